What follows belongs to an exercise in optimizing a design on an open flow for small area, a short achievable clock period and few clock cycles; a production flow would make more cautious choices. At most, simulation tests tie the RTL to the original design; equivalence was not proved. Order is by start time. A run may have started before the one above it ended, and the first run may already hold edits. The series may have gaps, and a smaller design here may also do less where the tests do not look. For runs 7 to 12 and 23, only the layout was checked, not whether the RTL still works. Power figures rest on the tool's default switching activity, not on a simulated workload.

==> flow/run.sh <==
#!/bin/bash
# synth_recipe.tcl (not shown) runs the flow's synth.tcl, then flattens the netlist and writes it again
# the make line also repeats each setting of config.mk as NAME=value (left out here)
make -C /OpenROAD-flow-scripts/flow DESIGN_CONFIG=/design/flow/config.mk WORK_HOME=/design/flow/orfs CLKGATE_MAP_FILE= SYNTH_SCRIPT=/design/flow/synth_recipe.tcl finish
==> flow/config.mk <==
export PLATFORM = sky130hd
export DESIGN_NAME = strv2_vlc_dec
export DESIGN_NICKNAME = strv2_vlc_dec
export VERILOG_FILES = /design/flow/design.v
export SDC_FILE = /design/flow/constraint.sdc
export NUM_CORES = 4
export LEC_CHECK = 0
export CAP_MARGIN = 20
export CORE_MARGIN = 2
export CORE_UTILIZATION = 40
export PLACE_DENSITY = 0.6
export SLEW_MARGIN = 20
==> flow/constraint.sdc <==
create_clock -name core_clock -period 8.0 [get_ports {clk}]
set_input_delay 1.6000 -clock core_clock [delete_from_list [all_inputs] [get_ports {clk}]]
set_output_delay 1.6000 -clock core_clock [all_outputs]
set_load 0.01 [all_outputs]
==> flow/design.v <==
module strv2_ac_table (
    input  wire [16:0] win,       
    output reg  [1:0]  kind,      
    output reg  [4:0]  plen,      
    output reg  [5:0]  run,
    output reg  [5:0]  level
);
    always @(*) begin
        kind = 2'd0; plen = 5'd0; run = 6'd0; level = 6'd0;
        casez (win)
            17'b10???????????????: begin kind = 2'd1; plen = 5'd2; end
            17'b000001???????????: begin kind = 2'd2; plen = 5'd6; end
            17'b11???????????????: begin plen = 5'd2; run = 6'd0; level = 6'd1; end
            17'b011??????????????: begin plen = 5'd3; run = 6'd1; level = 6'd1; end
            17'b0100?????????????: begin plen = 5'd4; run = 6'd0; level = 6'd2; end
            17'b0101?????????????: begin plen = 5'd4; run = 6'd2; level = 6'd1; end
            17'b00101????????????: begin plen = 5'd5; run = 6'd0; level = 6'd3; end
            17'b00110????????????: begin plen = 5'd5; run = 6'd4; level = 6'd1; end
            17'b00111????????????: begin plen = 5'd5; run = 6'd3; level = 6'd1; end
            17'b000100???????????: begin plen = 5'd6; run = 6'd7; level = 6'd1; end
            17'b000101???????????: begin plen = 5'd6; run = 6'd6; level = 6'd1; end
            17'b000110???????????: begin plen = 5'd6; run = 6'd1; level = 6'd2; end
            17'b000111???????????: begin plen = 5'd6; run = 6'd5; level = 6'd1; end
            17'b0000100??????????: begin plen = 5'd7; run = 6'd2; level = 6'd2; end
            17'b0000101??????????: begin plen = 5'd7; run = 6'd9; level = 6'd1; end
            17'b0000110??????????: begin plen = 5'd7; run = 6'd0; level = 6'd4; end
            17'b0000111??????????: begin plen = 5'd7; run = 6'd8; level = 6'd1; end
            17'b00100000?????????: begin plen = 5'd8; run = 6'd13; level = 6'd1; end
            17'b00100001?????????: begin plen = 5'd8; run = 6'd0; level = 6'd6; end
            17'b00100010?????????: begin plen = 5'd8; run = 6'd12; level = 6'd1; end
            17'b00100011?????????: begin plen = 5'd8; run = 6'd11; level = 6'd1; end
            17'b00100100?????????: begin plen = 5'd8; run = 6'd3; level = 6'd2; end
            17'b00100101?????????: begin plen = 5'd8; run = 6'd1; level = 6'd3; end
            17'b00100110?????????: begin plen = 5'd8; run = 6'd0; level = 6'd5; end
            17'b00100111?????????: begin plen = 5'd8; run = 6'd10; level = 6'd1; end
            17'b0000001000???????: begin plen = 5'd10; run = 6'd16; level = 6'd1; end
            17'b0000001001???????: begin plen = 5'd10; run = 6'd5; level = 6'd2; end
            17'b0000001010???????: begin plen = 5'd10; run = 6'd0; level = 6'd7; end
            17'b0000001011???????: begin plen = 5'd10; run = 6'd2; level = 6'd3; end
            17'b0000001100???????: begin plen = 5'd10; run = 6'd1; level = 6'd4; end
            17'b0000001101???????: begin plen = 5'd10; run = 6'd15; level = 6'd1; end
            17'b0000001110???????: begin plen = 5'd10; run = 6'd14; level = 6'd1; end
            17'b0000001111???????: begin plen = 5'd10; run = 6'd4; level = 6'd2; end
            17'b000000010000?????: begin plen = 5'd12; run = 6'd0; level = 6'd11; end
            17'b000000010001?????: begin plen = 5'd12; run = 6'd8; level = 6'd2; end
            17'b000000010010?????: begin plen = 5'd12; run = 6'd4; level = 6'd3; end
            17'b000000010011?????: begin plen = 5'd12; run = 6'd0; level = 6'd10; end
            17'b000000010100?????: begin plen = 5'd12; run = 6'd2; level = 6'd4; end
            17'b000000010101?????: begin plen = 5'd12; run = 6'd7; level = 6'd2; end
            17'b000000010110?????: begin plen = 5'd12; run = 6'd21; level = 6'd1; end
            17'b000000010111?????: begin plen = 5'd12; run = 6'd20; level = 6'd1; end
            17'b000000011000?????: begin plen = 5'd12; run = 6'd0; level = 6'd9; end
            17'b000000011001?????: begin plen = 5'd12; run = 6'd19; level = 6'd1; end
            17'b000000011010?????: begin plen = 5'd12; run = 6'd18; level = 6'd1; end
            17'b000000011011?????: begin plen = 5'd12; run = 6'd1; level = 6'd5; end
            17'b000000011100?????: begin plen = 5'd12; run = 6'd3; level = 6'd3; end
            17'b000000011101?????: begin plen = 5'd12; run = 6'd0; level = 6'd8; end
            17'b000000011110?????: begin plen = 5'd12; run = 6'd6; level = 6'd2; end
            17'b000000011111?????: begin plen = 5'd12; run = 6'd17; level = 6'd1; end
            17'b0000000010000????: begin plen = 5'd13; run = 6'd10; level = 6'd2; end
            17'b0000000010001????: begin plen = 5'd13; run = 6'd9; level = 6'd2; end
            17'b0000000010010????: begin plen = 5'd13; run = 6'd5; level = 6'd3; end
            17'b0000000010011????: begin plen = 5'd13; run = 6'd3; level = 6'd4; end
            17'b0000000010100????: begin plen = 5'd13; run = 6'd2; level = 6'd5; end
            17'b0000000010101????: begin plen = 5'd13; run = 6'd1; level = 6'd7; end
            17'b0000000010110????: begin plen = 5'd13; run = 6'd1; level = 6'd6; end
            17'b0000000010111????: begin plen = 5'd13; run = 6'd0; level = 6'd15; end
            17'b0000000011000????: begin plen = 5'd13; run = 6'd0; level = 6'd14; end
            17'b0000000011001????: begin plen = 5'd13; run = 6'd0; level = 6'd13; end
            17'b0000000011010????: begin plen = 5'd13; run = 6'd0; level = 6'd12; end
            17'b0000000011011????: begin plen = 5'd13; run = 6'd26; level = 6'd1; end
            17'b0000000011100????: begin plen = 5'd13; run = 6'd25; level = 6'd1; end
            17'b0000000011101????: begin plen = 5'd13; run = 6'd24; level = 6'd1; end
            17'b0000000011110????: begin plen = 5'd13; run = 6'd23; level = 6'd1; end
            17'b0000000011111????: begin plen = 5'd13; run = 6'd22; level = 6'd1; end
            17'b00000000010000???: begin plen = 5'd14; run = 6'd0; level = 6'd31; end
            17'b00000000010001???: begin plen = 5'd14; run = 6'd0; level = 6'd30; end
            17'b00000000010010???: begin plen = 5'd14; run = 6'd0; level = 6'd29; end
            17'b00000000010011???: begin plen = 5'd14; run = 6'd0; level = 6'd28; end
            17'b00000000010100???: begin plen = 5'd14; run = 6'd0; level = 6'd27; end
            17'b00000000010101???: begin plen = 5'd14; run = 6'd0; level = 6'd26; end
            17'b00000000010110???: begin plen = 5'd14; run = 6'd0; level = 6'd25; end
            17'b00000000010111???: begin plen = 5'd14; run = 6'd0; level = 6'd24; end
            17'b00000000011000???: begin plen = 5'd14; run = 6'd0; level = 6'd23; end
            17'b00000000011001???: begin plen = 5'd14; run = 6'd0; level = 6'd22; end
            17'b00000000011010???: begin plen = 5'd14; run = 6'd0; level = 6'd21; end
            17'b00000000011011???: begin plen = 5'd14; run = 6'd0; level = 6'd20; end
            17'b00000000011100???: begin plen = 5'd14; run = 6'd0; level = 6'd19; end
            17'b00000000011101???: begin plen = 5'd14; run = 6'd0; level = 6'd18; end
            17'b00000000011110???: begin plen = 5'd14; run = 6'd0; level = 6'd17; end
            17'b00000000011111???: begin plen = 5'd14; run = 6'd0; level = 6'd16; end
            17'b000000000010000??: begin plen = 5'd15; run = 6'd0; level = 6'd40; end
            17'b000000000010001??: begin plen = 5'd15; run = 6'd0; level = 6'd39; end
            17'b000000000010010??: begin plen = 5'd15; run = 6'd0; level = 6'd38; end
            17'b000000000010011??: begin plen = 5'd15; run = 6'd0; level = 6'd37; end
            17'b000000000010100??: begin plen = 5'd15; run = 6'd0; level = 6'd36; end
            17'b000000000010101??: begin plen = 5'd15; run = 6'd0; level = 6'd35; end
            17'b000000000010110??: begin plen = 5'd15; run = 6'd0; level = 6'd34; end
            17'b000000000010111??: begin plen = 5'd15; run = 6'd0; level = 6'd33; end
            17'b000000000011000??: begin plen = 5'd15; run = 6'd0; level = 6'd32; end
            17'b000000000011001??: begin plen = 5'd15; run = 6'd1; level = 6'd14; end
            17'b000000000011010??: begin plen = 5'd15; run = 6'd1; level = 6'd13; end
            17'b000000000011011??: begin plen = 5'd15; run = 6'd1; level = 6'd12; end
            17'b000000000011100??: begin plen = 5'd15; run = 6'd1; level = 6'd11; end
            17'b000000000011101??: begin plen = 5'd15; run = 6'd1; level = 6'd10; end
            17'b000000000011110??: begin plen = 5'd15; run = 6'd1; level = 6'd9; end
            17'b000000000011111??: begin plen = 5'd15; run = 6'd1; level = 6'd8; end
            17'b0000000000010000?: begin plen = 5'd16; run = 6'd1; level = 6'd18; end
            17'b0000000000010001?: begin plen = 5'd16; run = 6'd1; level = 6'd17; end
            17'b0000000000010010?: begin plen = 5'd16; run = 6'd1; level = 6'd16; end
            17'b0000000000010011?: begin plen = 5'd16; run = 6'd1; level = 6'd15; end
            17'b0000000000010100?: begin plen = 5'd16; run = 6'd6; level = 6'd3; end
            17'b0000000000010101?: begin plen = 5'd16; run = 6'd16; level = 6'd2; end
            17'b0000000000010110?: begin plen = 5'd16; run = 6'd15; level = 6'd2; end
            17'b0000000000010111?: begin plen = 5'd16; run = 6'd14; level = 6'd2; end
            17'b0000000000011000?: begin plen = 5'd16; run = 6'd13; level = 6'd2; end
            17'b0000000000011001?: begin plen = 5'd16; run = 6'd12; level = 6'd2; end
            17'b0000000000011010?: begin plen = 5'd16; run = 6'd11; level = 6'd2; end
            17'b0000000000011011?: begin plen = 5'd16; run = 6'd31; level = 6'd1; end
            17'b0000000000011100?: begin plen = 5'd16; run = 6'd30; level = 6'd1; end
            17'b0000000000011101?: begin plen = 5'd16; run = 6'd29; level = 6'd1; end
            17'b0000000000011110?: begin plen = 5'd16; run = 6'd28; level = 6'd1; end
            17'b0000000000011111?: begin plen = 5'd16; run = 6'd27; level = 6'd1; end
            default: begin kind = 2'd3; plen = 5'd12; end
        endcase
    end
endmodule
module strv2_vlc_dec (
    input  wire        clk,
    input  wire        rst,             
    input  wire        start,
    input  wire        cfg_qmode,       
    input  wire [5:0]  cfg_qscale,      
    input  wire [15:0] cfg_mbtotal,     
    input  wire        in_valid,
    output wire        in_ready,
    input  wire [15:0] in_data,
    output reg         out_valid,
    input  wire        out_ready,
    output reg  [15:0] out_data,
    output wire        done,            
    output wire        fault,           
    output reg  [1:0]  err_code,        
    output reg  [31:0] bit_count,       
    output reg  [15:0] esc_zero_count   
);
    localparam [15:0] EOD_WORD = 16'hFE00;
    localparam [2:0] S_IDLE        = 3'd0,
                     S_BLOCK_START = 3'd1,
                     S_READING_AC  = 3'd2,
                     S_BLOCK_DONE  = 3'd3,
                     S_FRAME_DONE  = 3'd4,
                     S_FAULT       = 3'd5;
    reg  [2:0]  state;
    reg         qmode;
    reg  [5:0]  qscale;
    reg  [15:0] mbtotal;
    reg  [15:0] mb;
    reg  [2:0]  blk;
    reg  [39:0] bitbuf;
    reg  [5:0]  bitcnt;
    wire decoding = (state == S_BLOCK_START) || (state == S_READING_AC) ||
                    (state == S_BLOCK_DONE);
    wire idle     = (state == S_IDLE) || (state == S_FRAME_DONE) ||
                    (state == S_FAULT);
    assign in_ready = decoding && (bitcnt <= 6'd24);
    assign done     = (state == S_FRAME_DONE) && !out_valid;
    assign fault    = (state == S_FAULT) && !out_valid;
    wire [1:0] ac_kind;
    wire [4:0] ac_plen;
    wire [5:0] ac_run;
    wire [5:0] ac_level;
    strv2_ac_table u_table (
        .win   (bitbuf[39:23]),
        .kind  (ac_kind),
        .plen  (ac_plen),
        .run   (ac_run),
        .level (ac_level)
    );
    wire        ac_sign = bitbuf[6'd39 - {1'b0, ac_plen}];
    wire [9:0]  ac_mag  = {4'd0, ac_level};
    wire [9:0]  ac_bot  = ac_sign ? (10'd0 - ac_mag) : ac_mag;
    wire [15:0] esc_word = bitbuf[33:18];
    reg        act;         
    reg        emit;        
    reg [15:0] word;
    reg [5:0]  used;        
    reg        corrupt;     
    reg [2:0]  next_state;
    wire out_free = !out_valid || out_ready;
    always @(*) begin
        act        = 1'b0;
        emit       = 1'b0;
        word       = 16'd0;
        used       = 6'd0;
        corrupt    = 1'b0;
        next_state = state;
        case (state)
            S_BLOCK_START: begin
                if (qmode) begin
                    word = bitbuf[39:24];
                    used = 6'd16;
                end else begin
                    word = {qscale, bitbuf[39:30]};
                    used = 6'd10;
                end
                if (out_free && bitcnt >= used) begin
                    act = 1'b1;
                    if (word == EOD_WORD) begin
                        corrupt    = 1'b1;
                        used       = 6'd0;
                        next_state = S_FAULT;
                    end else begin
                        emit       = 1'b1;
                        next_state = S_READING_AC;
                    end
                end else begin
                    used = 6'd0;
                end
            end
            S_READING_AC: begin
                case (ac_kind)
                    2'd0: begin
                        word = {ac_run, ac_bot};
                        used = {1'b0, ac_plen} + 6'd1;
                    end
                    2'd1: begin
                        word = EOD_WORD;
                        used = 6'd2;
                    end
                    2'd2: begin
                        word = esc_word;
                        used = 6'd22;
                    end
                    default: begin
                        used = 6'd12;
                    end
                endcase
                if (out_free && bitcnt >= used) begin
                    act = 1'b1;
                    if (ac_kind == 2'd3 || (ac_kind == 2'd2 && esc_word == EOD_WORD)) begin
                        corrupt    = 1'b1;
                        used       = 6'd0;
                        next_state = S_FAULT;
                    end else begin
                        emit = 1'b1;
                        if (ac_kind == 2'd1)
                            next_state = S_BLOCK_DONE;
                    end
                end else begin
                    used = 6'd0;
                end
            end
            S_BLOCK_DONE: begin
                act = 1'b1;
                if (blk == 3'd5 && mb + 16'd1 == mbtotal)
                    next_state = S_FRAME_DONE;
                else
                    next_state = S_BLOCK_START;
            end
            default: ;
        endcase
    end
    wire [5:0]  cnt_left = bitcnt - used;
    wire [39:0] buf_left = bitbuf << used;
    wire        refill   = in_valid && in_ready;
    wire [39:0] buf_fill = {in_data, 24'd0} >> cnt_left;
    always @(posedge clk) begin
        if (rst) begin
            state     <= S_IDLE;
            out_valid <= 1'b0;
            bitcnt    <= 6'd0;
            err_code  <= 2'd0;
        end else begin
            if (out_valid && out_ready)
                out_valid <= 1'b0;
            if (idle) begin
                if (start) begin
                    if (cfg_mbtotal == 16'd0 || (!cfg_qmode && cfg_qscale == 6'd0)) begin
                        state    <= S_FAULT;
                        err_code <= 2'd2;
                    end else begin
                        state    <= S_BLOCK_START;
                        err_code <= 2'd0;
                    end
                    qmode          <= cfg_qmode;
                    qscale         <= cfg_qmode ? 6'd0 : cfg_qscale;
                    mbtotal        <= cfg_mbtotal;
                    mb             <= 16'd0;
                    blk            <= 3'd0;
                    bitbuf         <= 40'd0;
                    bitcnt         <= 6'd0;
                    bit_count      <= 32'd0;
                    esc_zero_count <= 16'd0;
                end
            end else begin
                state     <= next_state;
                bitbuf    <= refill ? (buf_left | buf_fill) : buf_left;
                bitcnt    <= refill ? (cnt_left + 6'd16) : cnt_left;
                bit_count <= bit_count + {26'd0, used};
                if (corrupt)
                    err_code <= 2'd1;
                if (emit) begin
                    out_valid <= 1'b1;
                    out_data  <= word;
                end
                if (emit && state == S_READING_AC && ac_kind == 2'd2 && esc_word[9:0] == 10'd0)
                    esc_zero_count <= esc_zero_count + 16'd1;
                if (act && state == S_BLOCK_DONE) begin
                    if (blk == 3'd5) begin
                        blk <= 3'd0;
                        mb  <= mb + 16'd1;
                    end else begin
                        blk <= blk + 3'd1;
                    end
                end
            end
        end
    end
endmodule
==> results.json, run 1 <==
{
  "ant_nets": 0,
  "crit_arrival_ps": 7920,
  "hold_path.class": "reg -> reg",
  "utilization": 0.494,
  "finalPower_w": 0.00638,
  "slew_viol_final": 0,
  "setup-violations-final": 0,
  "wl_um": 59200,
  "rsz0062_at_grt": "false",
  "end_kind": "register",
  "slowest_stage": "edfxtp_1",
  "clkLatencyLatePin_ps": 450,
  "synth_comb_area_leader": "simple AND/OR/NAND/NOR gates",
  "layout.nets": 1925,
  "wire_per_inst_um": 25.5,
  "antenna_found_initial": 0,
  "critPathTopFamily": "compound AO/OA/AOI/OAI gates",
  "cap_viol_max_count": 0,
  "muxShareOfSynthArea": 0.142,
  "yosys-top-cells-area": "edfxtp_1 30%, mux2i_1 8.8%, nor2_1 4.8%",
  "ir_drop_mv": 0.201,
  "numClockSinks": 158,
  "synth-adder-area-share": 0.0287,
  "clk_pin_slew_ps": 70,
  "gp_congestion": 0.987,
  "core_um2": 35700,
  "synth_top_area_cell": "edfxtp_1",
  "min-delay-start": "err_code[0]",
  "yosys_most_used_dff": "edfxtp_1",
  "synth_edf_count": 146,
  "p_leak_nw": 6.46,
  "die_w_um": 194,
  "place_inst": 2291,
  "cp_slowest_stage_delay_ps": 890,
  "drive_gt1_frac": 0.153,
  "fin_skew_ps": 11.8,
  "cts_resized": 0,
  "syn_inst": 1672,
  "synth_compound_area_frac": 0.182,
  "num_vias": 14400,
  "crit_buf_inv": 5,
  "critPathLaunchType": "register",
  "cpMostUsedCell": "buf_4",
  "fin_crit_sh": 0.952,
  "timing.setup.critical_path_class": "reg -> reg",
  "hpwlAfterDp_um": 45800,
  "seq_area_frac_synth": 0.319,
  "drt_iter0_drc": 1396,
  "syn_nets": 1748,
  "cts-root-buf": "clkbuf_16",
  "synth_seq_cells": 158,
  "async_flop_share": 0,
  "place.port_buffers": 113,
  "worstPathRequired_ps": 8310,
  "final_cell_mix": "183 x nor2_1, 156 x buf_4, 149 x nand2_1",
  "grt_max_degree": 80,
  "num_rows": 69,
  "cp-startpoint": "bitbuf[30]",
  "finalCriticalPeriod_ps": 7610,
  "status": "complete, no violations",
  "diodes": 0,
  "slew_headroom": 0.171,
  "yosys.area_share.simple": 0.232,
  "grt.total_usage": 0.312,
  "layout_commonest_cell": "nor2_1",
  "netlist_area_um2": 14500,
  "r2r_start": "bitbuf[30]",
  "fin_tns_setup_ps": 0,
  "cts_tree": "built",
  "grt_pass1_vias": 14200,
  "grt_overflow": 0,
  "synth.avg_cell_area_um2": 8.67,
  "path_max_fanout": 22,
  "cts_setup_buffers": 0,
  "dieArea_um2": 37800,
  "initial_core_util": 0.407,
  "firstDrtPassIters": 8,
  "powerDensity_nw_per_um2": 362,
  "synth_xor_area_frac": 0.0502,
  "vias_per_cell": 6.22,
  "numCtsBuffers": 17,
  "worst_slew_pin_slew_ps": 1210,
  "finalHoldViolations": 0,
  "worst_hold_slack_ps": 466,
  "areaGrowthSynthToFinish_pct": 21.4,
  "io_pins": 114,
  "synth_cell_types": 100,
  "synth_top_area_frac": 0.302,
  "cts_max_level": 4,
  "drc": 0,
  "ys_warn_count": 2,
  "clock.fmax_ghz": 0.131,
  "ctsHoldBuffers": 0,
  "grt_pass1_wl_um": 89800,
  "clk_path_buf_depth": 2,
  "die_h_um": 194,
  "instances_no_fill": 2322
}
## routing by layer
| layer | part of all wire | routed length, um | track usage |
|---|---|---|---|
| met1 | 0.42 | 24700 | 0.397 |
| met2 | 0.46 | 27400 | 0.509 |
| met3 | 0.064 | 3800 | 0.0501 |
| met4 | 0.057 | 3370 | 0.168 |
| met5 | 0 | 0 | 0 |
## synthesized netlist by cell type, types with 6 or more instances
master and number:
a221o_1 6, a22oi_1 18, nor3_1 55, mux2_2 33, nor2b_1 28, or2_2 8
mux2i_1 127, and3_1 20, buf_2 24, and4_1 6, nand2_1 149, xor2_1 52
buf_1 23, nand4_1 32, a211oi_1 11, a31oi_1 18, nand3_1 44, o32ai_1 9
a2111oi_0 8, inv_1 33, a211o_1 7, a21o_1 8, nor2_1 186, o21a_1 6
or3_1 16, or4_1 7, mux4_2 16, xnor2_1 31, dfxtp_1 12, ha_1 30
o31ai_1 11, a21oi_1 118, nor3b_1 7, nand2b_1 22, o22ai_1 23, nor4_1 28
clkbuf_1 60, and2_1 20, o211ai_1 13, o21ai_0 69, o21ai_1 8, edfxtp_1 146
o221ai_1 9
## layout make-up
class,instances,area [um2]
fillers,3396,18100
multi-input cells,1357,9240
flip-flops and latches,158,4620
repair buffers,274,2400
well taps,461,577
clock buffers,19,433
clock inverters,12,164
inverters,41,160
## tightest hold or removal path: stages (launching register included)
cell and delay, ps:
dfxtp_1 310, nand2_1 50, a21oi_1 60
## flip-flops by register name (all words and copies together), names as in the netlist
register / count
mbtotal: 16
out_data: 16
bit_count: 32
bitbuf: 40
mb: 16
out_valid: 1
err_code: 2
blk: 3
state: 3
qscale: 6
esc_zero_count: 16
bitcnt: 6
qmode: 1
## final timing paths
check | slack [ps] | to | cells after the start
worst max register to register | 390 | bitbuf[32] | 29
worst max-delay path | 390 | bitbuf[32] | 29
worst min-delay path | 470 | err_code[0] | 2
worst min register to register | 470 | err_code[0] | 2
## logic make-up (layout without fill, tap and decap cells)
family | count (synthesis) | count (layout)
buf+inv | 157 | 346
xor+xnor | 83 | 83
simple gates | 665 | 665
compound gates | 397 | 397
mux | 180 | 180
flops | 158 | 158
fa+ha+maj | 32 | 32
## power breakdown
group          switching (W)  internal [W]
combinational        0.00248       0.00157
sequential          0.000254       0.00122
clock               0.000361      0.000493
total                0.00309       0.00329
## stage by stage
stage	setup slack, ps	cell area [um2]
final	385	17600
after global routing	73.6	17600
after CTS	502	17600
after detailed placement	548	17000
after global placement	623	17000
after floorplan	528	14500
Testbench counts, summed over its fixed seeds: cycles 13,786.
==> run 2: changes to the inputs <==
--- a/flow/design.v
+++ b/flow/design.v
@@ -145,173 +145,118 @@
     output reg  [15:0] esc_zero_count   
 );
     localparam [15:0] EOD_WORD = 16'hFE00;
-    localparam [2:0] S_IDLE        = 3'd0,
-                     S_BLOCK_START = 3'd1,
-                     S_READING_AC  = 3'd2,
-                     S_BLOCK_DONE  = 3'd3,
-                     S_FRAME_DONE  = 3'd4,
-                     S_FAULT       = 3'd5;
+    localparam [2:0] S_IDLE  = 3'd0,
+                     S_DC    = 3'd1,
+                     S_AC    = 3'd2,
+                     S_DONE  = 3'd3,
+                     S_FAULT = 3'd4;
     reg  [2:0]  state;
     reg         qmode;
     reg  [5:0]  qscale;
-    reg  [15:0] mbtotal;
-    reg  [15:0] mb;
+    reg  [15:0] mbleft;       
     reg  [2:0]  blk;
-    reg  [39:0] bitbuf;
+    localparam BW = 40;    
+    reg  [BW-1:0] bitbuf;
     reg  [5:0]  bitcnt;
-    wire decoding = (state == S_BLOCK_START) || (state == S_READING_AC) ||
-                    (state == S_BLOCK_DONE);
-    wire idle     = (state == S_IDLE) || (state == S_FRAME_DONE) ||
-                    (state == S_FAULT);
-    assign in_ready = decoding && (bitcnt <= 6'd24);
-    assign done     = (state == S_FRAME_DONE) && !out_valid;
+    wire st_dc    = (state == S_DC);
+    wire st_ac    = (state == S_AC);
+    wire decoding = st_dc || st_ac;
+    assign in_ready = !decoding || (bitcnt <= BW - 16);
+    assign done     = (state == S_DONE)  && !out_valid;
     assign fault    = (state == S_FAULT) && !out_valid;
     wire [1:0] ac_kind;
     wire [4:0] ac_plen;
     wire [5:0] ac_run;
     wire [5:0] ac_level;
     strv2_ac_table u_table (
-        .win   (bitbuf[39:23]),
+        .win   (bitbuf[BW-1 -: 17]),
         .kind  (ac_kind),
         .plen  (ac_plen),
         .run   (ac_run),
         .level (ac_level)
     );
-    wire        ac_sign = bitbuf[6'd39 - {1'b0, ac_plen}];
-    wire [9:0]  ac_mag  = {4'd0, ac_level};
-    wire [9:0]  ac_bot  = ac_sign ? (10'd0 - ac_mag) : ac_mag;
-    wire [15:0] esc_word = bitbuf[33:18];
-    reg        act;         
-    reg        emit;        
+    wire        take     = in_valid && in_ready;
+    wire [BW-1:0] buf_fill = bitbuf | (take ? ({in_data, {(BW-16){1'b0}}} >> bitcnt) : {BW{1'b0}});
+    wire [5:0]  cnt_fill = bitcnt + (take ? 6'd16 : 6'd0);
+    wire        ac_sign  = buf_fill[BW - 1 - ac_plen];
+    wire [9:0]  ac_mag   = {4'd0, ac_level};
+    wire [9:0]  ac_bot   = ac_sign ? (10'd0 - ac_mag) : ac_mag;
+    wire [15:0] esc_word = buf_fill[BW-7 -: 16];
+    wire [15:0] dc_word  = qmode ? buf_fill[BW-1 -: 16] : {qscale, buf_fill[BW-1 -: 10]};
     reg [15:0] word;
-    reg [5:0]  used;        
-    reg        corrupt;     
-    reg [2:0]  next_state;
+    reg [5:0]  used;
+    reg [5:0]  need;
+    reg        bad;
+    always @(*) begin
+        if (st_dc) begin
+            word = dc_word;
+            used = qmode ? 6'd16 : 6'd10;
+            need = 6'd0;
+            bad  = (dc_word == EOD_WORD);
+        end else begin
+            case (ac_kind)
+                2'd0: begin word = {ac_run, ac_bot}; used = {1'b0, ac_plen} + 6'd1; need = {1'b0, ac_plen}; bad = 1'b0; end
+                2'd1: begin word = EOD_WORD;         used = 6'd2;  need = 6'd2;  bad = 1'b0; end
+                2'd2: begin word = esc_word;         used = 6'd22; need = 6'd6;  bad = (esc_word == EOD_WORD); end
+                default: begin word = esc_word;      used = 6'd12; need = 6'd12; bad = 1'b1; end
+            endcase
+        end
+    end
     wire out_free = !out_valid || out_ready;
-    always @(*) begin
-        act        = 1'b0;
-        emit       = 1'b0;
-        word       = 16'd0;
-        used       = 6'd0;
-        corrupt    = 1'b0;
-        next_state = state;
-        case (state)
-            S_BLOCK_START: begin
-                if (qmode) begin
-                    word = bitbuf[39:24];
-                    used = 6'd16;
-                end else begin
-                    word = {qscale, bitbuf[39:30]};
-                    used = 6'd10;
-                end
-                if (out_free && bitcnt >= used) begin
-                    act = 1'b1;
-                    if (word == EOD_WORD) begin
-                        corrupt    = 1'b1;
-                        used       = 6'd0;
-                        next_state = S_FAULT;
-                    end else begin
-                        emit       = 1'b1;
-                        next_state = S_READING_AC;
-                    end
-                end else begin
-                    used = 6'd0;
-                end
-            end
-            S_READING_AC: begin
-                case (ac_kind)
-                    2'd0: begin
-                        word = {ac_run, ac_bot};
-                        used = {1'b0, ac_plen} + 6'd1;
-                    end
-                    2'd1: begin
-                        word = EOD_WORD;
-                        used = 6'd2;
-                    end
-                    2'd2: begin
-                        word = esc_word;
-                        used = 6'd22;
-                    end
-                    default: begin
-                        used = 6'd12;
-                    end
-                endcase
-                if (out_free && bitcnt >= used) begin
-                    act = 1'b1;
-                    if (ac_kind == 2'd3 || (ac_kind == 2'd2 && esc_word == EOD_WORD)) begin
-                        corrupt    = 1'b1;
-                        used       = 6'd0;
-                        next_state = S_FAULT;
-                    end else begin
-                        emit = 1'b1;
-                        if (ac_kind == 2'd1)
-                            next_state = S_BLOCK_DONE;
-                    end
-                end else begin
-                    used = 6'd0;
-                end
-            end
-            S_BLOCK_DONE: begin
-                act = 1'b1;
-                if (blk == 3'd5 && mb + 16'd1 == mbtotal)
-                    next_state = S_FRAME_DONE;
-                else
-                    next_state = S_BLOCK_START;
-            end
-            default: ;
-        endcase
-    end
-    wire [5:0]  cnt_left = bitcnt - used;
-    wire [39:0] buf_left = bitbuf << used;
-    wire        refill   = in_valid && in_ready;
-    wire [39:0] buf_fill = {in_data, 24'd0} >> cnt_left;
+    wire go       = decoding && out_free && (bitcnt >= need) && (cnt_fill >= used);
+    wire emit     = go && !bad;
+    wire is_eob   = st_ac && (ac_kind == 2'd1);
+    wire last_blk = (blk == 3'd5);
+    wire last_mb  = (mbleft == 16'd1);
+    wire [5:0] use_eff = emit ? used : 6'd0;
     always @(posedge clk) begin
         if (rst) begin
             state     <= S_IDLE;
             out_valid <= 1'b0;
-            bitcnt    <= 6'd0;
-            err_code  <= 2'd0;
         end else begin
             if (out_valid && out_ready)
                 out_valid <= 1'b0;
-            if (idle) begin
+            if (!decoding) begin
                 if (start) begin
                     if (cfg_mbtotal == 16'd0 || (!cfg_qmode && cfg_qscale == 6'd0)) begin
                         state    <= S_FAULT;
                         err_code <= 2'd2;
                     end else begin
-                        state    <= S_BLOCK_START;
+                        state    <= S_DC;
                         err_code <= 2'd0;
                     end
                     qmode          <= cfg_qmode;
-                    qscale         <= cfg_qmode ? 6'd0 : cfg_qscale;
-                    mbtotal        <= cfg_mbtotal;
-                    mb             <= 16'd0;
+                    qscale         <= cfg_qscale;
+                    mbleft         <= cfg_mbtotal;
                     blk            <= 3'd0;
-                    bitbuf         <= 40'd0;
-                    bitcnt         <= 6'd0;
+                    bitbuf         <= in_valid ? {in_data, {(BW-16){1'b0}}} : {BW{1'b0}};
+                    bitcnt         <= in_valid ? 6'd16 : 6'd0;
                     bit_count      <= 32'd0;
                     esc_zero_count <= 16'd0;
                 end
             end else begin
-                state     <= next_state;
-                bitbuf    <= refill ? (buf_left | buf_fill) : buf_left;
-                bitcnt    <= refill ? (cnt_left + 6'd16) : cnt_left;
-                bit_count <= bit_count + {26'd0, used};
-                if (corrupt)
+                bitbuf    <= buf_fill << use_eff;
+                bitcnt    <= cnt_fill - use_eff;
+                bit_count <= bit_count + {26'd0, use_eff};
+                if (go && bad) begin
+                    state    <= S_FAULT;
                     err_code <= 2'd1;
+                end
                 if (emit) begin
                     out_valid <= 1'b1;
                     out_data  <= word;
-                end
-                if (emit && state == S_READING_AC && ac_kind == 2'd2 && esc_word[9:0] == 10'd0)
-                    esc_zero_count <= esc_zero_count + 16'd1;
-                if (act && state == S_BLOCK_DONE) begin
-                    if (blk == 3'd5) begin
-                        blk <= 3'd0;
-                        mb  <= mb + 16'd1;
-                    end else begin
-                        blk <= blk + 3'd1;
+                    if (st_dc)
+                        state <= S_AC;
+                    if (st_ac && ac_kind == 2'd2 && esc_word[9:0] == 10'd0)
+                        esc_zero_count <= esc_zero_count + 16'd1;
+                    if (is_eob) begin
+                        if (last_blk) begin
+                            blk    <= 3'd0;
+                            mbleft <= mbleft - 16'd1;
+                        end else begin
+                            blk <= blk + 3'd1;
+                        end
+                        state <= (last_blk && last_mb) ? S_DONE : S_DC;
                     end
                 end
             end
==> run 2 against run 1 <==
Effect of this change:
- synthesized cell count rose by 8.3%
- worst setup slack improved by 390 ps
- register-to-register slack improved by 390 ps
- first-iteration DRC count rose by 49%
- global-route usage rose by 3.6 points
- clock power shrank 1%
- fmax increased by 5.4%
- clock skew up 5.7 ps
- critical path type unchanged
- largest cell class unchanged
- highest routed layer is now met5
==> results.json, run 2 <==
{
  "grt_pass1_vias": 15300,
  "areaGrowthSynthToFinish_pct": 15.9,
  "hold_path.class": "reg -> reg",
  "grt_overflow": 0,
  "numClockSinks": 142,
  "finalCriticalPeriod_ps": 7230,
  "slew_headroom": 0.292,
  "cts_resized": 0,
  "yosys.area_share.simple": 0.239,
  "io_pins": 114,
  "layout.nets": 1988,
  "synth_cell_types": 115,
  "synth_edf_count": 138,
  "async_flop_share": 0,
  "ctsHoldBuffers": 0,
  "clk_pin_slew_ps": 70,
  "clk_path_buf_depth": 2,
  "end_kind": "register",
  "largest_register_ffs": 40,
  "fin_tns_setup_ps": 0,
  "crit_arrival_ps": 7390,
  "fillers": 3745,
  "grt_max_degree": 84,
  "setup-violations-final": 0,
  "synth.avg_cell_area_um2": 8.46,
  "num_rows": 71,
  "cts_max_level": 4,
  "seq_area_frac_synth": 0.276,
  "vias_per_cell": 6.70,
  "timing.setup.critical_path_class": "reg -> reg",
  "layout_commonest_cell": "nand2_1",
  "drc": 0,
  "slowest_stage": "or4b_1",
  "critPathLaunchType": "register",
  "syn_nets": 1891,
  "firstDrtPassIters": 10,
  "cts-root-buf": "clkbuf_16",
  "synth_comb_area_leader": "compound AO/OA/AOI/OAI gates",
  "cts_setup_buffers": 0,
  "synth_most_common_cell": "nand2_1",
  "clock.fmax_ghz": 0.138,
  "fin_crit_sh": 0.903,
  "cpMostUsedCell": "a21o_1",
  "num_vias": 16300,
  "powerDensity_nw_per_um2": 365,
  "drt_iter0_drc": 2085,
  "p_leak_nw": 6.30,
  "gp_congestion": 1.04,
  "ys_warn_count": 2,
  "synth_top_area_cell": "edfxtp_1",
  "rsz0062_at_grt": "false",
  "worst_slew_pin_slew_ps": 1060,
  "cap_viol_max_count": 0,
  "ir_drop_mv": 0.187,
  "reg_top3": "bitbuf x40, bit_count x32",
  "fin_skew_ps": 17.5,
  "cts_tree": "built",
  "place.port_buffers": 113,
  "hpwlAfterDp_um": 53800,
  "slew_viol_final": 0,
  "wire_per_inst_um": 28.4,
  "initial_core_util": 0.407,
  "muxShareOfSynthArea": 0.111,
  "setup_ws_ps": 775,
  "die_h_um": 200,
  "numCtsBuffers": 17,
  "worstPathRequired_ps": 8170,
  "yosys_most_used_dff": "edfxtp_1",
  "cp_slowest_stage_delay_ps": 720,
  "path_max_fanout": 18,
  "drive_gt1_frac": 0.135,
  "netlist_area_um2": 15300,
  "synth_compound_area_frac": 0.249,
  "synth-adder-area-share": 0.0304,
  "grt_pass1_wl_um": 102000,
  "core_um2": 37700,
  "wl_um": 69100,
  "worst_hold_slack_ps": 572,
  "final_cell_mix": "165 x nand2_1, 156 x nor2_1, 138 x edfxtp_1",
  "synth_top_area_frac": 0.271,
  "ys_top_cells_by_count": "165 x nand2_1, 157 x nor2_1, 138 x edfxtp_1",
  "antenna_found_initial": 2,
  "dieArea_um2": 39900,
  "regMostFlops": "bitbuf",
  "status": "complete, no violations",
  "pre_cts_ws_ps": 608,
  "syn_inst": 1811,
  "clkLatencyLatePin_ps": 450,
  "synth_xor_area_frac": 0.0343,
  "grt.total_usage": 0.347,
  "ant_nets": 0,
  "die_w_um": 200,
  "synth_seq_cells": 142,
  "diodes": 0,
  "yosys-top-cells-area": "edfxtp_1 27%, mux2i_1 5.9%, nand2_1 4.0%",
  "finalHoldViolations": 0
}
## run 2: cell count changes after synthesis, sizes merged, moves of 9 or more
cell and delta:
inv +10, a221oi +9, mux2i -37, nand2 +18
a31oi +27, nand3 +44, a21o +23, a211oi +21
a22oi -11, xor2 -23, o21ai +23, o211ai +34
nor2 -25, buf +20
## run 2: logic make-up after synthesis
| kind of cell | after synthesis |
|---|---|
| flops | 142 |
| xor+xnor | 60 |
| simple gates | 699 |
| mux | 141 |
| compound gates | 544 |
| buf+inv | 189 |
| fa+ha+maj | 36 |
## run 2: final cells by class
| cell class | count | area (um2) | share of cell area |
|---|---|---|---|
| clock inverters | 14 | 174 | 0.00980 |
| clock buffers | 18 | 429 | 0.0242 |
| repair buffers | 217 | 1910 | 0.108 |
| inverters | 50 | 196 | 0.0111 |
| well taps | 511 | 639 | 0.0360 |
| multi-input cells | 1480 | 10200 | 0.573 |
| flip-flops and latches | 142 | 4220 | 0.238 |
## run 2: critical path, delay by kind of cell, from the launching register on
| kind | cells | cell delay [ps] |
|---|---|---|
| xor gates and xnor gates | 1 | 160 |
| buffers and inverters | 2 | 360 |
| DFF | 1 | 660 |
| and+or+nand+nor | 13 | 2830 |
| AOI/OAI and AO/OA | 11 | 2360 |
| adders and majority gates | 2 | 590 |
## run 2: stage by stage
step	instance area (um2)	cells	util	total power [W]
after CTS	17700	2432	0.471	0.00633
after detailed placement	17100	2400	0.455	0.00547
after global placement	17100	2400	0.455	0.00550
after floorplan	15300	1811	-	0.00395
after global routing	17700	2432	0.471	0.00675
final	17700	2432	0.471	0.00648
## run 2: worst paths after layout
| path | cells past startpoint | startpoint | to | slack (ps) |
|---|---|---|---|---|
| setup / recovery | 29 | bitbuf[31] | bit_count[29] | 770 |
| hold / removal | 2 | state[0] | state[1] | 570 |
| setup reg to reg | 29 | bitbuf[31] | bit_count[29] | 770 |
| hold reg to reg | 2 | state[0] | state[1] | 570 |
## run 2: metal layers
| metal | routed length, um | vias up | share of wire | global-route usage |
|---|---|---|---|---|
| met4 | 5000 | 4 | 0.072 | 0.216 |
| met3 | 6470 | 249 | 0.094 | 0.0630 |
| li1 | - | 7168 | - | - |
| met2 | 29500 | 1056 | 0.43 | 0.520 |
| met1 | 28100 | 7814 | 0.41 | 0.463 |
| met5 | 27 | - | 0.00039 | 0 |
## run 2: where the power goes
part | switching (W) | internal (W)
combinational | 0.00286 | 0.00147
clock | 0.000371 | 0.000471
sequential | 0.000211 | 0.00110
Testbench counts for the RTL of run 2, summed over its fixed seeds: cycles 11,952.
==> run 3: changes to the inputs <==
--- a/flow/config.mk
+++ b/flow/config.mk
@@ -5,8 +5,10 @@
 export SDC_FILE = /design/flow/constraint.sdc
 export NUM_CORES = 4
 export LEC_CHECK = 0
+export ABC_CLOCK_PERIOD_IN_PS = 3000
 export CAP_MARGIN = 20
 export CORE_MARGIN = 2
 export CORE_UTILIZATION = 40
 export PLACE_DENSITY = 0.6
+export SETUP_SLACK_MARGIN = 3
 export SLEW_MARGIN = 20
==> run 3 against run 2 <==
Effect of this change:
- hold slack got worse by 0.95 ps
- non-clock buffer count rose by 196
- clock skew rose by 0.86 ps
- count of clock-buffer cells in the layout did not move
- clock power fell by 3.6%
- via count rose by 11%
- sequential power fell by 4%
- final cell count rose by 8.2%
- synthesized cell count did not move
==> results.json, run 3 <==
{
  "path_max_fanout": 6,
  "p_leak_nw": 7.77,
  "yosys_most_used_dff": "edfxtp_1",
  "clk_pin_slew_ps": 80,
  "utilization": 0.570,
  "end_kind": "register",
  "p_comb_frac": 0.746,
  "grt_pass1_vias": 16900,
  "synth_top_area_frac": 0.271,
  "instances_no_fill": 2632,
  "synth_comb_area_leader": "compound AO/OA/AOI/OAI gates",
  "crit_buf_inv": 6,
  "num_rows": 71,
  "drt_iter0_drc": 2648,
  "grt_max_degree": 85,
  "final_cell_mix": "212 x buf_4, 149 x nand2_1, 138 x nor2_1, 138 x edfxtp_1, 96 x clkdlybuf4s50_1",
  "slew_viol_final": 0,
  "drive_gt1_frac": 0.321,
  "synth.avg_cell_area_um2": 8.46,
  "ir_drop_mv": 0.185,
  "synth_compound_area_frac": 0.249,
  "die_w_um": 200,
  "wire_per_inst_um": 29.5,
  "ys_warn_count": 2,
  "numClockSinks": 142,
  "antenna_found_initial": 2,
  "synth_top_area_cell": "edfxtp_1",
  "slew_headroom": 0.170,
  "netlist_area_um2": 15300,
  "numCtsBuffers": 17,
  "seq_power_share": 0.154,
  "ys_top_cells_by_count": "165 x nand2_1, 157 x nor2_1, 138 x edfxtp_1",
  "crit_arrival_ps": 6580,
  "worst_hold_slack_ps": 571,
  "areaGrowthSynthToFinish_pct": 40.2,
  "cts-root-buf": "clkbuf_16",
  "synth_edf_count": 138,
  "grt_overflow": 0,
  "r2r-end": "bitbuf[35]",
  "path_cells": "nor3_1, nor3_1, o21ai_0, and2_1, ha_1, xor2_1, ha_1, o2111ai_1, nor3_4, o211ai_1, a21o_2, nor2_4, buf_6, buf_6, buf_12, inv_16, buf_12, mux2i_4, buf_6, mux2i_2, mux2i_1, o211ai_1",
  "die_h_um": 200,
  "wl_met1_um": 29300,
  "powerDensity_nw_per_um2": 380,
  "holdPathStages": 2,
  "finalCriticalPeriod_ps": 6390,
  "cts_tree": "built",
  "finalHoldViolations": 0,
  "drc": 0,
  "routed-wl-met3_um": 9410,
  "cp_slowest_stage_delay_ps": 680,
  "vias_per_cell": 6.87,
  "largest_register_ffs": 40,
  "whs_endpoint": "state[1]",
  "grt_pass1_wl_um": 111000,
  "layout.nets": 2188,
  "clockPowerShare": 0.100,
  "place_inst": 2387,
  "critPathTopFamily": "simple AND/OR/NAND/NOR gates",
  "timing.setup.critical_path_class": "reg -> reg",
  "clkLatencyLatePin_ps": 450,
  "grt.total_usage": 0.377,
  "ant_nets": 0,
  "p_int_w": 0.00394,
  "fin_crit_sh": 0.799,
  "io_pins": 114,
  "place.port_buffers": 113,
  "cpMostUsedCell": "buf_6",
  "reg2regPathDepth": 22,
  "firstDrtPassIters": 9,
  "worst_slew_pin_slew_ps": 1240,
  "synth_seq_cells": 142,
  "async_flop_share": 0,
  "fin_tns_setup_ps": 0,
  "muxShareOfSynthArea": 0.111,
  "dieArea_um2": 39900,
  "yosys-top-cells-area": "edfxtp_1 27%, mux2i_1 5.9%, nand2_1 4.0%",
  "num_vias": 18100,
  "setup-violations-final": 0,
  "diodes": 0,
  "core_um2": 37700,
  "multi_input_area_um2": 11900,
  "clock.fmax_ghz": 0.156,
  "synth_xor_area_frac": 0.0343,
  "layout_commonest_cell": "buf_4",
  "ctsHoldBuffers": 0,
  "synth_most_common_cell": "nand2_1",
  "cap_viol_max_count": 0,
  "fin_skew_ps": 18.3,
  "seq_area_um2": 4220,
  "critPathLaunchType": "register",
  "seq_area_frac_synth": 0.276,
  "gp_congestion": 1.03,
  "wl_um": 77600,
  "hpwlAfterDp_um": 53200,
  "wl_met2_um": 33600,
  "cts_max_level": 4,
  "regMostFlops": "bitbuf",
  "syn_nets": 1891,
  "initial_core_util": 0.407,
  "synth_cell_types": 115,
  "worstPathRequired_ps": 8190,
  "clk_path_buf_depth": 2,
  "swShare": 0.517,
  "yosys.area_share.simple": 0.239,
  "top_layer_used": "met5",
  "min-delay-start": "state[0]",
  "reg_top3": "bitbuf x40, bit_count x32",
  "reg2reg_slack_ps": 1610,
  "synth-adder-area-share": 0.0304,
  "status": "complete, no violations",
  "r2r_start": "bitcnt[1]",
  "fillers": 3326,
  "p_sw_w": 0.00422,
  "hold_path.class": "reg -> reg",
  "slowest_stage": "edfxtp_1",
  "rsz0062_at_grt": "true",
  "syn_inst": 1811
}
[run 3: stage by stage]
stage                     setup slack [ps]  total power, W  instance area (um2)
after floorplan                       1810         0.00409                15700
after global placement                 472         0.00560                17400
after detailed placement               494         0.00556                17400
after CTS                             1930         0.00729                20300
after global routing                  1480         0.00842                21500
final                                 1610         0.00816                21500
[run 3: how the worst max path moves through the flow]
| stage | depth (start not counted) | end | slack (ps) | from |
|---|---|---|---|---|
| after global placement | 20 | bit_count[11] | 470 | in_data[12] |
| after detailed placement | 19 | bit_count[26] | 490 | in_valid |
| final | 22 | bitbuf[35] | 1610 | bitcnt[1] |
| after global routing | 29 | bitbuf[37] | 1480 | bitbuf[31] |
| after floorplan | 33 | bit_count[11] | 1810 | bitbuf[39] |
| after CTS | 27 | bit_count[21] | 1930 | bitbuf[31] |
[run 3: tightest hold or removal path, stage by stage (launching register included)]
cell     delay [ps]
dfxtp_1         390
nand2_1          90
a21oi_1          50
[run 3: kinds of logic (layout without fill, tap and decap cells)]
logic type                 Yosys count  in the layout
adders and majority gates           36             36
AOI/OAI and AO/OA                  544            545
and+or+nand+nor                    699            701
muxes                              141            141
DFF                                142            142
xor gates and xnor gates            60             60
buffers and inverters              189            496
[run 3: layout make-up]
cell class                 instances  area share
clock buffer                      18      0.0200
clock inverter                    14     0.00629
inverter                          50      0.0102
multi-input combinational       1483       0.552
sequential                       142       0.197
tap                              511      0.0298
timing repair buffer             413       0.185
timing repair inverter             1    0.000408
[run 3: routing by layer]
metal,vias to the layer above,global-route usage
met5,-,0
met4,2,0.190
met3,416,0.0915
met2,1423,0.575
met1,8638,0.496
li1,7591,-
[run 3: what timing repair did]
item                       CTS  global route
gates resized for setup    237           154
setup endpoints to repair  144           143
gates cloned                 8             3
pin swaps                   72           109
setup buffers              154            47
[run 3: power by group through the flow]
stage	sequential (W)	combinational, W	clock (W)
floorplan	0.00123	0.00286	0
global placement	0.00132	0.00428	0
detailed placement	0.00132	0.00423	0
CTS	0.00125	0.00523	0.000814
global route	0.00127	0.00630	0.000843
finish	0.00126	0.00609	0.000813
==> run 4: changes to the inputs <==
--- a/flow/design.v
+++ b/flow/design.v
@@ -155,61 +155,75 @@
     reg  [5:0]  qscale;
     reg  [15:0] mbleft;       
     reg  [2:0]  blk;
-    localparam BW = 40;    
-    reg  [BW-1:0] bitbuf;
-    reg  [5:0]  bitcnt;
+    reg  [4:0]  bits_last;    
+    reg         esc0_last;    
+    reg         eob_last;     
+    reg  [47:0] sbuf;
+    reg  [5:0]  cnt;
     wire st_dc    = (state == S_DC);
     wire st_ac    = (state == S_AC);
     wire decoding = st_dc || st_ac;
-    assign in_ready = !decoding || (bitcnt <= BW - 16);
+    wire room     = (cnt <= 6'd32);
+    assign in_ready = !decoding || room;
     assign done     = (state == S_DONE)  && !out_valid;
     assign fault    = (state == S_FAULT) && !out_valid;
-    wire [1:0] ac_kind;
-    wire [4:0] ac_plen;
-    wire [5:0] ac_run;
-    wire [5:0] ac_level;
+    wire take = in_valid && in_ready;
+    wire [69:0] ext = {sbuf, 22'd0};
+    wire [21:0] win = ext[cnt +: 22];
+    wire [16:0] w = win[21:5];
+    reg  [4:0]  ac_len;      
+    reg         ac_eob, ac_esc, ac_err;
+    always @(*) begin
+        ac_eob = 1'b0; ac_esc = 1'b0; ac_err = 1'b0;
+        casez (w[16:5])
+            12'b10??????????: begin ac_len = 5'd2;  ac_eob = 1'b1; end
+            12'b11??????????: begin ac_len = 5'd3;  end
+            12'b011?????????: begin ac_len = 5'd4;  end
+            12'b010?????????: begin ac_len = 5'd5;  end
+            12'b00100???????: begin ac_len = 5'd9;  end
+            12'b001?????????: begin ac_len = 5'd6;  end
+            12'b0001????????: begin ac_len = 5'd7;  end
+            12'b00001???????: begin ac_len = 5'd8;  end
+            12'b000001??????: begin ac_len = 5'd22; ac_esc = 1'b1; end
+            12'b0000001?????: begin ac_len = 5'd11; end
+            12'b00000001????: begin ac_len = 5'd13; end
+            12'b000000001???: begin ac_len = 5'd14; end
+            12'b0000000001??: begin ac_len = 5'd15; end
+            12'b00000000001?: begin ac_len = 5'd16; end
+            12'b000000000001: begin ac_len = 5'd17; end
+            default:          begin ac_len = 5'd12; ac_err = 1'b1; end
+        endcase
+    end
+    wire [1:0] t_kind;
+    wire [4:0] t_plen;
+    wire [5:0] t_run;
+    wire [5:0] t_level;
     strv2_ac_table u_table (
-        .win   (bitbuf[BW-1 -: 17]),
-        .kind  (ac_kind),
-        .plen  (ac_plen),
-        .run   (ac_run),
-        .level (ac_level)
+        .win   (w),
+        .kind  (t_kind),
+        .plen  (t_plen),
+        .run   (t_run),
+        .level (t_level)
     );
-    wire        take     = in_valid && in_ready;
-    wire [BW-1:0] buf_fill = bitbuf | (take ? ({in_data, {(BW-16){1'b0}}} >> bitcnt) : {BW{1'b0}});
-    wire [5:0]  cnt_fill = bitcnt + (take ? 6'd16 : 6'd0);
-    wire        ac_sign  = buf_fill[BW - 1 - ac_plen];
-    wire [9:0]  ac_mag   = {4'd0, ac_level};
+    wire        ac_sign  = win[5'd21 - t_plen];
+    wire [9:0]  ac_mag   = {4'd0, t_level};
     wire [9:0]  ac_bot   = ac_sign ? (10'd0 - ac_mag) : ac_mag;
-    wire [15:0] esc_word = buf_fill[BW-7 -: 16];
-    wire [15:0] dc_word  = qmode ? buf_fill[BW-1 -: 16] : {qscale, buf_fill[BW-1 -: 10]};
-    reg [15:0] word;
-    reg [5:0]  used;
-    reg [5:0]  need;
-    reg        bad;
-    always @(*) begin
-        if (st_dc) begin
-            word = dc_word;
-            used = qmode ? 6'd16 : 6'd10;
-            need = 6'd0;
-            bad  = (dc_word == EOD_WORD);
-        end else begin
-            case (ac_kind)
-                2'd0: begin word = {ac_run, ac_bot}; used = {1'b0, ac_plen} + 6'd1; need = {1'b0, ac_plen}; bad = 1'b0; end
-                2'd1: begin word = EOD_WORD;         used = 6'd2;  need = 6'd2;  bad = 1'b0; end
-                2'd2: begin word = esc_word;         used = 6'd22; need = 6'd6;  bad = (esc_word == EOD_WORD); end
-                default: begin word = esc_word;      used = 6'd12; need = 6'd12; bad = 1'b1; end
-            endcase
-        end
-    end
+    wire [15:0] esc_word = win[15:0];
+    wire [15:0] dc_word  = qmode ? win[21:6] : {qscale, win[21:12]};
+    wire [15:0] word = st_dc ? dc_word : ac_esc ? esc_word : ac_eob ? EOD_WORD : {t_run, ac_bot};
+    wire [4:0]  len  = st_dc ? (qmode ? 5'd16 : 5'd10) : ac_len;
+    wire [5:0]  left = cnt - {1'b0, len};              
+    wire        have = (cnt >= {1'b0, len});
+    wire        bad  = st_dc ? (dc_word == EOD_WORD) :
+                       (ac_err || (ac_esc && esc_word == EOD_WORD));
     wire out_free = !out_valid || out_ready;
-    wire go       = decoding && out_free && (bitcnt >= need) && (cnt_fill >= used);
+    wire go       = decoding && out_free && have;
     wire emit     = go && !bad;
-    wire is_eob   = st_ac && (ac_kind == 2'd1);
     wire last_blk = (blk == 3'd5);
     wire last_mb  = (mbleft == 16'd1);
-    wire [5:0] use_eff = emit ? used : 6'd0;
     always @(posedge clk) begin
+        if (take)
+            sbuf <= {sbuf[31:0], in_data};
         if (rst) begin
             state     <= S_IDLE;
             out_valid <= 1'b0;
@@ -229,35 +243,46 @@
                     qscale         <= cfg_qscale;
                     mbleft         <= cfg_mbtotal;
                     blk            <= 3'd0;
-                    bitbuf         <= in_valid ? {in_data, {(BW-16){1'b0}}} : {BW{1'b0}};
-                    bitcnt         <= in_valid ? 6'd16 : 6'd0;
+                    cnt            <= in_valid ? 6'd16 : 6'd0;
+                    bits_last      <= 5'd0;
+                    esc0_last      <= 1'b0;
+                    eob_last       <= 1'b0;
                     bit_count      <= 32'd0;
                     esc_zero_count <= 16'd0;
+                end else begin
+                    bits_last <= 5'd0;
+                    esc0_last <= 1'b0;
+                    eob_last  <= 1'b0;
+                    bit_count <= bit_count + {27'd0, bits_last};
+                    esc_zero_count <= esc_zero_count + {15'd0, esc0_last};
                 end
             end else begin
-                bitbuf    <= buf_fill << use_eff;
-                bitcnt    <= cnt_fill - use_eff;
-                bit_count <= bit_count + {26'd0, use_eff};
+                cnt       <= emit ? (left + (take ? 6'd16 : 6'd0)) : (cnt + (take ? 6'd16 : 6'd0));
+                bits_last <= emit ? len : 5'd0;
+                esc0_last <= emit && st_ac && ac_esc && (esc_word[9:0] == 10'd0);
+                eob_last  <= emit && st_ac && ac_eob;
+                bit_count <= bit_count + {27'd0, bits_last};
+                esc_zero_count <= esc_zero_count + {15'd0, esc0_last};
+                if (out_free)
+                    out_data <= word;
+                if (eob_last) begin
+                    if (last_blk) begin
+                        blk    <= 3'd0;
+                        mbleft <= mbleft - 16'd1;
+                    end else begin
+                        blk <= blk + 3'd1;
+                    end
+                end
                 if (go && bad) begin
                     state    <= S_FAULT;
                     err_code <= 2'd1;
                 end
                 if (emit) begin
                     out_valid <= 1'b1;
-                    out_data  <= word;
                     if (st_dc)
                         state <= S_AC;
-                    if (st_ac && ac_kind == 2'd2 && esc_word[9:0] == 10'd0)
-                        esc_zero_count <= esc_zero_count + 16'd1;
-                    if (is_eob) begin
-                        if (last_blk) begin
-                            blk    <= 3'd0;
-                            mbleft <= mbleft - 16'd1;
-                        end else begin
-                            blk <= blk + 3'd1;
-                        end
+                    if (st_ac && ac_eob)
                         state <= (last_blk && last_mb) ? S_DONE : S_DC;
-                    end
                 end
             end
         end
--- a/flow/config.mk
+++ b/flow/config.mk
@@ -5,10 +5,8 @@
 export SDC_FILE = /design/flow/constraint.sdc
 export NUM_CORES = 4
 export LEC_CHECK = 0
-export ABC_CLOCK_PERIOD_IN_PS = 3000
 export CAP_MARGIN = 20
 export CORE_MARGIN = 2
 export CORE_UTILIZATION = 40
 export PLACE_DENSITY = 0.6
-export SETUP_SLACK_MARGIN = 3
 export SLEW_MARGIN = 20
==> run 4 against run 3 <==
Effect of this change:
- still clean
- die area is 14% lower
- hold slack improved by 27 ps
- clock power up 4.6%
- core utilization shrank 9.8 points
- first-iteration DRC count decreased by 47%
- register-to-register slack got worse by 850 ps
- count of clock-buffer cells in the layout is 4 higher
- synthesized area shrank 14%
- largest power group unchanged
==> results.json, run 4 <==
{
  "status": "complete, no violations",
  "r2r_start": "cnt[1]",
  "finalHoldViolations": 0,
  "diodes": 0,
  "die_h_um": 185,
  "ys_top_cells_by_count": "155 x nor2_1, 153 x edfxtp_1, 151 x nand2_1",
  "slowest_stage": "edfxtp_1",
  "hold_path.class": "reg -> reg",
  "min-delay-start": "sbuf[10]",
  "numCtsBuffers": 17,
  "timing.setup.critical_path_class": "reg -> reg",
  "worstPathRequired_ps": 8170,
  "yosys_most_used_dff": "edfxtp_1",
  "ir_drop_mv": 0.229,
  "end_kind": "register",
  "cts_tree": "built",
  "fin_crit_sh": 0.905,
  "grt_pass1_vias": 12000,
  "place_inst": 1898,
  "p_comb_frac": 0.476,
  "ctsHoldBuffers": 0,
  "die_w_um": 185,
  "setup-violations-final": 0,
  "fin_skew_ps": 13.9,
  "areaGrowthSynthToFinish_pct": 16.3,
  "cts-root-buf": "clkbuf_16",
  "wire_per_inst_um": 24.8,
  "cpMostUsedCell": "nand2_1",
  "grt_max_degree": 71,
  "reg_top3": "sbuf x48, bit_count x32",
  "grt_overflow": 0,
  "ys_warn_count": 2,
  "dieArea_um2": 34400,
  "slew_headroom": 0.311,
  "syn_inst": 1394,
  "gp_congestion": 0.991,
  "grt.total_usage": 0.281,
  "cts_setup_buffers": 0,
  "path_max_fanout": 43,
  "synth_cell_types": 96,
  "seq_area_frac_synth": 0.355,
  "core_um2": 32500,
  "drive_gt1_frac": 0.116,
  "drc": 0,
  "synth_top_area_frac": 0.349,
  "place.port_buffers": 113,
  "swShare": 0.417,
  "cp-startpoint": "cnt[1]",
  "crit_arrival_ps": 7410,
  "synth_top_area_cell": "edfxtp_1",
  "yosys-top-cells-area": "edfxtp_1 35%, mux4_2 7.9%, mux2i_1 5.0%",
  "instances_no_fill": 1931,
  "slew_viol_final": 0,
  "cts_max_level": 4,
  "p_int_w": 0.00219,
  "p_leak_nw": 5.32,
  "synth_seq_cells": 157,
  "antenna_found_initial": 1,
  "final_cell_mix": "155 x nor2_1, 153 x edfxtp_1, 151 x nand2_1",
  "cts_resized": 0,
  "wl_um": 47800,
  "layout_commonest_cell": "nor2_1",
  "finalCriticalPeriod_ps": 7240,
  "clock.fmax_ghz": 0.138,
  "hpwlAfterDp_um": 36000,
  "clockPowerShare": 0.226,
  "async_flop_share": 0,
  "layout.nets": 1548,
  "synth_edf_count": 153,
  "fin_tns_setup_ps": 0,
  "powerDensity_nw_per_um2": 246,
  "clkLatencyLatePin_ps": 430,
  "io_pins": 114,
  "clk_pin_slew_ps": 70,
  "initial_core_util": 0.406,
  "regMostFlops": "sbuf",
  "netlist_area_um2": 13200,
  "fillers": 3089,
  "firstDrtPassIters": 5,
  "vias_per_cell": 6.42,
  "grt_pass1_wl_um": 73200,
  "seq_power_share": 0.298,
  "synth_most_common_cell": "nor2_1",
  "syn_nets": 1466,
  "drt_iter0_drc": 1411,
  "worst_slew_pin_slew_ps": 1020,
  "synth.avg_cell_area_um2": 9.45,
  "ant_nets": 0,
  "rsz0062_at_grt": "false",
  "num_vias": 12400,
  "cap_viol_max_count": 0,
  "largest_register_ffs": 48,
  "cp_slowest_stage_delay_ps": 670,
  "numClockSinks": 157,
  "critPathLaunchType": "register",
  "clk_path_buf_depth": 2,
  "p_sw_w": 0.00157,
  "num_rows": 66
}
==> run 4: logic make-up (layout without fill, tap and decap cells) <==
kind of cell	after synthesis	in the layout	synth area share
buf+inv	120	215	0.0449
mux	134	134	0.152
simple gates	560	560	0.206
fa+ha+maj	28	28	0.0295
flops	157	157	0.355
xor+xnor	58	58	0.0386
compound gates	337	337	0.174
==> run 4: worst max-delay path, delay by kind of cell, from the launching register on <==
kind | cells | cell delay, ps
and+or+nand+nor | 13 | 2470
adders and majority gates | 1 | 290
xor gates and xnor gates | 1 | 140
muxes | 3 | 940
DFF | 1 | 670
buffers and inverters | 4 | 910
AOI/OAI and AO/OA | 6 | 1490
==> run 4: area by class of cell <==
class                      count  area, um2  share of cell area
multi-input combinational   1117       7910               0.517
tap                          442        553              0.0361
timing repair buffer         149       1430              0.0936
clock buffer                  22        474              0.0310
clock inverter                10        138             0.00899
sequential                   157       4670               0.305
inverter                      34        128             0.00833
==> run 4: per-layer routing <==
layer | wire length, um | global-route usage | vias to the layer above | share of wire
li1 | - | - | 5548 | -
met1 | 20000 | 0.379 | 6027 | 0.42
met2 | 21900 | 0.440 | 669 | 0.46
met3 | 3430 | 0.0368 | 152 | 0.072
met4 | 2480 | 0.151 | 0 | 0.052
met5 | 0 | 0 | - | 0
==> run 4: final timing paths <==
| check | end | slack (ps) | depth (start not counted) |
|---|---|---|---|
| setup / recovery | cnt[5] | 760 | 28 |
| hold / removal | sbuf[26] | 600 | 0 |
| setup reg to reg | cnt[5] | 760 | 28 |
| hold reg to reg | sbuf[26] | 600 | 0 |
==> run 4: power groups by stage <==
stage          clock network [W]  registers, W  logic [W]
4_1_cts                 0.000866       0.00112    0.00175
5_1_grt                 0.000896       0.00113    0.00192
3_5_place_dp                   0       0.00114    0.00174
6_report                0.000850       0.00112    0.00179
2_1_floorplan                  0       0.00111    0.00116
3_3_place_gp                   0       0.00114    0.00175
==> run 4: stage by stage <==
step                      power [W]  setup slack, ps  cell area (um2)  utilization  hold slack, ps
after floorplan             0.00228             2210            13200            -             493
final                       0.00376              761            15300        0.472             598
after global placement      0.00289              848            14700        0.453             583
after global routing        0.00395              127            15300        0.472             628
after CTS                   0.00374              637            15300        0.471             599
after detailed placement    0.00288              658            14700        0.453             583
Testbench counts for the RTL of run 4, summed over its fixed seeds: cycles 11,840.
==> run 5: changes to the inputs <==
--- a/flow/design.v
+++ b/flow/design.v
@@ -140,16 +140,17 @@
     output reg  [15:0] out_data,
     output wire        done,            
     output wire        fault,           
-    output reg  [1:0]  err_code,        
+    output wire [1:0]  err_code,        
     output reg  [31:0] bit_count,       
     output reg  [15:0] esc_zero_count   
 );
     localparam [15:0] EOD_WORD = 16'hFE00;
-    localparam [2:0] S_IDLE  = 3'd0,
-                     S_DC    = 3'd1,
-                     S_AC    = 3'd2,
-                     S_DONE  = 3'd3,
-                     S_FAULT = 3'd4;
+    localparam [2:0] S_IDLE   = 3'd0,
+                     S_DC     = 3'd1,
+                     S_AC     = 3'd2,
+                     S_DONE   = 3'd3,
+                     S_FAULT1 = 3'd5,      
+                     S_FAULT2 = 3'd6;      
     reg  [2:0]  state;
     reg         qmode;
     reg  [5:0]  qscale;
@@ -163,34 +164,38 @@
     wire st_dc    = (state == S_DC);
     wire st_ac    = (state == S_AC);
     wire decoding = st_dc || st_ac;
+    wire st_fault = (state == S_FAULT1) || (state == S_FAULT2);
     wire room     = (cnt <= 6'd32);
+    wire begin_fr = !decoding && start;
     assign in_ready = !decoding || room;
-    assign done     = (state == S_DONE)  && !out_valid;
-    assign fault    = (state == S_FAULT) && !out_valid;
+    assign done     = (state == S_DONE) && !out_valid;
+    assign fault    = st_fault && !out_valid;
+    assign err_code = {state == S_FAULT2, state == S_FAULT1};
     wire take = in_valid && in_ready;
     wire [69:0] ext = {sbuf, 22'd0};
     wire [21:0] win = ext[cnt +: 22];
     wire [16:0] w = win[21:5];
     reg  [4:0]  ac_len;      
     reg         ac_eob, ac_esc, ac_err;
+    reg         ac_sign;     
     always @(*) begin
-        ac_eob = 1'b0; ac_esc = 1'b0; ac_err = 1'b0;
+        ac_eob = 1'b0; ac_esc = 1'b0; ac_err = 1'b0; ac_sign = 1'b0;
         casez (w[16:5])
             12'b10??????????: begin ac_len = 5'd2;  ac_eob = 1'b1; end
-            12'b11??????????: begin ac_len = 5'd3;  end
-            12'b011?????????: begin ac_len = 5'd4;  end
-            12'b010?????????: begin ac_len = 5'd5;  end
-            12'b00100???????: begin ac_len = 5'd9;  end
-            12'b001?????????: begin ac_len = 5'd6;  end
-            12'b0001????????: begin ac_len = 5'd7;  end
-            12'b00001???????: begin ac_len = 5'd8;  end
+            12'b11??????????: begin ac_len = 5'd3;  ac_sign = w[14]; end
+            12'b011?????????: begin ac_len = 5'd4;  ac_sign = w[13]; end
+            12'b010?????????: begin ac_len = 5'd5;  ac_sign = w[12]; end
+            12'b00100???????: begin ac_len = 5'd9;  ac_sign = w[8]; end
+            12'b001?????????: begin ac_len = 5'd6;  ac_sign = w[11]; end
+            12'b0001????????: begin ac_len = 5'd7;  ac_sign = w[10]; end
+            12'b00001???????: begin ac_len = 5'd8;  ac_sign = w[9]; end
             12'b000001??????: begin ac_len = 5'd22; ac_esc = 1'b1; end
-            12'b0000001?????: begin ac_len = 5'd11; end
-            12'b00000001????: begin ac_len = 5'd13; end
-            12'b000000001???: begin ac_len = 5'd14; end
-            12'b0000000001??: begin ac_len = 5'd15; end
-            12'b00000000001?: begin ac_len = 5'd16; end
-            12'b000000000001: begin ac_len = 5'd17; end
+            12'b0000001?????: begin ac_len = 5'd11; ac_sign = w[6]; end
+            12'b00000001????: begin ac_len = 5'd13; ac_sign = w[4]; end
+            12'b000000001???: begin ac_len = 5'd14; ac_sign = w[3]; end
+            12'b0000000001??: begin ac_len = 5'd15; ac_sign = w[2]; end
+            12'b00000000001?: begin ac_len = 5'd16; ac_sign = w[1]; end
+            12'b000000000001: begin ac_len = 5'd17; ac_sign = w[0]; end
             default:          begin ac_len = 5'd12; ac_err = 1'b1; end
         endcase
     end
@@ -205,7 +210,6 @@
         .run   (t_run),
         .level (t_level)
     );
-    wire        ac_sign  = win[5'd21 - t_plen];
     wire [9:0]  ac_mag   = {4'd0, t_level};
     wire [9:0]  ac_bot   = ac_sign ? (10'd0 - ac_mag) : ac_mag;
     wire [15:0] esc_word = win[15:0];
@@ -221,62 +225,49 @@
     wire emit     = go && !bad;
     wire last_blk = (blk == 3'd5);
     wire last_mb  = (mbleft == 16'd1);
+    wire [5:0] add = take ? 6'd16 : 6'd0;
     always @(posedge clk) begin
         if (take)
             sbuf <= {sbuf[31:0], in_data};
+        if (out_free)
+            out_data <= word;
+        if (begin_fr) begin
+            qmode  <= cfg_qmode;
+            qscale <= cfg_qscale;
+        end
+        cnt       <= begin_fr ? add : emit ? (left + add) : (cnt + add);
+        bits_last <= emit ? len : 5'd0;
+        esc0_last <= emit && st_ac && ac_esc && (esc_word[9:0] == 10'd0);
+        eob_last  <= emit && st_ac && ac_eob;
+        bit_count      <= begin_fr ? 32'd0 : bit_count + {27'd0, bits_last};
+        esc_zero_count <= begin_fr ? 16'd0 : esc_zero_count + {15'd0, esc0_last};
+        if (begin_fr) begin
+            mbleft <= cfg_mbtotal;
+            blk    <= 3'd0;
+        end else if (eob_last) begin
+            if (last_blk) begin
+                blk    <= 3'd0;
+                mbleft <= mbleft - 16'd1;
+            end else begin
+                blk <= blk + 3'd1;
+            end
+        end
+    end
+    always @(posedge clk) begin
         if (rst) begin
             state     <= S_IDLE;
             out_valid <= 1'b0;
         end else begin
             if (out_valid && out_ready)
                 out_valid <= 1'b0;
-            if (!decoding) begin
-                if (start) begin
-                    if (cfg_mbtotal == 16'd0 || (!cfg_qmode && cfg_qscale == 6'd0)) begin
-                        state    <= S_FAULT;
-                        err_code <= 2'd2;
-                    end else begin
-                        state    <= S_DC;
-                        err_code <= 2'd0;
-                    end
-                    qmode          <= cfg_qmode;
-                    qscale         <= cfg_qscale;
-                    mbleft         <= cfg_mbtotal;
-                    blk            <= 3'd0;
-                    cnt            <= in_valid ? 6'd16 : 6'd0;
-                    bits_last      <= 5'd0;
-                    esc0_last      <= 1'b0;
-                    eob_last       <= 1'b0;
-                    bit_count      <= 32'd0;
-                    esc_zero_count <= 16'd0;
-                end else begin
-                    bits_last <= 5'd0;
-                    esc0_last <= 1'b0;
-                    eob_last  <= 1'b0;
-                    bit_count <= bit_count + {27'd0, bits_last};
-                    esc_zero_count <= esc_zero_count + {15'd0, esc0_last};
-                end
-            end else begin
-                cnt       <= emit ? (left + (take ? 6'd16 : 6'd0)) : (cnt + (take ? 6'd16 : 6'd0));
-                bits_last <= emit ? len : 5'd0;
-                esc0_last <= emit && st_ac && ac_esc && (esc_word[9:0] == 10'd0);
-                eob_last  <= emit && st_ac && ac_eob;
-                bit_count <= bit_count + {27'd0, bits_last};
-                esc_zero_count <= esc_zero_count + {15'd0, esc0_last};
-                if (out_free)
-                    out_data <= word;
-                if (eob_last) begin
-                    if (last_blk) begin
-                        blk    <= 3'd0;
-                        mbleft <= mbleft - 16'd1;
-                    end else begin
-                        blk <= blk + 3'd1;
-                    end
-                end
-                if (go && bad) begin
-                    state    <= S_FAULT;
-                    err_code <= 2'd1;
-                end
+            if (begin_fr) begin
+                if (cfg_mbtotal == 16'd0 || (!cfg_qmode && cfg_qscale == 6'd0))
+                    state <= S_FAULT2;
+                else
+                    state <= S_DC;
+            end else if (decoding) begin
+                if (go && bad)
+                    state <= S_FAULT1;
                 if (emit) begin
                     out_valid <= 1'b1;
                     if (st_dc)
--- a/flow/config.mk
+++ b/flow/config.mk
@@ -5,6 +5,7 @@
 export SDC_FILE = /design/flow/constraint.sdc
 export NUM_CORES = 4
 export LEC_CHECK = 0
+export ABC_AREA = 1
 export CAP_MARGIN = 20
 export CORE_MARGIN = 2
 export CORE_UTILIZATION = 40
==> run 5 against run 4 <==
Effect of this change:
- sequential share of layout area decreased by 3.7 points
- final cell count increased by 25%
- via count increased by 12%
- sequential cell count decreased by 2
- first-iteration DRC count increased by 3.5%
- die area decreased by 2.0%
- global-route usage increased by 1.3 points
- fmax increased by 17%
- register-to-register slack improved by 1000 ps
- hold slack got worse by 110 ps
- non-clock buffer count decreased by 26
- highest routed layer unchanged
==> results.json, run 5 <==
{
  "slew_viol_final": 0,
  "ys_top_cells_by_count": "558 x nand2_1, 311 x nand3_1, 206 x nor2_1",
  "synth_top_area_frac": 0.203,
  "numClockSinks": 155,
  "cts-root-buf": "clkbuf_16",
  "hold_path.class": "reg -> reg",
  "synth_most_common_cell": "nand2_1",
  "seq_area_frac_synth": 0.308,
  "path_max_fanout": 50,
  "cts_resized": 0,
  "vias_per_cell": 5.72,
  "synth_seq_cells": 155,
  "setup-violations-final": 0,
  "worst_hold_slack_ps": 485,
  "worst_slew_pin_slew_ps": 1120,
  "rsz0062_at_grt": "false",
  "timing.setup.critical_path_class": "reg -> reg",
  "num_rows": 65,
  "wl_um": 48900,
  "place.port_buffers": 113,
  "finalCriticalPeriod_ps": 6210,
  "drt_iter0_drc": 1460,
  "synth.avg_cell_area_um2": 6.67,
  "cpMostUsedCell": "nand3_1",
  "cts_max_level": 4,
  "regMostFlops": "sbuf",
  "dieArea_um2": 33700,
  "gp_congestion": 0.979,
  "syn_inst": 1933,
  "num_vias": 13800,
  "slowest_stage": "dfxtp_2",
  "cp_slowest_stage_delay_ps": 1050,
  "fin_skew_ps": 11.6,
  "layout_commonest_cell": "nand2_1",
  "antenna_found_initial": 0,
  "layout.nets": 2074,
  "core_um2": 31600,
  "reg2regPathDepth": 26,
  "clk_pin_slew_ps": 60,
  "critPathLaunchType": "register",
  "cts_setup_buffers": 0,
  "reg_top3": "sbuf x48, bit_count x32",
  "initial_core_util": 0.408,
  "largest_register_ffs": 48,
  "crit_arrival_ps": 6490,
  "drive_gt1_frac": 0.102,
  "ys_warn_count": 2,
  "synth_top_area_cell": "edfxtp_1",
  "yosys_most_used_dff": "edfxtp_1",
  "synth_edf_count": 87,
  "clock.fmax_ghz": 0.161,
  "worstPathRequired_ps": 8280,
  "netlist_area_um2": 12900,
  "syn_nets": 2002,
  "grt_pass1_wl_um": 76400,
  "synth_cell_types": 67,
  "ant_nets": 0,
  "final_cell_mix": "558 x nand2_1, 310 x nand3_1, 205 x nor2_1",
  "clkLatencyLatePin_ps": 440,
  "end_kind": "register",
  "die_w_um": 184,
  "clk_path_buf_depth": 2,
  "finalHoldViolations": 0,
  "io_pins": 114,
  "holdPathStages": 1,
  "async_flop_share": 0,
  "numCtsBuffers": 17,
  "areaGrowthSynthToFinish_pct": 15.2,
  "fin_crit_sh": 0.776,
  "grt.total_usage": 0.295,
  "fin_tns_setup_ps": 0,
  "slew_headroom": 0.256,
  "wire_per_inst_um": 20.2,
  "yosys-top-cells-area": "edfxtp_1 20%, nand2_1 16%, nand3_1 12%",
  "hpwlAfterDp_um": 37500,
  "cts_tree": "built",
  "firstDrtPassIters": 5,
  "grt_pass1_vias": 13200,
  "status": "complete, no violations",
  "grt_max_degree": 55,
  "cap_viol_max_count": 0,
  "drc": 0,
  "die_h_um": 184,
  "grt_overflow": 0,
  "ctsHoldBuffers": 0
}
run 5: changes by cell type in the layout (fill, tap and decap cells not counted), sizes merged, moves of 24 or more:
| cell | previous run | this run |
|---|---|---|
| edfxtp | 153 | 87 |
| buf | 36 | 10 |
| inv | 32 | 156 |
| nand2 | 154 | 594 |
| nor2 | 156 | 251 |
| mux4 | 49 | 0 |
| mux2i | 66 | 0 |
| nand4 | 15 | 39 |
| nand3 | 57 | 331 |
| dfxtp | 4 | 68 |
run 5: cell type report:
type                       instances  area [um2]
antenna                            1        2.50
clock buffer                      17         425
timing repair buffer             123        1210
fill                            3204       16800
sequential                       155        3980
inverter                         154         583
tap                              402         503
multi-input combinational       1554        7940
clock inverter                    15         214
run 5: logic make-up (layout without fill, tap and decap cells):
group,after synthesis,after routing,share of synthesized area
AO/OA/AOI/OAI,206,206,0.0957
XOR/XNOR,17,17,0.0115
adder cells (fa/ha/maj),25,25,0.0272
buffers and inverters,224,309,0.0774
flip-flops,155,155,0.308
other,0,1,0
AND/OR/NAND/NOR,1306,1306,0.480
run 5: worst paths after layout:
check	startpoint	end	slack, ps
setup / recovery	cnt[0]	cnt[1]	1790
hold / removal	esc_zero_count[15]	esc_zero_count[15]	480
setup reg to reg	cnt[0]	cnt[1]	1790
hold reg to reg	esc_zero_count[15]	esc_zero_count[15]	480
run 5: through the flow:
stage / util / instance area [um2] / cells / setup slack (ps)
CTS: 0.469 / 14800 / 2420 / 1850
finish: 0.469 / 14900 / 2421 / 1790
global placement: 0.449 / 14200 / 2387 / 2040
detailed placement: 0.449 / 14200 / 2388 / 1860
global route: 0.469 / 14800 / 2420 / 1220
floorplan: - / 12900 / 1933 / 4100
run 5: worst max-delay path: cells and delay by family (launching register included):
kind	cells	cell delay (ps)
compound gates	6	780
fa+ha+maj	2	690
buf+inv	5	1130
flops	1	1050
simple gates	13	2360
run 5: routing by layer:
layer / vias to the layer above / GRT usage / wire, um
li1: 6645 / - / -
met1: 6505 / 0.403 / 22300
met2: 616 / 0.465 / 21600
met3: 78 / 0.0612 / 3810
met4: 0 / 0.0922 / 1290
met5: - / 0 / 0
Testbench counts for the RTL of run 5, summed over its fixed seeds: cycles 11,840.
Power of run 5 is not shown: the default activity estimate is doubtful for this run.
==> run 6: changes to the inputs <==
--- a/flow/config.mk
+++ b/flow/config.mk
@@ -5,9 +5,9 @@
 export SDC_FILE = /design/flow/constraint.sdc
 export NUM_CORES = 4
 export LEC_CHECK = 0
-export ABC_AREA = 1
 export CAP_MARGIN = 20
 export CORE_MARGIN = 2
 export CORE_UTILIZATION = 40
 export PLACE_DENSITY = 0.6
+export SETUP_SLACK_MARGIN = 2
 export SLEW_MARGIN = 20
==> run 6 against run 5 <==
Effect of this change:
- still clean
- final cell count fell by 22%
- core utilization rose by 1.4 points
- sequential share of layout area rose by 0.28 points
- register-to-register slack improved by 470 ps
- sequential cell count did not move
- global-route usage rose by 0.13 points
- critical path depth fell by 3
- fmax rose by 8.2%
- critical endpoint is now state[1]
- largest cell class unchanged
==> results.json, run 6 <==
{
  "netlist_area_um2": 12300,
  "areaGrowthSynthToFinish_pct": 19.8,
  "ys_warn_count": 2,
  "yosys-top-cells-area": "edfxtp_1 21%, dfxtp_1 11%, mux4_2 7.9%",
  "setup-violations-final": 0,
  "use_met2": 0.456,
  "use_met3": 0.0534,
  "firstDrtPassIters": 6,
  "rsz0062_at_grt": "true",
  "fillers": 2947,
  "critPathLaunchType": "register",
  "cts-root-buf": "clkbuf_16",
  "layout.nets": 1548,
  "reg_top3": "sbuf x48, bit_count x32",
  "ys_top_cells_by_count": "150 x nor2_1, 137 x nand2_1, 87 x edfxtp_1",
  "grt_overflow": 0,
  "numClockSinks": 155,
  "synth_edf_count": 87,
  "seq_area_um2": 3980,
  "die_w_um": 179,
  "slew_headroom": 0.313,
  "hold_path.class": "reg -> reg",
  "seq_area_frac_synth": 0.323,
  "drt_iter0_drc": 1534,
  "largest_register_ffs": 48,
  "finalCriticalPeriod_ps": 5740,
  "initial_core_util": 0.404,
  "die_h_um": 179,
  "path_cells": "buf_4, nor2_1, and2_1, o211ai_1, and4_2, o211ai_1, a311o_1, and3_1, a21bo_2, a21o_1, nand3_1, nand2_1, ha_1, a21oi_1, o21ai_0, a211oi_1, nor2_2, inv_1, or4_1, a31oi_1, o22ai_1, nand2_1, a21oi_1",
  "end_kind": "register",
  "critPathTopFamily": "simple AND/OR/NAND/NOR gates",
  "synth_top_area_frac": 0.213,
  "slowest_stage": "or4_1",
  "dieArea_um2": 32100,
  "gp_congestion": 0.997,
  "layout_commonest_cell": "nor2_1",
  "cts_tree": "built",
  "min-delay-start": "bit_count[31]",
  "slew_viol_final": 0,
  "status": "complete, no violations",
  "synth.avg_cell_area_um2": 8.94,
  "io_pins": 114,
  "core_um2": 30400,
  "fin_crit_sh": 0.717,
  "clock.fmax_ghz": 0.174,
  "cap_viol_max_count": 0,
  "setup_ws_ps": 2260,
  "pre_cts_ws_ps": 1220,
  "grt_max_degree": 56,
  "timing.setup.critical_path_class": "reg -> reg",
  "wl_um": 48100,
  "fin_skew_ps": 11.1,
  "ir_drop_mv": 0.187,
  "powerDensity_nw_per_um2": 435,
  "synth_top_area_cell": "edfxtp_1",
  "grt_pass1_wl_um": 71200,
  "synth_seq_cells": 155,
  "crit_buf_inv": 2,
  "drc": 0,
  "synth_cell_types": 86,
  "ctsHoldBuffers": 0,
  "num_vias": 12400,
  "holdPathStages": 2,
  "syn_nets": 1444,
  "worst_slew_pin_slew_ps": 1030,
  "hpwlAfterDp_um": 35200,
  "grt.total_usage": 0.296,
  "num_rows": 64,
  "path_max_fanout": 38,
  "final_cell_mix": "149 x nor2_1, 137 x nand2_1, 113 x clkdlybuf4s50_1",
  "drive_gt1_frac": 0.131,
  "fin_tns_setup_ps": 0,
  "utilization": 0.484,
  "diodes": 0,
  "clkLatencyLatePin_ps": 450,
  "wire_per_inst_um": 25.5,
  "r2r_start": "cnt[0]",
  "cts_max_level": 4,
  "whs_endpoint": "bit_count[31]",
  "place.port_buffers": 113,
  "p_leak_nw": 5.13,
  "multi_input_area_um2": 7860,
  "clk_path_buf_depth": 2,
  "yosys_most_used_dff": "edfxtp_1",
  "regMostFlops": "sbuf",
  "async_flop_share": 0,
  "syn_inst": 1375,
  "numCtsBuffers": 17,
  "r2r-end": "state[1]",
  "reg2reg_slack_ps": 2260,
  "finalPower_w": 0.00640,
  "finalHoldViolations": 0,
  "clk_pin_slew_ps": 80,
  "worstPathRequired_ps": 8330,
  "use_met1": 0.395,
  "vias_per_cell": 6.57,
  "ant_nets": 0,
  "cp_slowest_stage_delay_ps": 540,
  "crit_arrival_ps": 6070,
  "synth_most_common_cell": "nor2_1",
  "grt_pass1_vias": 11500,
  "antenna_found_initial": 0,
  "reg2regPathDepth": 23,
  "busiest_layer": "met2"
}
run 6: cell types whose count changed after synthesis, sizes merged, moves of 19 or more:
cell,delta
xnor2,+20
nand2,-456
nand3,-286
o22ai,+19
mux2i,+63
o21ai,-25
inv,-120
clkbuf,+26
xor2,+19
nor2,-100
o211ai,+21
mux4,+46
nor2b,+20
run 6: how the worst max path moves through the flow:
stage	slack [ps]	cells after the start	end	startpoint
CTS	1960	13	out_data[1]	cnt[4]
global placement	1370	23	state[1]	cnt[1]
floorplan	2150	27	state[1]	cnt[1]
global route	1940	25	state[1]	cnt[1]
detailed placement	1220	23	state[1]	cnt[1]
finish	2260	23	state[1]	cnt[0]
run 6: per-stage QoR:
stage / hold slack, ps / area [um2] / std cells
floorplan: 481 / 12300 / 1375
global placement: 474 / 13800 / 1840
detailed placement: 483 / 13800 / 1840
CTS: 497 / 14500 / 1875
global route: 522 / 14700 / 1888
finish: 501 / 14700 / 1888
run 6: routing by layer:
layer	up-vias	share of wire	wire length, um
li1	5509	-	-
met1	5880	0.41	19700
met2	832	0.45	21500
met3	174	0.089	4300
met4	0	0.055	2630
met5	-	0	0
run 6: repair_timing:
item,CTS,global route
gates cloned,0,1
setup endpoints to repair,24,14
resized for setup,11,17
hold endpoints to repair,0,0
pin swaps,0,1
setup buffers,3,11
run 6: power by group:
part           switching (W)  total (W)  internal, W
Combinational        0.00285    0.00437      0.00152
Sequential          0.000145    0.00122      0.00108
Clock               0.000391   0.000813     0.000422
Total                0.00339    0.00640      0.00301
run 6: layout make-up:
cell class | count | area share
clock buffers | 17 | 0.0289
clock inverters | 15 | 0.0117
inverters | 33 | 0.00876
multi-input cells | 1100 | 0.534
flip-flops and latches | 155 | 0.271
well taps | 396 | 0.0337
repair buffers | 172 | 0.112
run 6: cell families (layout without fill, tap and decap cells):
family | Yosys count | count (layout) | synth area share
DFF | 155 | 155 | 0.323
buffers and inverters | 120 | 237 | 0.0451
adders and majority gates | 25 | 25 | 0.0285
and+or+nand+nor | 530 | 530 | 0.207
AOI/OAI and AO/OA | 364 | 364 | 0.205
muxes | 125 | 125 | 0.151
xor gates and xnor gates | 56 | 56 | 0.0399
run 6: worst reg2reg max path, cell delays in order, from the launching register on:
cell and delay, ps:
dfxtp_1 370, buf_4 480, nor2_1 330, and2_1 230, o211ai_1 380, and4_2 480
o211ai_1 210, a311o_1 470, and3_1 210, a21bo_2 210, a21o_1 150, nand3_1 70
nand2_1 150, ha_1 340, a21oi_1 70, o21ai_0 140, a211oi_1 110, nor2_2 190
inv_1 70, or4_1 540, a31oi_1 200, o22ai_1 90, nand2_1 80, a21oi_1 60
==> run 7: changes to the inputs <==
--- a/flow/design.v
+++ b/flow/design.v
@@ -217,7 +217,10 @@
     wire [15:0] word = st_dc ? dc_word : ac_esc ? esc_word : ac_eob ? EOD_WORD : {t_run, ac_bot};
     wire [4:0]  len  = st_dc ? (qmode ? 5'd16 : 5'd10) : ac_len;
     wire [5:0]  left = cnt - {1'b0, len};              
-    wire        have = (cnt >= {1'b0, len});
+    wire        short_code = |w[16:12];
+    wire        esc_code   = (w[16:11] == 6'b000001);
+    wire        have = st_dc ? (cnt >= 6'd16) :
+                       (cnt >= 6'd22) || (cnt >= 6'd17 && !esc_code) || (cnt >= 6'd9 && short_code);
     wire        bad  = st_dc ? (dc_word == EOD_WORD) :
                        (ac_err || (ac_esc && esc_word == EOD_WORD));
     wire out_free = !out_valid || out_ready;
--- a/flow/config.mk
+++ b/flow/config.mk
@@ -9,5 +9,5 @@
 export CORE_MARGIN = 2
 export CORE_UTILIZATION = 40
 export PLACE_DENSITY = 0.6
-export SETUP_SLACK_MARGIN = 2
+export SETUP_SLACK_MARGIN = 3
 export SLEW_MARGIN = 20
==> run 7 against run 6 <==
Effect of this change:
- final area increased by 9.2%
- power fell by 2.8%
- first-iteration DRC count is 27% higher
- wire length grew 9.5%
- global-route usage rose by 1.8 points
- count of clock-buffer cells in the layout increased by 2
- die area increased by 2.0%
- worst setup slack better by 420 ps
- critical path type unchanged
==> results.json, run 7 <==
{
  "status": "complete, no violations",
  "largest_register_ffs": 48,
  "cts-root-buf": "clkbuf_16",
  "place_inst": 1880,
  "synth_seq_cells": 155,
  "clk_pin_slew_ps": 70,
  "wire_per_inst_um": 26.3,
  "io_pins": 114,
  "hpwlAfterDp_um": 36700,
  "hold_path.class": "reg -> reg",
  "ant_nets": 0,
  "crit_arrival_ps": 5630,
  "finalCriticalPeriod_ps": 5320,
  "drc": 0,
  "fillers": 2925,
  "fin_tns_setup_ps": 0,
  "syn_inst": 1439,
  "ys_warn_count": 2,
  "rsz0062_at_grt": "true",
  "muxShareOfSynthArea": 0.152,
  "place.port_buffers": 113,
  "swShare": 0.499,
  "numClockSinks": 155,
  "r2r_start": "cnt[1]",
  "path_cells": "buf_6, bufbuf_16, mux2_2, mux4_2, nor2_2, or4_4, a32oi_4, a211o_4, buf_6, a2111oi_4, nor2_1, nand2_1, a21oi_2, o31ai_2, ha_1, ha_4, a21o_1, a21oi_2, xnor2_1, mux2i_1, xor2_1, nor2_1",
  "clkLatencyLatePin_ps": 470,
  "numCtsBuffers": 17,
  "gp_congestion": 1.00,
  "crit_buf_inv": 3,
  "synth_xor_area_frac": 0.0412,
  "core_um2": 30700,
  "grt_pass1_wl_um": 79100,
  "end_kind": "register",
  "p_leak_nw": 5.56,
  "layout_commonest_cell": "nor2_1",
  "synth_edf_count": 87,
  "reg_top3": "sbuf x48, bit_count x32",
  "initial_core_util": 0.408,
  "path_max_fanout": 13,
  "num_vias": 13300,
  "cp-startpoint": "cnt[1]",
  "synth_top_area_cell": "edfxtp_1",
  "ctsHoldBuffers": 0,
  "final_cell_mix": "142 x nor2_1, 133 x nand2_1, 113 x clkdlybuf4s50_1",
  "synth-adder-area-share": 0.0237,
  "seq_area_frac_synth": 0.317,
  "finalHoldViolations": 0,
  "slew_viol_final": 0,
  "vias_per_cell": 6.65,
  "synth_comb_area_leader": "simple AND/OR/NAND/NOR gates",
  "synth.avg_cell_area_um2": 8.72,
  "slew_headroom": 0.309,
  "min-delay-start": "blk[2]",
  "synth_compound_area_frac": 0.190,
  "die_h_um": 181,
  "syn_nets": 1505,
  "synth_top_area_frac": 0.208,
  "ir_drop_mv": 0.177,
  "p_comb_frac": 0.680,
  "cts_max_level": 4,
  "grt_overflow": 0,
  "slowest_stage": "mux4_2",
  "yosys-top-cells-area": "edfxtp_1 21%, dfxtp_1 11%, mux4_2 6.3%",
  "areaGrowthSynthToFinish_pct": 28.2,
  "p_sw_w": 0.00310,
  "grt_pass1_vias": 12700,
  "worst_slew_pin_slew_ps": 1040,
  "grt_max_degree": 57,
  "netlist_area_um2": 12500,
  "critPathLaunchType": "register",
  "p_int_w": 0.00311,
  "fin_crit_sh": 0.665,
  "dieArea_um2": 32800,
  "yosys.area_share.simple": 0.232,
  "drt_iter0_drc": 1947,
  "wl_um": 52700,
  "die_w_um": 181,
  "setup-violations-final": 0,
  "synth_most_common_cell": "nor2_1",
  "cts_tree": "built",
  "yosys_most_used_dff": "edfxtp_1",
  "powerDensity_nw_per_um2": 387,
  "clk_path_buf_depth": 2,
  "layout.nets": 1660,
  "drive_gt1_frac": 0.218,
  "num_rows": 64,
  "firstDrtPassIters": 7,
  "synth_cell_types": 91,
  "grt.total_usage": 0.313,
  "clockPowerShare": 0.129,
  "antenna_found_initial": 2,
  "critPathTopFamily": "compound AO/OA/AOI/OAI gates",
  "instances_no_fill": 2005,
  "timing.setup.critical_path_class": "reg -> reg",
  "worstPathRequired_ps": 8310,
  "fin_skew_ps": 35.0,
  "clock.fmax_ghz": 0.188,
  "cap_viol_max_count": 0,
  "async_flop_share": 0,
  "ys_top_cells_by_count": "150 x nor2_1, 143 x nand2_1, 87 x edfxtp_1",
  "regMostFlops": "sbuf",
  "seq_power_share": 0.191,
  "cp_slowest_stage_delay_ps": 500
}
run 7: cell types whose count changed after synthesis, moves of 8 or more:
cell / change
o211ai_1: -9
mux2_2: +17
a31oi_1: +11
mux4_2: -8
clkbuf_1: +9
nor3_1: +11
nand2b_1: +9
run 7: worst register-to-register path: cells and delay by family, from the launching register on:
family | cells | cell delay (ps)
AO/OA/AOI/OAI | 7 | 1690
multiplexers | 3 | 990
AND/OR/NAND/NOR | 5 | 690
buffers and inverters | 3 | 590
adder cells (fa/ha/maj) | 2 | 550
flip-flops | 1 | 450
XOR/XNOR | 2 | 240
run 7: timing repair:
action,CTS,global route
setup buffers,46,38
pin swaps,20,30
setup endpoints to repair,32,17
gates resized for setup,85,74
endpoints found under the hold margin,0,0
gates cloned,5,2
run 7: cell type report:
| type | count | area [um2] | share of cell area |
|---|---|---|---|
| diodes | 2 | 5.00 | 0.000311 |
| clock buffers | 19 | 444 | 0.0276 |
| clock inverters | 13 | 126 | 0.00786 |
| inverters | 33 | 129 | 0.00802 |
| multi-input cells | 1159 | 8640 | 0.537 |
| flip-flops and latches | 155 | 3990 | 0.248 |
| well taps | 396 | 495 | 0.0308 |
| repair buffers | 227 | 2240 | 0.139 |
| repair inverters | 1 | 7.51 | 0.000467 |
run 7: worst paths after layout:
path              endpoint  slack (ps)  cells past startpoint
setup / recovery    cnt[5]        2680                     22
hold reg to reg     blk[2]         490                      2
hold / removal      blk[2]         490                      2
setup reg to reg    cnt[5]        2680                     22
run 7: power by group through the flow:
stage	clock network [W]	logic, W	registers, W
6_report	0.000803	0.00422	0.00119
2_1_floorplan	0	0.00225	0.00116
3_5_place_dp	0	0.00329	0.00122
5_1_grt	0.000853	0.00445	0.00121
3_3_place_gp	0	0.00333	0.00122
4_1_cts	0.000821	0.00367	0.00118
run 7: routing by layer:
metal | vias up | share of wire | GRT usage
li1 | 5794 | - | -
met5 | - | 0 | 0
met4 | 0 | 0.065 | 0.173
met1 | 6337 | 0.40 | 0.409
met3 | 254 | 0.096 | 0.0659
met2 | 941 | 0.44 | 0.486
run 7: cells by family (layout without fill, tap and decap cells):
group	Yosys count	count (layout)
adders and majority gates	22	22
and+or+nand+nor	589	589
xor gates and xnor gates	59	59
buffers and inverters	126	293
DFF	155	155
AOI/OAI and AO/OA	347	348
muxes	141	141
other	0	2
run 7: stage by stage:
stage	worst slack [ps]	hold slack (ps)	utilization	total power, W	instance area, um2
4_1_cts	2700	491	0.501	0.00567	15400
5_1_grt	2510	516	0.523	0.00651	16100
6_report	2680	488	0.523	0.00622	16100
2_1_floorplan	3010	446	-	0.00342	12600
3_5_place_dp	1680	481	0.455	0.00451	14000
3_3_place_gp	1640	464	0.455	0.00454	14000
==> run 8: changes to the inputs <==
--- a/flow/config.mk
+++ b/flow/config.mk
@@ -5,6 +5,7 @@
 export SDC_FILE = /design/flow/constraint.sdc
 export NUM_CORES = 4
 export LEC_CHECK = 0
+export ABC_AREA = 1
 export CAP_MARGIN = 20
 export CORE_MARGIN = 2
 export CORE_UTILIZATION = 40
==> run 8 against run 7 <==
Effect of this change:
- global-route usage down 2.1 points
- via count is 4.9% higher
- wire length decreased by 8.9%
- critical path type unchanged
==> results.json, run 8 <==
{
  "status": "complete, no violations",
  "fin_skew_ps": 14.1,
  "areaGrowthSynthToFinish_pct": 16.0,
  "clk_pin_slew_ps": 60,
  "antenna_found_initial": 1,
  "wl_um": 48000,
  "drt_iter0_drc": 1910,
  "finalCriticalPeriod_ps": 4690,
  "drc": 0,
  "grt.total_usage": 0.292,
  "worstPathRequired_ps": 8190,
  "slew_viol_final": 0,
  "yosys-top-cells-area": "edfxtp_1 21%, nand2_1 16%, nand3_1 14%",
  "drive_gt1_frac": 0.0778,
  "grt_max_degree": 64,
  "critPathLaunchType": "register",
  "clk_path_buf_depth": 2,
  "reg2regPathDepth": 22,
  "num_rows": 64,
  "setup-violations-final": 0,
  "hpwlAfterDp_um": 36700,
  "worst_slew_pin_slew_ps": 1040,
  "ys_top_cells_by_count": "528 x nand2_1, 362 x nand3_1, 230 x nor2_1",
  "regMostFlops": "sbuf",
  "synth_most_common_cell": "nand2_1",
  "diodes": 0,
  "end_kind": "register",
  "initial_core_util": 0.408,
  "clkLatencyLatePin_ps": 440,
  "syn_nets": 1995,
  "cts-root-buf": "clkbuf_16",
  "io_pins": 114,
  "final_cell_mix": "527 x nand2_1, 361 x nand3_1, 229 x nor2_1",
  "wire_per_inst_um": 19.9,
  "slew_headroom": 0.307,
  "synth_top_area_cell": "edfxtp_1",
  "fin_crit_sh": 0.586,
  "layout_commonest_cell": "nand2_1",
  "dieArea_um2": 32700,
  "crit_arrival_ps": 4870,
  "finalHoldViolations": 0,
  "layout.nets": 2071,
  "seq_area_frac_synth": 0.317,
  "synth_edf_count": 87,
  "vias_per_cell": 5.79,
  "async_flop_share": 0,
  "cts_max_level": 4,
  "hold_path.class": "reg -> reg",
  "grt_overflow": 0,
  "fin_tns_setup_ps": 0,
  "die_h_um": 181,
  "holdPathStages": 1,
  "synth_top_area_frac": 0.209,
  "firstDrtPassIters": 6,
  "ant_nets": 0,
  "largest_register_ffs": 48,
  "core_um2": 30700,
  "rsz0062_at_grt": "false",
  "syn_inst": 1929,
  "clock.fmax_ghz": 0.213,
  "synth_cell_types": 57,
  "ys_warn_count": 2,
  "numClockSinks": 155,
  "grt_pass1_wl_um": 75500,
  "num_vias": 14000,
  "cts_tree": "built",
  "netlist_area_um2": 12500,
  "grt_pass1_vias": 13300,
  "synth_seq_cells": 155,
  "die_w_um": 181,
  "reg_top3": "sbuf x48, bit_count x32",
  "utilization": 0.474,
  "numCtsBuffers": 17,
  "fillers": 3231,
  "place.port_buffers": 113,
  "synth.avg_cell_area_um2": 6.49,
  "timing.setup.critical_path_class": "reg -> reg",
  "gp_congestion": 1.04,
  "cap_viol_max_count": 0,
  "path_max_fanout": 50,
  "yosys_most_used_dff": "edfxtp_1"
}
-- run 8: worst paths after layout --
path                      startpoint                 end  slack (ps)
setup / recovery              cnt[0]         out_data[2]        3310
hold / removal    esc_zero_count[15]  esc_zero_count[15]         460
setup reg to reg              cnt[0]         out_data[2]        3310
hold reg to reg   esc_zero_count[15]  esc_zero_count[15]         460
-- run 8: layer usage --
layer	vias to the layer above	GRT usage	wire (um)
met2	684	0.464	21500
met3	130	0.0625	4100
li1	6665	-	-
met5	-	0	10
met4	2	0.105	1760
met1	6495	0.392	20600
-- run 8: kinds of logic after synthesis --
kind of cell / count (synthesis) / synth area share
simple gates: 1288 / 0.465
buf+inv: 232 / 0.0836
compound gates: 217 / 0.0999
flops: 155 / 0.317
fa+ha+maj: 22 / 0.0238
xor+xnor: 15 / 0.0105
-- run 8: timing repair --
item / CTS / global route
resized for setup: 6 / 25
cloned: 0 / 1
hold buffers: 0 / 0
pin swaps: 1 / 1
endpoints found under the setup margin: 4 / 12
setup buffers: 3 / 3
-- run 8: area by class of cell --
class                      count  area, um2  area share
sequential                   155       3980       0.274
clock inverter                10       87.6     0.00603
inverter                     160        629      0.0433
clock buffer                  22        464      0.0320
tap                          396        495      0.0341
timing repair buffer         129       1290      0.0890
multi-input combinational   1542       7570       0.521
-- run 8: per-stage QoR --
step                      std cells  setup WS [ps]  hold WS, ps  area [um2]
after floorplan                1929           4350          451       12500
after global placement         2375           2500          443       13800
after detailed placement       2375           2500          448       13800
after CTS                      2410           3010          462       14400
after global routing           2414           3000          483       14500
final                          2414           3310          458       14500
-- run 8: critical path, stage by stage (launching register included) --
cell	delay (ps)
dfxtp_2	440
buf_12	220
inv_12	110
nand2_1	110
nand3_1	130
nand3_1	150
nand3_1	140
nand3_1	120
nand2_1	90
nand2_1	120
nand2_4	140
inv_2	200
nand3_2	240
nor2_1	850
nand3_1	310
nand3_1	180
nor2_1	60
nand3_1	80
nor2_2	80
ha_1	210
nor2_1	130
xnor2_1	80
o21a_1	190
Power of run 8 is not shown: the default activity estimate is doubtful for this run.
==> run 9: changes to the inputs <==
--- a/flow/config.mk
+++ b/flow/config.mk
@@ -10,5 +10,5 @@
 export CORE_MARGIN = 2
 export CORE_UTILIZATION = 40
 export PLACE_DENSITY = 0.6
-export SETUP_SLACK_MARGIN = 3
+export SETUP_SLACK_MARGIN = 4
 export SLEW_MARGIN = 20
==> run 9 against run 8 <==
Effect of this change:
- register-to-register slack improved by 570 ps
- via count rose by 5.1%
- critical path depth rose by 3
- worst setup slack improved by 570 ps
- non-clock buffer count rose by 82
- critical path type unchanged
==> results.json, run 9 <==
{
  "muxShareOfSynthArea": 0,
  "synth.avg_cell_area_um2": 6.49,
  "cts_max_level": 4,
  "reg2reg_slack_ps": 3880,
  "finalHoldViolations": 0,
  "gp_congestion": 1.04,
  "drt_iter0_drc": 1814,
  "numCtsBuffers": 17,
  "seq_area_frac_synth": 0.317,
  "synth_top_area_cell": "edfxtp_1",
  "worst_slew_pin_slew_ps": 1040,
  "holdPathStages": 1,
  "clkLatencyLatePin_ps": 440,
  "reg2regPathDepth": 25,
  "synth_compound_area_frac": 0.0999,
  "grt.total_usage": 0.306,
  "synth-adder-area-share": 0.0238,
  "layout.nets": 2157,
  "ys_warn_count": 2,
  "num_vias": 14700,
  "fin_skew_ps": 12.7,
  "min-delay-start": "esc_zero_count[15]",
  "num_rows": 64,
  "drive_gt1_frac": 0.250,
  "slew_viol_final": 0,
  "die_w_um": 181,
  "critPathLaunchType": "register",
  "cts-root-buf": "clkbuf_16",
  "largest_register_ffs": 48,
  "netlist_area_um2": 12500,
  "layout_commonest_cell": "nand2_1",
  "fillers": 3003,
  "synth_comb_area_leader": "simple AND/OR/NAND/NOR gates",
  "clock.fmax_ghz": 0.243,
  "setup-violations-final": 0,
  "async_flop_share": 0,
  "hpwlAfterDp_um": 36700,
  "slew_headroom": 0.307,
  "regMostFlops": "sbuf",
  "clk_pin_slew_ps": 60,
  "cts_tree": "built",
  "ys_top_cells_by_count": "528 x nand2_1, 362 x nand3_1, 230 x nor2_1",
  "whs_endpoint": "esc_zero_count[15]",
  "slowest_stage": "fa_1",
  "clk_path_buf_depth": 2,
  "synth_xor_area_frac": 0.0105,
  "fin_tns_setup_ps": 0,
  "worstPathRequired_ps": 8310,
  "firstDrtPassIters": 8,
  "synth_most_common_cell": "nand2_1",
  "end_kind": "register",
  "grt_max_degree": 64,
  "place.port_buffers": 113,
  "rsz0062_at_grt": "true",
  "ant_nets": 0,
  "numClockSinks": 155,
  "r2r_start": "cnt[0]",
  "cp_slowest_stage_delay_ps": 440,
  "io_pins": 114,
  "grt_pass1_wl_um": 78800,
  "syn_inst": 1929,
  "diodes": 0,
  "antenna_found_initial": 0,
  "timing.setup.critical_path_class": "reg -> reg",
  "core_um2": 30700,
  "wl_um": 51300,
  "grt_pass1_vias": 13900,
  "ctsHoldBuffers": 0,
  "status": "complete, no violations",
  "initial_core_util": 0.408,
  "yosys.area_share.simple": 0.465,
  "path_max_fanout": 12,
  "drc": 0,
  "cpMostUsedCell": "nand2_1",
  "yosys-top-cells-area": "edfxtp_1 21%, nand2_1 16%, nand3_1 14%",
  "reg_top3": "sbuf x48, bit_count x32",
  "areaGrowthSynthToFinish_pct": 35.4,
  "crit_arrival_ps": 4430,
  "synth_seq_cells": 155,
  "dieArea_um2": 32700,
  "final_cell_mix": "463 x nand2_1, 201 x nor2_1, 195 x nand3_1",
  "vias_per_cell": 5.87,
  "grt_overflow": 0,
  "syn_nets": 1995,
  "hold_path.class": "reg -> reg",
  "r2r-end": "cnt[5]",
  "synth_top_area_frac": 0.209,
  "die_h_um": 181,
  "synth_cell_types": 57,
  "finalCriticalPeriod_ps": 4120,
  "wire_per_inst_um": 20.5,
  "yosys_most_used_dff": "edfxtp_1",
  "cap_viol_max_count": 0,
  "fin_crit_sh": 0.515,
  "synth_edf_count": 87
}
## run 9: what timing repair did
action	in CTS	in global routing
resized for setup	156	249
setup endpoints to repair	33	21
setup buffers	46	38
gates cloned	7	2
pin swaps	24	48
## run 9: worst max-delay path, delay by kind of cell, from the launching register on
family,cells,cell delay [ps]
AO/OA/AOI/OAI,5,690
buffers and inverters,3,380
AND/OR/NAND/NOR,14,1680
flip-flops,1,390
XOR/XNOR,1,140
adder cells (fa/ha/maj),2,700
## run 9: metrics by stage
step	std cells	hold WS [ps]	setup slack, ps	utilization	cell area (um2)
2_1_floorplan	1929	451	4350	-	12500
3_5_place_dp	2375	448	2500	0.449	13800
5_1_grt	2500	483	3700	0.552	16900
3_3_place_gp	2375	443	2500	0.449	13800
6_report	2500	458	3880	0.552	16900
4_1_cts	2460	462	3960	0.507	15500
## run 9: logic make-up (layout without fill, tap and decap cells)
group | count (synthesis) | count (layout)
AOI/OAI and AO/OA | 217 | 217
adders and majority gates | 22 | 22
and+or+nand+nor | 1288 | 1290
buffers and inverters | 232 | 405
DFF | 155 | 155
xor gates and xnor gates | 15 | 15
## run 9: how the worst max path moves through the flow
stage           start  depth (start not counted)     end  slack, ps
4_1_cts        cnt[0]                         25  cnt[5]       3960
6_report       cnt[0]                         25  cnt[5]       3880
3_3_place_gp   cnt[1]                         23  cnt[5]       2500
5_1_grt        cnt[0]                         25  cnt[5]       3700
2_1_floorplan  cnt[1]                         27  cnt[5]       4350
3_5_place_dp   cnt[1]                         23  cnt[5]       2500
## run 9: per-layer routing
layer	global-route usage	wire length (um)	part of all wire	vias to the layer above
met4	0.112	2170	0.042	0
met3	0.0649	4670	0.091	164
li1	-	-	-	6860
met5	0	0	0	-
met2	0.489	23300	0.46	777
met1	0.406	21100	0.41	6884
## run 9: area by class of cell
class	count	area, um2	share of cell area
Clock buffer	22	464	0.0274
Clock inverter	10	87.6	0.00517
Timing Repair Buffer	211	2080	0.123
Multi-Input combinational cell	1544	9140	0.539
Timing Repair inverter	2	32.5	0.00192
Tap cell	396	495	0.0292
Inverter	160	662	0.0391
Sequential cell	155	3990	0.235
Power of run 9 is not shown: the default activity estimate is doubtful for this run.
==> run 10: changes to the inputs <==
--- a/flow/config.mk
+++ b/flow/config.mk
@@ -8,7 +8,7 @@
 export ABC_AREA = 1
 export CAP_MARGIN = 20
 export CORE_MARGIN = 2
-export CORE_UTILIZATION = 40
-export PLACE_DENSITY = 0.6
-export SETUP_SLACK_MARGIN = 4
+export CORE_UTILIZATION = 65
+export PLACE_DENSITY = 0.75
+export SETUP_SLACK_MARGIN = 3
 export SLEW_MARGIN = 20
==> run 10 against run 9 <==
Effect of this change:
- global-route usage grew 15 points
- hold slack improved by 31 ps
- critical path depth rose by 2
- final cell count down 9.0%
- core utilization increased by 21 points
- critical endpoint is now cnt[4]
==> results.json, run 10 <==
{
  "grt_pass1_wl_um": 72400,
  "finalCriticalPeriod_ps": 4840,
  "end_kind": "register",
  "slew_headroom": 0.301,
  "ys_top_cells_by_count": "528 x nand2_1, 362 x nand3_1, 230 x nor2_1",
  "wl_um": 47200,
  "async_flop_share": 0,
  "numCtsBuffers": 17,
  "crit_arrival_ps": 5130,
  "antenna_found_initial": 0,
  "ant_nets": 0,
  "hold_path.class": "reg -> reg",
  "die_w_um": 143,
  "clock.fmax_ghz": 0.207,
  "drt_iter0_drc": 2694,
  "reg_top3": "sbuf x48, bit_count x32",
  "use_met2": 0.725,
  "setup-violations-final": 0,
  "synth_top_area_frac": 0.209,
  "status": "complete, no violations",
  "slowest_stage": "dfxtp_2",
  "layout.nets": 2069,
  "yosys_most_used_dff": "edfxtp_1",
  "cts-root-buf": "clkbuf_16",
  "seq_area_frac_synth": 0.317,
  "utilization": 0.763,
  "ys_warn_count": 2,
  "initial_core_util": 0.665,
  "critPathTopFamily": "simple AND/OR/NAND/NOR gates",
  "fin_crit_sh": 0.605,
  "synth_most_common_cell": "nand2_1",
  "diodes": 0,
  "cpMostUsedCell": "nand2_1",
  "wire_per_inst_um": 20.8,
  "largest_register_ffs": 48,
  "seq_area_um2": 3980,
  "areaGrowthSynthToFinish_pct": 14.8,
  "ctsHoldBuffers": 0,
  "drc": 0,
  "grt.total_usage": 0.456,
  "finalHoldViolations": 0,
  "hpwlAfterDp_um": 32600,
  "cts_max_level": 4,
  "use_met1": 0.568,
  "core_um2": 18800,
  "fin_tns_setup_ps": 0,
  "timing.setup.critical_path_class": "reg -> reg",
  "clk_path_buf_depth": 2,
  "syn_nets": 1995,
  "instances_no_fill": 2276,
  "dieArea_um2": 20400,
  "use_met3": 0.115,
  "num_vias": 15200,
  "path_max_fanout": 50,
  "worstPathRequired_ps": 8300,
  "final_cell_mix": "528 x nand2_1, 361 x nand3_1, 228 x nor2_1",
  "synth.avg_cell_area_um2": 6.49,
  "die_h_um": 143,
  "slew_viol_final": 0,
  "synth_cell_types": 57,
  "place_inst": 2238,
  "gp_congestion": 1.16,
  "grt_max_degree": 63,
  "synth_top_area_cell": "edfxtp_1",
  "rsz0062_at_grt": "false",
  "place.port_buffers": 113,
  "firstDrtPassIters": 13,
  "fillers": 1319,
  "num_rows": 50,
  "clkLatencyLatePin_ps": 450,
  "layout_commonest_cell": "nand2_1",
  "crit_buf_inv": 3,
  "critPathLaunchType": "register",
  "synth_edf_count": 87,
  "netlist_area_um2": 12500,
  "worst_slew_pin_slew_ps": 1050,
  "fin_skew_ps": 20.0,
  "vias_per_cell": 6.67,
  "cts_tree": "built",
  "synth_seq_cells": 155,
  "clk_pin_slew_ps": 70,
  "multi_input_area_um2": 7560,
  "yosys-top-cells-area": "edfxtp_1 21%, nand2_1 16%, nand3_1 14%",
  "grt_overflow": 0,
  "regMostFlops": "sbuf",
  "numClockSinks": 155,
  "cp_slowest_stage_delay_ps": 440,
  "cap_viol_max_count": 0,
  "syn_inst": 1929,
  "grt_pass1_vias": 14000,
  "io_pins": 114,
  "busiest_layer": "met2",
  "drive_gt1_frac": 0.0779
}
## run 10: cell counts after synthesis
Identical to the previous run, type by type.
## run 10: logic make-up after synthesis
| group | count (synthesis) | share of synthesized area |
|---|---|---|
| compound gates | 217 | 0.0999 |
| buf+inv | 232 | 0.0836 |
| xor+xnor | 15 | 0.0105 |
| fa+ha+maj | 22 | 0.0238 |
| simple gates | 1288 | 0.465 |
| flops | 155 | 0.317 |
## run 10: repair_timing
| item | 4_1_cts | 5_1_grt |
|---|---|---|
| endpoints found under the setup margin | 4 | 10 |
| setup buffers | 2 | 3 |
| pin swaps | 1 | 1 |
| gates resized for setup | 7 | 24 |
| cloned | 0 | 1 |
## run 10: per-layer routing
metal  up-vias  wire length (um)  share of wire
met2      1444             20800           0.44
met1      6732             16800           0.36
li1       6677                 -              -
met5         -                 0              0
met3       336              6440           0.14
met4         0              3170          0.067
## run 10: final timing paths
check | startpoint | to | slack (ps) | cells past startpoint
worst min-delay path | esc_zero_count[15] | esc_zero_count[15] | 490 | 1
worst max register to register | cnt[0] | cnt[4] | 3160 | 27
worst min register to register | esc_zero_count[15] | esc_zero_count[15] | 490 | 1
worst max-delay path | cnt[0] | cnt[4] | 3160 | 27
## run 10: layout make-up
class                      instances  area share
multi-input combinational       1542       0.526
sequential                       155       0.277
timing repair buffer             127      0.0890
inverter                         160      0.0438
clock buffer                      17      0.0296
tap                              260      0.0226
clock inverter                    15      0.0118
## run 10: stage by stage
step                      setup WS (ps)  hold slack, ps  area [um2]
after global placement             2830             442       13600
after global routing               3000             493       14400
after detailed placement           2640             444       13600
final                              3160             489       14400
after CTS                          3000             477       14200
after floorplan                    4350             451       12500
Power of run 10 is not shown: the default activity estimate is doubtful for this run.
==> run 11: changes to the inputs <==
--- a/flow/design.v
+++ b/flow/design.v
@@ -210,8 +210,9 @@
         .run   (t_run),
         .level (t_level)
     );
-    wire [9:0]  ac_mag   = {4'd0, t_level};
-    wire [9:0]  ac_bot   = ac_sign ? (10'd0 - ac_mag) : ac_mag;
+    wire [5:0]  lv_low   = {|t_level[4:0], |t_level[3:0], |t_level[2:0],
+                            |t_level[1:0], t_level[0], 1'b0};    
+    wire [9:0]  ac_bot   = {{4{ac_sign}}, t_level ^ ({6{ac_sign}} & lv_low)};
     wire [15:0] esc_word = win[15:0];
     wire [15:0] dc_word  = qmode ? win[21:6] : {qscale, win[21:12]};
     wire [15:0] word = st_dc ? dc_word : ac_esc ? esc_word : ac_eob ? EOD_WORD : {t_run, ac_bot};
--- a/flow/config.mk
+++ b/flow/config.mk
@@ -8,7 +8,7 @@
 export ABC_AREA = 1
 export CAP_MARGIN = 20
 export CORE_MARGIN = 2
-export CORE_UTILIZATION = 65
-export PLACE_DENSITY = 0.75
+export CORE_UTILIZATION = 40
+export PLACE_DENSITY = 0.6
 export SETUP_SLACK_MARGIN = 3
 export SLEW_MARGIN = 20
==> run 11 against run 10 <==
Effect of this change:
- non-clock buffer count increased by 12
- first-iteration DRC count down 39%
- sequential share of layout area is 1.2 points lower
- global-route usage shrank 16 points
- sequential cell count stayed put
- wire length rose by 4.8%
- critical path depth unchanged
- clock skew decreased by 3.9 ps
- hold slack worse by 29 ps
- fmax is 2.2% higher
- critical path type unchanged
- critical endpoint unchanged
- highest routed layer is now met5
==> results.json, run 11 <==
{
  "cap_viol_max_count": 0,
  "reg_top3": "sbuf x48, bit_count x32",
  "final_cell_mix": "526 x nand2_1, 376 x nand3_1, 219 x nor2_1",
  "crit_arrival_ps": 5060,
  "numCtsBuffers": 17,
  "hpwlAfterDp_um": 38400,
  "grt_max_degree": 58,
  "initial_core_util": 0.407,
  "use_met1": 0.390,
  "setup-violations-final": 0,
  "wire_per_inst_um": 19.9,
  "ant_nets": 0,
  "areaGrowthSynthToFinish_pct": 16.7,
  "clk_pin_slew_ps": 60,
  "num_rows": 65,
  "async_flop_share": 0,
  "io_pins": 114,
  "clk_path_buf_depth": 2,
  "status": "complete, no violations",
  "netlist_area_um2": 12900,
  "end_kind": "register",
  "timing.setup.critical_path_class": "reg -> reg",
  "worst_hold_slack_ps": 460,
  "antenna_found_initial": 2,
  "synth_top_area_frac": 0.203,
  "layout.nets": 2140,
  "synth_cell_types": 60,
  "core_um2": 31600,
  "yosys_most_used_dff": "edfxtp_1",
  "hold_path.class": "reg -> reg",
  "place_inst": 2444,
  "layout_commonest_cell": "nand2_1",
  "wl_um": 49500,
  "pre_cts_ws_ps": 2550,
  "use_met2": 0.477,
  "setup_ws_ps": 3270,
  "syn_inst": 1994,
  "synth.avg_cell_area_um2": 6.46,
  "critPathLaunchType": "register",
  "cts_max_level": 4,
  "seq_area_frac_synth": 0.309,
  "drt_iter0_drc": 1655,
  "regMostFlops": "sbuf",
  "drc": 0,
  "synth_edf_count": 87,
  "num_vias": 14400,
  "finalHoldViolations": 0,
  "slew_headroom": 0.409,
  "instances_no_fill": 2491,
  "grt_pass1_vias": 13800,
  "slew_viol_final": 0,
  "cts_tree": "built",
  "reg2reg_slack_ps": 3270,
  "synth_seq_cells": 155,
  "die_h_um": 183,
  "largest_register_ffs": 48,
  "place.port_buffers": 113,
  "fin_crit_sh": 0.591,
  "ys_top_cells_by_count": "527 x nand2_1, 376 x nand3_1, 225 x nor2_1",
  "synth_top_area_cell": "edfxtp_1",
  "fin_tns_setup_ps": 0,
  "finalCriticalPeriod_ps": 4730,
  "ctsHoldBuffers": 0,
  "grt_pass1_wl_um": 77400,
  "use_met3": 0.0669,
  "gp_congestion": 1.01,
  "drive_gt1_frac": 0.0867,
  "grt_overflow": 0,
  "yosys-top-cells-area": "edfxtp_1 20%, nand2_1 15%, nand3_1 15%",
  "synth_most_common_cell": "nand2_1",
  "busiest_layer": "met2",
  "rsz0062_at_grt": "false",
  "clkLatencyLatePin_ps": 450,
  "path_max_fanout": 28,
  "syn_nets": 2059,
  "firstDrtPassIters": 6,
  "clock.fmax_ghz": 0.211,
  "cts-root-buf": "clkbuf_16",
  "ys_warn_count": 2,
  "worst_slew_pin_slew_ps": 887,
  "worstPathRequired_ps": 8330,
  "numClockSinks": 155,
  "fin_skew_ps": 16.0,
  "grt.total_usage": 0.297,
  "vias_per_cell": 5.79,
  "die_w_um": 183,
  "dieArea_um2": 33600
}
[run 11: cell count changes in the layout (fill, tap and decap cells not counted), moves of 6 or more]
cell	change
buf_4	+8
inv_1	+27
nand2_2	+19
nand3_1	+15
nor2_1	-9
nor3_1	+16
nor4_1	-6
o21ai_0	-7
[run 11: timing repair]
item,CTS,global route
gates cloned,1,1
gates resized for setup,11,25
setup endpoints to repair,4,4
setup buffers,0,11
[run 11: layout make-up]
| type | count | area [um2] |
|---|---|---|
| inverters | 181 | 713 |
| diodes | 1 | 2.50 |
| clock inverters | 11 | 126 |
| well taps | 402 | 503 |
| flip-flops and latches | 155 | 3980 |
| multi-input cells | 1580 | 7810 |
| repair buffers | 139 | 1380 |
| fillers | 3280 | 16600 |
| repair inverters | 1 | 7.51 |
| clock buffers | 21 | 493 |
[run 11: logic make-up after synthesis]
| logic type | share of synthesized area |
|---|---|
| flip-flops | 0.309 |
| buffers and inverters | 0.0878 |
| adder cells (fa/ha/maj) | 0.0222 |
| AND/OR/NAND/NOR | 0.476 |
| XOR/XNOR | 0.0116 |
| AO/OA/AOI/OAI | 0.0936 |
[run 11: path summary, 6_finish.rpt]
path / cells past startpoint / to / start
min reg2reg: 2 / bit_count[31] / bit_count[31]
max: 27 / cnt[4] / cnt[2]
max reg2reg: 27 / cnt[4] / cnt[2]
min: 2 / bit_count[31] / bit_count[31]
[run 11: metal layers]
layer / part of all wire / wire (um) / vias to the layer above
met4: 0.033 / 1650 / 2
met1: 0.43 / 21300 / 6694
met2: 0.45 / 22100 / 724
met5: 0.00016 / 8 / -
li1: - / - / 6885
met3: 0.088 / 4370 / 116
[run 11: metrics by stage]
stage               area, um2   util
floorplan               12900      -
global placement        14200  0.448
detailed placement      14200  0.448
CTS                     14800  0.468
global route            15000  0.475
finish                  15000  0.475
[run 11: critical path, stage by stage, from the launching register on]
cell	delay [ps]
dfxtp_2	450
clkinvlp_4	200
buf_4	270
nand3_1	150
nand3_1	190
nand3_1	160
nand2_1	90
nand2_1	60
nand2_1	200
nor2_8	200
nand2_8	120
nor2_8	280
nand2_4	170
inv_2	110
nor2_2	80
nand2_1	70
inv_1	60
nand3_1	100
nand3b_1	80
a31oi_1	270
ha_1	300
ha_1	350
a21oi_1	160
nand2_1	70
xnor2_1	140
nand2_1	70
o211ai_1	70
o21ai_1	80
Power of run 11 is not shown: the default activity estimate is doubtful for this run.
==> run 12: changes to the inputs <==
==> flow/design.v (replaced) <==
module strv2_ac_table (
    input  wire [16:0] win,       
    output reg  [5:0]  run,
    output reg  [5:0]  level
);
    wire [0:0] i0 = win[15:15];
    reg  [5:0] r0, l0;
    always @(*) begin
        r0 = 6'd0; l0 = 6'd0;
        casez (i0)
            1'b1: begin r0 = 6'd0; l0 = 6'd1; end
        endcase
    end
    wire [1:0] i1 = win[14:13];
    reg  [5:0] r1, l1;
    always @(*) begin
        r1 = 6'd0; l1 = 6'd0;
        casez (i1)
            2'b00: begin r1 = 6'd0; l1 = 6'd2; end
            2'b01: begin r1 = 6'd2; l1 = 6'd1; end
            2'b1?: begin r1 = 6'd1; l1 = 6'd1; end
        endcase
    end
    wire [4:0] i2 = win[13:9];
    reg  [5:0] r2, l2;
    always @(*) begin
        r2 = 6'd0; l2 = 6'd0;
        casez (i2)
            5'b00000: begin r2 = 6'd13; l2 = 6'd1; end
            5'b00001: begin r2 = 6'd0; l2 = 6'd6; end
            5'b00010: begin r2 = 6'd12; l2 = 6'd1; end
            5'b00011: begin r2 = 6'd11; l2 = 6'd1; end
            5'b00100: begin r2 = 6'd3; l2 = 6'd2; end
            5'b00101: begin r2 = 6'd1; l2 = 6'd3; end
            5'b00110: begin r2 = 6'd0; l2 = 6'd5; end
            5'b00111: begin r2 = 6'd10; l2 = 6'd1; end
            5'b01???: begin r2 = 6'd0; l2 = 6'd3; end
            5'b10???: begin r2 = 6'd4; l2 = 6'd1; end
            5'b11???: begin r2 = 6'd3; l2 = 6'd1; end
        endcase
    end
    wire [1:0] i3 = win[12:11];
    reg  [5:0] r3, l3;
    always @(*) begin
        r3 = 6'd0; l3 = 6'd0;
        casez (i3)
            2'b00: begin r3 = 6'd7; l3 = 6'd1; end
            2'b01: begin r3 = 6'd6; l3 = 6'd1; end
            2'b10: begin r3 = 6'd1; l3 = 6'd2; end
            2'b11: begin r3 = 6'd5; l3 = 6'd1; end
        endcase
    end
    wire [1:0] i4 = win[11:10];
    reg  [5:0] r4, l4;
    always @(*) begin
        r4 = 6'd0; l4 = 6'd0;
        casez (i4)
            2'b00: begin r4 = 6'd2; l4 = 6'd2; end
            2'b01: begin r4 = 6'd9; l4 = 6'd1; end
            2'b10: begin r4 = 6'd0; l4 = 6'd4; end
            2'b11: begin r4 = 6'd8; l4 = 6'd1; end
        endcase
    end
    wire [2:0] i6 = win[9:7];
    reg  [5:0] r6, l6;
    always @(*) begin
        r6 = 6'd0; l6 = 6'd0;
        casez (i6)
            3'b000: begin r6 = 6'd16; l6 = 6'd1; end
            3'b001: begin r6 = 6'd5; l6 = 6'd2; end
            3'b010: begin r6 = 6'd0; l6 = 6'd7; end
            3'b011: begin r6 = 6'd2; l6 = 6'd3; end
            3'b100: begin r6 = 6'd1; l6 = 6'd4; end
            3'b101: begin r6 = 6'd15; l6 = 6'd1; end
            3'b110: begin r6 = 6'd14; l6 = 6'd1; end
            3'b111: begin r6 = 6'd4; l6 = 6'd2; end
        endcase
    end
    wire [3:0] i7 = win[8:5];
    reg  [5:0] r7, l7;
    always @(*) begin
        r7 = 6'd0; l7 = 6'd0;
        casez (i7)
            4'b0000: begin r7 = 6'd0; l7 = 6'd11; end
            4'b0001: begin r7 = 6'd8; l7 = 6'd2; end
            4'b0010: begin r7 = 6'd4; l7 = 6'd3; end
            4'b0011: begin r7 = 6'd0; l7 = 6'd10; end
            4'b0100: begin r7 = 6'd2; l7 = 6'd4; end
            4'b0101: begin r7 = 6'd7; l7 = 6'd2; end
            4'b0110: begin r7 = 6'd21; l7 = 6'd1; end
            4'b0111: begin r7 = 6'd20; l7 = 6'd1; end
            4'b1000: begin r7 = 6'd0; l7 = 6'd9; end
            4'b1001: begin r7 = 6'd19; l7 = 6'd1; end
            4'b1010: begin r7 = 6'd18; l7 = 6'd1; end
            4'b1011: begin r7 = 6'd1; l7 = 6'd5; end
            4'b1100: begin r7 = 6'd3; l7 = 6'd3; end
            4'b1101: begin r7 = 6'd0; l7 = 6'd8; end
            4'b1110: begin r7 = 6'd6; l7 = 6'd2; end
            4'b1111: begin r7 = 6'd17; l7 = 6'd1; end
        endcase
    end
    wire [3:0] i8 = win[7:4];
    reg  [5:0] r8, l8;
    always @(*) begin
        r8 = 6'd0; l8 = 6'd0;
        casez (i8)
            4'b0000: begin r8 = 6'd10; l8 = 6'd2; end
            4'b0001: begin r8 = 6'd9; l8 = 6'd2; end
            4'b0010: begin r8 = 6'd5; l8 = 6'd3; end
            4'b0011: begin r8 = 6'd3; l8 = 6'd4; end
            4'b0100: begin r8 = 6'd2; l8 = 6'd5; end
            4'b0101: begin r8 = 6'd1; l8 = 6'd7; end
            4'b0110: begin r8 = 6'd1; l8 = 6'd6; end
            4'b0111: begin r8 = 6'd0; l8 = 6'd15; end
            4'b1000: begin r8 = 6'd0; l8 = 6'd14; end
            4'b1001: begin r8 = 6'd0; l8 = 6'd13; end
            4'b1010: begin r8 = 6'd0; l8 = 6'd12; end
            4'b1011: begin r8 = 6'd26; l8 = 6'd1; end
            4'b1100: begin r8 = 6'd25; l8 = 6'd1; end
            4'b1101: begin r8 = 6'd24; l8 = 6'd1; end
            4'b1110: begin r8 = 6'd23; l8 = 6'd1; end
            4'b1111: begin r8 = 6'd22; l8 = 6'd1; end
        endcase
    end
    wire [3:0] i9 = win[6:3];
    reg  [5:0] r9, l9;
    always @(*) begin
        r9 = 6'd0; l9 = 6'd0;
        casez (i9)
            4'b0000: begin r9 = 6'd0; l9 = 6'd31; end
            4'b0001: begin r9 = 6'd0; l9 = 6'd30; end
            4'b0010: begin r9 = 6'd0; l9 = 6'd29; end
            4'b0011: begin r9 = 6'd0; l9 = 6'd28; end
            4'b0100: begin r9 = 6'd0; l9 = 6'd27; end
            4'b0101: begin r9 = 6'd0; l9 = 6'd26; end
            4'b0110: begin r9 = 6'd0; l9 = 6'd25; end
            4'b0111: begin r9 = 6'd0; l9 = 6'd24; end
            4'b1000: begin r9 = 6'd0; l9 = 6'd23; end
            4'b1001: begin r9 = 6'd0; l9 = 6'd22; end
            4'b1010: begin r9 = 6'd0; l9 = 6'd21; end
            4'b1011: begin r9 = 6'd0; l9 = 6'd20; end
            4'b1100: begin r9 = 6'd0; l9 = 6'd19; end
            4'b1101: begin r9 = 6'd0; l9 = 6'd18; end
            4'b1110: begin r9 = 6'd0; l9 = 6'd17; end
            4'b1111: begin r9 = 6'd0; l9 = 6'd16; end
        endcase
    end
    wire [3:0] i10 = win[5:2];
    reg  [5:0] r10, l10;
    always @(*) begin
        r10 = 6'd0; l10 = 6'd0;
        casez (i10)
            4'b0000: begin r10 = 6'd0; l10 = 6'd40; end
            4'b0001: begin r10 = 6'd0; l10 = 6'd39; end
            4'b0010: begin r10 = 6'd0; l10 = 6'd38; end
            4'b0011: begin r10 = 6'd0; l10 = 6'd37; end
            4'b0100: begin r10 = 6'd0; l10 = 6'd36; end
            4'b0101: begin r10 = 6'd0; l10 = 6'd35; end
            4'b0110: begin r10 = 6'd0; l10 = 6'd34; end
            4'b0111: begin r10 = 6'd0; l10 = 6'd33; end
            4'b1000: begin r10 = 6'd0; l10 = 6'd32; end
            4'b1001: begin r10 = 6'd1; l10 = 6'd14; end
            4'b1010: begin r10 = 6'd1; l10 = 6'd13; end
            4'b1011: begin r10 = 6'd1; l10 = 6'd12; end
            4'b1100: begin r10 = 6'd1; l10 = 6'd11; end
            4'b1101: begin r10 = 6'd1; l10 = 6'd10; end
            4'b1110: begin r10 = 6'd1; l10 = 6'd9; end
            4'b1111: begin r10 = 6'd1; l10 = 6'd8; end
        endcase
    end
    wire [3:0] i11 = win[4:1];
    reg  [5:0] r11, l11;
    always @(*) begin
        r11 = 6'd0; l11 = 6'd0;
        casez (i11)
            4'b0000: begin r11 = 6'd1; l11 = 6'd18; end
            4'b0001: begin r11 = 6'd1; l11 = 6'd17; end
            4'b0010: begin r11 = 6'd1; l11 = 6'd16; end
            4'b0011: begin r11 = 6'd1; l11 = 6'd15; end
            4'b0100: begin r11 = 6'd6; l11 = 6'd3; end
            4'b0101: begin r11 = 6'd16; l11 = 6'd2; end
            4'b0110: begin r11 = 6'd15; l11 = 6'd2; end
            4'b0111: begin r11 = 6'd14; l11 = 6'd2; end
            4'b1000: begin r11 = 6'd13; l11 = 6'd2; end
            4'b1001: begin r11 = 6'd12; l11 = 6'd2; end
            4'b1010: begin r11 = 6'd11; l11 = 6'd2; end
            4'b1011: begin r11 = 6'd31; l11 = 6'd1; end
            4'b1100: begin r11 = 6'd30; l11 = 6'd1; end
            4'b1101: begin r11 = 6'd29; l11 = 6'd1; end
            4'b1110: begin r11 = 6'd28; l11 = 6'd1; end
            4'b1111: begin r11 = 6'd27; l11 = 6'd1; end
        endcase
    end
    always @(*) begin
        casez (win[16:5])
            12'b1???????????: begin run = r0; level = l0; end
            12'b01??????????: begin run = r1; level = l1; end
            12'b001?????????: begin run = r2; level = l2; end
            12'b0001????????: begin run = r3; level = l3; end
            12'b00001???????: begin run = r4; level = l4; end
            12'b0000001?????: begin run = r6; level = l6; end
            12'b00000001????: begin run = r7; level = l7; end
            12'b000000001???: begin run = r8; level = l8; end
            12'b0000000001??: begin run = r9; level = l9; end
            12'b00000000001?: begin run = r10; level = l10; end
            12'b000000000001: begin run = r11; level = l11; end
            default: begin run = 6'd0; level = 6'd0; end
        endcase
    end
endmodule
module strv2_vlc_dec (
    input  wire        clk,
    input  wire        rst,             
    input  wire        start,
    input  wire        cfg_qmode,       
    input  wire [5:0]  cfg_qscale,      
    input  wire [15:0] cfg_mbtotal,     
    input  wire        in_valid,
    output wire        in_ready,
    input  wire [15:0] in_data,
    output reg         out_valid,
    input  wire        out_ready,
    output reg  [15:0] out_data,
    output wire        done,            
    output wire        fault,           
    output wire [1:0]  err_code,        
    output reg  [31:0] bit_count,       
    output reg  [15:0] esc_zero_count   
);
    localparam [15:0] EOD_WORD = 16'hFE00;
    localparam [2:0] S_IDLE   = 3'd0,
                     S_DC     = 3'd1,
                     S_AC     = 3'd2,
                     S_DONE   = 3'd3,
                     S_FAULT1 = 3'd5,      
                     S_FAULT2 = 3'd6;      
    reg  [2:0]  state;
    reg         qmode;
    reg  [5:0]  qscale;
    reg  [15:0] mbleft;       
    reg  [2:0]  blk;
    reg  [4:0]  bits_last;    
    reg         esc0_last;    
    reg         eob_last;     
    reg  [47:0] sbuf;
    reg  [5:0]  cnt;
    wire st_dc    = (state == S_DC);
    wire st_ac    = (state == S_AC);
    wire decoding = st_dc || st_ac;
    wire st_fault = (state == S_FAULT1) || (state == S_FAULT2);
    wire room     = (cnt <= 6'd32);
    wire begin_fr = !decoding && start;
    assign in_ready = !decoding || room;
    assign done     = (state == S_DONE) && !out_valid;
    assign fault    = st_fault && !out_valid;
    assign err_code = {state == S_FAULT2, state == S_FAULT1};
    wire take = in_valid && in_ready;
    wire [69:0] ext = {sbuf, 22'd0};
    wire [21:0] win = ext[cnt +: 22];
    wire [16:0] w = win[21:5];
    reg  [4:0]  ac_len;      
    reg         ac_eob, ac_esc, ac_err;
    reg         ac_sign;     
    always @(*) begin
        ac_eob = 1'b0; ac_esc = 1'b0; ac_err = 1'b0; ac_sign = 1'b0;
        casez (w[16:5])
            12'b10??????????: begin ac_len = 5'd2;  ac_eob = 1'b1; end
            12'b11??????????: begin ac_len = 5'd3;  ac_sign = w[14]; end
            12'b011?????????: begin ac_len = 5'd4;  ac_sign = w[13]; end
            12'b010?????????: begin ac_len = 5'd5;  ac_sign = w[12]; end
            12'b00100???????: begin ac_len = 5'd9;  ac_sign = w[8]; end
            12'b001?????????: begin ac_len = 5'd6;  ac_sign = w[11]; end
            12'b0001????????: begin ac_len = 5'd7;  ac_sign = w[10]; end
            12'b00001???????: begin ac_len = 5'd8;  ac_sign = w[9]; end
            12'b000001??????: begin ac_len = 5'd22; ac_esc = 1'b1; end
            12'b0000001?????: begin ac_len = 5'd11; ac_sign = w[6]; end
            12'b00000001????: begin ac_len = 5'd13; ac_sign = w[4]; end
            12'b000000001???: begin ac_len = 5'd14; ac_sign = w[3]; end
            12'b0000000001??: begin ac_len = 5'd15; ac_sign = w[2]; end
            12'b00000000001?: begin ac_len = 5'd16; ac_sign = w[1]; end
            12'b000000000001: begin ac_len = 5'd17; ac_sign = w[0]; end
            default:          begin ac_len = 5'd12; ac_err = 1'b1; end
        endcase
    end
    wire [5:0] t_run;
    wire [5:0] t_level;
    strv2_ac_table u_table (
        .win   (w),
        .run   (t_run),
        .level (t_level)
    );
    wire [5:0]  lv_low   = {|t_level[4:0], |t_level[3:0], |t_level[2:0],
                            |t_level[1:0], t_level[0], 1'b0};    
    wire [9:0]  ac_bot   = {{4{ac_sign}}, t_level ^ ({6{ac_sign}} & lv_low)};
    wire [15:0] esc_word = win[15:0];
    wire [15:0] dc_word  = qmode ? win[21:6] : {qscale, win[21:12]};
    wire [15:0] word = st_dc ? dc_word : ac_esc ? esc_word : ac_eob ? EOD_WORD : {t_run, ac_bot};
    wire [4:0]  len  = st_dc ? (qmode ? 5'd16 : 5'd10) : ac_len;
    wire [5:0]  left = cnt - {1'b0, len};              
    wire        short_code = |w[16:12];
    wire        esc_code   = (w[16:11] == 6'b000001);
    wire        have = st_dc ? (cnt >= 6'd16) :
                       (cnt >= 6'd22) || (cnt >= 6'd17 && !esc_code) || (cnt >= 6'd9 && short_code);
    wire        bad  = st_dc ? (dc_word == EOD_WORD) :
                       (ac_err || (ac_esc && esc_word == EOD_WORD));
    wire out_free = !out_valid || out_ready;
    wire go       = decoding && out_free && have;
    wire emit     = go && !bad;
    wire last_blk = (blk == 3'd5);
    wire last_mb  = (mbleft == 16'd1);
    wire [5:0] add = take ? 6'd16 : 6'd0;
    always @(posedge clk) begin
        if (take)
            sbuf <= {sbuf[31:0], in_data};
        if (out_free)
            out_data <= word;
        if (begin_fr) begin
            qmode  <= cfg_qmode;
            qscale <= cfg_qscale;
        end
        cnt       <= begin_fr ? add : emit ? (left + add) : (cnt + add);
        bits_last <= emit ? len : 5'd0;
        esc0_last <= emit && st_ac && ac_esc && (esc_word[9:0] == 10'd0);
        eob_last  <= emit && st_ac && ac_eob;
        bit_count      <= begin_fr ? 32'd0 : bit_count + {27'd0, bits_last};
        esc_zero_count <= begin_fr ? 16'd0 : esc_zero_count + {15'd0, esc0_last};
        if (begin_fr) begin
            mbleft <= cfg_mbtotal;
            blk    <= 3'd0;
        end else if (eob_last) begin
            if (last_blk) begin
                blk    <= 3'd0;
                mbleft <= mbleft - 16'd1;
            end else begin
                blk <= blk + 3'd1;
            end
        end
    end
    always @(posedge clk) begin
        if (rst) begin
            state     <= S_IDLE;
            out_valid <= 1'b0;
        end else begin
            if (out_valid && out_ready)
                out_valid <= 1'b0;
            if (begin_fr) begin
                if (cfg_mbtotal == 16'd0 || (!cfg_qmode && cfg_qscale == 6'd0))
                    state <= S_FAULT2;
                else
                    state <= S_DC;
            end else if (decoding) begin
                if (go && bad)
                    state <= S_FAULT1;
                if (emit) begin
                    out_valid <= 1'b1;
                    if (st_dc)
                        state <= S_AC;
                    if (st_ac && ac_eob)
                        state <= (last_blk && last_mb) ? S_DONE : S_DC;
                end
            end
        end
    end
endmodule
==> run 12 against run 11 <==
Effect of this change:
- worst setup slack improved by 58 ps
- critical endpoint unchanged
- sequential cell count unchanged
- fmax grew 1.2%
- global-route usage is 3.7 points lower
- register-to-register slack improved by 60 ps
- final cell count is 8.4% lower
- still clean
==> results.json, run 12 <==
{
  "status": "complete, no violations",
  "hpwlAfterDp_um": 30700,
  "critPathTopFamily": "simple AND/OR/NAND/NOR gates",
  "largest_register_ffs": 48,
  "place_inst": 2227,
  "clkLatencyLatePin_ps": 450,
  "synth_cell_types": 63,
  "grt_max_degree": 64,
  "vias_per_cell": 5.64,
  "synth_edf_count": 87,
  "yosys.area_share.simple": 0.418,
  "timing.setup.critical_path_class": "reg -> reg",
  "grt_pass1_wl_um": 65000,
  "finalCriticalPeriod_ps": 4670,
  "end_kind": "register",
  "ctsHoldBuffers": 0,
  "grt.total_usage": 0.261,
  "seq_area_um2": 3980,
  "min-delay-start": "bit_count[6]",
  "finalHoldViolations": 0,
  "grt_overflow": 0,
  "ys_warn_count": 2,
  "synth.avg_cell_area_um2": 6.90,
  "fin_crit_sh": 0.584,
  "wl_um": 41800,
  "holdPathStages": 1,
  "syn_inst": 1779,
  "num_vias": 12900,
  "reg_top3": "sbuf x48, bit_count x32",
  "numClockSinks": 155,
  "drive_gt1_frac": 0.107,
  "place.port_buffers": 113,
  "dieArea_um2": 32100,
  "crit_buf_inv": 4,
  "critPathLaunchType": "register",
  "worst_slew_pin_slew_ps": 862,
  "grt_pass1_vias": 12100,
  "synth_top_area_frac": 0.213,
  "synth_top_area_cell": "edfxtp_1",
  "whs_endpoint": "bit_count[6]",
  "cts_tree": "built",
  "seq_area_frac_synth": 0.324,
  "clock.fmax_ghz": 0.214,
  "cap_viol_max_count": 0,
  "r2r-end": "cnt[4]",
  "areaGrowthSynthToFinish_pct": 19.3,
  "multi_input_area_um2": 7350,
  "synth_comb_area_leader": "simple AND/OR/NAND/NOR gates",
  "antenna_found_initial": 1,
  "instances_no_fill": 2283,
  "io_pins": 114,
  "die_h_um": 179,
  "regMostFlops": "sbuf",
  "diodes": 0,
  "reg2reg_slack_ps": 3330,
  "setup-violations-final": 0,
  "drt_iter0_drc": 1242,
  "worstPathRequired_ps": 8310,
  "syn_nets": 1869,
  "cts-root-buf": "clkbuf_16",
  "drc": 0,
  "slew_headroom": 0.425,
  "synth_seq_cells": 155,
  "path_max_fanout": 29,
  "hold_path.class": "reg -> reg",
  "ant_nets": 0,
  "reg2regPathDepth": 25,
  "gp_congestion": 0.945,
  "async_flop_share": 0,
  "r2r_start": "cnt[2]",
  "yosys_most_used_dff": "edfxtp_1",
  "layout.nets": 1964,
  "die_w_um": 179,
  "initial_core_util": 0.404,
  "wire_per_inst_um": 18.3,
  "synth_compound_area_frac": 0.114,
  "synth_most_common_cell": "nand2_1",
  "muxShareOfSynthArea": 0.000815,
  "netlist_area_um2": 12300,
  "rsz0062_at_grt": "false",
  "clk_pin_slew_ps": 70,
  "layout_commonest_cell": "nand2_1",
  "cpMostUsedCell": "nand2_1",
  "synth_xor_area_frac": 0.00999,
  "cts_max_level": 4,
  "yosys-top-cells-area": "edfxtp_1 21%, nand2_1 13%, nand3_1 13%",
  "crit_arrival_ps": 4980,
  "numCtsBuffers": 17,
  "slew_viol_final": 0,
  "synth-adder-area-share": 0.0487,
  "slowest_stage": "dfxtp_2",
  "core_um2": 30400,
  "fin_tns_setup_ps": 0,
  "num_rows": 64,
  "fin_skew_ps": 19.7,
  "cp_slowest_stage_delay_ps": 420,
  "ys_top_cells_by_count": "437 x nand2_1, 320 x nand3_1, 158 x nor2_1",
  "fillers": 3151,
  "final_cell_mix": "437 x nand2_1, 320 x nand3_1, 153 x nor2_1",
  "clk_path_buf_depth": 2,
  "firstDrtPassIters": 6
}
run 12: layer usage:
| metal | vias to the layer above | part of all wire | GRT usage |
|---|---|---|---|
| met3 | 82 | 0.074 | 0.0513 |
| met5 | - | 0.00031 | 0 |
| met2 | 527 | 0.46 | 0.420 |
| met1 | 6037 | 0.44 | 0.349 |
| met4 | 2 | 0.027 | 0.0897 |
| li1 | 6222 | - | - |
run 12: worst max path at each step:
stage | start | endpoint | slack (ps) | depth (start not counted)
after floorplan | cnt[4] | cnt[4] | 4000 | 25
after global placement | cnt[0] | cnt[4] | 2650 | 28
after detailed placement | cnt[0] | cnt[4] | 2540 | 28
after CTS | cnt[0] | cnt[5] | 3060 | 26
after global routing | cnt[0] | cnt[5] | 2990 | 24
final | cnt[2] | cnt[4] | 3330 | 25
run 12: kinds of logic after synthesis:
| kind of cell | count (synthesis) |
|---|---|
| fa+ha+maj | 46 |
| buf+inv | 241 |
| mux | 1 |
| simple gates | 1081 |
| compound gates | 241 |
| xor+xnor | 14 |
| flops | 155 |
run 12: repair_timing:
action,4_1_cts,5_1_grt
gates resized for setup,17,25
setup endpoints to repair,4,7
pin swaps,0,4
endpoints found under the hold margin,0,0
gates cloned,0,3
setup buffers,3,18
run 12: stage by stage:
| stage | area, um2 | util | hold WS, ps | worst slack (ps) |
|---|---|---|---|---|
| after global placement | 13600 | 0.448 | 467 | 2650 |
| after global routing | 14700 | 0.482 | 520 | 2990 |
| after detailed placement | 13600 | 0.448 | 476 | 2540 |
| after floorplan | 12300 | - | 451 | 4000 |
| final | 14700 | 0.482 | 498 | 3330 |
| after CTS | 14300 | 0.471 | 494 | 3060 |
run 12: final cells by class:
class                   count  area share
clock inverters            11      0.0105
well taps                 396      0.0338
clock buffers              21      0.0330
inverters                 164      0.0449
repair buffers            153       0.105
multi-input cells        1383       0.501
flip-flops and latches    155       0.272
Power of run 12 is not shown: the default activity estimate is doubtful for this run.
==> run 13: changes to the inputs <==
--- a/flow/design.v
+++ b/flow/design.v
@@ -243,20 +243,21 @@
     reg         esc0_last;    
     reg         eob_last;     
     reg  [47:0] sbuf;
-    reg  [5:0]  cnt;
+    reg  [5:0]  q;
+    wire        q_neg = q[5];
     wire st_dc    = (state == S_DC);
     wire st_ac    = (state == S_AC);
     wire decoding = st_dc || st_ac;
     wire st_fault = (state == S_FAULT1) || (state == S_FAULT2);
-    wire room     = (cnt <= 6'd32);
+    wire room     = q_neg || !q[4];                  
     wire begin_fr = !decoding && start;
     assign in_ready = !decoding || room;
     assign done     = (state == S_DONE) && !out_valid;
     assign fault    = st_fault && !out_valid;
     assign err_code = {state == S_FAULT2, state == S_FAULT1};
     wire take = in_valid && in_ready;
-    wire [69:0] ext = {sbuf, 22'd0};
-    wire [21:0] win = ext[cnt +: 22];
+    wire [52:0] ext = {sbuf, 5'd0};
+    wire [21:0] win = ext[q[4:0] +: 22];
     wire [16:0] w = win[21:5];
     reg  [4:0]  ac_len;      
     reg         ac_eob, ac_esc, ac_err;
@@ -296,11 +297,10 @@
     wire [15:0] dc_word  = qmode ? win[21:6] : {qscale, win[21:12]};
     wire [15:0] word = st_dc ? dc_word : ac_esc ? esc_word : ac_eob ? EOD_WORD : {t_run, ac_bot};
     wire [4:0]  len  = st_dc ? (qmode ? 5'd16 : 5'd10) : ac_len;
-    wire [5:0]  left = cnt - {1'b0, len};              
-    wire        short_code = |w[16:12];
+    wire [5:0]  left = q - {1'b0, len};                
     wire        esc_code   = (w[16:11] == 6'b000001);
-    wire        have = st_dc ? (cnt >= 6'd16) :
-                       (cnt >= 6'd22) || (cnt >= 6'd17 && !esc_code) || (cnt >= 6'd9 && short_code);
+    wire        ge22       = !q_neg && (q[4:0] >= 5'd5);
+    wire        have = !q_neg && (st_dc || !esc_code || ge22);
     wire        bad  = st_dc ? (dc_word == EOD_WORD) :
                        (ac_err || (ac_esc && esc_word == EOD_WORD));
     wire out_free = !out_valid || out_ready;
@@ -309,6 +309,7 @@
     wire last_blk = (blk == 3'd5);
     wire last_mb  = (mbleft == 16'd1);
     wire [5:0] add = take ? 6'd16 : 6'd0;
+    wire [5:0] q0  = take ? 6'b111111 : 6'b101111;    
     always @(posedge clk) begin
         if (take)
             sbuf <= {sbuf[31:0], in_data};
@@ -318,7 +319,7 @@
             qmode  <= cfg_qmode;
             qscale <= cfg_qscale;
         end
-        cnt       <= begin_fr ? add : emit ? (left + add) : (cnt + add);
+        q         <= begin_fr ? q0 : emit ? (left + add) : (q + add);
         bits_last <= emit ? len : 5'd0;
         esc0_last <= emit && st_ac && ac_esc && (esc_word[9:0] == 10'd0);
         eob_last  <= emit && st_ac && ac_eob;
==> run 13 against run 12 <==
Effect of this change:
- sequential share of layout area up 2.3 points
- final area is 8.0% lower
- critical path type unchanged
- register-to-register slack hardly changed
- core utilization rose by 0.082 points
- die area fell by 6.7%
- final cell count fell by 8.2%
- count of clock-buffer cells in the layout fell by 3
- non-clock buffer count fell by 19
==> results.json, run 13 <==
{
  "cts_tree": "built",
  "gp_congestion": 0.982,
  "final_cell_mix": "404 x nand2_1, 239 x nand3_1, 148 x nor2_1",
  "areaGrowthSynthToFinish_pct": 17.8,
  "synth_edf_count": 87,
  "ir_drop_mv": 0.217,
  "diodes": 0,
  "clkLatencyLatePin_ps": 440,
  "worst_hold_slack_ps": 470,
  "reg_top3": "sbuf x48, bit_count x32",
  "worst_slew_pin_slew_ps": 1060,
  "cpMostUsedCell": "nand2_1",
  "grt_overflow": 0,
  "clockPowerShare": 0.161,
  "clk_pin_slew_ps": 60,
  "r2r-end": "q[5]",
  "ant_nets": 0,
  "holdPathStages": 0,
  "async_flop_share": 0,
  "netlist_area_um2": 11400,
  "fin_crit_sh": 0.586,
  "path_cells": "buf_4, clkinvlp_4, buf_4, nand3_1, nand3_1, nand3_2, clkinv_1, ha_1, nand2_1, inv_1, nand3_2, nand2_2, nor2_1, nand4_1, nand4_1, nand4_1, ha_1, fa_1, nand2_1, nand2_1, a21oi_1, xor2_1, nand2_1, o211ai_1",
  "postPlaceCellArea_um2": 12700,
  "grt_pass1_wl_um": 56900,
  "postLayoutCellArea_um2": 13500,
  "synth_seq_cells": 155,
  "drt_iter0_drc": 954,
  "reg2reg_slack_ps": 3310,
  "critPathTopFamily": "simple AND/OR/NAND/NOR gates",
  "drive_gt1_frac": 0.0955,
  "yosys-top-cells-area": "edfxtp_1 23%, nand2_1 13%, dfxtp_1 12%",
  "ys_warn_count": 2,
  "worstPathRequired_ps": 8360,
  "synth_xor_area_frac": 0.0145,
  "path_max_fanout": 33,
  "seq_area_frac_synth": 0.347,
  "r2r_start": "q[3]",
  "p_int_w": 0.00249,
  "synth_compound_area_frac": 0.117,
  "setup_ws_ps": 3310,
  "vias_per_cell": 5.44,
  "yosys_most_used_dff": "edfxtp_1",
  "synth.avg_cell_area_um2": 7.09,
  "grt_pass1_vias": 10800,
  "yosys.area_share.simple": 0.382,
  "min-delay-start": "sbuf[1]",
  "crit_buf_inv": 5,
  "rsz0062_at_grt": "false",
  "clock.fmax_ghz": 0.213,
  "num_rows": 61,
  "fin_tns_setup_ps": 0,
  "antenna_found_initial": 0,
  "cp_slowest_stage_delay_ps": 450,
  "grt_max_degree": 58,
  "layout_commonest_cell": "nand2_1",
  "clk_path_buf_depth": 2,
  "synth_comb_area_leader": "simple AND/OR/NAND/NOR gates",
  "regMostFlops": "sbuf",
  "core_um2": 27900,
  "grt.total_usage": 0.237,
  "firstDrtPassIters": 5,
  "muxShareOfSynthArea": 0,
  "crit_arrival_ps": 5050,
  "numCtsBuffers": 17,
  "reg2regPathDepth": 24,
  "seq_power_share": 0.203,
  "fin_skew_ps": 13.6,
  "setup-violations-final": 0,
  "slowest_stage": "fa_1",
  "timing.setup.critical_path_class": "reg -> reg",
  "pre_cts_ws_ps": 2610,
  "slew_headroom": 0.291,
  "critPathLaunchType": "register",
  "powerDensity_nw_per_um2": 383,
  "ctsHoldBuffers": 0,
  "p_leak_nw": 5.54,
  "numClockSinks": 155,
  "status": "complete, no violations",
  "syn_inst": 1614,
  "synth_top_area_cell": "edfxtp_1",
  "whs_endpoint": "sbuf[17]",
  "hold_path.class": "reg -> reg",
  "wl_um": 36100,
  "end_kind": "register",
  "p_sw_w": 0.00268,
  "die_h_um": 173,
  "wire_per_inst_um": 17.2,
  "num_vias": 11400,
  "drc": 0,
  "dieArea_um2": 30000,
  "layout.nets": 1795,
  "largest_register_ffs": 48,
  "die_w_um": 173,
  "cts-root-buf": "clkbuf_16",
  "synth_most_common_cell": "nand2_1",
  "synth_cell_types": 56,
  "cap_viol_max_count": 0,
  "syn_nets": 1705,
  "finalCriticalPeriod_ps": 4690,
  "finalHoldViolations": 0,
  "io_pins": 114,
  "synth-adder-area-share": 0.0534,
  "hpwlAfterDp_um": 26900,
  "place.port_buffers": 113,
  "ys_top_cells_by_count": "404 x nand2_1, 242 x nand3_1, 151 x nor2_1",
  "p_comb_frac": 0.635,
  "swShare": 0.518,
  "initial_core_util": 0.409,
  "slew_viol_final": 0,
  "synth_top_area_frac": 0.228,
  "cts_max_level": 4
}
-- run 13: changes by cell type after synthesis, sizes merged, moves of 6 or more --
cell / before / now
buf: 57 / 48
o211ai: 11 / 18
inv: 162 / 149
a21oi: 71 / 58
o22ai: 6 / 12
o2111ai: 1 / 8
nand2: 468 / 440
nor2: 178 / 168
nand3b: 7 / 1
nand3: 347 / 255
o21ai: 111 / 105
-- run 13: metrics by stage --
step | instances | utilization | total power (W)
after detailed placement | 2050 | 0.456 | 0.00419
final | 2095 | 0.482 | 0.00517
after global routing | 2095 | 0.482 | 0.00555
after CTS | 2082 | 0.478 | 0.00505
after floorplan | 1614 | - | 0.00334
after global placement | 2050 | 0.456 | 0.00420
-- run 13: final cells by class --
cell class / instances / area [um2]
Clock buffer: 18 / 429
Clock inverter: 14 / 165
Fill cell: 2893 / 14500
Inverter: 151 / 596
Multi-Input combinational cell: 1244 / 6530
Sequential cell: 155 / 3980
Tap cell: 378 / 473
Timing Repair Buffer: 134 / 1310
Timing Repair inverter: 1 / 5.00
-- run 13: kinds of logic after synthesis --
logic type,Yosys count
AND/OR/NAND/NOR,945
AO/OA/AOI/OAI,232
buffers and inverters,216
flip-flops,155
adder cells (fa/ha/maj),47
XOR/XNOR,19
-- run 13: how the worst max path moves through the flow --
stage / startpoint / endpoint / cells past startpoint
floorplan: q[0] / q[5] / 29
global placement: q[3] / q[5] / 23
detailed placement: q[3] / q[5] / 23
CTS: q[3] / q[5] / 24
global route: q[1] / q[5] / 25
finish: q[3] / q[5] / 24
-- run 13: timing repair --
item                       4_1_cts  5_1_grt
setup buffers                    0       11
resized for setup                5       12
setup endpoints to repair        4        8
gates cloned                     0        2
pin swaps                        1        1
-- run 13: power by group through the flow --
| stage | Sequential (W) | Clock, W | Combinational, W |
|---|---|---|---|
| after floorplan | 0.00106 | 0 | 0.00228 |
| after global placement | 0.00106 | 0 | 0.00314 |
| after detailed placement | 0.00107 | 0 | 0.00313 |
| after CTS | 0.00105 | 0.000853 | 0.00315 |
| after global routing | 0.00106 | 0.000881 | 0.00361 |
| final | 0.00105 | 0.000834 | 0.00328 |
-- run 13: worst reg2reg max path: cells and delay by family (launching register included) --
family                   cells  cell delay, ps
AND/OR/NAND/NOR             13            1480
buffers and inverters        5            1260
adder cells (fa/ha/maj)      3            1190
flip-flops                   1             310
AO/OA/AOI/OAI                2             230
XOR/XNOR                     1             170
-- run 13: per-layer routing --
layer / GRT usage / vias up / part of all wire / wire (um)
met2: 0.393 / 418 / 0.47 / 17000
met5: 0 / - / 0 / 0
met1: 0.300 / 5237 / 0.43 / 15500
met4: 0.0978 / 0 / 0.031 / 1130
li1: - / 5655 / - / -
met3: 0.0515 / 77 / 0.067 / 2430
Testbench counts for the RTL of run 13, summed over its fixed seeds: cycles 12,196.
==> run 14: changes to the inputs <==
--- a/flow/design.v
+++ b/flow/design.v
@@ -242,7 +242,7 @@
     reg  [4:0]  bits_last;    
     reg         esc0_last;    
     reg         eob_last;     
-    reg  [47:0] sbuf;
+    reg  [46:0] sbuf;
     reg  [5:0]  q;
     wire        q_neg = q[5];
     wire st_dc    = (state == S_DC);
@@ -256,7 +256,7 @@
     assign fault    = st_fault && !out_valid;
     assign err_code = {state == S_FAULT2, state == S_FAULT1};
     wire take = in_valid && in_ready;
-    wire [52:0] ext = {sbuf, 5'd0};
+    wire [52:0] ext = {sbuf, 6'd0};
     wire [21:0] win = ext[q[4:0] +: 22];
     wire [16:0] w = win[21:5];
     reg  [4:0]  ac_len;      
@@ -299,8 +299,10 @@
     wire [4:0]  len  = st_dc ? (qmode ? 5'd16 : 5'd10) : ac_len;
     wire [5:0]  left = q - {1'b0, len};                
     wire        esc_code   = (w[16:11] == 6'b000001);
-    wire        ge22       = !q_neg && (q[4:0] >= 5'd5);
-    wire        have = !q_neg && (st_dc || !esc_code || ge22);
+    wire        short_code = |w[16:12];
+    wire        ge17       = !q_neg && (q[4:0] != 5'd0);
+    wire        ge22       = !q_neg && (q[4:0] >= 5'd6);
+    wire        have = ge22 || (!q_neg && (st_dc || short_code)) || (ge17 && !esc_code);
     wire        bad  = st_dc ? (dc_word == EOD_WORD) :
                        (ac_err || (ac_esc && esc_word == EOD_WORD));
     wire out_free = !out_valid || out_ready;
@@ -309,10 +311,10 @@
     wire last_blk = (blk == 3'd5);
     wire last_mb  = (mbleft == 16'd1);
     wire [5:0] add = take ? 6'd16 : 6'd0;
-    wire [5:0] q0  = take ? 6'b111111 : 6'b101111;    
+    wire [5:0] q0  = take ? 6'b000000 : 6'b110000;    
     always @(posedge clk) begin
         if (take)
-            sbuf <= {sbuf[31:0], in_data};
+            sbuf <= {sbuf[30:0], in_data};
         if (out_free)
             out_data <= word;
         if (begin_fr) begin
==> run 14 against run 13 <==
Effect of this change:
- via count rose by 1.5%
- die area is 0.49% lower
- still clean on timing, DRC and antenna
- critical path depth up 3
==> results.json, run 14 <==
{
  "worst_slew_pin_slew_ps": 995,
  "grt_pass1_vias": 11200,
  "slew_headroom": 0.337,
  "crit_arrival_ps": 5050,
  "dieArea_um2": 29800,
  "die_h_um": 173,
  "numClockSinks": 154,
  "ant_nets": 0,
  "vias_per_cell": 5.43,
  "multi_input_area_um2": 6460,
  "layout_commonest_cell": "nand2_1",
  "reg_top3": "sbuf x47, bit_count x32",
  "place.port_buffers": 113,
  "fin_crit_sh": 0.594,
  "num_rows": 61,
  "core_um2": 27900,
  "antenna_found_initial": 0,
  "grt.total_usage": 0.253,
  "synth_most_common_cell": "nand2_1",
  "final_cell_mix": "401 x nand2_1, 252 x nand3_1, 149 x nor2_1",
  "path_max_fanout": 52,
  "die_w_um": 173,
  "synth.avg_cell_area_um2": 6.88,
  "synth_edf_count": 86,
  "clk_pin_slew_ps": 60,
  "synth_cell_types": 57,
  "netlist_area_um2": 11400,
  "setup-violations-final": 0,
  "status": "complete, no violations",
  "drt_iter0_drc": 992,
  "slew_viol_final": 0,
  "ys_top_cells_by_count": "402 x nand2_1, 253 x nand3_1, 153 x nor2_1",
  "synth_seq_cells": 154,
  "cap_viol_max_count": 0,
  "grt_pass1_wl_um": 60600,
  "gp_congestion": 0.999,
  "diodes": 0,
  "async_flop_share": 0,
  "areaGrowthSynthToFinish_pct": 17.7,
  "num_vias": 11600,
  "seq_area_frac_synth": 0.347,
  "wl_um": 37800,
  "critPathLaunchType": "register",
  "grt_overflow": 0,
  "seq_area_um2": 3940,
  "synth_top_area_frac": 0.227,
  "fin_tns_setup_ps": 0,
  "firstDrtPassIters": 5,
  "wire_per_inst_um": 17.8,
  "timing.setup.critical_path_class": "reg -> reg",
  "cts-root-buf": "clkbuf_16",
  "hold_path.class": "reg -> reg",
  "end_kind": "register",
  "io_pins": 114,
  "worstPathRequired_ps": 8300,
  "layout.nets": 1827,
  "clkLatencyLatePin_ps": 430,
  "hpwlAfterDp_um": 28300,
  "fin_skew_ps": 12.6,
  "numCtsBuffers": 17,
  "initial_core_util": 0.407,
  "clock.fmax_ghz": 0.210,
  "clk_path_buf_depth": 2,
  "largest_register_ffs": 47,
  "ys_warn_count": 2,
  "syn_inst": 1654,
  "synth_top_area_cell": "edfxtp_1",
  "drc": 0,
  "grt_max_degree": 61,
  "finalCriticalPeriod_ps": 4760,
  "rsz0062_at_grt": "true",
  "finalHoldViolations": 0,
  "cts_max_level": 4,
  "cts_tree": "built",
  "fillers": 2889,
  "instances_no_fill": 2127,
  "yosys_most_used_dff": "edfxtp_1",
  "yosys-top-cells-area": "edfxtp_1 23%, nand2_1 13%, dfxtp_1 12%",
  "place_inst": 2086,
  "syn_nets": 1745,
  "regMostFlops": "sbuf",
  "drive_gt1_frac": 0.0760
}
[run 14: changes by cell type after synthesis, moves of 5 or more]
cell	change
nand3_1	+11
inv_1	+19
nand3_2	-9
a21oi_1	+13
o21ai_0	+9
nor3_1	+7
o21ai_1	+18
nand2_4	-5
o211ai_1	-11
nand2_2	-7
buf_2	+5
[run 14: layout make-up]
type,instances,area share
clock buffers,23,0.0360
repair buffers,134,0.0990
well taps,378,0.0353
flip-flops and latches,154,0.294
multi-input cells,1261,0.482
inverters,168,0.0487
clock inverters,9,0.00467
[run 14: critical path: stages, from the launching register on]
cell	delay [ps]
dfxtp_1	360
buf_12	250
clkinv_8	220
nand2_1	130
nand3_1	100
nand3_1	100
nand2_1	110
nand2_1	100
nand2_1	70
inv_1	60
nand2_1	60
buf_4	190
inv_2	270
nand2_1	140
nor2_2	210
nand2_1	230
nand2_2	180
nor4_1	60
nor3_1	190
o31ai_2	120
ha_1	320
ha_1	230
fa_1	400
nand3_1	90
nand2_1	60
xnor2_1	120
o21ai_0	160
o21ai_1	70
[run 14: path summary, 6_finish.rpt]
kind	slack (ps)	to	from	cells past startpoint
setup / recovery	3240	q[5]	q[0]	27
hold / removal	460	sbuf[19]	sbuf[3]	0
setup reg to reg	3240	q[5]	q[0]	27
hold reg to reg	460	sbuf[19]	sbuf[3]	0
[run 14: per-stage QoR]
stage	setup WS, ps	hold WS (ps)	utilization	area [um2]
floorplan	4100	426	-	11400
global placement	2620	447	0.454	12700
detailed placement	2630	454	0.454	12700
CTS	2960	468	0.475	13300
global route	2880	477	0.480	13400
finish	3240	462	0.480	13400
[run 14: what timing repair did]
item / 4_1_cts / 5_1_grt
setup buffers: 0 / 9
setup endpoints to repair: 5 / 5
pin swaps: 0 / 1
resized for setup: 6 / 17
hold buffers: 0 / 0
[run 14: logic make-up (layout without fill, tap and decap cells)]
logic type / after synthesis / after routing / synth area share
flops: 154 / 154 / 0.347
xor+xnor: 13 / 13 / 0.0100
buf+inv: 239 / 334 / 0.0904
fa+ha+maj: 47 / 47 / 0.0537
simple gates: 941 / 941 / 0.372
compound gates: 260 / 260 / 0.128
[run 14: metal layers]
metal / vias to the layer above / share of wire / track usage
li1: 5759 / - / -
met1: 5328 / 0.45 / 0.335
met2: 394 / 0.46 / 0.418
met3: 76 / 0.063 / 0.0479
met4: 0 / 0.028 / 0.0840
met5: - / 0 / 0
Testbench counts for the RTL of run 14, summed over its fixed seeds: cycles 12,142.
Power of run 14 is not shown: the default activity estimate is doubtful for this run.
==> run 15: changes to the inputs <==
--- a/flow/design.v
+++ b/flow/design.v
@@ -242,7 +242,7 @@
     reg  [4:0]  bits_last;    
     reg         esc0_last;    
     reg         eob_last;     
-    reg  [46:0] sbuf;
+    reg  [47:0] sbuf;
     reg  [5:0]  q;
     wire        q_neg = q[5];
     wire st_dc    = (state == S_DC);
@@ -256,7 +256,7 @@
     assign fault    = st_fault && !out_valid;
     assign err_code = {state == S_FAULT2, state == S_FAULT1};
     wire take = in_valid && in_ready;
-    wire [52:0] ext = {sbuf, 6'd0};
+    wire [52:0] ext = {sbuf, 5'd0};
     wire [21:0] win = ext[q[4:0] +: 22];
     wire [16:0] w = win[21:5];
     reg  [4:0]  ac_len;      
@@ -299,10 +299,8 @@
     wire [4:0]  len  = st_dc ? (qmode ? 5'd16 : 5'd10) : ac_len;
     wire [5:0]  left = q - {1'b0, len};                
     wire        esc_code   = (w[16:11] == 6'b000001);
-    wire        short_code = |w[16:12];
-    wire        ge17       = !q_neg && (q[4:0] != 5'd0);
-    wire        ge22       = !q_neg && (q[4:0] >= 5'd6);
-    wire        have = ge22 || (!q_neg && (st_dc || short_code)) || (ge17 && !esc_code);
+    wire        ge22       = !q_neg && (q[4:0] >= 5'd5);
+    wire        have = !q_neg && (st_dc || !esc_code || ge22);
     wire        bad  = st_dc ? (dc_word == EOD_WORD) :
                        (ac_err || (ac_esc && esc_word == EOD_WORD));
     wire out_free = !out_valid || out_ready;
@@ -311,10 +309,10 @@
     wire last_blk = (blk == 3'd5);
     wire last_mb  = (mbleft == 16'd1);
     wire [5:0] add = take ? 6'd16 : 6'd0;
-    wire [5:0] q0  = take ? 6'b000000 : 6'b110000;    
+    wire [5:0] q0  = take ? 6'b111111 : 6'b101111;    
     always @(posedge clk) begin
         if (take)
-            sbuf <= {sbuf[30:0], in_data};
+            sbuf <= {sbuf[31:0], in_data};
         if (out_free)
             out_data <= word;
         if (begin_fr) begin
--- a/flow/config.mk
+++ b/flow/config.mk
@@ -10,5 +10,5 @@
 export CORE_MARGIN = 2
 export CORE_UTILIZATION = 40
 export PLACE_DENSITY = 0.6
-export SETUP_SLACK_MARGIN = 3
+export SETUP_SLACK_MARGIN = 3.5
 export SLEW_MARGIN = 20
==> run 15 against run 14 <==
Effect of this change:
- largest cell class unchanged
- sequential cell count grew 1
- fmax grew 10%
- highest routed layer unchanged
- register-to-register slack gained 430 ps
- wire length shrank 1.8%
- still clean
- clock skew is essentially flat
- synthesized area grew 0.51%
==> results.json, run 15 <==
{
  "status": "complete, no violations",
  "finalPower_w": 0.00533,
  "place.port_buffers": 113,
  "fillers": 2878,
  "path_cells": "clkbuf_16, nand2_1, nand3_1, nand3_1, nand3_1, nand3_2, nand2_4, nor2_8, nand2_4, inv_2, nand2_2, inv_2, a21oi_2, a31oi_1, o31ai_2, ha_1, ha_1, fa_1, nand2_1, nand2_1, a21oi_1, xor2_1, nand2_1, o211ai_1",
  "num_vias": 11500,
  "drc": 0,
  "synth_edf_count": 87,
  "drive_gt1_frac": 0.110,
  "synth.avg_cell_area_um2": 7.09,
  "reg_top3": "sbuf x48, bit_count x32",
  "cpMostUsedCell": "nand2_1",
  "grt_pass1_vias": 10900,
  "clk_path_buf_depth": 2,
  "cp-startpoint": "q[0]",
  "netlist_area_um2": 11400,
  "synth_most_common_cell": "nand2_1",
  "ir_drop_mv": 0.223,
  "diodes": 0,
  "layout.nets": 1814,
  "use_met3": 0.0526,
  "die_h_um": 173,
  "finalHoldViolations": 0,
  "io_pins": 114,
  "use_met1": 0.303,
  "critPathCapture": "q[5]",
  "clk_pin_slew_ps": 60,
  "areaGrowthSynthToFinish_pct": 20.6,
  "hpwlAfterDp_um": 26900,
  "grt_pass1_wl_um": 57600,
  "hold_path.class": "reg -> reg",
  "postPlaceCellArea_um2": 12700,
  "p_leak_nw": 5.69,
  "reg2reg_slack_ps": 3680,
  "crit_arrival_ps": 4690,
  "grt.total_usage": 0.240,
  "rsz0062_at_grt": "true",
  "ys_warn_count": 2,
  "path_max_fanout": 13,
  "powerDensity_nw_per_um2": 386,
  "cts_max_level": 4,
  "postLayoutCellArea_um2": 13800,
  "slew_headroom": 0.280,
  "r2r-end": "q[5]",
  "cts-root-buf": "clkbuf_16",
  "wire_per_inst_um": 17.5,
  "cp_slowest_stage_delay_ps": 510,
  "largest_register_ffs": 48,
  "slew_viol_final": 0,
  "grt_overflow": 0,
  "syn_inst": 1614,
  "syn_nets": 1705,
  "gp_congestion": 0.982,
  "fin_crit_sh": 0.540,
  "final_cell_mix": "403 x nand2_1, 239 x nand3_1, 148 x nor2_1",
  "worst_slew_pin_slew_ps": 1080,
  "synth_cell_types": 56,
  "clkLatencyLatePin_ps": 440,
  "worstPathRequired_ps": 8360,
  "yosys_most_used_dff": "edfxtp_1",
  "yosys-top-cells-area": "edfxtp_1 23%, nand2_1 13%, dfxtp_1 12%",
  "core_um2": 27900,
  "busiest_layer": "met2",
  "slowest_stage": "dfxtp_4",
  "synth_top_area_cell": "edfxtp_1",
  "critPathLaunchType": "register",
  "drt_iter0_drc": 1109,
  "instances_no_fill": 2114,
  "fin_skew_ps": 12.5,
  "critPathTopFamily": "simple AND/OR/NAND/NOR gates",
  "synth_seq_cells": 155,
  "crit_buf_inv": 3,
  "cts_tree": "built",
  "ant_nets": 0,
  "vias_per_cell": 5.45,
  "numClockSinks": 155,
  "dieArea_um2": 30000,
  "fin_tns_setup_ps": 0,
  "async_flop_share": 0,
  "layout_commonest_cell": "nand2_1",
  "grt_max_degree": 58,
  "num_rows": 61,
  "r2r_start": "q[0]",
  "reg2regPathDepth": 24,
  "setup-violations-final": 0,
  "firstDrtPassIters": 7,
  "die_w_um": 173,
  "cap_viol_max_count": 0,
  "clock.fmax_ghz": 0.231,
  "seq_area_frac_synth": 0.347,
  "timing.setup.critical_path_class": "reg -> reg",
  "place_inst": 2050,
  "wl_um": 37100,
  "utilization": 0.494,
  "finalCriticalPeriod_ps": 4320,
  "synth_top_area_frac": 0.228,
  "numCtsBuffers": 17,
  "initial_core_util": 0.409,
  "ys_top_cells_by_count": "404 x nand2_1, 242 x nand3_1, 151 x nor2_1",
  "use_met2": 0.397,
  "worst-path-stages": 24,
  "antenna_found_initial": 0,
  "regMostFlops": "sbuf",
  "end_kind": "register"
}
## run 15: changes by cell type after synthesis, sizes merged, moves of 4 or more
cell,before,now
nand2,426,440
a21oi,71,58
o211ai,7,18
o21ai,131,105
nor3b,3,7
nor3,37,29
buf,53,48
inv,165,149
## run 15: worst reg2reg max path, cell delays in order (launching register included)
cell       delay [ps]
dfxtp_4           510
clkbuf_16         240
nand2_1            70
nand3_1           120
nand3_1           120
nand3_1           200
nand3_2           120
nand2_4           180
nor2_8             70
nand2_4           130
inv_2              80
nand2_2           160
inv_2             110
a21oi_2           160
a31oi_1           130
o31ai_2           320
ha_1              290
ha_1              240
fa_1              390
nand2_1           100
nand2_1            60
a21oi_1           150
xor2_1            170
nand2_1            70
o211ai_1           80
## run 15: worst min-delay path by stage
stage,from,end,slack (ps),cells past startpoint
final,sbuf[1],sbuf[17],470,0
after global routing,sbuf[1],sbuf[17],490,0
after CTS,sbuf[1],sbuf[17],470,0
after detailed placement,sbuf[1],sbuf[17],450,0
after global placement,sbuf[1],sbuf[17],450,0
after floorplan,sbuf[2],sbuf[18],440,0
## run 15: kinds of logic after synthesis
kind of cell	synth area share
buffers and inverters	0.0857
xor gates and xnor gates	0.0145
adders and majority gates	0.0534
DFF	0.347
and+or+nand+nor	0.382
AOI/OAI and AO/OA	0.117
## run 15: power breakdown
part	total [W]	internal [W]	switching, W
Combinational	0.00343	0.00113	0.00231
Clock	0.000835	0.000492	0.000343
Sequential	0.00106	0.000980	0.0000809
## run 15: layer usage
metal | vias up | wire [um] | part of all wire
met5 | - | 0 | 0
met1 | 5309 | 15700 | 0.42
met3 | 98 | 2620 | 0.071
met2 | 429 | 17500 | 0.47
met4 | 0 | 1320 | 0.036
li1 | 5691 | - | -
## run 15: timing repair
action | in CTS | in global routing
setup buffers | 7 | 17
setup endpoints to repair | 14 | 5
pin swaps | 2 | 7
resized for setup | 15 | 28
endpoints found under the hold margin | 0 | 0
cloned | 1 | 7
hold buffers | 0 | 0
## run 15: per-stage QoR
| step | hold slack (ps) | setup slack, ps |
|---|---|---|
| after global placement | 454 | 2750 |
| final | 468 | 3680 |
| after CTS | 469 | 3550 |
| after floorplan | 435 | 4130 |
| after global routing | 491 | 3410 |
| after detailed placement | 453 | 2610 |
## run 15: cell type report
class,instances,area (um2),area share
Clock buffer,18,429,0.0311
Tap cell,378,473,0.0343
Multi-Input combinational cell,1243,6570,0.476
Timing Repair Buffer,152,1540,0.112
Inverter,151,614,0.0445
Clock inverter,14,165,0.0120
Timing Repair inverter,3,25.0,0.00181
Sequential cell,155,3980,0.289
Testbench counts for the RTL of run 15, summed over its fixed seeds: cycles 12,196.
==> run 16: changes to the inputs <==
--- a/flow/config.mk
+++ b/flow/config.mk
@@ -9,6 +9,7 @@
 export CAP_MARGIN = 20
 export CORE_MARGIN = 2
 export CORE_UTILIZATION = 40
+export CTS_BUF_LIST = sky130_fd_sc_hd__clkbuf_8 sky130_fd_sc_hd__clkbuf_4
 export PLACE_DENSITY = 0.6
-export SETUP_SLACK_MARGIN = 3.5
+export SETUP_SLACK_MARGIN = 3
 export SLEW_MARGIN = 20
==> run 16 against run 15 <==
Effect of this change:
- clock power shrank 25%
- still clean on timing, DRC and antenna
- final cell count shrank 0.90%
- critical endpoint unchanged
- largest cell class unchanged
- final area shrank 3.7%
==> results.json, run 16 <==
{
  "critPathLaunchType": "register",
  "die_h_um": 173,
  "timing.setup.critical_path_class": "reg -> reg",
  "drt_iter0_drc": 971,
  "seq_area_um2": 3980,
  "async_flop_share": 0,
  "synth_xor_area_frac": 0.0145,
  "cp-startpoint": "q[0]",
  "ant_nets": 0,
  "grt_pass1_wl_um": 57000,
  "reg2reg_slack_ps": 3300,
  "cts_tree": "built",
  "fin_skew_ps": 21.4,
  "clock.fmax_ghz": 0.213,
  "powerDensity_nw_per_um2": 372,
  "finalCriticalPeriod_ps": 4700,
  "clockPowerShare": 0.126,
  "grt_overflow": 0,
  "p_int_w": 0.00231,
  "multi_input_area_um2": 6520,
  "layout.nets": 1795,
  "wire_per_inst_um": 17.0,
  "cts-root-buf": "clkbuf_8",
  "yosys.area_share.simple": 0.382,
  "reg_top3": "sbuf x48, bit_count x32",
  "drive_gt1_frac": 0.0961,
  "io_pins": 114,
  "worst_hold_slack_ps": 478,
  "core_um2": 27900,
  "diodes": 0,
  "antenna_found_initial": 0,
  "cts_max_level": 4,
  "syn_nets": 1705,
  "largest_register_ffs": 48,
  "setup-violations-final": 0,
  "use_met2": 0.395,
  "synth_comb_area_leader": "simple AND/OR/NAND/NOR gates",
  "synth_edf_count": 87,
  "worst_slew_pin_slew_ps": 1070,
  "hold_path.class": "reg -> reg",
  "ys_warn_count": 2,
  "synth_compound_area_frac": 0.117,
  "critPathCapture": "q[5]",
  "fin_crit_sh": 0.588,
  "use_met1": 0.300,
  "r2r_start": "q[0]",
  "crit_arrival_ps": 5090,
  "numClockSinks": 155,
  "vias_per_cell": 5.41,
  "num_vias": 11300,
  "final_cell_mix": "404 x nand2_1, 239 x nand3_1, 149 x nor2_1",
  "die_w_um": 173,
  "regMostFlops": "sbuf",
  "clkLatencyLatePin_ps": 470,
  "synth_seq_cells": 155,
  "netlist_area_um2": 11400,
  "yosys_most_used_dff": "edfxtp_1",
  "ir_drop_mv": 0.173,
  "place.port_buffers": 113,
  "grt.total_usage": 0.238,
  "muxShareOfSynthArea": 0,
  "clk_path_buf_depth": 2,
  "worstPathRequired_ps": 8390,
  "p_comb_frac": 0.661,
  "r2r-end": "q[5]",
  "use_met3": 0.0543,
  "areaGrowthSynthToFinish_pct": 16.1,
  "ys_top_cells_by_count": "404 x nand2_1, 242 x nand3_1, 151 x nor2_1",
  "p_sw_w": 0.00263,
  "yosys-top-cells-area": "edfxtp_1 23%, nand2_1 13%, dfxtp_1 12%",
  "dieArea_um2": 30000,
  "gp_congestion": 0.982,
  "grt_max_degree": 58,
  "firstDrtPassIters": 6,
  "grt_pass1_vias": 10800,
  "synth_top_area_cell": "edfxtp_1",
  "hpwlAfterDp_um": 26900,
  "seq_area_frac_synth": 0.347,
  "syn_inst": 1614,
  "fillers": 2923,
  "wl_um": 35700,
  "seq_power_share": 0.212,
  "numCtsBuffers": 17,
  "initial_core_util": 0.409,
  "finalHoldViolations": 0,
  "path_max_fanout": 53,
  "reg2regPathDepth": 26,
  "min-delay-start": "sbuf[1]",
  "slew_headroom": 0.290,
  "end_kind": "register",
  "ctsHoldBuffers": 0,
  "fin_tns_setup_ps": 0,
  "synth_cell_types": 56,
  "slew_viol_final": 0,
  "layout_commonest_cell": "nand2_1",
  "clk_pin_slew_ps": 90,
  "synth-adder-area-share": 0.0534,
  "drc": 0,
  "rsz0062_at_grt": "false",
  "synth_most_common_cell": "nand2_1",
  "cap_viol_max_count": 0,
  "p_leak_nw": 5.46,
  "synth.avg_cell_area_um2": 7.09,
  "busiest_layer": "met2",
  "num_rows": 61,
  "status": "complete, no violations",
  "synth_top_area_frac": 0.228,
  "swShare": 0.532
}
[run 16: cell type report]
cell class	instances	share of cell area
inverter	151	0.0449
clock inverter	14	0.0124
tap	378	0.0356
multi-input combinational	1243	0.491
timing repair buffer	135	0.0983
timing repair inverter	1	0.000377
sequential	155	0.299
clock buffer	18	0.0182
[run 16: kinds of logic (layout without fill, tap and decap cells)]
| family | Yosys count | in the layout |
|---|---|---|
| xor+xnor | 19 | 19 |
| buf+inv | 216 | 319 |
| fa+ha+maj | 47 | 47 |
| compound gates | 232 | 232 |
| simple gates | 945 | 945 |
| flops | 155 | 155 |
[run 16: stage by stage]
step	instance area, um2	worst slack, ps	instances	total power (W)	util
after CTS	13200	3020	2083	0.00485	0.471
final	13300	3300	2095	0.00494	0.475
after floorplan	11400	4130	1614	0.00334	-
after global placement	12700	2750	2050	0.00420	0.456
after global routing	13300	3010	2095	0.00534	0.475
after detailed placement	12700	2610	2050	0.00419	0.456
[run 16: repair_timing]
item / 4_1_cts / 5_1_grt
cloned: 0 / 1
setup endpoints to repair: 4 / 8
pin swaps: 1 / 1
gates resized for setup: 5 / 8
setup buffers: 1 / 11
[run 16: per-layer routing]
metal	up-vias	routed length (um)
met5	-	0
met4	0	1180
met3	83	2580
met2	421	16800
met1	5185	15200
li1	5655	-
[run 16: worst min path at each step]
stage	cells after the start	endpoint
global route	0	sbuf[17]
CTS	0	sbuf[17]
global placement	0	sbuf[17]
finish	0	sbuf[17]
detailed placement	0	sbuf[17]
floorplan	0	sbuf[18]
[run 16: power by group through the flow]
stage	registers [W]	clock network (W)	logic, W
after floorplan	0.00106	0	0.00228
after global placement	0.00106	0	0.00314
after detailed placement	0.00107	0	0.00313
after CTS	0.00105	0.000643	0.00316
after global routing	0.00106	0.000672	0.00360
final	0.00105	0.000624	0.00327
[run 16: worst max-delay path: stages (launching register included)]
cell and delay (ps):
dfxtp_2 390, clkbuf_8 360, nand2_1 110, nand3_1 120, nand3_1 110, nand3_1 110
nand2_1 60, nor2_1 200, nor2_4 100, inv_2 280, ha_1 210, inv_1 50
nor2_1 170, nand3_2 220, nand2_2 150, inv_1 70, a31oi_1 220, o31ai_2 110
ha_1 300, ha_1 240, fa_1 390, nand2_1 100, nand2_1 60, a21oi_1 150
xor2_1 170, nand2_1 70, o211ai_1 80
==> run 17: changes to the inputs <==
--- a/flow/config.mk
+++ b/flow/config.mk
@@ -11,5 +11,5 @@
 export CORE_UTILIZATION = 40
 export CTS_BUF_LIST = sky130_fd_sc_hd__clkbuf_8 sky130_fd_sc_hd__clkbuf_4
 export PLACE_DENSITY = 0.6
-export SETUP_SLACK_MARGIN = 3
+export SETUP_SLACK_MARGIN = 4
 export SLEW_MARGIN = 20
==> run 17 against run 16 <==
Effect of this change:
- register-to-register slack improved by 730 ps
- wire length rose by 7.9%
- sequential power barely moved
- synthesized cell count did not move
- die area did not move
- still clean on timing, DRC and antenna
- combinational power rose by 26%
- clock power barely moved
- critical path depth rose by 3
- final area rose by 10%
- sequential share of layout area fell by 2.7 points
- largest power group unchanged
- clock skew rose by 3.0 ps
- final cell count rose by 3.0%
==> results.json, run 17 <==
{
  "status": "complete, no violations",
  "slew_viol_final": 0,
  "vias_per_cell": 5.54,
  "end_kind": "register",
  "synth.avg_cell_area_um2": 7.09,
  "wire_per_inst_um": 17.8,
  "powerDensity_nw_per_um2": 397,
  "yosys-top-cells-area": "edfxtp_1 23%, nand2_1 13%, dfxtp_1 12%",
  "setup-violations-final": 0,
  "synth_edf_count": 87,
  "worst_slew_pin_slew_ps": 954,
  "syn_nets": 1705,
  "regMostFlops": "sbuf",
  "numClockSinks": 155,
  "grt_pass1_wl_um": 59600,
  "hpwlAfterDp_um": 26900,
  "cts-root-buf": "clkbuf_8",
  "timing.setup.critical_path_class": "reg -> reg",
  "critPathLaunchType": "register",
  "dieArea_um2": 30000,
  "drt_iter0_drc": 1160,
  "crit_buf_inv": 7,
  "io_pins": 114,
  "slew_headroom": 0.356,
  "finalCriticalPeriod_ps": 3980,
  "place.port_buffers": 113,
  "die_h_um": 173,
  "reg_top3": "sbuf x48, bit_count x32",
  "worstPathRequired_ps": 8390,
  "initial_core_util": 0.409,
  "fillers": 2772,
  "synth_top_area_cell": "edfxtp_1",
  "cap_viol_max_count": 0,
  "areaGrowthSynthToFinish_pct": 27.9,
  "ys_top_cells_by_count": "404 x nand2_1, 242 x nand3_1, 151 x nor2_1",
  "num_rows": 61,
  "cts_tree": "built",
  "numCtsBuffers": 17,
  "die_w_um": 173,
  "clk_pin_slew_ps": 80,
  "finalPower_w": 0.00581,
  "async_flop_share": 0,
  "yosys_most_used_dff": "edfxtp_1",
  "fin_tns_setup_ps": 0,
  "drive_gt1_frac": 0.180,
  "synth_seq_cells": 155,
  "layout_commonest_cell": "nand2_1",
  "place_inst": 2050,
  "fin_skew_ps": 24.4,
  "synth_top_area_frac": 0.228,
  "final_cell_mix": "382 x nand2_1, 204 x nand3_1, 140 x nor2_1",
  "num_vias": 12000,
  "drc": 0,
  "ir_drop_mv": 0.187,
  "postPlaceCellArea_um2": 12700,
  "ant_nets": 0,
  "utilization": 0.524,
  "core_um2": 27900,
  "seq_area_frac_synth": 0.347,
  "postLayoutCellArea_um2": 14600,
  "ys_warn_count": 2,
  "synth_cell_types": 56,
  "grt_max_degree": 58,
  "rsz0062_at_grt": "true",
  "gp_congestion": 0.982,
  "hold_path.class": "reg -> reg",
  "grt.total_usage": 0.249,
  "netlist_area_um2": 11400,
  "largest_register_ffs": 48,
  "fin_crit_sh": 0.497,
  "synth_most_common_cell": "nand2_1",
  "antenna_found_initial": 0,
  "ctsHoldBuffers": 0,
  "grt_overflow": 0,
  "firstDrtPassIters": 6,
  "cp_slowest_stage_delay_ps": 520,
  "critPathTopFamily": "simple AND/OR/NAND/NOR gates",
  "grt_pass1_vias": 11200,
  "instances_no_fill": 2158,
  "slowest_stage": "dfxtp_4",
  "path_max_fanout": 6,
  "wl_um": 38500,
  "finalHoldViolations": 0,
  "crit_arrival_ps": 4370,
  "syn_inst": 1614,
  "clkLatencyLatePin_ps": 480,
  "clk_path_buf_depth": 2,
  "clock.fmax_ghz": 0.251,
  "diodes": 0,
  "cts_max_level": 4,
  "layout.nets": 1858,
  "p_leak_nw": 5.99
}
-- run 17: cell counts after synthesis --
No cell type changed its count.
-- run 17: power breakdown --
| part | switching (W) | total [W] | internal, W | leakage (nW) |
|---|---|---|---|---|
| logic | 0.00258 | 0.00412 | 0.00153 | 4.36 |
| registers | 0.0000859 | 0.00107 | 0.000979 | 1.42 |
| clock network | 0.000314 | 0.000627 | 0.000313 | 0.211 |
-- run 17: per-stage QoR --
stage          hold WS, ps  setup WS, ps
6_report               477          4020
5_1_grt                498          3820
4_1_cts                474          3950
3_5_place_dp           453          2610
3_3_place_gp           454          2750
2_1_floorplan          435          4130
-- run 17: repair_timing --
item,CTS,global route
gates resized for setup,84,86
pin swaps,26,39
setup buffers,30,36
gates cloned,6,3
setup endpoints to repair,33,11
-- run 17: layer usage --
layer  GRT usage  routed length (um)
met5           0                   0
met4      0.0879                1410
met3      0.0523                2950
met2       0.422               18400
met1       0.312               15800
-- run 17: cells by family (layout without fill, tap and decap cells) --
group / count (synthesis) / in the layout / share of synthesized area
AND/OR/NAND/NOR: 945 / 945 / 0.382
AO/OA/AOI/OAI: 232 / 232 / 0.117
buffers and inverters: 216 / 382 / 0.0857
flip-flops: 155 / 155 / 0.347
adder cells (fa/ha/maj): 47 / 47 / 0.0534
XOR/XNOR: 19 / 19 / 0.0145
-- run 17: final timing paths --
path / cells past startpoint / end / slack, ps / from
max reg2reg: 29 / q[5] / 4020 / q[0]
max: 29 / q[5] / 4020 / q[0]
min: 0 / sbuf[17] / 480 / sbuf[1]
min reg2reg: 0 / sbuf[17] / 480 / sbuf[1]
-- run 17: final cells by class --
type / instances / area [um2] / area share
Tap cell: 378 / 473 / 0.0323
Timing Repair Buffer: 197 / 2060 / 0.141
Multi-Input combinational cell: 1243 / 7060 / 0.483
Timing Repair inverter: 2 / 12.5 / 0.000856
Clock inverter: 14 / 165 / 0.0113
Clock buffer: 18 / 241 / 0.0165
Inverter: 151 / 629 / 0.0430
Sequential cell: 155 / 3990 / 0.273
==> run 18: changes to the inputs <==
--- a/flow/config.mk
+++ b/flow/config.mk
@@ -11,5 +11,5 @@
 export CORE_UTILIZATION = 40
 export CTS_BUF_LIST = sky130_fd_sc_hd__clkbuf_8 sky130_fd_sc_hd__clkbuf_4
 export PLACE_DENSITY = 0.6
-export SETUP_SLACK_MARGIN = 4
+export SETUP_SLACK_MARGIN = 3.5
 export SLEW_MARGIN = 20
==> run 18 against run 17 <==
Effect of this change:
- still clean on timing, DRC and antenna
- final cell count fell by 1.8%
- hold slack got worse by 2.0 ps
- register-to-register slack got worse by 300 ps
- clock skew fell by 3.3 ps
- final area fell by 6.7%
- wire length fell by 3.4%
- via count fell by 3.2%
- global-route usage fell by 0.91 points
- count of clock-buffer cells in the layout did not move
- worst setup slack got worse by 300 ps
- sequential power barely moved
- largest cell class unchanged
- highest routed layer unchanged
==> results.json, run 18 <==
{
  "ys_warn_count": 2,
  "clk_pin_slew_ps": 90,
  "muxShareOfSynthArea": 0,
  "grt_overflow": 0,
  "synth-adder-area-share": 0.0534,
  "num_vias": 11600,
  "worst_slew_pin_slew_ps": 1100,
  "cap_viol_max_count": 0,
  "utilization": 0.488,
  "worstPathRequired_ps": 8390,
  "synth.avg_cell_area_um2": 7.09,
  "wl_um": 37200,
  "timing.setup.critical_path_class": "reg -> reg",
  "io_pins": 114,
  "syn_nets": 1705,
  "synth_xor_area_frac": 0.0145,
  "synth_compound_area_frac": 0.117,
  "dieArea_um2": 30000,
  "areaGrowthSynthToFinish_pct": 19.3,
  "synth_cell_types": 56,
  "slew_viol_final": 0,
  "netlist_area_um2": 11400,
  "clock.fmax_ghz": 0.234,
  "hold_path.class": "reg -> reg",
  "grt.total_usage": 0.240,
  "drc": 0,
  "reg_top3": "sbuf x48, bit_count x32",
  "cts-root-buf": "clkbuf_8",
  "drt_iter0_drc": 1064,
  "drive_gt1_frac": 0.114,
  "crit_arrival_ps": 4670,
  "vias_per_cell": 5.47,
  "layout_commonest_cell": "nand2_1",
  "synth_seq_cells": 155,
  "fillers": 2904,
  "layout.nets": 1819,
  "synth_comb_area_leader": "simple AND/OR/NAND/NOR gates",
  "cpMostUsedCell": "nand2_1",
  "die_h_um": 173,
  "numCtsBuffers": 17,
  "worst_hold_slack_ps": 475,
  "cts_tree": "built",
  "end_kind": "register",
  "cp_slowest_stage_delay_ps": 520,
  "grt_pass1_wl_um": 57500,
  "cts_max_level": 4,
  "clk_path_buf_depth": 2,
  "path_max_fanout": 11,
  "largest_register_ffs": 48,
  "status": "complete, no violations",
  "ctsHoldBuffers": 0,
  "critPathLaunchType": "register",
  "ys_top_cells_by_count": "404 x nand2_1, 242 x nand3_1, 151 x nor2_1",
  "grt_max_degree": 58,
  "final_cell_mix": "403 x nand2_1, 239 x nand3_1, 148 x nor2_1",
  "finalCriticalPeriod_ps": 4280,
  "slowest_stage": "dfxtp_4",
  "rsz0062_at_grt": "false",
  "synth_top_area_frac": 0.228,
  "synth_most_common_cell": "nand2_1",
  "gp_congestion": 0.982,
  "initial_core_util": 0.409,
  "postLayoutCellArea_um2": 13600,
  "setup-violations-final": 0,
  "place.port_buffers": 113,
  "hpwlAfterDp_um": 26900,
  "clkLatencyLatePin_ps": 470,
  "num_rows": 61,
  "slew_headroom": 0.269,
  "fin_skew_ps": 21.1,
  "finalPower_w": 0.00516,
  "ir_drop_mv": 0.170,
  "seq_area_frac_synth": 0.347,
  "async_flop_share": 0,
  "wire_per_inst_um": 17.5,
  "reg2reg_slack_ps": 3720,
  "fin_crit_sh": 0.535,
  "numClockSinks": 155,
  "yosys_most_used_dff": "edfxtp_1",
  "syn_inst": 1614,
  "fin_tns_setup_ps": 0,
  "antenna_found_initial": 0,
  "die_w_um": 173,
  "grt_pass1_vias": 10900,
  "firstDrtPassIters": 5,
  "yosys.area_share.simple": 0.382,
  "postPlaceCellArea_um2": 12700,
  "powerDensity_nw_per_um2": 378,
  "finalHoldViolations": 0,
  "synth_top_area_cell": "edfxtp_1",
  "synth_edf_count": 87,
  "diodes": 0,
  "yosys-top-cells-area": "edfxtp_1 23%, nand2_1 13%, dfxtp_1 12%",
  "p_leak_nw": 5.63,
  "ant_nets": 0,
  "regMostFlops": "sbuf",
  "core_um2": 27900
}
==> run 18: cell counts after synthesis <==
No cell type changed its count.
==> run 18: layout make-up <==
cell class / instances / area, um2 / area share
Timing Repair Buffer: 156 / 1580 / 0.116
Clock inverter: 14 / 165 / 0.0121
Sequential cell: 155 / 3980 / 0.292
Inverter: 151 / 614 / 0.0450
Timing Repair inverter: 4 / 30.0 / 0.00220
Multi-Input combinational cell: 1243 / 6560 / 0.481
Tap cell: 378 / 473 / 0.0347
Clock buffer: 18 / 241 / 0.0177
==> run 18: per-stage QoR <==
step,setup slack [ps],cells
floorplan,4130,1614
global placement,2750,2050
detailed placement,2610,2050
CTS,3540,2090
global route,3470,2119
finish,3720,2119
==> run 18: path summary, 6_finish.rpt <==
path	from	endpoint	depth (start not counted)
setup / recovery	q[0]	q[5]	25
hold reg to reg	sbuf[1]	sbuf[17]	0
hold / removal	sbuf[1]	sbuf[17]	0
setup reg to reg	q[0]	q[5]	25
==> run 18: kinds of logic after synthesis <==
| logic type | count (synthesis) |
|---|---|
| compound gates | 232 |
| xor+xnor | 19 |
| simple gates | 945 |
| fa+ha+maj | 47 |
| flops | 155 |
| buf+inv | 216 |
==> run 18: repair_timing <==
action,in CTS,in global routing
endpoints found under the hold margin,0,0
gates cloned,1,8
resized for setup,15,31
pin swaps,2,9
setup buffers,7,21
setup endpoints to repair,14,5
==> run 18: critical path: cells and delay by family (launching register included) <==
kind	cells	cell delay, ps
simple gates	14	1730
fa+ha+maj	3	900
compound gates	4	570
flops	1	520
buf+inv	3	320
xor+xnor	1	160
==> run 18: layer usage <==
metal,GRT usage,share of wire
met2,0.398,0.47
met5,0,0
met3,0.0539,0.072
met4,0.0925,0.032
met1,0.303,0.43
==> run 18: where the power goes <==
group / internal (W) / switching (W) / leakage, nW
clock: 0.000313 / 0.000311 / 0.211
sequential: 0.000978 / 0.0000818 / 1.42
combinational: 0.00115 / 0.00232 / 4.00
total: 0.00244 / 0.00271 / 5.63
==> run 19: changes to the inputs <==
--- a/flow/design.v
+++ b/flow/design.v
@@ -242,7 +242,7 @@
     reg  [4:0]  bits_last;    
     reg         esc0_last;    
     reg         eob_last;     
-    reg  [47:0] sbuf;
+    reg  [46:0] sbuf;
     reg  [5:0]  q;
     wire        q_neg = q[5];
     wire st_dc    = (state == S_DC);
@@ -256,7 +256,7 @@
     assign fault    = st_fault && !out_valid;
     assign err_code = {state == S_FAULT2, state == S_FAULT1};
     wire take = in_valid && in_ready;
-    wire [52:0] ext = {sbuf, 5'd0};
+    wire [52:0] ext = {sbuf, 6'd0};
     wire [21:0] win = ext[q[4:0] +: 22];
     wire [16:0] w = win[21:5];
     reg  [4:0]  ac_len;      
@@ -299,8 +299,10 @@
     wire [4:0]  len  = st_dc ? (qmode ? 5'd16 : 5'd10) : ac_len;
     wire [5:0]  left = q - {1'b0, len};                
     wire        esc_code   = (w[16:11] == 6'b000001);
-    wire        ge22       = !q_neg && (q[4:0] >= 5'd5);
-    wire        have = !q_neg && (st_dc || !esc_code || ge22);
+    wire        short_code = |w[16:12];
+    wire        ge17       = !q_neg && (q[4:0] != 5'd0);
+    wire        ge22       = !q_neg && (q[4:0] >= 5'd6);
+    wire        have = ge22 || (!q_neg && (st_dc || short_code)) || (ge17 && !esc_code);
     wire        bad  = st_dc ? (dc_word == EOD_WORD) :
                        (ac_err || (ac_esc && esc_word == EOD_WORD));
     wire out_free = !out_valid || out_ready;
@@ -309,10 +311,10 @@
     wire last_blk = (blk == 3'd5);
     wire last_mb  = (mbleft == 16'd1);
     wire [5:0] add = take ? 6'd16 : 6'd0;
-    wire [5:0] q0  = take ? 6'b111111 : 6'b101111;    
+    wire [5:0] q0  = take ? 6'b000000 : 6'b110000;    
     always @(posedge clk) begin
         if (take)
-            sbuf <= {sbuf[31:0], in_data};
+            sbuf <= {sbuf[30:0], in_data};
         if (out_free)
             out_data <= word;
         if (begin_fr) begin
--- a/flow/config.mk
+++ b/flow/config.mk
@@ -11,5 +11,5 @@
 export CORE_UTILIZATION = 40
 export CTS_BUF_LIST = sky130_fd_sc_hd__clkbuf_8 sky130_fd_sc_hd__clkbuf_4
 export PLACE_DENSITY = 0.6
-export SETUP_SLACK_MARGIN = 3.5
+export SETUP_SLACK_MARGIN = 3.75
 export SLEW_MARGIN = 20
==> run 19 against run 18 <==
Effect of this change:
- still clean on timing, DRC and antenna
- first-iteration DRC count up 9.6%
- synthesized cell count up 2.5%
- die area is 0.49% lower
- global-route usage increased by 1.9 points
- register-to-register slack better by 150 ps
- critical endpoint is now q[5]
- sequential cell count down 1
- hold slack lost 14 ps
- final area is 1.3% higher
- final cell count rose by 1.8%
==> results.json, run 19 <==
{
  "status": "complete, no violations",
  "grt.total_usage": 0.259,
  "vias_per_cell": 5.48,
  "finalCriticalPeriod_ps": 4120,
  "reg_top3": "sbuf x47, bit_count x32",
  "clock.fmax_ghz": 0.243,
  "cts-root-buf": "clkbuf_8",
  "rsz0062_at_grt": "true",
  "synth_edf_count": 86,
  "fin_skew_ps": 17.4,
  "syn_inst": 1654,
  "r2r-end": "q[5]",
  "fin_tns_setup_ps": 0,
  "multi_input_area_um2": 6680,
  "wl_um": 39000,
  "clkLatencyLatePin_ps": 460,
  "clk_pin_slew_ps": 90,
  "antenna_found_initial": 0,
  "async_flop_share": 0,
  "fin_crit_sh": 0.515,
  "cp-startpoint": "q[0]",
  "die_h_um": 173,
  "largest_register_ffs": 47,
  "r2r_start": "q[0]",
  "ant_nets": 0,
  "cts_max_level": 4,
  "postLayoutCellArea_um2": 13800,
  "postPlaceCellArea_um2": 12700,
  "reg2reg_slack_ps": 3880,
  "regMostFlops": "sbuf",
  "fillers": 2875,
  "cap_viol_max_count": 0,
  "core_um2": 27900,
  "ys_top_cells_by_count": "402 x nand2_1, 253 x nand3_1, 153 x nor2_1",
  "setup-violations-final": 0,
  "reg2regPathDepth": 27,
  "numCtsBuffers": 17,
  "gp_congestion": 0.999,
  "numClockSinks": 154,
  "grt_overflow": 0,
  "num_vias": 11800,
  "grt_pass1_wl_um": 61700,
  "place.port_buffers": 113,
  "die_w_um": 173,
  "finalHoldViolations": 0,
  "syn_nets": 1745,
  "synth_cell_types": 57,
  "cts_tree": "built",
  "drive_gt1_frac": 0.117,
  "yosys_most_used_dff": "edfxtp_1",
  "areaGrowthSynthToFinish_pct": 21.5,
  "worst_slew_pin_slew_ps": 1000,
  "ctsHoldBuffers": 0,
  "worstPathRequired_ps": 8330,
  "final_cell_mix": "386 x nand2_1, 245 x nand3_1, 146 x nor2_1",
  "firstDrtPassIters": 8,
  "clk_path_buf_depth": 2,
  "slew_headroom": 0.331,
  "synth_most_common_cell": "nand2_1",
  "synth_top_area_cell": "edfxtp_1",
  "io_pins": 114,
  "dieArea_um2": 29800,
  "path_max_fanout": 15,
  "grt_pass1_vias": 11400,
  "wire_per_inst_um": 18.1,
  "layout_commonest_cell": "nand2_1",
  "ys_warn_count": 2,
  "drt_iter0_drc": 1166,
  "netlist_area_um2": 11400,
  "layout.nets": 1858,
  "diodes": 0,
  "timing.setup.critical_path_class": "reg -> reg",
  "crit_arrival_ps": 4460,
  "hpwlAfterDp_um": 28300,
  "grt_max_degree": 61,
  "yosys-top-cells-area": "edfxtp_1 23%, nand2_1 13%, dfxtp_1 12%",
  "slew_viol_final": 0,
  "seq_area_frac_synth": 0.347,
  "critPathCapture": "q[5]",
  "synth.avg_cell_area_um2": 6.88,
  "initial_core_util": 0.407,
  "critPathLaunchType": "register",
  "hold_path.class": "reg -> reg",
  "synth_top_area_frac": 0.227,
  "seq_area_um2": 3950,
  "num_rows": 61,
  "synth_seq_cells": 154,
  "drc": 0,
  "end_kind": "register"
}
==> run 19: cell types whose count changed in the layout (fill, tap and decap cells not counted), sizes merged, moves of 3 or more <==
cell	delta
a211oi	+3
a21oi	+13
buf	+9
clkinv	-3
inv	+17
nand2	-14
nor3	+8
nor3b	-4
o211ai	-11
o21ai	+26
xnor2	-3
xor2	-3
==> run 19: cell type report <==
class                   instances  share of cell area
inverters                     168              0.0505
multi-input cells            1262               0.483
flip-flops and latches        154               0.286
clock inverters                10             0.00670
well taps                     378              0.0342
clock buffers                  22              0.0201
repair inverters                1            0.000815
repair buffers                163               0.119
==> run 19: kinds of logic (layout without fill, tap and decap cells) <==
family                     count (synthesis)  after routing  share of synthesized area
DFF                                      154            154                      0.347
buffers and inverters                    239            364                     0.0904
AOI/OAI and AO/OA                        260            260                      0.128
adders and majority gates                 47             47                     0.0537
xor gates and xnor gates                  13             13                     0.0100
and+or+nand+nor                          941            942                      0.372
==> run 19: what timing repair did <==
action | 4_1_cts | 5_1_grt
resized for setup | 39 | 65
setup buffers | 6 | 29
pin swaps | 4 | 13
endpoints found under the setup margin | 32 | 8
cloned | 3 | 2
==> run 19: metrics by stage <==
step | hold WS, ps | std cells | setup slack (ps) | utilization
floorplan | 426 | 1654 | 4100 | -
global placement | 447 | 2086 | 2620 | 0.454
detailed placement | 454 | 2086 | 2630 | 0.454
CTS | 471 | 2127 | 3660 | 0.477
global route | 479 | 2158 | 3670 | 0.495
finish | 461 | 2158 | 3880 | 0.495
==> run 19: routing by layer <==
metal  GRT usage  part of all wire  vias up
li1            -                 -     5805
met1       0.343              0.44     5459
met2       0.423              0.47      502
met3      0.0504             0.074       61
met4      0.0876             0.025        0
met5           0                 0        -
==> run 19: worst min path at each step <==
stage	cells after the start	end	slack [ps]	startpoint
after CTS	0	sbuf[19]	470	sbuf[3]
after detailed placement	0	sbuf[19]	450	sbuf[3]
after global routing	0	sbuf[19]	480	sbuf[3]
after global placement	0	sbuf[19]	450	sbuf[3]
after floorplan	0	sbuf[19]	430	sbuf[3]
final	0	sbuf[19]	460	sbuf[3]
==> run 19: worst max-delay path: stages (launching register included) <==
cell	delay, ps
dfxtp_4	400
buf_12	180
buf_6	160
nand2_1	50
and2_1	160
nand2_1	70
nand2_1	70
o21ai_2	170
nand2_1	80
nand2_1	160
nor2_4	60
inv_4	160
ha_1	220
nand2_1	60
nor2_1	120
nand2_2	130
inv_2	100
nor3_1	80
a31oi_2	320
ha_2	220
inv_1	40
ha_2	180
fa_2	340
nand3_1	80
nand2_1	70
xnor2_1	120
o21ai_1	130
o21ai_1	70
Testbench counts for the RTL of run 19, summed over its fixed seeds: cycles 12,142.
Power of run 19 is not shown: the default activity estimate is doubtful for this run.
==> run 20: changes to the inputs <==
--- a/flow/config.mk
+++ b/flow/config.mk
@@ -11,5 +11,5 @@
 export CORE_UTILIZATION = 40
 export CTS_BUF_LIST = sky130_fd_sc_hd__clkbuf_8 sky130_fd_sc_hd__clkbuf_4
 export PLACE_DENSITY = 0.6
-export SETUP_SLACK_MARGIN = 3.75
+export SETUP_SLACK_MARGIN = 4.5
 export SLEW_MARGIN = 20
==> run 20 against run 19 <==
Effect of this change:
- sequential cell count is the same
- hold slack gained 4.0 ps
- via count grew 8.2%
- final area grew 15%
- core utilization grew 7.3 points
- clock skew grew 11 ps
- first-iteration DRC count grew 19%
- count of clock-buffer cells in the layout shrank 4
- critical path type unchanged
- worst setup slack gained 110 ps
- synthesized cell count is the same
- sequential share of layout area shrank 3.6 points
==> results.json, run 20 <==
{
  "hpwlAfterDp_um": 27800,
  "ys_top_cells_by_count": "402 x nand2_1, 253 x nand3_1, 153 x nor2_1",
  "rsz0062_at_grt": "true",
  "num_rows": 61,
  "path_max_fanout": 22,
  "critPathLaunchType": "register",
  "clkLatencyLatePin_ps": 460,
  "numClockSinks": 154,
  "seq_area_frac_synth": 0.347,
  "gp_congestion": 0.956,
  "fin_crit_sh": 0.502,
  "regMostFlops": "sbuf",
  "diodes": 0,
  "ant_nets": 0,
  "synth_cell_types": 57,
  "hold_path.class": "reg -> reg",
  "setup-violations-final": 0,
  "finalHoldViolations": 0,
  "drt_iter0_drc": 1392,
  "reg_top3": "sbuf x47, bit_count x32",
  "worst_slew_pin_slew_ps": 1020,
  "clk_pin_slew_ps": 90,
  "worstPathRequired_ps": 8320,
  "firstDrtPassIters": 8,
  "cts_max_level": 4,
  "die_h_um": 173,
  "initial_core_util": 0.407,
  "largest_register_ffs": 47,
  "grt_pass1_vias": 12200,
  "antenna_found_initial": 0,
  "r2r_start": "q[0]",
  "slew_viol_final": 0,
  "use_met1": 0.361,
  "busiest_layer": "met2",
  "fillers": 2620,
  "syn_inst": 1654,
  "syn_nets": 1745,
  "cts-root-buf": "clkbuf_8",
  "wl_um": 42800,
  "synth_edf_count": 86,
  "end_kind": "register",
  "finalCriticalPeriod_ps": 4010,
  "clk_path_buf_depth": 2,
  "grt_overflow": 0,
  "drive_gt1_frac": 0.263,
  "fin_skew_ps": 28.1,
  "synth_top_area_cell": "edfxtp_1",
  "seq_area_um2": 3960,
  "synth_top_area_frac": 0.227,
  "grt.total_usage": 0.276,
  "status": "complete, no violations",
  "final_cell_mix": "328 x nand2_1, 168 x nand3_1, 132 x inv_1",
  "cap_viol_max_count": 0,
  "areaGrowthSynthToFinish_pct": 39.3,
  "io_pins": 114,
  "netlist_area_um2": 11400,
  "place.port_buffers": 113,
  "layout.nets": 1943,
  "cts_tree": "built",
  "slew_headroom": 0.321,
  "ys_warn_count": 2,
  "grt_max_degree": 61,
  "cp-startpoint": "q[0]",
  "core_um2": 27900,
  "use_met3": 0.0547,
  "synth_most_common_cell": "nand2_1",
  "multi_input_area_um2": 7670,
  "use_met2": 0.446,
  "num_vias": 12800,
  "die_w_um": 173,
  "layout_commonest_cell": "nand2_1",
  "grt_pass1_wl_um": 66000,
  "synth_seq_cells": 154,
  "async_flop_share": 0,
  "synth.avg_cell_area_um2": 6.88,
  "vias_per_cell": 5.71,
  "yosys-top-cells-area": "edfxtp_1 23%, nand2_1 13%, dfxtp_1 12%",
  "numCtsBuffers": 17,
  "clock.fmax_ghz": 0.249,
  "yosys_most_used_dff": "edfxtp_1",
  "crit_arrival_ps": 4330,
  "drc": 0,
  "min-delay-start": "sbuf[3]",
  "timing.setup.critical_path_class": "reg -> reg",
  "fin_tns_setup_ps": 0,
  "dieArea_um2": 29800,
  "wire_per_inst_um": 19.1
}
[run 20: cell counts after synthesis]
Identical to the previous run, type by type.
[run 20: per-stage QoR]
| stage | worst slack, ps | hold slack (ps) | utilization | std cells | area, um2 |
|---|---|---|---|---|---|
| 3_3_place_gp | 2440 | 450 | 0.459 | 2082 | 12800 |
| 6_report | 3990 | 465 | 0.567 | 2243 | 15800 |
| 2_1_floorplan | 4310 | 426 | - | 1654 | 11600 |
| 5_1_grt | 3840 | 478 | 0.567 | 2243 | 15800 |
| 3_5_place_dp | 2340 | 444 | 0.459 | 2082 | 12800 |
| 4_1_cts | 4080 | 475 | 0.532 | 2206 | 14900 |
[run 20: worst paths after layout]
| kind | slack, ps | cells after the start | endpoint |
|---|---|---|---|
| worst max-delay path | 3990 | 25 | q[5] |
| worst min register to register | 460 | 0 | sbuf[19] |
| worst max register to register | 3990 | 25 | q[5] |
| worst min-delay path | 460 | 0 | sbuf[19] |
[run 20: cell families after synthesis]
family                     count (synthesis)  share of synthesized area
adders and majority gates                 47                     0.0537
AOI/OAI and AO/OA                        260                      0.128
and+or+nand+nor                          941                      0.372
xor gates and xnor gates                  13                     0.0100
DFF                                      154                      0.347
buffers and inverters                    239                     0.0904
[run 20: critical path, cell delays in order, from the launching register on]
cell     delay [ps]
dfxtp_4         420
buf_12          190
inv_16           90
nand2_1         120
nand3_2         110
nand3_1         160
nand3_1         120
o21ai_2         100
nand2_1         120
nand2_4         160
buf_4           140
nand2_4          70
nor2_4          210
nand2_4         110
nand2_1         180
nor3_4           80
a31oi_2         230
ha_2            220
inv_1            60
ha_4            170
fa_2            380
nand3_2          80
nand2_1          60
xnor2_1         120
o21ai_1         140
o21ai_1          60
[run 20: per-layer routing]
metal / up-vias / routed length (um)
met5: - / 0
met4: 0 / 1970
met3: 175 / 3880
met2: 709 / 19300
met1: 5904 / 17700
li1: 6011 / -
[run 20: cell type report]
cell class | instances | area share
clock buffers | 18 | 0.0152
clock inverters | 14 | 0.00995
inverters | 168 | 0.0461
multi-input cells | 1262 | 0.484
flip-flops and latches | 154 | 0.250
well taps | 378 | 0.0298
repair buffers | 248 | 0.164
repair inverters | 1 | 0.00126
[run 20: what timing repair did]
action,in CTS,in global routing
setup buffers,83,34
cloned,9,3
setup endpoints to repair,142,38
hold buffers,0,0
pin swaps,74,73
gates resized for setup,184,170
Power of run 20 is not shown: the default activity estimate is doubtful for this run.
==> run 21: changes to the inputs <==
--- a/flow/config.mk
+++ b/flow/config.mk
@@ -8,8 +8,8 @@
 export ABC_AREA = 1
 export CAP_MARGIN = 20
 export CORE_MARGIN = 2
-export CORE_UTILIZATION = 40
+export CORE_UTILIZATION = 50
 export CTS_BUF_LIST = sky130_fd_sc_hd__clkbuf_8 sky130_fd_sc_hd__clkbuf_4
-export PLACE_DENSITY = 0.6
-export SETUP_SLACK_MARGIN = 4.5
+export PLACE_DENSITY = 0.7
+export SETUP_SLACK_MARGIN = 3.75
 export SLEW_MARGIN = 20
==> run 21 against run 20 <==
Effect of this change:
- first-iteration DRC count fell by 5.3%
- critical path depth rose by 1
- critical path type unchanged
- still clean on timing, DRC and antenna
- final area fell by 14%
- non-clock buffer count fell by 91
- sequential cell count did not move
- highest routed layer unchanged
- count of clock-buffer cells in the layout fell by 1
- wire length fell by 13%
- register-to-register slack got worse by 170 ps
==> results.json, run 21 <==
{
  "status": "complete, no violations",
  "cp_slowest_stage_delay_ps": 420,
  "diodes": 0,
  "firstDrtPassIters": 7,
  "path_max_fanout": 14,
  "worstPathRequired_ps": 8350,
  "die_h_um": 155,
  "slowest_stage": "dfxtp_4",
  "syn_nets": 1745,
  "numClockSinks": 154,
  "r2r-end": "q[5]",
  "rsz0062_at_grt": "true",
  "finalCriticalPeriod_ps": 4180,
  "ys_top_cells_by_count": "402 x nand2_1, 253 x nand3_1, 153 x nor2_1",
  "reg2reg_slack_ps": 3820,
  "end_kind": "register",
  "ys_warn_count": 2,
  "critPathLaunchType": "register",
  "vias_per_cell": 5.86,
  "yosys_most_used_dff": "edfxtp_1",
  "setup-violations-final": 0,
  "ant_nets": 0,
  "synth_cell_types": 57,
  "synth.avg_cell_area_um2": 6.88,
  "slew_viol_final": 0,
  "postLayoutCellArea_um2": 13600,
  "whs_endpoint": "sbuf[19]",
  "fin_tns_setup_ps": 0,
  "num_vias": 12100,
  "postPlaceCellArea_um2": 12600,
  "instances_no_fill": 2058,
  "worst_slew_pin_slew_ps": 993,
  "die_w_um": 155,
  "initial_core_util": 0.506,
  "numCtsBuffers": 17,
  "io_pins": 114,
  "num_rows": 55,
  "place_inst": 1994,
  "grt.total_usage": 0.303,
  "grt_max_degree": 53,
  "min-delay-start": "sbuf[3]",
  "drc": 0,
  "clock.fmax_ghz": 0.239,
  "wl_um": 37300,
  "antenna_found_initial": 0,
  "layout.nets": 1851,
  "finalHoldViolations": 0,
  "regMostFlops": "sbuf",
  "layout_commonest_cell": "nand2_1",
  "clk_path_buf_depth": 2,
  "ctsHoldBuffers": 0,
  "netlist_area_um2": 11400,
  "fin_skew_ps": 23.6,
  "synth_seq_cells": 154,
  "pre_cts_ws_ps": 2700,
  "drt_iter0_drc": 1318,
  "core_um2": 22500,
  "timing.setup.critical_path_class": "reg -> reg",
  "place.port_buffers": 113,
  "multi_input_area_um2": 6600,
  "drive_gt1_frac": 0.107,
  "cpMostUsedCell": "nand2_1",
  "hpwlAfterDp_um": 26800,
  "final_cell_mix": "394 x nand2_1, 245 x nand3_1, 147 x nor2_1",
  "cts_max_level": 4,
  "seq_area_frac_synth": 0.347,
  "synth_edf_count": 86,
  "dieArea_um2": 24000,
  "fillers": 2162,
  "seq_area_um2": 3950,
  "grt_pass1_vias": 11000,
  "largest_register_ffs": 47,
  "grt_overflow": 0,
  "areaGrowthSynthToFinish_pct": 19.8,
  "holdPathStages": 0,
  "fin_crit_sh": 0.523,
  "wire_per_inst_um": 18.1,
  "clk_pin_slew_ps": 110,
  "cts_tree": "built",
  "reg2regPathDepth": 26,
  "setup_ws_ps": 3820,
  "cap_viol_max_count": 0,
  "cts-root-buf": "clkbuf_8",
  "hold_path.class": "reg -> reg",
  "grt_pass1_wl_um": 57900,
  "syn_inst": 1654,
  "synth_top_area_cell": "edfxtp_1",
  "gp_congestion": 1.03,
  "crit_arrival_ps": 4530,
  "synth_most_common_cell": "nand2_1",
  "synth_top_area_frac": 0.227,
  "r2r_start": "q[0]",
  "reg_top3": "sbuf x47, bit_count x32",
  "clkLatencyLatePin_ps": 480,
  "yosys-top-cells-area": "edfxtp_1 23%, nand2_1 13%, dfxtp_1 12%",
  "async_flop_share": 0,
  "slew_headroom": 0.338
}
## run 21: cell counts after synthesis
Identical to the previous run, type by type.
## run 21: cells by family (layout without fill, tap and decap cells)
group | Yosys count | count (layout) | synth area share
adders and majority gates | 47 | 47 | 0.0537
xor gates and xnor gates | 13 | 13 | 0.0100
DFF | 154 | 154 | 0.347
buffers and inverters | 239 | 358 | 0.0904
and+or+nand+nor | 941 | 941 | 0.372
AOI/OAI and AO/OA | 260 | 260 | 0.128
## run 21: what timing repair did
item | CTS | global route
setup buffers | 4 | 23
pin swaps | 2 | 10
endpoints found under the setup margin | 31 | 9
gates resized for setup | 34 | 48
cloned | 0 | 5
## run 21: worst max-delay path: cells and delay by family (launching register included)
kind,cells,cell delay (ps)
fa+ha+maj,2,760
flops,1,420
buf+inv,5,560
xor+xnor,1,120
compound gates,3,310
simple gates,15,1850
## run 21: cell type report
class	count	area share
clock buffers	17	0.0172
clock inverters	15	0.0144
inverters	168	0.0503
multi-input cells	1261	0.484
flip-flops and latches	154	0.290
well taps	285	0.0262
repair buffers	157	0.117
repair inverters	1	0.000826
## run 21: how the worst max path moves through the flow
stage | startpoint | end | cells after the start
2_1_floorplan | q[1] | q[5] | 28
3_3_place_gp | q[0] | q[5] | 26
3_5_place_dp | q[0] | q[5] | 27
4_1_cts | q[0] | q[5] | 26
5_1_grt | q[0] | q[5] | 27
6_report | q[0] | q[5] | 26
## run 21: stage by stage
| stage | hold slack, ps | utilization |
|---|---|---|
| floorplan | 426 | - |
| global placement | 431 | 0.559 |
| detailed placement | 435 | 0.559 |
| CTS | 482 | 0.585 |
| global route | 494 | 0.606 |
| finish | 474 | 0.606 |
## run 21: metal layers
metal | vias up | routed length (um) | GRT usage
li1 | 5805 | - | -
met1 | 5549 | 15700 | 0.406
met2 | 598 | 17200 | 0.488
met3 | 111 | 3180 | 0.0596
met4 | 0 | 1260 | 0.110
met5 | - | 0 | 0
Power of run 21 is not shown: the default activity estimate is doubtful for this run.
==> run 22: changes to the inputs <==
--- a/flow/config.mk
+++ b/flow/config.mk
@@ -8,8 +8,9 @@
 export ABC_AREA = 1
 export CAP_MARGIN = 20
 export CORE_MARGIN = 2
-export CORE_UTILIZATION = 50
+export CORE_UTILIZATION = 40
 export CTS_BUF_LIST = sky130_fd_sc_hd__clkbuf_8 sky130_fd_sc_hd__clkbuf_4
-export PLACE_DENSITY = 0.7
+export GPL_ROUTABILITY_DRIVEN = 0
+export PLACE_DENSITY = 0.6
 export SETUP_SLACK_MARGIN = 3.75
 export SLEW_MARGIN = 20
==> run 22 against run 21 <==
Effect of this change:
- highest routed layer unchanged
- critical path type unchanged
- still clean on timing, DRC and antenna
- first-iteration DRC count up 7.8%
- via count down 0.59%
- clock skew up 0.83 ps
==> results.json, run 22 <==
{
  "status": "complete, no violations",
  "synth_comb_area_leader": "simple AND/OR/NAND/NOR gates",
  "layout_commonest_cell": "nand2_1",
  "hold_path.class": "reg -> reg",
  "async_flop_share": 0,
  "slew_viol_final": 0,
  "netlist_area_um2": 11400,
  "end_kind": "register",
  "hpwlAfterDp_um": 26500,
  "drc": 0,
  "synth_seq_cells": 154,
  "cts_tree": "built",
  "grt.total_usage": 0.238,
  "areaGrowthSynthToFinish_pct": 20.9,
  "synth_cell_types": 57,
  "yosys.area_share.simple": 0.372,
  "reg_top3": "sbuf x47, bit_count x32",
  "fin_skew_ps": 24.4,
  "numClockSinks": 154,
  "path_max_fanout": 11,
  "crit_arrival_ps": 4580,
  "slew_headroom": 0.298,
  "muxShareOfSynthArea": 0,
  "seq_area_um2": 3950,
  "use_met3": 0.0547,
  "regMostFlops": "sbuf",
  "clk_path_buf_depth": 2,
  "synth-adder-area-share": 0.0537,
  "yosys-top-cells-area": "edfxtp_1 23%, nand2_1 13%, dfxtp_1 12%",
  "syn_nets": 1745,
  "ctsHoldBuffers": 0,
  "grt_max_degree": 61,
  "cts_max_level": 4,
  "synth_most_common_cell": "nand2_1",
  "synth_top_area_cell": "edfxtp_1",
  "fin_crit_sh": 0.532,
  "clock.fmax_ghz": 0.235,
  "io_pins": 114,
  "die_h_um": 173,
  "synth.avg_cell_area_um2": 6.88,
  "finalHoldViolations": 0,
  "core_um2": 27900,
  "ant_nets": 0,
  "finalCriticalPeriod_ps": 4260,
  "multi_input_area_um2": 6610,
  "wl_um": 37300,
  "final_cell_mix": "390 x nand2_1, 247 x nand3_1, 146 x nor2_1",
  "use_met2": 0.389,
  "cap_viol_max_count": 0,
  "initial_core_util": 0.407,
  "syn_inst": 1654,
  "worst_slew_pin_slew_ps": 1050,
  "synth_xor_area_frac": 0.0100,
  "num_vias": 12000,
  "diodes": 0,
  "die_w_um": 173,
  "num_rows": 61,
  "fin_tns_setup_ps": 0,
  "drt_iter0_drc": 1421,
  "synth_compound_area_frac": 0.128,
  "timing.setup.critical_path_class": "reg -> reg",
  "grt_pass1_vias": 11100,
  "grt_pass1_wl_um": 58000,
  "clk_pin_slew_ps": 90,
  "drive_gt1_frac": 0.114,
  "largest_register_ffs": 47,
  "grt_overflow": 0,
  "firstDrtPassIters": 10,
  "wire_per_inst_um": 17.3,
  "rsz0062_at_grt": "true",
  "critPathLaunchType": "register",
  "seq_area_frac_synth": 0.347,
  "ys_top_cells_by_count": "402 x nand2_1, 253 x nand3_1, 153 x nor2_1",
  "place.port_buffers": 113,
  "clkLatencyLatePin_ps": 470,
  "dieArea_um2": 29800,
  "fillers": 2857,
  "synth_edf_count": 86,
  "busiest_layer": "met2",
  "vias_per_cell": 5.56,
  "ys_warn_count": 2,
  "layout.nets": 1857,
  "synth_top_area_frac": 0.227,
  "use_met1": 0.305,
  "worstPathRequired_ps": 8330,
  "antenna_found_initial": 0,
  "numCtsBuffers": 17,
  "cts-root-buf": "clkbuf_8",
  "yosys_most_used_dff": "edfxtp_1",
  "setup-violations-final": 0
}
run 22: metal layers:
metal	vias up	wire length [um]
li1	5821	-
met1	5459	15800
met2	616	17000
met3	96	3410
met4	0	1160
met5	-	0
run 22: cell families (layout without fill, tap and decap cells):
| group | after synthesis | after routing |
|---|---|---|
| buf+inv | 239 | 364 |
| xor+xnor | 13 | 13 |
| simple gates | 941 | 941 |
| fa+ha+maj | 47 | 47 |
| compound gates | 260 | 260 |
| flops | 154 | 154 |
run 22: worst paths after layout:
kind	from	slack (ps)	end	cells after the start
hold reg to reg	sbuf[3]	470	sbuf[19]	0
setup reg to reg	q[0]	3740	q[5]	27
setup / recovery	q[0]	3740	q[5]	27
hold / removal	sbuf[3]	470	sbuf[19]	0
run 22: final cells by class:
class	instances	area share
multi-input combinational	1261	0.480
clock buffer	18	0.0176
sequential	154	0.287
timing repair buffer	162	0.120
clock inverter	14	0.00928
tap	378	0.0344
inverter	168	0.0499
timing repair inverter	2	0.00146
run 22: critical path, stage by stage, from the launching register on:
cell	delay [ps]
dfxtp_4	360
buf_12	150
buf_4	150
inv_6	110
nand2_1	60
and2_1	160
nand2_1	90
nand3_1	80
nand2_1	120
nand2_1	70
nand2_1	80
inv_1	70
nand2_4	150
clkinvlp_4	120
ha_1	220
nand2_1	80
nor2_2	50
nand2_2	120
nand2_2	130
nor4_2	310
o21ai_2	130
ha_1	380
fa_2	420
nand3_1	80
nand2_1	70
xnor2_1	120
o21ai_0	170
o21ai_1	80
run 22: timing repair:
action / in CTS / in global routing
gates cloned: 0 / 6
setup buffers: 5 / 29
gates resized for setup: 28 / 61
pin swaps: 1 / 12
setup endpoints to repair: 28 / 7
run 22: per-stage QoR:
stage	hold WS, ps	instances	setup WS, ps	cell area, um2	util
global placement	450	2084	2690	12700	0.454
CTS	471	2121	3590	13200	0.472
global route	491	2157	3540	13800	0.492
floorplan	426	1654	4100	11400	-
detailed placement	449	2084	2610	12700	0.454
finish	465	2157	3740	13800	0.492
Power of run 22 is not shown: the default activity estimate is doubtful for this run.
==> run 23: changes to the inputs <==
--- a/flow/design.v
+++ b/flow/design.v
@@ -297,7 +297,6 @@
     wire [15:0] dc_word  = qmode ? win[21:6] : {qscale, win[21:12]};
     wire [15:0] word = st_dc ? dc_word : ac_esc ? esc_word : ac_eob ? EOD_WORD : {t_run, ac_bot};
     wire [4:0]  len  = st_dc ? (qmode ? 5'd16 : 5'd10) : ac_len;
-    wire [5:0]  left = q - {1'b0, len};                
     wire        esc_code   = (w[16:11] == 6'b000001);
     wire        short_code = |w[16:12];
     wire        ge17       = !q_neg && (q[4:0] != 5'd0);
@@ -310,7 +309,7 @@
     wire emit     = go && !bad;
     wire last_blk = (blk == 3'd5);
     wire last_mb  = (mbleft == 16'd1);
-    wire [5:0] add = take ? 6'd16 : 6'd0;
+    wire [5:0] q_in = q + (take ? 6'd16 : 6'd0);
     wire [5:0] q0  = take ? 6'b000000 : 6'b110000;    
     always @(posedge clk) begin
         if (take)
@@ -321,7 +320,7 @@
             qmode  <= cfg_qmode;
             qscale <= cfg_qscale;
         end
-        q         <= begin_fr ? q0 : emit ? (left + add) : (q + add);
+        q         <= begin_fr ? q0 : emit ? (q_in - {1'b0, len}) : q_in;
         bits_last <= emit ? len : 5'd0;
         esc0_last <= emit && st_ac && ac_esc && (esc_word[9:0] == 10'd0);
         eob_last  <= emit && st_ac && ac_eob;
--- a/flow/config.mk
+++ b/flow/config.mk
@@ -10,7 +10,6 @@
 export CORE_MARGIN = 2
 export CORE_UTILIZATION = 40
 export CTS_BUF_LIST = sky130_fd_sc_hd__clkbuf_8 sky130_fd_sc_hd__clkbuf_4
-export GPL_ROUTABILITY_DRIVEN = 0
 export PLACE_DENSITY = 0.6
 export SETUP_SLACK_MARGIN = 3.75
 export SLEW_MARGIN = 20
==> run 23 against run 22 <==
Effect of this change:
- clock skew is essentially flat
- synthesized area grew 4.7%
- core utilization shrank 0.42 points
- hold slack gained 36 ps
- final area grew 4.6%
- critical path depth shrank 2
==> results.json, run 23 <==
{
  "yosys-top-cells-area": "edfxtp_1 22%, nand2_1 15%, nand3_1 12%",
  "crit_arrival_ps": 4440,
  "pre_cts_ws_ps": 3100,
  "utilization": 0.488,
  "core_um2": 29500,
  "synth_most_common_cell": "nand2_1",
  "path_max_fanout": 24,
  "cp_slowest_stage_delay_ps": 420,
  "clock.fmax_ghz": 0.246,
  "syn_nets": 1833,
  "yosys_most_used_dff": "edfxtp_1",
  "num_vias": 12600,
  "drive_gt1_frac": 0.123,
  "dieArea_um2": 31200,
  "clkLatencyLatePin_ps": 490,
  "instances_no_fill": 2265,
  "status": "complete, no violations",
  "cap_viol_max_count": 0,
  "place_inst": 2194,
  "finalHoldViolations": 0,
  "die_w_um": 177,
  "fin_tns_setup_ps": 0,
  "reg_top3": "sbuf x47, bit_count x32",
  "setup-violations-final": 0,
  "cts_max_level": 4,
  "netlist_area_um2": 11900,
  "areaGrowthSynthToFinish_pct": 20.9,
  "wl_um": 42500,
  "hpwlAfterDp_um": 30700,
  "numCtsBuffers": 17,
  "ys_top_cells_by_count": "461 x nand2_1, 294 x nand3_1, 163 x nor2_1",
  "grt_max_degree": 52,
  "synth_top_area_frac": 0.217,
  "clk_path_buf_depth": 2,
  "ant_nets": 0,
  "synth.avg_cell_area_um2": 6.82,
  "rsz0062_at_grt": "true",
  "fillers": 3073,
  "final_cell_mix": "451 x nand2_1, 280 x nand3_1, 157 x nor2_1",
  "grt.total_usage": 0.269,
  "numClockSinks": 154,
  "worstPathRequired_ps": 8370,
  "seq_area_frac_synth": 0.331,
  "cts_tree": "built",
  "regMostFlops": "sbuf",
  "slowest_stage": "fa_1",
  "end_kind": "register",
  "fin_crit_sh": 0.509,
  "ys_warn_count": 2,
  "grt_pass1_wl_um": 65400,
  "drt_iter0_drc": 1445,
  "worst_slew_pin_slew_ps": 789,
  "drc": 0,
  "reg2reg_slack_ps": 3930,
  "wire_per_inst_um": 18.7,
  "synth_top_area_cell": "edfxtp_1",
  "num_rows": 63,
  "layout_commonest_cell": "nand2_1",
  "setup_ws_ps": 3930,
  "grt_overflow": 0,
  "timing.setup.critical_path_class": "reg -> reg",
  "io_pins": 114,
  "synth_seq_cells": 154,
  "place.port_buffers": 113,
  "initial_core_util": 0.404,
  "async_flop_share": 0,
  "gp_congestion": 0.962,
  "syn_inst": 1746,
  "ctsHoldBuffers": 0,
  "fin_skew_ps": 24.0,
  "clk_pin_slew_ps": 80,
  "synth_cell_types": 56,
  "slew_viol_final": 0,
  "hold_path.class": "reg -> reg",
  "synth_edf_count": 86,
  "diodes": 0,
  "firstDrtPassIters": 5,
  "cts-root-buf": "clkbuf_8",
  "largest_register_ffs": 47,
  "slew_headroom": 0.473,
  "critPathLaunchType": "register",
  "grt_pass1_vias": 12000,
  "layout.nets": 1949,
  "finalCriticalPeriod_ps": 4070,
  "vias_per_cell": 5.57,
  "die_h_um": 177,
  "antenna_found_initial": 0
}
## run 23: cell count changes after synthesis, sizes merged, moves of 4 or more
cell    delta
buf        -5
nand2     +73
nand3     +51
nand3b     +4
nor2      +15
nor3b      +6
o211ai     -5
o21ai     -46
o22ai      -4
or2        -5
xor2       +8
## run 23: cell families (layout without fill, tap and decap cells)
group,count (synthesis),count (layout),share of synthesized area
adder cells (fa/ha/maj),43,43,0.0464
multiplexers,1,1,0.000841
XOR/XNOR,18,18,0.0132
AND/OR/NAND/NOR,1090,1092,0.426
buffers and inverters,235,362,0.0851
flip-flops,154,154,0.331
AO/OA/AOI/OAI,205,205,0.0969
## run 23: cell type report
cell class | instances | area, um2 | share of cell area
well taps | 390 | 488 | 0.0339
multi-input cells | 1359 | 7190 | 0.499
clock buffers | 21 | 264 | 0.0183
inverters | 168 | 699 | 0.0486
clock inverters | 11 | 168 | 0.0116
flip-flops and latches | 154 | 3950 | 0.275
repair buffers | 161 | 1620 | 0.112
repair inverters | 1 | 16.3 | 0.00113
## run 23: worst max-delay path, delay by kind of cell, from the launching register on
kind            cells  cell delay [ps]
simple gates       11             1410
flops               1              380
buf+inv             6              650
fa+ha+maj           3              890
compound gates      4              480
xor+xnor            1              130
## run 23: final timing paths
| path | startpoint | end | cells after the start |
|---|---|---|---|
| hold reg to reg | sbuf[11] | sbuf[27] | 0 |
| setup / recovery | q[0] | q[4] | 25 |
| setup reg to reg | q[0] | q[4] | 25 |
| hold / removal | sbuf[11] | sbuf[27] | 0 |
## run 23: per-stage QoR
| step | hold WS (ps) | instance area (um2) |
|---|---|---|
| after floorplan | 451 | 11900 |
| after CTS | 501 | 13800 |
| after global placement | 487 | 13300 |
| after detailed placement | 484 | 13300 |
| after global routing | 507 | 14400 |
| final | 501 | 14400 |
## run 23: metal layers
layer,GRT usage,routed length (um),up-vias
li1,-,-,6117
met1,0.345,18200,5896
met4,0.115,1550,0
met5,0,0,-
met3,0.0437,2910,92
met2,0.447,19800,516
## run 23: repair_timing
item / CTS / global route
cloned: 1 / 6
endpoints found under the hold margin: 0 / 0
endpoints found under the setup margin: 19 / 10
pin swaps: 4 / 14
setup buffers: 6 / 26
resized for setup: 26 / 66
Power of run 23 is not shown: the default activity estimate is doubtful for this run.
==> run 24: changes to the inputs <==
--- a/flow/design.v
+++ b/flow/design.v
@@ -297,6 +297,7 @@
     wire [15:0] dc_word  = qmode ? win[21:6] : {qscale, win[21:12]};
     wire [15:0] word = st_dc ? dc_word : ac_esc ? esc_word : ac_eob ? EOD_WORD : {t_run, ac_bot};
     wire [4:0]  len  = st_dc ? (qmode ? 5'd16 : 5'd10) : ac_len;
+    wire [5:0]  left = q - {1'b0, len};                
     wire        esc_code   = (w[16:11] == 6'b000001);
     wire        short_code = |w[16:12];
     wire        ge17       = !q_neg && (q[4:0] != 5'd0);
@@ -309,7 +310,7 @@
     wire emit     = go && !bad;
     wire last_blk = (blk == 3'd5);
     wire last_mb  = (mbleft == 16'd1);
-    wire [5:0] q_in = q + (take ? 6'd16 : 6'd0);
+    wire [5:0] add = take ? 6'd16 : 6'd0;
     wire [5:0] q0  = take ? 6'b000000 : 6'b110000;    
     always @(posedge clk) begin
         if (take)
@@ -320,7 +321,7 @@
             qmode  <= cfg_qmode;
             qscale <= cfg_qscale;
         end
-        q         <= begin_fr ? q0 : emit ? (q_in - {1'b0, len}) : q_in;
+        q         <= begin_fr ? q0 : emit ? (left + add) : (q + add);
         bits_last <= emit ? len : 5'd0;
         esc0_last <= emit && st_ac && ac_esc && (esc_word[9:0] == 10'd0);
         eob_last  <= emit && st_ac && ac_eob;
--- a/flow/config.mk
+++ b/flow/config.mk
@@ -11,5 +11,5 @@
 export CORE_UTILIZATION = 40
 export CTS_BUF_LIST = sky130_fd_sc_hd__clkbuf_8 sky130_fd_sc_hd__clkbuf_4
 export PLACE_DENSITY = 0.6
-export SETUP_SLACK_MARGIN = 3.75
+export SETUP_SLACK_MARGIN = 3.6
 export SLEW_MARGIN = 20
==> run 24 against run 23 <==
Effect of this change:
- still clean on timing, DRC and antenna
- global-route usage is 1.2 points lower
- die area is 4.3% lower
- wire length is 7.9% lower
- first-iteration DRC count is 20% lower
- clock skew is 6.4 ps lower
- count of clock-buffer cells in the layout is 1 higher
- sequential share of layout area is 1.5 points higher
==> results.json, run 24 <==
{
  "timing.setup.critical_path_class": "reg -> reg",
  "antenna_found_initial": 0,
  "areaGrowthSynthToFinish_pct": 20.0,
  "ys_warn_count": 2,
  "reg2reg_slack_ps": 3810,
  "synth_top_area_cell": "edfxtp_1",
  "num_vias": 11800,
  "grt.total_usage": 0.257,
  "end_kind": "register",
  "grt_pass1_wl_um": 61400,
  "holdPathStages": 0,
  "ys_top_cells_by_count": "402 x nand2_1, 253 x nand3_1, 153 x nor2_1",
  "wire_per_inst_um": 18.2,
  "layout_commonest_cell": "nand2_1",
  "fin_tns_setup_ps": 0,
  "syn_nets": 1745,
  "grt_pass1_vias": 11400,
  "die_h_um": 173,
  "cts_tree": "built",
  "grt_overflow": 0,
  "seq_area_frac_synth": 0.347,
  "drt_iter0_drc": 1150,
  "synth_cell_types": 57,
  "rsz0062_at_grt": "false",
  "clk_pin_slew_ps": 90,
  "clock.fmax_ghz": 0.239,
  "numCtsBuffers": 17,
  "cts_max_level": 4,
  "gp_congestion": 0.999,
  "regMostFlops": "sbuf",
  "synth_edf_count": 86,
  "layout.nets": 1846,
  "diodes": 0,
  "reg_top3": "sbuf x47, bit_count x32",
  "slew_headroom": 0.333,
  "synth.avg_cell_area_um2": 6.88,
  "clk_path_buf_depth": 2,
  "clkLatencyLatePin_ps": 460,
  "die_w_um": 173,
  "final_cell_mix": "393 x nand2_1, 252 x nand3_1, 147 x nor2_1",
  "drive_gt1_frac": 0.0990,
  "path_max_fanout": 14,
  "worstPathRequired_ps": 8330,
  "numClockSinks": 154,
  "grt_max_degree": 61,
  "vias_per_cell": 5.49,
  "firstDrtPassIters": 6,
  "critPathLaunchType": "register",
  "worst_slew_pin_slew_ps": 1000,
  "dieArea_um2": 29800,
  "cap_viol_max_count": 0,
  "netlist_area_um2": 11400,
  "finalHoldViolations": 0,
  "drc": 0,
  "hold_path.class": "reg -> reg",
  "slew_viol_final": 0,
  "async_flop_share": 0,
  "largest_register_ffs": 47,
  "ant_nets": 0,
  "finalCriticalPeriod_ps": 4190,
  "fin_crit_sh": 0.523,
  "hpwlAfterDp_um": 28300,
  "initial_core_util": 0.407,
  "synth_top_area_frac": 0.227,
  "yosys_most_used_dff": "edfxtp_1",
  "r2r_start": "q[0]",
  "synth_seq_cells": 154,
  "ctsHoldBuffers": 0,
  "fin_skew_ps": 17.6,
  "cts-root-buf": "clkbuf_8",
  "num_rows": 61,
  "synth_most_common_cell": "nand2_1",
  "yosys-top-cells-area": "edfxtp_1 23%, nand2_1 13%, dfxtp_1 12%",
  "setup-violations-final": 0,
  "crit_arrival_ps": 4520,
  "wl_um": 39100,
  "min-delay-start": "sbuf[3]",
  "place.port_buffers": 113,
  "core_um2": 27900,
  "status": "complete, no violations",
  "r2r-end": "q[5]",
  "reg2regPathDepth": 23,
  "syn_inst": 1654,
  "whs_endpoint": "sbuf[19]",
  "io_pins": 114
}
==> run 24: cell count changes after synthesis, sizes merged, moves of 4 or more <==
cell	change
nand3	-51
buf	+5
o22ai	+4
or2	+5
nand3b	-4
o211ai	+5
xor2	-8
o21ai	+46
nor2	-15
nand2	-73
nor3b	-6
==> run 24: kinds of logic after synthesis <==
kind of cell,after synthesis,share of synthesized area
flip-flops,154,0.347
AO/OA/AOI/OAI,260,0.128
AND/OR/NAND/NOR,941,0.372
adder cells (fa/ha/maj),47,0.0537
XOR/XNOR,13,0.0100
buffers and inverters,239,0.0904
==> run 24: layer usage <==
layer	part of all wire	global-route usage	up-vias
met1	0.44	0.342	5405
li1	-	-	5785
met3	0.077	0.0486	78
met2	0.46	0.424	524
met4	0.023	0.0780	0
met5	0	0	-
==> run 24: area by class of cell <==
class	instances	area, um2
Timing Repair Buffer	151	1590
Clock buffer	22	278
Fill cell	2885	14300
Inverter	168	691
Tap cell	378	473
Multi-Input combinational cell	1262	6570
Sequential cell	154	3950
Timing Repair inverter	1	11.3
Clock inverter	10	92.6
==> run 24: worst max-delay path by stage <==
stage,slack [ps],to,cells after the start,from
after global placement,2620,q[5],25,q[1]
final,3810,q[5],23,q[0]
after floorplan,4100,q[5],28,q[1]
after global routing,3590,q[5],27,q[0]
after CTS,3610,q[5],26,q[0]
after detailed placement,2630,q[5],26,q[0]
==> run 24: what timing repair did <==
action / 4_1_cts / 5_1_grt
setup buffers: 5 / 16
resized for setup: 32 / 48
setup endpoints to repair: 21 / 4
cloned: 2 / 5
pin swaps: 3 / 9
==> run 24: worst max-delay path: stages (launching register included) <==
cell and delay, ps:
dfxtp_4 380, buf_4 150, clkbuf_16 170, nand2_1 80, nand3_1 110, nand3_1 110
nand2_1 70, o21ai_1 240, nand2_1 130, nand2_2 180, nor2_1 110, nand3_4 180
inv_4 100, nor4_4 290, nor3_2 60, o31ai_2 330, ha_1 300, ha_1 240
fa_2 350, nand3_1 80, nand2_1 70, xnor2_1 120, o21ai_1 130, o21ai_1 70
==> run 24: stage by stage <==
| stage | instance area [um2] | instances | worst slack [ps] | hold WS, ps | util |
|---|---|---|---|---|---|
| after global placement | 12700 | 2086 | 2620 | 447 | 0.454 |
| after floorplan | 11400 | 1654 | 4100 | 426 | - |
| after CTS | 13200 | 2125 | 3610 | 471 | 0.474 |
| after detailed placement | 12700 | 2086 | 2630 | 454 | 0.454 |
| final | 13700 | 2146 | 3810 | 461 | 0.489 |
| after global routing | 13700 | 2146 | 3590 | 479 | 0.489 |
Testbench counts for the RTL of run 24, summed over its fixed seeds: cycles 12,142.
Power of run 24 is not shown: the default activity estimate is doubtful for this run.
==> run 25: changes to the inputs <==
--- a/flow/config.mk
+++ b/flow/config.mk
@@ -11,5 +11,5 @@
 export CORE_UTILIZATION = 40
 export CTS_BUF_LIST = sky130_fd_sc_hd__clkbuf_8 sky130_fd_sc_hd__clkbuf_4
 export PLACE_DENSITY = 0.6
-export SETUP_SLACK_MARGIN = 3.6
+export SETUP_SLACK_MARGIN = 3.9
 export SLEW_MARGIN = 20
==> run 25 against run 24 <==
Effect of this change:
- core utilization grew 4.3 points
- final area grew 8.8%
- clock skew is essentially flat
- count of clock-buffer cells in the layout is the same
- critical path type unchanged
- largest cell class unchanged
==> results.json, run 25 <==
{
  "status": "complete, no violations",
  "utilization": 0.532,
  "synth_edf_count": 86,
  "layout.nets": 1898,
  "ys_top_cells_by_count": "402 x nand2_1, 253 x nand3_1, 153 x nor2_1",
  "fin_tns_setup_ps": 0,
  "grt.total_usage": 0.262,
  "die_h_um": 173,
  "drc": 0,
  "synth_most_common_cell": "nand2_1",
  "worstPathRequired_ps": 8340,
  "reg_top3": "sbuf x47, bit_count x32",
  "synth_cell_types": 57,
  "drive_gt1_frac": 0.196,
  "cap_viol_max_count": 0,
  "gp_congestion": 0.999,
  "regMostFlops": "sbuf",
  "yosys-top-cells-area": "edfxtp_1 23%, nand2_1 13%, dfxtp_1 12%",
  "num_vias": 12500,
  "end_kind": "register",
  "cts_max_level": 4,
  "multi_input_area_um2": 7220,
  "synth_seq_cells": 154,
  "grt_overflow": 0,
  "layout_commonest_cell": "nand2_1",
  "syn_nets": 1745,
  "cpMostUsedCell": "nand2_2",
  "initial_core_util": 0.407,
  "synth_top_area_frac": 0.227,
  "slew_headroom": 0.335,
  "fillers": 2766,
  "numClockSinks": 154,
  "seq_area_um2": 3950,
  "dieArea_um2": 29800,
  "drt_iter0_drc": 1528,
  "finalHoldViolations": 0,
  "core_um2": 27900,
  "slew_viol_final": 0,
  "clock.fmax_ghz": 0.241,
  "vias_per_cell": 5.67,
  "io_pins": 114,
  "firstDrtPassIters": 6,
  "cts_tree": "built",
  "fin_crit_sh": 0.518,
  "slowest_stage": "dfxtp_4",
  "final_cell_mix": "351 x nand2_1, 188 x nand3_1, 140 x nor2_1",
  "hold_path.class": "reg -> reg",
  "grt_pass1_vias": 11500,
  "grt_max_degree": 61,
  "synth_top_area_cell": "edfxtp_1",
  "place.port_buffers": 113,
  "cts-root-buf": "clkbuf_8",
  "path_max_fanout": 22,
  "crit_arrival_ps": 4480,
  "antenna_found_initial": 0,
  "syn_inst": 1654,
  "hpwlAfterDp_um": 28300,
  "rsz0062_at_grt": "true",
  "diodes": 0,
  "largest_register_ffs": 47,
  "wire_per_inst_um": 19.1,
  "die_w_um": 173,
  "netlist_area_um2": 11400,
  "setup-violations-final": 0,
  "wl_um": 42000,
  "fin_skew_ps": 17.5,
  "cp_slowest_stage_delay_ps": 420,
  "yosys_most_used_dff": "edfxtp_1",
  "seq_area_frac_synth": 0.347,
  "clk_pin_slew_ps": 90,
  "grt_pass1_wl_um": 62400,
  "worst_slew_pin_slew_ps": 997,
  "clk_path_buf_depth": 2,
  "ant_nets": 0,
  "finalCriticalPeriod_ps": 4150,
  "async_flop_share": 0,
  "synth.avg_cell_area_um2": 6.88,
  "ys_warn_count": 2,
  "critPathLaunchType": "register",
  "areaGrowthSynthToFinish_pct": 30.6,
  "timing.setup.critical_path_class": "reg -> reg",
  "numCtsBuffers": 17,
  "num_rows": 61,
  "clkLatencyLatePin_ps": 470
}
==> run 25: cell count changes in the layout (fill, tap and decap cells not counted), sizes merged <==
cell / previous run / this run
buf: 33 / 79
clkbuf: 26 / 29
clkinv: 6 / 7
inv: 169 / 171
==> run 25: worst max-delay path: cells and delay by family (launching register included) <==
kind	cells	cell delay, ps
simple gates	13	1580
fa+ha+maj	3	760
buf+inv	5	630
compound gates	3	510
flops	1	420
xor+xnor	1	120
==> run 25: timing repair <==
| item | CTS | global route |
|---|---|---|
| setup buffers | 14 | 52 |
| hold buffers | 0 | 0 |
| gates cloned | 5 | 9 |
| pin swaps | 7 | 53 |
| endpoints found under the hold margin | 0 | 0 |
| resized for setup | 54 | 202 |
| setup endpoints to repair | 33 | 9 |
==> run 25: stage by stage <==
stage	worst slack [ps]	instances	cell area, um2	hold slack [ps]
finish	3850	2198	14900	462
global route	3740	2198	14900	479
CTS	3790	2137	13500	471
detailed placement	2630	2086	12700	454
global placement	2620	2086	12700	447
floorplan	4100	1654	11400	426
==> run 25: logic make-up after synthesis <==
kind of cell    after synthesis  share of synthesized area
fa+ha+maj                    47                     0.0537
simple gates                941                      0.372
xor+xnor                     13                     0.0100
flops                       154                      0.347
buf+inv                     239                     0.0904
compound gates              260                      0.128
==> run 25: routing by layer <==
layer / track usage / routed length [um] / vias to the layer above
met3: 0.0532 / 4040 / 155
met1: 0.350 / 17300 / 5735
li1: - / - / 5897
met2: 0.424 / 19000 / 686
met4: 0.0886 / 1650 / 0
met5: 0 / 0 / -
==> run 25: path summary, 6_finish.rpt <==
| kind | from | endpoint | slack, ps | cells past startpoint |
|---|---|---|---|---|
| setup / recovery | q[0] | q[5] | 3850 | 25 |
| hold / removal | sbuf[3] | sbuf[19] | 460 | 0 |
| setup reg to reg | q[0] | q[5] | 3850 | 25 |
| hold reg to reg | sbuf[3] | sbuf[19] | 460 | 0 |
==> run 25: cell type report <==
type                    instances  share of cell area
flip-flops and latches        154               0.266
clock inverters                10             0.00623
inverters                     168              0.0484
clock buffers                  22              0.0187
repair buffers                200               0.139
repair inverters                4             0.00396
multi-input cells            1262               0.486
well taps                     378              0.0318
Power of run 25 is not shown: the default activity estimate is doubtful for this run.
==> run 26: changes to the inputs <==
--- a/flow/config.mk
+++ b/flow/config.mk
@@ -6,10 +6,10 @@
 export NUM_CORES = 4
 export LEC_CHECK = 0
 export ABC_AREA = 1
-export CAP_MARGIN = 20
+export CAP_MARGIN = 5
 export CORE_MARGIN = 2
 export CORE_UTILIZATION = 40
 export CTS_BUF_LIST = sky130_fd_sc_hd__clkbuf_8 sky130_fd_sc_hd__clkbuf_4
 export PLACE_DENSITY = 0.6
-export SETUP_SLACK_MARGIN = 3.9
-export SLEW_MARGIN = 20
+export SETUP_SLACK_MARGIN = 3.75
+export SLEW_MARGIN = 5
==> run 26 against run 25 <==
Effect of this change:
- still clean
- global-route usage is 0.34 points lower
- hold slack worse by 1.1 ps
- register-to-register slack better by 20 ps
- clock skew hardly changed
- sequential share of layout area is 2.0 points higher
- fmax is 0.53% higher
- synthesized area stayed put
- highest routed layer unchanged
==> results.json, run 26 <==
{
  "status": "complete, no violations",
  "layout_commonest_cell": "nand2_1",
  "critPathLaunchType": "register",
  "synth.avg_cell_area_um2": 6.88,
  "initial_core_util": 0.407,
  "synth_most_common_cell": "nand2_1",
  "critPathTopFamily": "simple AND/OR/NAND/NOR gates",
  "drt_iter0_drc": 1166,
  "hold_path.class": "reg -> reg",
  "final_cell_mix": "386 x nand2_1, 245 x nand3_1, 146 x nor2_1",
  "antenna_found_initial": 0,
  "hpwlAfterDp_um": 28300,
  "timing.setup.critical_path_class": "reg -> reg",
  "fin_skew_ps": 17.4,
  "slowest_stage": "dfxtp_4",
  "async_flop_share": 0,
  "num_vias": 11800,
  "ant_nets": 0,
  "grt_max_degree": 61,
  "cts_max_level": 4,
  "largest_register_ffs": 47,
  "drc": 0,
  "setup-violations-final": 0,
  "core_um2": 27900,
  "synth_edf_count": 86,
  "slew_viol_final": 0,
  "vias_per_cell": 5.48,
  "crit_buf_inv": 5,
  "clk_path_buf_depth": 2,
  "die_w_um": 173,
  "layout.nets": 1858,
  "path_max_fanout": 15,
  "yosys_most_used_dff": "edfxtp_1",
  "reg_top3": "sbuf x47, bit_count x32",
  "worst_slew_pin_slew_ps": 1000,
  "fin_crit_sh": 0.515,
  "grt_pass1_wl_um": 61700,
  "cp_slowest_stage_delay_ps": 400,
  "synth_top_area_cell": "edfxtp_1",
  "multi_input_area_um2": 6680,
  "fin_tns_setup_ps": 0,
  "wl_um": 39000,
  "firstDrtPassIters": 8,
  "clk_pin_slew_ps": 90,
  "gp_congestion": 0.999,
  "finalCriticalPeriod_ps": 4120,
  "end_kind": "register",
  "synth_seq_cells": 154,
  "synth_cell_types": 57,
  "fillers": 2875,
  "die_h_um": 173,
  "numCtsBuffers": 17,
  "crit_arrival_ps": 4460,
  "finalHoldViolations": 0,
  "postLayoutCellArea_um2": 13800,
  "cts_tree": "built",
  "grt.total_usage": 0.259,
  "netlist_area_um2": 11400,
  "wire_per_inst_um": 18.1,
  "numClockSinks": 154,
  "seq_area_um2": 3950,
  "clkLatencyLatePin_ps": 460,
  "grt_overflow": 0,
  "seq_area_frac_synth": 0.347,
  "rsz0062_at_grt": "true",
  "ys_warn_count": 2,
  "slew_headroom": 0.331,
  "grt_pass1_vias": 11400,
  "drive_gt1_frac": 0.117,
  "syn_nets": 1745,
  "utilization": 0.495,
  "clock.fmax_ghz": 0.243,
  "yosys-top-cells-area": "edfxtp_1 23%, nand2_1 13%, dfxtp_1 12%",
  "io_pins": 114,
  "ys_top_cells_by_count": "402 x nand2_1, 253 x nand3_1, 153 x nor2_1",
  "cts-root-buf": "clkbuf_8",
  "postPlaceCellArea_um2": 12700,
  "synth_top_area_frac": 0.227,
  "diodes": 0,
  "dieArea_um2": 29800,
  "num_rows": 61,
  "regMostFlops": "sbuf",
  "reg2reg_slack_ps": 3880,
  "cap_viol_max_count": 0,
  "areaGrowthSynthToFinish_pct": 21.5,
  "cpMostUsedCell": "nand2_1",
  "syn_inst": 1654,
  "place.port_buffers": 113,
  "worstPathRequired_ps": 8330
}
-- run 26: path summary, 6_finish.rpt --
path | to | cells after the start | startpoint
worst max-delay path | q[5] | 27 | q[0]
worst min-delay path | sbuf[19] | 0 | sbuf[3]
worst max register to register | q[5] | 27 | q[0]
worst min register to register | sbuf[19] | 0 | sbuf[3]
-- run 26: logic make-up after synthesis --
family / synth area share
adders and majority gates: 0.0537
and+or+nand+nor: 0.372
xor gates and xnor gates: 0.0100
buffers and inverters: 0.0904
AOI/OAI and AO/OA: 0.128
DFF: 0.347
-- run 26: layout make-up --
type                    count  share of cell area
clock buffers              22              0.0201
clock inverters            10             0.00670
inverters                 168              0.0505
multi-input cells        1262               0.483
flip-flops and latches    154               0.286
well taps                 378              0.0342
repair buffers            163               0.119
repair inverters            1            0.000815
-- run 26: metal layers --
metal	global-route usage	up-vias	share of wire	routed length [um]
met4	0.0876	0	0.025	974
met3	0.0504	61	0.074	2890
met1	0.343	5459	0.44	17000
met2	0.423	502	0.47	18200
li1	-	5805	-	-
met5	0	-	0	0
-- run 26: stage by stage --
| stage | hold WS [ps] | setup WS, ps | instances |
|---|---|---|---|
| after floorplan | 426 | 4100 | 1654 |
| after global placement | 447 | 2620 | 2086 |
| after detailed placement | 454 | 2630 | 2086 |
| after CTS | 471 | 3660 | 2127 |
| after global routing | 479 | 3670 | 2158 |
| final | 461 | 3880 | 2158 |
-- run 26: timing repair --
| item | in CTS | in global routing |
|---|---|---|
| setup buffers | 6 | 29 |
| gates resized for setup | 39 | 65 |
| cloned | 3 | 2 |
| hold buffers | 0 | 0 |
| pin swaps | 4 | 13 |
| setup endpoints to repair | 32 | 8 |
Power of run 26 is not shown: the default activity estimate is doubtful for this run.
==> run 27: changes to the inputs <==
--- a/flow/config.mk
+++ b/flow/config.mk
@@ -6,10 +6,12 @@
 export NUM_CORES = 4
 export LEC_CHECK = 0
 export ABC_AREA = 1
-export CAP_MARGIN = 5
+export CAP_MARGIN = 20
 export CORE_MARGIN = 2
 export CORE_UTILIZATION = 40
 export CTS_BUF_LIST = sky130_fd_sc_hd__clkbuf_8 sky130_fd_sc_hd__clkbuf_4
+export CTS_CLUSTER_DIAMETER = 120
+export CTS_CLUSTER_SIZE = 40
 export PLACE_DENSITY = 0.6
 export SETUP_SLACK_MARGIN = 3.75
-export SLEW_MARGIN = 5
+export SLEW_MARGIN = 20
==> run 27 against run 26 <==
Effect of this change:
- still clean on timing, DRC and antenna
- register-to-register slack about the same
- global-route usage unchanged
- via count is the same
- final area did not move
- wire length unchanged
- die area unchanged
- sequential share of layout area is the same
- synthesized cell count stayed put
- critical path depth unchanged
- first-iteration DRC count is the same
- hold slack unchanged
- fmax unchanged
- highest routed layer unchanged
==> results.json, run 27 <==
{
  "grt_max_degree": 61,
  "fin_skew_ps": 17.4,
  "dieArea_um2": 29800,
  "num_vias": 11800,
  "slew_headroom": 0.331,
  "fin_tns_setup_ps": 0,
  "end_kind": "register",
  "drc": 0,
  "clkLatencyLatePin_ps": 460,
  "numCtsBuffers": 17,
  "cp_slowest_stage_delay_ps": 400,
  "ant_nets": 0,
  "synth_top_area_frac": 0.227,
  "wire_per_inst_um": 18.1,
  "yosys-top-cells-area": "edfxtp_1 23%, nand2_1 13%, dfxtp_1 12%",
  "synth_comb_area_leader": "simple AND/OR/NAND/NOR gates",
  "cts_tree": "built",
  "synth-adder-area-share": 0.0537,
  "synth_compound_area_frac": 0.128,
  "path_max_fanout": 15,
  "cts_max_level": 4,
  "numClockSinks": 154,
  "grt_pass1_wl_um": 61700,
  "worst_slew_pin_slew_ps": 1000,
  "setup-violations-final": 0,
  "finalCriticalPeriod_ps": 4120,
  "antenna_found_initial": 0,
  "synth_most_common_cell": "nand2_1",
  "status": "complete, no violations",
  "final_cell_mix": "386 x nand2_1, 245 x nand3_1, 146 x nor2_1",
  "hpwlAfterDp_um": 28300,
  "grt.total_usage": 0.259,
  "critPathLaunchType": "register",
  "grt_overflow": 0,
  "cap_viol_max_count": 0,
  "async_flop_share": 0,
  "wl_um": 39000,
  "finalHoldViolations": 0,
  "drt_iter0_drc": 1166,
  "seq_area_frac_synth": 0.347,
  "synth_top_area_cell": "edfxtp_1",
  "cpMostUsedCell": "nand2_1",
  "firstDrtPassIters": 8,
  "hold_path.class": "reg -> reg",
  "netlist_area_um2": 11400,
  "synth.avg_cell_area_um2": 6.88,
  "slew_viol_final": 0,
  "clk_path_buf_depth": 2,
  "ys_top_cells_by_count": "402 x nand2_1, 253 x nand3_1, 153 x nor2_1",
  "timing.setup.critical_path_class": "reg -> reg",
  "num_rows": 61,
  "fillers": 2875,
  "areaGrowthSynthToFinish_pct": 21.5,
  "initial_core_util": 0.407,
  "vias_per_cell": 5.48,
  "synth_seq_cells": 154,
  "synth_cell_types": 57,
  "layout.nets": 1858,
  "grt_pass1_vias": 11400,
  "cts-root-buf": "clkbuf_8",
  "die_h_um": 173,
  "io_pins": 114,
  "yosys_most_used_dff": "edfxtp_1",
  "ys_warn_count": 2,
  "muxShareOfSynthArea": 0,
  "clk_pin_slew_ps": 90,
  "worstPathRequired_ps": 8330,
  "place.port_buffers": 113,
  "syn_inst": 1654,
  "synth_xor_area_frac": 0.0100,
  "slowest_stage": "dfxtp_4",
  "synth_edf_count": 86,
  "reg_top3": "sbuf x47, bit_count x32",
  "syn_nets": 1745,
  "drive_gt1_frac": 0.117,
  "fin_crit_sh": 0.515,
  "yosys.area_share.simple": 0.372,
  "largest_register_ffs": 47,
  "gp_congestion": 0.999,
  "clock.fmax_ghz": 0.243,
  "core_um2": 27900,
  "die_w_um": 173,
  "rsz0062_at_grt": "true",
  "diodes": 0,
  "crit_arrival_ps": 4460,
  "regMostFlops": "sbuf",
  "worst_hold_slack_ps": 461,
  "layout_commonest_cell": "nand2_1"
}
## run 27: cell counts after synthesis
Identical to the previous run, type by type.
## run 27: metrics by stage
stage	setup WS [ps]	std cells	util	area, um2
final	3880	2158	0.495	13800
after global routing	3670	2158	0.495	13800
after CTS	3660	2127	0.477	13300
after detailed placement	2630	2086	0.454	12700
after global placement	2620	2086	0.454	12700
after floorplan	4100	1654	-	11400
## run 27: repair_timing
item / 4_1_cts / 5_1_grt
hold buffers: 0 / 0
gates resized for setup: 39 / 65
endpoints found under the setup margin: 32 / 8
pin swaps: 4 / 13
cloned: 3 / 2
setup buffers: 6 / 29
hold endpoints to repair: 0 / 0
## run 27: cell families after synthesis
| logic type | Yosys count |
|---|---|
| AOI/OAI and AO/OA | 260 |
| xor gates and xnor gates | 13 |
| adders and majority gates | 47 |
| buffers and inverters | 239 |
| DFF | 154 |
| and+or+nand+nor | 941 |
## run 27: path summary, 6_finish.rpt
kind / cells after the start / from / slack, ps / to
max: 27 / q[0] / 3880 / q[5]
min: 0 / sbuf[3] / 460 / sbuf[19]
max reg2reg: 27 / q[0] / 3880 / q[5]
min reg2reg: 0 / sbuf[3] / 460 / sbuf[19]
## run 27: final cells by class
type	instances	area, um2	area share
clock buffer	22	278	0.0201
clock inverter	10	92.6	0.00670
inverter	168	698	0.0505
multi-input combinational	1262	6680	0.483
sequential	154	3950	0.286
tap	378	473	0.0342
timing repair buffer	163	1650	0.119
timing repair inverter	1	11.3	0.000815
## run 27: critical path, delay by kind of cell, from the launching register on
family / cells / cell delay (ps)
xor+xnor: 1 / 120
fa+ha+maj: 4 / 960
compound gates: 4 / 690
flops: 1 / 400
simple gates: 13 / 1190
buf+inv: 5 / 640
## run 27: metal layers
| layer | part of all wire | routed length [um] | up-vias | track usage |
|---|---|---|---|---|
| met5 | 0 | 0 | - | 0 |
| li1 | - | - | 5805 | - |
| met4 | 0.025 | 974 | 0 | 0.0876 |
| met3 | 0.074 | 2890 | 61 | 0.0504 |
| met2 | 0.47 | 18200 | 502 | 0.423 |
| met1 | 0.44 | 17000 | 5459 | 0.343 |
Power of run 27 is not shown: the default activity estimate is doubtful for this run.

## re-timing with driven ports
The results above use ideal ports. As a check the final layouts listed here were re-extracted and re-timed, cells and wires unchanged. Step 1, drivers: a clkbuf_16 drives clk and a buf_2 each remaining input, both assumed. Step 2 times the ports against the registers' clock, not the clock port: input delays grow and output delays shrink by t, the midpoint of the rising clock arrivals with the driver on. Slacks: no drivers / after step 1 / after step 2; pairs: no drivers / after step 1.
run	shift t [ns]	setup slack, ns	pins driven straight from the clock port
run 1	0.500	0.385 / 0.385 / 0.385	1
run 2	0.498	0.775 / 0.775 / 0.548	1
run 3	0.495	1.608 / 1.608 / 1.376	1
run 4	0.478	0.761 / 0.761 / 0.761	1
run 5	0.492	1.792 / 1.792 / 1.792	1
run 6	0.492	2.262 / 2.262 / 2.262	1
run 7	0.500	2.682 / 2.682 / 2.682	1
run 8	0.487	3.313 / 3.313 / 3.313	1
run 9	0.487	3.882 / 3.882 / 3.882	1
run 10	0.489	3.163 / 3.163 / 3.163	1
run 11	0.494	3.269 / 3.269 / 3.269	1
run 12	0.496	3.327 / 3.327 / 3.327	1
run 13	0.478	3.314 / 3.314 / 3.314	1
run 14	0.473	3.244 / 3.244 / 3.244	1
run 15	0.482	3.676 / 3.676 / 3.559	1
run 16	0.508	3.298 / 3.298 / 3.298	1
run 17	0.512	4.024 / 4.024 / 3.864	1
run 18	0.506	3.723 / 3.723 / 3.552	1
run 19	0.497	3.877 / 3.877 / 3.877	1
run 20	0.494	3.987 / 3.987 / 3.987	1
run 21	0.508	3.818 / 3.818 / 3.818	1
run 22	0.494	3.744 / 3.744 / 3.744	1
run 23	0.516	3.930 / 3.911 / 3.905	1
run 24	0.497	3.812 / 3.812 / 3.812	1
run 25	0.504	3.855 / 3.855 / 3.855	1
run 26	0.497	3.877 / 3.877 / 3.877	1
run 27	0.497	3.877 / 3.877 / 3.877	1
After both steps setup and hold are still met in every run listed. For run 3, which loses most, drivers alone change the setup slack by 0.000 ns; drivers and shift together by -0.232 ns.
